What follows belongs to an exercise in optimizing a design on an open flow for small area, a short achievable clock period and few clock cycles per item; a production flow would make more cautious choices. The RTL was checked by simulation tests, not by an equivalence proof against the original design. Runs are listed by start time; runs that overlapped did not see each other's results, and the first one shown may already differ from the original design. The series may have gaps, and a smaller design here may also do less where the tests do not look.

==> design/flow/design.v <==
module eaglesong_rc_rom (
    input  wire [5:0]   round,
    output reg  [511:0] rc
);
    always @(*) begin
        case (round)
            6'd0: rc = 512'he3779b90_454021d7_a708a81e_08d12e65_6a99b4ac_cc623af3_2e2ac13a_8ff34781_f1bbcdc8_5384540f_b54cda56_1715609d_78dde6e4_daa66d2b_3c6ef372_9e3779b9;
            6'd1: rc = 512'hc6ef3720_28b7bd67_8a8043ae_ec48c9f5_4e11503c_afd9d683_11a25cca_736ae311_d5336958_36fbef9f_98c475e6_fa8cfc2d_5c558274_be1e08bb_1fe68f02_81af1549;
            6'd2: rc = 512'haa66d2b0_0c2f58f7_6df7df3e_cfc06585_3188ebcc_93517213_f519f85a_56e27ea1_b8ab04e8_1a738b2f_7c3c1176_de0497bd_3fcd1e04_a195a44b_035e2a92_6526b0d9;
            6'd3: rc = 512'h8dde6e40_efa6f487_516f7ace_b3380115_1500875c_76c90da3_d89193ea_3a5a1a31_9c22a078_fdeb26bf_5fb3ad06_c17c334d_2344b994_850d3fdb_e6d5c622_489e4c69;
            6'd4: rc = 512'h715609d0_d31e9017_34e7165e_96af9ca5_f87822ec_5a40a933_bc092f7a_1dd1b5c1_7f9a3c08_e162c24f_432b4896_a4f3cedd_06bc5524_6884db6b_ca4d61b2_2c15e7f9;
            6'd5: rc = 512'h54cda560_b6962ba7_185eb1ee_7a273835_dbefbe7c_3db844c3_9f80cb0a_01495151_6311d798_c4da5ddf_26a2e426_886b6a6d_ea33f0b4_4bfc76fb_adc4fd42_0f8d8389;
            6'd6: rc = 512'h384540f0_9a0dc737_fbd64d7e_5d9ed3c5_bf675a0c_212fe053_82f8669a_e4c0ece1_46897328_a851f96f_0a1a7fb6_6be305fd_cdab8c44_2f74128b_913c98d2_f3051f19;
            6'd7: rc = 512'h1bbcdc80_7d8562c7_df4de90e_41166f55_a2def59c_04a77be3_6670022a_c8388871_2a010eb8_8bc994ff_ed921b46_4f5aa18d_b12327d4_12ebae1b_74b43462_d67cbaa9;
            6'd8: rc = 512'hff347810_60fcfe57_c2c5849e_248e0ae5_8656912c_e81f1773_49e79dba_abb02401_0d78aa48_6f41308f_d109b6d6_32d23d1d_949ac364_f66349ab_582bcff2_b9f45639;
            6'd9: rc = 512'he2ac13a0_447499e7_a63d202e_0805a675_69ce2cbc_cb96b303_2d5f394a_8f27bf91_f0f045d8_52b8cc1f_b4815266_1649d8ad_78125ef4_d9dae53b_3ba36b82_9d6bf1c9;
            6'd10: rc = 512'hc623af30_27ec3577_89b4bbbe_eb7d4205_4d45c84c_af0e4e93_10d6d4da_729f5b21_d467e168_363067af_97f8edf6_f9c1743d_5b89fa84_bd5280cb_1f1b0712_80e38d59;
            6'd11: rc = 512'ha99b4ac0_0b63d107_6d2c574e_cef4dd95_30bd63dc_9285ea23_f44e706a_5616f6b1_b7df7cf8_19a8033f_7b708986_dd390fcd_3f019614_a0ca1c5b_0292a2a2_645b28e9;
            6'd12: rc = 512'h8d12e650_eedb6c97_50a3f2de_b26c7925_1434ff6c_75fd85b3_d7c60bfa_398e9241_9b571888_fd1f9ecf_5ee82516_c0b0ab5d_227931a4_8441b7eb_e60a3e32_47d2c479;
            6'd13: rc = 512'h708a81e0_d2530827_341b8e6e_95e414b5_f7ac9afc_59752143_bb3da78a_1d062dd1_7eceb418_e0973a5f_425fc0a6_a42846ed_05f0cd34_67b9537b_c981d9c2_2b4a6009;
            6'd14: rc = 512'h54021d70_b5caa3b7_179329fe_795bb045_db24368c_3cecbcd3_9eb5431a_007dc961_62464fa8_c40ed5ef_25d75c36_879fe27d_e96868c4_4b30ef0b_acf97552_0ec1fb99;
            6'd15: rc = 512'h3779b900_99423f47_fb0ac58e_5cd34bd5_be9bd21c_20645863_822cdeaa_e3f564f1_45bdeb38_a786717f_094ef7c6_6b177e0d_cce00454_2ea88a9b_907110e2_f2399729;
            6'd16: rc = 512'h1af15490_7cb9dad7_de82611e_404ae765_a2136dac_03dbf3f3_65a47a3a_c76d0081_293586c8_8afe0d0f_ecc69356_4e8f199d_b0579fe4_1220262b_73e8ac72_d5b132b9;
            6'd17: rc = 512'hfe68f020_60317667_c1f9fcae_23c282f5_858b093c_e7538f83_491c15ca_aae49c11_0cad2258_6e75a89f_d03e2ee6_3206b52d_93cf3b74_f597c1bb_57604802_b928ce49;
            6'd18: rc = 512'he1e08bb0_43a911f7_a571983e_073a1e85_6902a4cc_cacb2b13_2c93b15a_8e5c37a1_f024bde8_51ed442f_b3b5ca76_157e50bd_7746d704_d90f5d4b_3ad7e392_9ca069d9;
            6'd19: rc = 512'hc5582740_2720ad87_88e933ce_eab1ba15_4c7a405c_ae42c6a3_100b4cea_71d3d331_d39c5978_3564dfbf_972d6606_f8f5ec4d_5abe7294_bc86f8db_1e4f7f22_80180569;
            6'd20: rc = 512'ha8cfc2d0_0a984917_6c60cf5e_ce2955a5_2ff1dbec_91ba6233_f382e87a_554b6ec1_b713f508_18dc7b4f_7aa50196_dc6d87dd_3e360e24_9ffe946b_01c71ab2_638fa0f9;
            6'd21: rc = 512'h8c475e60_ee0fe4a7_4fd86aee_b1a0f135_1369777c_7531fdc3_d6fa840a_38c30a51_9a8b9098_fc5416df_5e1c9d26_bfe5236d_21ada9b4_83762ffb_e53eb642_47073c89;
            6'd22: rc = 512'h6fbef9f0_d1878037_3350067e_95188cc5_f6e1130c_58a99953_ba721f9a_1c3aa5e1_7e032c28_dfcbb26f_419438b6_a35cbefd_05254544_66edcb8b_c8b651d2_2a7ed819;
            6'd23: rc = 512'h53369580_b4ff1bc7_16c7a20e_78902855_da58ae9c_3c2134e3_9de9bb2a_ffb24171_617ac7b8_c3434dff_250bd446_86d45a8d_e89ce0d4_4a65671b_ac2ded62_0df673a9;
            6'd24: rc = 512'h36ae3110_9876b757_fa3f3d9e_5c07c3e5_bdd04a2c_1f98d073_816156ba_e329dd01_44f26348_a6bae98f_08836fd6_6a4bf61d_cc147c64_2ddd02ab_8fa588f2_f16e0f39;
            6'd25: rc = 512'h1a25cca0_7bee52e7_ddb6d92e_3f7f5f75_a147e5bc_03106c03_64d8f24a_c6a17891_2869fed8_8a32851f_ebfb0b66_4dc391ad_af8c17f4_11549e3b_731d2482_d4e5aac9;
            6'd26: rc = 512'hfd9d6830_5f65ee77_c12e74be_22f6fb05_84bf814c_e6880793_48508dda_aa191421_0be19a68_6daa20af_cf72a6f6_313b2d3d_9303b384_f4cc39cb_5694c012_b85d4659;
            6'd27: rc = 512'he11503c0_42dd8a07_a4a6104e_066e9695_68371cdc_c9ffa323_2bc8296a_8d90afb1_ef5935f8_5121bc3f_b2ea4286_14b2c8cd_767b4f14_d843d55b_3a0c5ba2_9bd4e1e9;
            6'd28: rc = 512'hc48c9f50_26552597_881dabde_e9e63225_4baeb86c_ad773eb3_0f3fc4fa_71084b41_d2d0d188_349957cf_9661de16_f82a645d_59f2eaa4_bbbb70eb_1d83f732_7f4c7d79;
            6'd29: rc = 512'ha8043ae0_09ccc127_6b95476e_cd5dcdb5_2f2653fc_90eeda43_f2b7608a_547fe6d1_b6486d18_1810f35f_79d979a6_dba1ffed_3d6a8634_9f330c7b_00fb92c2_62c41909;
            6'd30: rc = 512'h8b7bd670_ed445cb7_4f0ce2fe_b0d56945_129def8c_746675d3_d62efc1a_37f78261_99c008a8_fb888eef_5d511536_bf199b7d_20e221c4_82aaa80b_e4732e52_463bb499;
            6'd31: rc = 512'h6ef37200_d0bbf847_32847e8e_944d04d5_f6158b1c_57de1163_b9a697aa_1b6f1df1_7d37a438_df002a7f_40c8b0c6_a291370d_0459bd54_6622439b_c7eac9e2_29b35029;
            6'd32: rc = 512'h526b0d90_b43393d7_15fc1a1e_77c4a065_d98d26ac_3b55acf3_9d1e333a_fee6b981_60af3fc8_c277c60f_24404c56_8608d29d_e7d158e4_4999df2b_ab626572_0d2aebb9;
            6'd33: rc = 512'h35e2a920_97ab2f67_f973b5ae_5b3c3bf5_bd04c23c_1ecd4883_8095ceca_e25e5511_4426db58_a5ef619f_07b7e7e6_69806e2d_cb48f474_2d117abb_8eda0102_f0a28749;
            6'd34: rc = 512'h195a44b0_7b22caf7_dceb513e_3eb3d785_a07c5dcc_0244e413_640d6a5a_c5d5f0a1_279e76e8_8966fd2f_eb2f8376_4cf809bd_aec09004_1089164b_72519c92_d41a22d9;
            6'd35: rc = 512'hfcd1e040_5e9a6687_c062ecce_222b7315_83f3f95c_e5bc7fa3_478505ea_a94d8c31_0b161278_6cde98bf_cea71f06_306fa54d_92382b94_f400b1db_55c93822_b791be69;
            6'd36: rc = 512'he0497bd0_42120217_a3da885e_05a30ea5_676b94ec_c9341b33_2afca17a_8cc527c1_ee8dae08_5056344f_b21eba96_13e740dd_75afc724_d7784d6b_3940d3b2_9b0959f9;
            6'd37: rc = 512'hc3c11760_25899da7_875223ee_e91aaa35_4ae3307c_acabb6c3_0e743d0a_703cc351_d2054998_33cdcfdf_95965626_f75edc6d_592762b4_baefe8fb_1cb86f42_7e80f589;
            6'd38: rc = 512'ha738b2f0_09013937_6ac9bf7e_cc9245c5_2e5acc0c_90235253_f1ebd89a_53b45ee1_b57ce528_17456b6f_790df1b6_dad677fd_3c9efe44_9e67848b_00300ad2_61f89119;
            6'd39: rc = 512'h8ab04e80_ec78d4c7_4e415b0e_b009e155_11d2679c_739aede3_d563742a_372bfa71_98f480b8_fabd06ff_5c858d46_be4e138d_201699d4_81df201b_e3a7a662_45702ca9;
            6'd40: rc = 512'h6e27ea10_cff07057_31b8f69e_93817ce5_f54a032c_57128973_b8db0fba_1aa39601_7c6c1c48_de34a28f_3ffd28d6_a1c5af1d_038e3564_6556bbab_c71f41f2_28e7c839;
            6'd41: rc = 512'h519f85a0_b3680be7_1530922e_76f91875_d8c19ebc_3a8a2503_9c52ab4a_fe1b3191_5fe3b7d8_c1ac3e1f_2374c466_853d4aad_e705d0f4_48ce573b_aa96dd82_0c5f63c9;
            6'd42: rc = 512'h35172130_96dfa777_f8a82dbe_5a70b405_bc393a4c_1e01c093_7fca46da_e192cd21_435b5368_a523d9af_06ec5ff6_68b4e63d_ca7d6c84_2c45f2cb_8e0e7912_efd6ff59;
            default: rc = 512'h0;
        endcase
    end
endmodule
module eaglesong_round (
    input  wire [511:0] s_in,
    input  wire [511:0] rc,
    output wire [511:0] s_out
);
    localparam [255:0] MTX_ROWS = {
        16'hfc54, 16'heee0, 16'hd699, 16'ha8fc, 16'hd32d, 16'he59a, 16'h69cb, 16'h0eee,
        16'h7770, 16'hd396, 16'h59a7, 16'hb4cb, 16'h3f15, 16'h996b, 16'h0777, 16'h2a3f
    };
    wire [511:0] diff;
    wire [511:0] mix;
    genvar i, j;
    generate
        for (j = 0; j < 16; j = j + 1) begin : g_diff
            reg [31:0] acc;
            integer k;
            always @(*) begin
                acc = 32'h0;
                for (k = 0; k < 16; k = k + 1)
                    if (MTX_ROWS[16*j + k])
                        acc = acc ^ s_in[32*k +: 32];
            end
            assign diff[32*j +: 32] = acc;
        end
    endgenerate
    generate
        for (i = 0; i < 16; i = i + 1) begin : g_mix
            localparam integer R1 = (i + 1) % 32;
            localparam integer R2 = (2 * i + 5) % 32;
            wire [31:0] x = diff[32*i +: 32];
            wire [31:0] x_r1 = {x[31-R1:0], x[31:32-R1]};    
            wire [31:0] x_r2 = {x[31-R2:0], x[31:32-R2]};    
            assign mix[32*i +: 32] = x ^ x_r1 ^ x_r2 ^ rc[32*i +: 32];
        end
    endgenerate
    generate
        for (i = 0; i < 8; i = i + 1) begin : g_arx
            wire [31:0] a   = mix[32*(2*i) +: 32];
            wire [31:0] b   = mix[32*(2*i+1) +: 32];
            wire [31:0] sum = a + b;
            wire [31:0] a_n = {sum[23:0], sum[31:24]};      
            wire [31:0] b_r = {b[7:0], b[31:8]};            
            assign s_out[32*(2*i) +: 32]   = a_n;
            assign s_out[32*(2*i+1) +: 32] = a_n + b_r;
        end
    endgenerate
endmodule
module eaglesong_hash #(
    parameter integer NR = 43
) (
    input  wire         clk,
    input  wire         rst,
    input  wire         in_valid,
    output wire         in_ready,
    input  wire [31:0]  in_data,
    input  wire [2:0]   in_nbytes,
    input  wire         in_last,
    output wire         out_valid,
    input  wire         out_ready,
    output wire [255:0] out_digest
);
    localparam [1:0] ST_ABSORB = 2'd0,
                     ST_PERM   = 2'd1,
                     ST_OUT    = 2'd2;
    localparam [7:0] DELIM = 8'h06;
    reg [1:0]   state;
    reg [511:0] s;           
    reg [2:0]   widx;        
    reg [5:0]   round;
    reg         final_blk;   
    reg         pad_blk;     
    wire [511:0] rc;
    wire [511:0] round_out;
    eaglesong_rc_rom u_rom (
        .round (round),
        .rc    (rc)
    );
    eaglesong_round u_round (
        .s_in  (s),
        .rc    (rc),
        .s_out (round_out)
    );
    reg [31:0] word_in;
    always @(*) begin
        case (in_nbytes)
            3'd0:    word_in = {DELIM, 24'h0};
            3'd1:    word_in = {in_data[31:24], DELIM, 16'h0};
            3'd2:    word_in = {in_data[31:16], DELIM, 8'h0};
            3'd3:    word_in = {in_data[31:8], DELIM};
            default: word_in = in_data;
        endcase
    end
    wire full_word = (in_nbytes[2] == 1'b1);
    wire accept    = in_valid && in_ready;
    assign in_ready   = (state == ST_ABSORB);
    assign out_valid  = (state == ST_OUT);
    assign out_digest = s[255:0];
    integer i;
    reg [511:0] s_absorb;
    always @(*) begin
        s_absorb = s;
        for (i = 0; i < 8; i = i + 1) begin
            if (widx == i)
                s_absorb[32*i +: 32] = s[32*i +: 32] ^ word_in;
            if (in_last && full_word && (widx + 3'd1 == i) && (widx != 3'd7))
                s_absorb[32*i +: 32] = s[32*i +: 32] ^ {DELIM, 24'h0};
        end
    end
    always @(posedge clk) begin
        if (rst) begin
            state     <= ST_ABSORB;
            s         <= 512'h0;
            widx      <= 3'd0;
            round     <= 6'd0;
            final_blk <= 1'b0;
            pad_blk   <= 1'b0;
        end else begin
            case (state)
                ST_ABSORB: begin
                    if (accept) begin
                        s <= s_absorb;
                        if (in_last) begin
                            state     <= ST_PERM;
                            round     <= 6'd0;
                            final_blk <= !(full_word && widx == 3'd7);
                            pad_blk   <=  (full_word && widx == 3'd7);
                        end else if (widx == 3'd7) begin
                            state     <= ST_PERM;
                            round     <= 6'd0;
                            final_blk <= 1'b0;
                            pad_blk   <= 1'b0;
                        end else begin
                            widx <= widx + 3'd1;
                        end
                    end
                end
                ST_PERM: begin
                    s     <= round_out;
                    round <= round + 6'd1;
                    if (round == NR - 1) begin
                        round <= 6'd0;
                        widx  <= 3'd0;
                        if (final_blk) begin
                            state <= ST_OUT;
                        end else if (pad_blk) begin
                            s         <= round_out ^ {480'h0, DELIM, 24'h0};
                            final_blk <= 1'b1;
                            pad_blk   <= 1'b0;
                        end else begin
                            state <= ST_ABSORB;
                        end
                    end
                end
                ST_OUT: begin
                    if (out_ready) begin
                        state <= ST_ABSORB;
                        s     <= 512'h0;
                    end
                end
                default: state <= ST_ABSORB;
            endcase
        end
    end
endmodule
==> design/flow/run.sh <==
#!/bin/bash
# synth_recipe.tcl (not shown) runs the flow's synth.tcl, then flattens the netlist and writes it again
# the make line also repeats each setting of config.mk as NAME=value (left out here)
make -C /OpenROAD-flow-scripts/flow DESIGN_CONFIG=/design/flow/config.mk WORK_HOME=/design/flow/orfs CLKGATE_MAP_FILE= SYNTH_SCRIPT=/design/flow/synth_recipe.tcl finish
==> design/flow/config.mk <==
export PLATFORM = sky130hd
export DESIGN_NAME = eaglesong_hash
export DESIGN_NICKNAME = eaglesong_hash
export VERILOG_FILES = /design/flow/design.v
export SDC_FILE = /design/flow/constraint.sdc
export NUM_CORES = 4
export LEC_CHECK = 0
export CAP_MARGIN = 40
export CORE_MARGIN = 2
export CORE_UTILIZATION = 25
export PLACE_DENSITY = 0.45
export SLEW_MARGIN = 30
export SYNTH_MEMORY_MAX_BITS = 65536
==> design/flow/constraint.sdc <==
create_clock -name core_clock -period 12.5 [get_ports {clk}]
set_input_delay 2.5000 -clock core_clock [delete_from_list [all_inputs] [get_ports {clk}]]
set_output_delay 2.5000 -clock core_clock [all_outputs]
set_load 0.01 [all_outputs]
==> results of run 1 <==
metal layers:
metal | up-vias | routed length, µm
met3 | 2016 | 107000
met4 | 38 | 103000
met2 | 8543 | 344000
met1 | 54097 | 351000
li1 | 43018 | -
met5 | - | 354
final timing paths:
| path | slack, ps | end | cells past startpoint | from |
|---|---|---|---|---|
| max | 340 | s[445]$_SDFFE_PP0P_ | 52 | s[353]$_SDFFE_PP0P_ |
| min | 500 | final_blk$_SDFFE_PP0P_ | 2 | final_blk$_SDFFE_PP0P_ |
| max reg2reg | 340 | s[445]$_SDFFE_PP0P_ | 52 | s[353]$_SDFFE_PP0P_ |
| min reg2reg | 500 | final_blk$_SDFFE_PP0P_ | 2 | final_blk$_SDFFE_PP0P_ |
logic make-up after synthesis:
family,count (synthesis),share of synthesized area
flops,909,0.177
compound gates,3024,0.189
buf+inv,1320,0.0584
mux,6,0.000596
fa+ha+maj,518,0.0622
xor+xnor,4131,0.408
simple gates,2477,0.105
through the flow:
stage | std cells | util | hold WS, ps | setup WS [ps] | area [µm²]
after global routing | 18345 | 0.302 | 528 | 31.3 | 124000
after CTS | 18259 | 0.301 | 497 | 207 | 123000
after global placement | 17821 | 0.282 | 479 | 93.0 | 115000
after floorplan | 12385 | - | 461 | 3070 | 103000
final | 18388 | 0.302 | 499 | 339 | 124000
after detailed placement | 18007 | 0.289 | 489 | 265 | 118000
layout by cell type (no fill, tap or decap), types with 94 or more instances in the layout:
| master | instances |
|---|---|
| a31oi_1 | 94 |
| o32ai_1 | 101 |
| nand2_1 | 872 |
| inv_1 | 186 |
| dfxtp_1 | 905 |
| xor2_1 | 1000 |
| clkbuf_16 | 144 |
| a22oi_1 | 429 |
| xnor2_2 | 223 |
| o31ai_1 | 151 |
| o21ai_0 | 800 |
| buf_4 | 899 |
| nor2_1 | 926 |
| xnor3_1 | 309 |
| a21o_1 | 204 |
| xnor2_1 | 2424 |
| clkdlybuf4s50_1 | 296 |
| ha_1 | 448 |
| nand3_1 | 157 |
| a21oi_1 | 604 |
| diode_2 | 99 |
worst max-delay path: cells and delay by family (launching register included):
| family | cells | cell delay [ps] |
|---|---|---|
| AND/OR/NAND/NOR | 11 | 1930 |
| flip-flops | 1 | 400 |
| AO/OA/AOI/OAI | 24 | 5110 |
| buffers and inverters | 6 | 1140 |
| XOR/XNOR | 7 | 2040 |
| adder cells (fa/ha/maj) | 4 | 1390 |
registers in the layout (all words and copies together) (netlist names):
register    cells
u_round.rc    384
s             512
round           6
final_blk       1
state           2
widx            3
pad_blk         1
synthesized netlist by cell type, types with 52 or more instances:
cell	instances	area (µm²)
a21o_1	204	1530
a31oi_1	94	588
buf_2	55	275
maj3_1	54	541
dfxtp_1	909	18200
o22ai_1	53	332
o21bai_1	54	405
a21oi_1	616	3080
inv_1	189	709
o31ai_1	151	1130
buf_1	76	285
xor2_1	1045	9150
nor3_1	93	465
buf_4	258	1940
xnor3_1	310	6980
xnor2_1	2666	23300
o32ai_1	101	885
a22oi_1	429	3220
ha_1	449	5620
xor3_1	85	2020
clkbuf_1	737	2770
nand3_1	157	786
nor2_1	937	3520
o21ai_0	817	4090
a211oi_1	52	390
nor2b_1	57	357
nand2b_1	81	507
and2_1	72	450
o21a_1	52	390
nand2_1	879	3300
layout make-up:
class | instances | area [µm²] | share of cell area
clock buffer | 182 | 3920 | 0.0317
multi-input combinational | 10156 | 81600 | 0.660
clock inverter | 70 | 832 | 0.00673
tap | 5451 | 6820 | 0.0551
sequential | 909 | 18200 | 0.147
timing repair buffer | 1332 | 11400 | 0.0919
antenna | 99 | 248 | 0.00200
inverter | 189 | 712 | 0.00575
==> impl_metrics.tcl, run 1 <==
set metrics [dict create \
    outcome "finished clean" \
    route.detailed.drc 0 \
    avgRoutedWirePerCell_um 49.2 \
    busiest_layer "met2" \
    worstSkewPairLatency_ps 920 \
    nFillCells 43855 \
    fin_crit_ps 12160 \
    drive_above_1_share 0.135 \
    startpoint_type "flip-flop" \
    cp_data_required_time_ps 13250 \
    layout.nets 13226 \
    tns_ps 0 \
    worstPathArrival_ps 12910 \
    clkTransAtPathRegs_ps 60 \
    synthesis.area_um2 103000 \
    floorplan.initialDensity 0.251 \
    grt_util_met1 0.520 \
    core_area_um2 410000 \
    grt_pass1_vias 95541 \
    vias_per_cell 5.86 \
    synth-main-ff-cell "dfxtp_1" \
    grt_pass1_wl_um 1120000 \
    ant_nets 0 \
    routed_wl_um 905000 \
    cts_tree "done" \
    syn-num-nets 12882 \
    slew_headroom 0.221 \
    netlist_instances 12385 \
    crit_path_top_delay_cell "xnor2_1" \
    row_count 235 \
    drt_iter0_drc 19152 \
    cts_setup_buffers 0 \
    skew_ps 51.9 \
    final_max_slew_viol_count 0 \
    io_pins 298 \
    antenna_found_initial 122 \
    hp-class "flip-flop to flip-flop" \
    die_w_um 645 \
    maxCapViolations 0 \
    dieHeight_um 645 \
    path_class "flip-flop to flip-flop" \
    grt_max_degree 106 \
    hpwlAfterDp_um 782000 \
    grtUsageMet3 0.137 \
    drt_pass1_iterations 10 \
    clock_tree.buffer_depth 4 \
    cts_buffers 141 \
    h-tree-depth 4 \
    gp_congestion 1.19 \
    track_usage 0.418 \
    overflow 0 \
    fin_crit_sh 0.973 \
    ys_warn_count 3 \
    worstPathMaxFanout 4 \
    tightest_slew_ps 1170 \
    synthArstFlopShare 0 \
    yosysSeqAreaShare 0.177 \
    area_growth_pct 20.3 \
    holdBufCountCts 0 \
    ys_ff_latch 909 \
    rsz0062_at_grt "false" \
    num_vias 107712 \
    die_area_um2 417000 \
    met2_usage 0.567 \
    finalHoldViolations 0 \
    yosys.cell_types.count 106 \
    portBuffers 297 \
    syn_area_per_cell_um2 8.31 \
    cts.sinks 909 \
    end_kind "flip-flop" \
    root_buffer "clkbuf_16" \
    synth-edff-count 0 \
    clock.fmax_ghz 0.0822 \
    finalSetupViolCount 0 \
    cts_resized 0 \
    max_stage_delay_ps 600 \
]
Testbench counts, summed over its fixed seeds: cycles 54,094, bytes 31,107.
Power of run 1 is not shown: default switching activity piles up to over one toggle a cycle in this logic, so the estimate is an artifact.
==> inputs of run 2 (changes only) <==
==> design/flow/design.v (replaced) <==
module eaglesong_rc_rom (
    input  wire [5:0]   round,
    output wire [511:0] rc
);
    assign rc[0] = 1'b1;
    assign rc[1] = 1'b0;
    assign rc[2] = 1'b0;
    assign rc[3] = 1'b1;
    localparam [63:0] T4 = 64'hfffffd5555555555;
    assign rc[4] = T4[round];
    localparam [63:0] T5 = 64'h0000019999999999;
    assign rc[5] = T5[round];
    localparam [63:0] T6 = 64'hfffffe1e1e1e1e1e;
    assign rc[6] = T6[round];
    localparam [63:0] T7 = 64'h000002b54ab54ab5;
    assign rc[7] = T7[round];
    localparam [63:0] T8 = 64'hfffffe73398cc673;
    assign rc[8] = T8[round];
    localparam [63:0] T9 = 64'hfffffe0f0783c1f0;
    assign rc[9] = T9[round];
    localparam [63:0] T10 = 64'hfffffcaa552a955a;
    assign rc[10] = T10[round];
    localparam [63:0] T11 = 64'hfffffd9933664cc9;
    assign rc[11] = T11[round];
    localparam [63:0] T12 = 64'hfffffc78f0e1c3c7;
    assign rc[12] = T12[round];
    localparam [63:0] T13 = 64'hfffffead5ab56a95;
    assign rc[13] = T13[round];
    localparam [63:0] T14 = 64'hffffff319cc67319;
    assign rc[14] = T14[round];
    localparam [63:0] T15 = 64'hfffffd6b4a52d6b4;
    assign rc[15] = T15[round];
    localparam [63:0] T16 = 64'h00000318c631ce73;
    assign rc[16] = T16[round];
    localparam [63:0] T17 = 64'hffffff07c1f03e0f;
    assign rc[17] = T17[round];
    localparam [63:0] T18 = 64'hffffff003ff001ff;
    assign rc[18] = T18[round];
    localparam [63:0] T19 = 64'h00000255555aaaaa;
    assign rc[19] = T19[round];
    localparam [63:0] T20 = 64'hfffffeccccc99999;
    assign rc[20] = T20[round];
    localparam [63:0] T21 = 64'h000001c3c3c78787;
    assign rc[21] = T21[round];
    localparam [63:0] T22 = 64'hffffffc03fc07f80;
    assign rc[22] = T22[round];
    localparam [63:0] T23 = 64'hfffffd6aaa95552a;
    assign rc[23] = T23[round];
    localparam [63:0] T24 = 64'hfffffcd999b33366;
    assign rc[24] = T24[round];
    localparam [63:0] T25 = 64'hfffffc387870f0e1;
    assign rc[25] = T25[round];
    localparam [63:0] T26 = 64'hfffffead52a55ab5;
    assign rc[26] = T26[round];
    localparam [63:0] T27 = 64'hffffff319cc66339;
    assign rc[27] = T27[round];
    localparam [63:0] T28 = 64'h0000003e1f0783c1;
    assign rc[28] = T28[round];
    localparam [63:0] T29 = 64'hfffffd6ab552a954;
    assign rc[29] = T29[round];
    localparam [63:0] T30 = 64'hfffffce6733198cc;
    assign rc[30] = T30[round];
    localparam [63:0] T31 = 64'hfffffc1e0f0f87c3;
    assign rc[31] = T31[round];
    assign rc[32] = 1'b0;
    assign rc[33] = 1'b1;
    assign rc[34] = 1'b0;
    assign rc[35] = 1'b0;
    localparam [63:0] T36 = 64'hfffffd5555555555;
    assign rc[36] = T36[round];
    localparam [63:0] T37 = 64'h0000019999999999;
    assign rc[37] = T37[round];
    localparam [63:0] T38 = 64'h000001e1e1e1e1e1;
    assign rc[38] = T38[round];
    localparam [63:0] T39 = 64'h00000354ab54ab54;
    assign rc[39] = T39[round];
    localparam [63:0] T40 = 64'hffffff3398cc6733;
    assign rc[40] = T40[round];
    localparam [63:0] T41 = 64'h000000f0783c1f0f;
    assign rc[41] = T41[round];
    localparam [63:0] T42 = 64'h000002a552a955aa;
    assign rc[42] = T42[round];
    localparam [63:0] T43 = 64'hfffffe6cc99b3366;
    assign rc[43] = T43[round];
    localparam [63:0] T44 = 64'hfffffe1c3878f0e1;
    assign rc[44] = T44[round];
    localparam [63:0] T45 = 64'hfffffca952ad5ab5;
    assign rc[45] = T45[round];
    localparam [63:0] T46 = 64'hffffff319cce6339;
    assign rc[46] = T46[round];
    localparam [63:0] T47 = 64'h00000294b5a5296b;
    assign rc[47] = T47[round];
    localparam [63:0] T48 = 64'h0000018c739ce718;
    assign rc[48] = T48[round];
    localparam [63:0] T49 = 64'hffffff83f07c1f07;
    assign rc[49] = T49[round];
    localparam [63:0] T50 = 64'hffffff800ffc00ff;
    assign rc[50] = T50[round];
    localparam [63:0] T51 = 64'hfffffd2aaaa95555;
    assign rc[51] = T51[round];
    localparam [63:0] T52 = 64'h000003666664cccc;
    assign rc[52] = T52[round];
    localparam [63:0] T53 = 64'h000000e1e1e3c3c3;
    assign rc[53] = T53[round];
    localparam [63:0] T54 = 64'h0000001fe01fc03f;
    assign rc[54] = T54[round];
    localparam [63:0] T55 = 64'h000002aab5556aaa;
    assign rc[55] = T55[round];
    localparam [63:0] T56 = 64'h0000019993332666;
    assign rc[56] = T56[round];
    localparam [63:0] T57 = 64'hffffff878f0f1e1e;
    assign rc[57] = T57[round];
    localparam [63:0] T58 = 64'hfffffd2ad5aa54ab;
    assign rc[58] = T58[round];
    localparam [63:0] T59 = 64'hfffffe3319cc6733;
    assign rc[59] = T59[round];
    localparam [63:0] T60 = 64'h0000003c1e0f87c3;
    assign rc[60] = T60[round];
    localparam [63:0] T61 = 64'h000002954aa552a9;
    assign rc[61] = T61[round];
    localparam [63:0] T62 = 64'h0000018cc6633198;
    assign rc[62] = T62[round];
    localparam [63:0] T63 = 64'hffffff83c1e0f078;
    assign rc[63] = T63[round];
    assign rc[64] = 1'b1;
    assign rc[65] = 1'b1;
    assign rc[66] = 1'b0;
    assign rc[67] = 1'b1;
    localparam [63:0] T68 = 64'h000002aaaaaaaaaa;
    assign rc[68] = T68[round];
    localparam [63:0] T69 = 64'h0000033333333333;
    assign rc[69] = T69[round];
    localparam [63:0] T70 = 64'hfffffc3c3c3c3c3c;
    assign rc[70] = T70[round];
    localparam [63:0] T71 = 64'hfffffd6a956a956a;
    assign rc[71] = T71[round];
    localparam [63:0] T72 = 64'h000003198ce67319;
    assign rc[72] = T72[round];
    localparam [63:0] T73 = 64'hffffff0783e1f0f8;
    assign rc[73] = T73[round];
    localparam [63:0] T74 = 64'h000002552ab55aad;
    assign rc[74] = T74[round];
    localparam [63:0] T75 = 64'h00000133666cc99b;
    assign rc[75] = T75[round];
    localparam [63:0] T76 = 64'hffffff0f1e1c3878;
    assign rc[76] = T76[round];
    localparam [63:0] T77 = 64'hfffffdaa54a952ad;
    assign rc[77] = T77[round];
    localparam [63:0] T78 = 64'hfffffe3398ce6331;
    assign rc[78] = T78[round];
    localparam [63:0] T79 = 64'hfffffd694a5ad694;
    assign rc[79] = T79[round];
    localparam [63:0] T80 = 64'hfffffce739c6318c;
    assign rc[80] = T80[round];
    localparam [63:0] T81 = 64'h000003e0f83e0f83;
    assign rc[81] = T81[round];
    localparam [63:0] T82 = 64'hffffffe007fe007f;
    assign rc[82] = T82[round];
    localparam [63:0] T83 = 64'h000002b55554aaaa;
    assign rc[83] = T83[round];
    localparam [63:0] T84 = 64'h0000019333326666;
    assign rc[84] = T84[round];
    localparam [63:0] T85 = 64'h00000070f0f1e1e1;
    assign rc[85] = T85[round];
    localparam [63:0] T86 = 64'hfffffff00ff01fe0;
    assign rc[86] = T86[round];
    localparam [63:0] T87 = 64'h000002a5555aaab5;
    assign rc[87] = T87[round];
    localparam [63:0] T88 = 64'h000001933336666c;
    assign rc[88] = T88[round];
    localparam [63:0] T89 = 64'h00000070f0f1e1e3;
    assign rc[89] = T89[round];
    localparam [63:0] T90 = 64'hfffffd5aa55ab54a;
    assign rc[90] = T90[round];
    localparam [63:0] T91 = 64'hfffffe63399cc673;
    assign rc[91] = T91[round];
    localparam [63:0] T92 = 64'h0000007c3e1f0783;
    assign rc[92] = T92[round];
    localparam [63:0] T93 = 64'hfffffd2a954aad56;
    assign rc[93] = T93[round];
    localparam [63:0] T94 = 64'h000003198cc66331;
    assign rc[94] = T94[round];
    localparam [63:0] T95 = 64'h000000f87c3e1f0f;
    assign rc[95] = T95[round];
    assign rc[96] = 1'b0;
    assign rc[97] = 1'b0;
    assign rc[98] = 1'b1;
    assign rc[99] = 1'b0;
    localparam [63:0] T100 = 64'h000002aaaaaaaaaa;
    assign rc[100] = T100[round];
    localparam [63:0] T101 = 64'h0000033333333333;
    assign rc[101] = T101[round];
    localparam [63:0] T102 = 64'h000003c3c3c3c3c3;
    assign rc[102] = T102[round];
    localparam [63:0] T103 = 64'hfffffea956a956a9;
    assign rc[103] = T103[round];
    localparam [63:0] T104 = 64'h00000198ce673198;
    assign rc[104] = T104[round];
    localparam [63:0] T105 = 64'h000000783e1f0f87;
    assign rc[105] = T105[round];
    localparam [63:0] T106 = 64'hfffffd52ab55aad5;
    assign rc[106] = T106[round];
    localparam [63:0] T107 = 64'hfffffcc99933664c;
    assign rc[107] = T107[round];
    localparam [63:0] T108 = 64'h000003c7870f1e3c;
    assign rc[108] = T108[round];
    localparam [63:0] T109 = 64'hfffffd6ad5aa54a9;
    assign rc[109] = T109[round];
    localparam [63:0] T110 = 64'hfffffe7319cc6731;
    assign rc[110] = T110[round];
    localparam [63:0] T111 = 64'h000002d6b4a52d6b;
    assign rc[111] = T111[round];
    localparam [63:0] T112 = 64'hfffffe318c631ce7;
    assign rc[112] = T112[round];
    localparam [63:0] T113 = 64'h000001f07c1f03e0;
    assign rc[113] = T113[round];
    localparam [63:0] T114 = 64'hfffffff003ff001f;
    assign rc[114] = T114[round];
    localparam [63:0] T115 = 64'hfffffd5aaaaa5555;
    assign rc[115] = T115[round];
    localparam [63:0] T116 = 64'hfffffcc999993333;
    assign rc[116] = T116[round];
    localparam [63:0] T117 = 64'hfffffc387878f0f0;
    assign rc[117] = T117[round];
    localparam [63:0] T118 = 64'hfffffc07f807f00f;
    assign rc[118] = T118[round];
    localparam [63:0] T119 = 64'h0000015552aaa555;
    assign rc[119] = T119[round];
    localparam [63:0] T120 = 64'h0000033336666ccc;
    assign rc[120] = T120[round];
    localparam [63:0] T121 = 64'hffffff0f0e1e1c3c;
    assign rc[121] = T121[round];
    localparam [63:0] T122 = 64'h00000255ab54a956;
    assign rc[122] = T122[round];
    localparam [63:0] T123 = 64'hfffffc663398ce67;
    assign rc[123] = T123[round];
    localparam [63:0] T124 = 64'h000000783c1f0f87;
    assign rc[124] = T124[round];
    localparam [63:0] T125 = 64'h000002d56ab55aad;
    assign rc[125] = T125[round];
    localparam [63:0] T126 = 64'hfffffe33198cc663;
    assign rc[126] = T126[round];
    localparam [63:0] T127 = 64'hfffffe0f0783c1e0;
    assign rc[127] = T127[round];
    assign rc[128] = 1'b1;
    assign rc[129] = 1'b0;
    assign rc[130] = 1'b1;
    assign rc[131] = 1'b1;
    localparam [63:0] T132 = 64'hfffffd5555555555;
    assign rc[132] = T132[round];
    localparam [63:0] T133 = 64'hfffffe6666666666;
    assign rc[133] = T133[round];
    localparam [63:0] T134 = 64'h0000007878787878;
    assign rc[134] = T134[round];
    localparam [63:0] T135 = 64'h000002d52ad52ad5;
    assign rc[135] = T135[round];
    localparam [63:0] T136 = 64'h000001cce63319cc;
    assign rc[136] = T136[round];
    localparam [63:0] T137 = 64'hffffffc3e1f0f83c;
    assign rc[137] = T137[round];
    localparam [63:0] T138 = 64'hfffffd6ab55aad56;
    assign rc[138] = T138[round];
    localparam [63:0] T139 = 64'h000003266cc99b32;
    assign rc[139] = T139[round];
    localparam [63:0] T140 = 64'h000000e1e3c7870e;
    assign rc[140] = T140[round];
    localparam [63:0] T141 = 64'hfffffd4ab56ad5ab;
    assign rc[141] = T141[round];
    localparam [63:0] T142 = 64'hfffffe73398ce633;
    assign rc[142] = T142[round];
    localparam [63:0] T143 = 64'hfffffd296b5a5296;
    assign rc[143] = T143[round];
    localparam [63:0] T144 = 64'h00000318e739ce71;
    assign rc[144] = T144[round];
    localparam [63:0] T145 = 64'h000000f81f07c1f0;
    assign rc[145] = T145[round];
    localparam [63:0] T146 = 64'hfffffff800ffc00f;
    assign rc[146] = T146[round];
    localparam [63:0] T147 = 64'h000002ad55556aaa;
    assign rc[147] = T147[round];
    localparam [63:0] T148 = 64'hfffffe64ccccd999;
    assign rc[148] = T148[round];
    localparam [63:0] T149 = 64'hfffffe1c3c3c3878;
    assign rc[149] = T149[round];
    localparam [63:0] T150 = 64'h000001fc03fc07f8;
    assign rc[150] = T150[round];
    localparam [63:0] T151 = 64'hfffffd56aaa95552;
    assign rc[151] = T151[round];
    localparam [63:0] T152 = 64'h000003326664ccc9;
    assign rc[152] = T152[round];
    localparam [63:0] T153 = 64'h000000f1e1e3c3c7;
    assign rc[153] = T153[round];
    localparam [63:0] T154 = 64'h000002a54ab56a95;
    assign rc[154] = T154[round];
    localparam [63:0] T155 = 64'hfffffcc673398ce6;
    assign rc[155] = T155[round];
    localparam [63:0] T156 = 64'h000000f87c3e0f07;
    assign rc[156] = T156[round];
    localparam [63:0] T157 = 64'hfffffdaad56aa552;
    assign rc[157] = T157[round];
    localparam [63:0] T158 = 64'hfffffc6633199cce;
    assign rc[158] = T158[round];
    localparam [63:0] T159 = 64'h000003e1f0f87c3e;
    assign rc[159] = T159[round];
    assign rc[160] = 1'b0;
    assign rc[161] = 1'b1;
    assign rc[162] = 1'b1;
    assign rc[163] = 1'b0;
    localparam [63:0] T164 = 64'hfffffd5555555555;
    assign rc[164] = T164[round];
    localparam [63:0] T165 = 64'hfffffe6666666666;
    assign rc[165] = T165[round];
    localparam [63:0] T166 = 64'hffffff8787878787;
    assign rc[166] = T166[round];
    localparam [63:0] T167 = 64'hfffffd52ad52ad52;
    assign rc[167] = T167[round];
    localparam [63:0] T168 = 64'hfffffcce63319cce;
    assign rc[168] = T168[round];
    localparam [63:0] T169 = 64'hfffffc3e1f0f83c1;
    assign rc[169] = T169[round];
    localparam [63:0] T170 = 64'hfffffeab55aad56a;
    assign rc[170] = T170[round];
    localparam [63:0] T171 = 64'hfffffd9933664cd9;
    assign rc[171] = T171[round];
    localparam [63:0] T172 = 64'hfffffc78f0e1c3c7;
    assign rc[172] = T172[round];
    localparam [63:0] T173 = 64'h00000152a54a956a;
    assign rc[173] = T173[round];
    localparam [63:0] T174 = 64'hfffffe63398ce673;
    assign rc[174] = T174[round];
    localparam [63:0] T175 = 64'h000002d694a5ad29;
    assign rc[175] = T175[round];
    localparam [63:0] T176 = 64'h000001ce739c6318;
    assign rc[176] = T176[round];
    localparam [63:0] T177 = 64'h0000003e0f83e0f8;
    assign rc[177] = T177[round];
    localparam [63:0] T178 = 64'hfffffffe007fe007;
    assign rc[178] = T178[round];
    localparam [63:0] T179 = 64'hfffffd54aaaab555;
    assign rc[179] = T179[round];
    localparam [63:0] T180 = 64'h0000033266666ccc;
    assign rc[180] = T180[round];
    localparam [63:0] T181 = 64'hffffff0e1e1e1c3c;
    assign rc[181] = T181[round];
    localparam [63:0] T182 = 64'hffffff01fe01fc03;
    assign rc[182] = T182[round];
    localparam [63:0] T183 = 64'hfffffdaaab5556aa;
    assign rc[183] = T183[round];
    localparam [63:0] T184 = 64'h0000036666cccd99;
    assign rc[184] = T184[round];
    localparam [63:0] T185 = 64'hffffff1e1e3c3c78;
    assign rc[185] = T185[round];
    localparam [63:0] T186 = 64'hfffffdab54a956ad;
    assign rc[186] = T186[round];
    localparam [63:0] T187 = 64'h000001cc673198ce;
    assign rc[187] = T187[round];
    localparam [63:0] T188 = 64'h000001f0783e1f0f;
    assign rc[188] = T188[round];
    localparam [63:0] T189 = 64'h000003552a954aa5;
    assign rc[189] = T189[round];
    localparam [63:0] T190 = 64'h000000cce673399c;
    assign rc[190] = T190[round];
    localparam [63:0] T191 = 64'h0000003c1e0f0783;
    assign rc[191] = T191[round];
    assign rc[192] = 1'b1;
    assign rc[193] = 1'b1;
    assign rc[194] = 1'b1;
    assign rc[195] = 1'b1;
    localparam [63:0] T196 = 64'h000002aaaaaaaaaa;
    assign rc[196] = T196[round];
    localparam [63:0] T197 = 64'hfffffccccccccccc;
    assign rc[197] = T197[round];
    localparam [63:0] T198 = 64'h000000f0f0f0f0f0;
    assign rc[198] = T198[round];
    localparam [63:0] T199 = 64'hfffffdaa55aa55aa;
    assign rc[199] = T199[round];
    localparam [63:0] T200 = 64'hfffffc663399cc66;
    assign rc[200] = T200[round];
    localparam [63:0] T201 = 64'h000003e1f0783c1e;
    assign rc[201] = T201[round];
    localparam [63:0] T202 = 64'h000002b55aad56ab;
    assign rc[202] = T202[round];
    localparam [63:0] T203 = 64'hfffffe6cc99b3266;
    assign rc[203] = T203[round];
    localparam [63:0] T204 = 64'hfffffe1c3878f1e1;
    assign rc[204] = T204[round];
    localparam [63:0] T205 = 64'h00000356ad52a54a;
    assign rc[205] = T205[round];
    localparam [63:0] T206 = 64'hfffffc67319cc673;
    assign rc[206] = T206[round];
    localparam [63:0] T207 = 64'hfffffd2d6b4a52d6;
    assign rc[207] = T207[round];
    localparam [63:0] T208 = 64'hfffffce318c631ce;
    assign rc[208] = T208[round];
    localparam [63:0] T209 = 64'hfffffc1f07c1f03e;
    assign rc[209] = T209[round];
    localparam [63:0] T210 = 64'h000003ff003ff001;
    assign rc[210] = T210[round];
    localparam [63:0] T211 = 64'h000002aa55555aaa;
    assign rc[211] = T211[round];
    localparam [63:0] T212 = 64'h0000019933333666;
    assign rc[212] = T212[round];
    localparam [63:0] T213 = 64'hffffff870f0f0e1e;
    assign rc[213] = T213[round];
    localparam [63:0] T214 = 64'h0000007f00ff01fe;
    assign rc[214] = T214[round];
    localparam [63:0] T215 = 64'h000002aa5555aaab;
    assign rc[215] = T215[round];
    localparam [63:0] T216 = 64'hfffffe66cccc9999;
    assign rc[216] = T216[round];
    localparam [63:0] T217 = 64'h000001e1c3c38787;
    assign rc[217] = T217[round];
    localparam [63:0] T218 = 64'hfffffd4a956ad52a;
    assign rc[218] = T218[round];
    localparam [63:0] T219 = 64'h0000018ce67319cc;
    assign rc[219] = T219[round];
    localparam [63:0] T220 = 64'h000001f0f87c1e0f;
    assign rc[220] = T220[round];
    localparam [63:0] T221 = 64'hfffffcaa552ab55a;
    assign rc[221] = T221[round];
    localparam [63:0] T222 = 64'h00000399cce67339;
    assign rc[222] = T222[round];
    localparam [63:0] T223 = 64'hffffff87c3e1f0f8;
    assign rc[223] = T223[round];
    assign rc[224] = 1'b0;
    assign rc[225] = 1'b0;
    assign rc[226] = 1'b0;
    assign rc[227] = 1'b1;
    localparam [63:0] T228 = 64'h000002aaaaaaaaaa;
    assign rc[228] = T228[round];
    localparam [63:0] T229 = 64'hfffffccccccccccc;
    assign rc[229] = T229[round];
    localparam [63:0] T230 = 64'hffffff0f0f0f0f0f;
    assign rc[230] = T230[round];
    localparam [63:0] T231 = 64'h000002a55aa55aa5;
    assign rc[231] = T231[round];
    localparam [63:0] T232 = 64'hfffffe63399cc663;
    assign rc[232] = T232[round];
    localparam [63:0] T233 = 64'hfffffe1f0783c1e0;
    assign rc[233] = T233[round];
    localparam [63:0] T234 = 64'h00000355aad56ab5;
    assign rc[234] = T234[round];
    localparam [63:0] T235 = 64'h00000133664cd993;
    assign rc[235] = T235[round];
    localparam [63:0] T236 = 64'hffffff0f1e3c3870;
    assign rc[236] = T236[round];
    localparam [63:0] T237 = 64'h00000255ab56ad5a;
    assign rc[237] = T237[round];
    localparam [63:0] T238 = 64'hfffffc663398ce63;
    assign rc[238] = T238[round];
    localparam [63:0] T239 = 64'h000002d296b5a529;
    assign rc[239] = T239[round];
    localparam [63:0] T240 = 64'hfffffe318e739ce7;
    assign rc[240] = T240[round];
    localparam [63:0] T241 = 64'hfffffe0f81f07c1f;
    assign rc[241] = T241[round];
    localparam [63:0] T242 = 64'h000001ff800ffc00;
    assign rc[242] = T242[round];
    localparam [63:0] T243 = 64'hfffffd552aaaa955;
    assign rc[243] = T243[round];
    localparam [63:0] T244 = 64'hfffffccc99999b33;
    assign rc[244] = T244[round];
    localparam [63:0] T245 = 64'h000003c38787870f;
    assign rc[245] = T245[round];
    localparam [63:0] T246 = 64'hffffffc07f807f00;
    assign rc[246] = T246[round];
    localparam [63:0] T247 = 64'h00000295552aaa55;
    assign rc[247] = T247[round];
    localparam [63:0] T248 = 64'hfffffe4ccc999933;
    assign rc[248] = T248[round];
    localparam [63:0] T249 = 64'hfffffe3c3c7878f0;
    assign rc[249] = T249[round];
    localparam [63:0] T250 = 64'h00000356a952ad5a;
    assign rc[250] = T250[round];
    localparam [63:0] T251 = 64'h00000398ce63319c;
    assign rc[251] = T251[round];
    localparam [63:0] T252 = 64'h000003e0f07c3e1f;
    assign rc[252] = T252[round];
    localparam [63:0] T253 = 64'h00000155aad56ab5;
    assign rc[253] = T253[round];
    localparam [63:0] T254 = 64'hffffff3399cce673;
    assign rc[254] = T254[round];
    localparam [63:0] T255 = 64'h000000f0783c1e0f;
    assign rc[255] = T255[round];
    assign rc[256] = 1'b1;
    assign rc[257] = 1'b0;
    assign rc[258] = 1'b0;
    assign rc[259] = 1'b0;
    localparam [63:0] T260 = 64'h000002aaaaaaaaaa;
    assign rc[260] = T260[round];
    localparam [63:0] T261 = 64'hfffffccccccccccc;
    assign rc[261] = T261[round];
    localparam [63:0] T262 = 64'h000000f0f0f0f0f0;
    assign rc[262] = T262[round];
    localparam [63:0] T263 = 64'h00000255aa55aa55;
    assign rc[263] = T263[round];
    localparam [63:0] T264 = 64'hfffffe3399cc6633;
    assign rc[264] = T264[round];
    localparam [63:0] T265 = 64'h000001f0783c1e0f;
    assign rc[265] = T265[round];
    localparam [63:0] T266 = 64'hfffffd5aad56ab55;
    assign rc[266] = T266[round];
    localparam [63:0] T267 = 64'hfffffcc99b3266cc;
    assign rc[267] = T267[round];
    localparam [63:0] T268 = 64'h000003c7870e1e3c;
    assign rc[268] = T268[round];
    localparam [63:0] T269 = 64'h000002952a54ab56;
    assign rc[269] = T269[round];
    localparam [63:0] T270 = 64'hfffffce63398cc67;
    assign rc[270] = T270[round];
    localparam [63:0] T271 = 64'hfffffdad694a5ad2;
    assign rc[271] = T271[round];
    localparam [63:0] T272 = 64'h0000039ce739c631;
    assign rc[272] = T272[round];
    localparam [63:0] T273 = 64'hffffff83e0f83e0f;
    assign rc[273] = T273[round];
    localparam [63:0] T274 = 64'h0000007fe007fe00;
    assign rc[274] = T274[round];
    localparam [63:0] T275 = 64'h000002aab55554aa;
    assign rc[275] = T275[round];
    localparam [63:0] T276 = 64'hfffffe666ccccd99;
    assign rc[276] = T276[round];
    localparam [63:0] T277 = 64'h000001e1e3c3c387;
    assign rc[277] = T277[round];
    localparam [63:0] T278 = 64'h0000001fe03fc07f;
    assign rc[278] = T278[round];
    localparam [63:0] T279 = 64'hfffffd554aaa9555;
    assign rc[279] = T279[round];
    localparam [63:0] T280 = 64'hfffffcccd999b333;
    assign rc[280] = T280[round];
    localparam [63:0] T281 = 64'h000003c3c7878f0f;
    assign rc[281] = T281[round];
    localparam [63:0] T282 = 64'h000002956ad52a55;
    assign rc[282] = T282[round];
    localparam [63:0] T283 = 64'h000003198ce63399;
    assign rc[283] = T283[round];
    localparam [63:0] T284 = 64'h000003e1f0f83c1e;
    assign rc[284] = T284[round];
    localparam [63:0] T285 = 64'hfffffeab55aa954a;
    assign rc[285] = T285[round];
    localparam [63:0] T286 = 64'hfffffe6733998cc6;
    assign rc[286] = T286[round];
    localparam [63:0] T287 = 64'hfffffe1f0f8783c1;
    assign rc[287] = T287[round];
    assign rc[288] = 1'b0;
    assign rc[289] = 1'b1;
    assign rc[290] = 1'b0;
    assign rc[291] = 1'b1;
    localparam [63:0] T292 = 64'hfffffd5555555555;
    assign rc[292] = T292[round];
    localparam [63:0] T293 = 64'h0000019999999999;
    assign rc[293] = T293[round];
    localparam [63:0] T294 = 64'hfffffe1e1e1e1e1e;
    assign rc[294] = T294[round];
    localparam [63:0] T295 = 64'hfffffd4ab54ab54a;
    assign rc[295] = T295[round];
    localparam [63:0] T296 = 64'h000003398cc67339;
    assign rc[296] = T296[round];
    localparam [63:0] T297 = 64'hffffff0783c1f0f8;
    assign rc[297] = T297[round];
    localparam [63:0] T298 = 64'hfffffdaad56aa552;
    assign rc[298] = T298[round];
    localparam [63:0] T299 = 64'h000003664cd99336;
    assign rc[299] = T299[round];
    localparam [63:0] T300 = 64'h000000e1c3c78f0e;
    assign rc[300] = T300[round];
    localparam [63:0] T301 = 64'h000002b56a952a54;
    assign rc[301] = T301[round];
    localparam [63:0] T302 = 64'hfffffcc67319cc67;
    assign rc[302] = T302[round];
    localparam [63:0] T303 = 64'h00000252d6b4a52d;
    assign rc[303] = T303[round];
    localparam [63:0] T304 = 64'h000001ce318c631c;
    assign rc[304] = T304[round];
    localparam [63:0] T305 = 64'hffffffc1f07c1f03;
    assign rc[305] = T305[round];
    localparam [63:0] T306 = 64'h0000003ff003ff00;
    assign rc[306] = T306[round];
    localparam [63:0] T307 = 64'hfffffd555aaaaa55;
    assign rc[307] = T307[round];
    localparam [63:0] T308 = 64'h00000333366666cc;
    assign rc[308] = T308[round];
    localparam [63:0] T309 = 64'h000000f0f1e1e1c3;
    assign rc[309] = T309[round];
    localparam [63:0] T310 = 64'hfffffff00fe01fc0;
    assign rc[310] = T310[round];
    localparam [63:0] T311 = 64'hfffffd5aaab5556a;
    assign rc[311] = T311[round];
    localparam [63:0] T312 = 64'hfffffcc999933326;
    assign rc[312] = T312[round];
    localparam [63:0] T313 = 64'hfffffc387870f0e1;
    assign rc[313] = T313[round];
    localparam [63:0] T314 = 64'hfffffead52a55ab5;
    assign rc[314] = T314[round];
    localparam [63:0] T315 = 64'hffffff319cc66339;
    assign rc[315] = T315[round];
    localparam [63:0] T316 = 64'hffffffc1e0f87c3e;
    assign rc[316] = T316[round];
    localparam [63:0] T317 = 64'hfffffd54aa552a95;
    assign rc[317] = T317[round];
    localparam [63:0] T318 = 64'hfffffccc6633198c;
    assign rc[318] = T318[round];
    localparam [63:0] T319 = 64'h000003c3e1f0f87c;
    assign rc[319] = T319[round];
    assign rc[320] = 1'b1;
    assign rc[321] = 1'b1;
    assign rc[322] = 1'b0;
    assign rc[323] = 1'b0;
    localparam [63:0] T324 = 64'hfffffd5555555555;
    assign rc[324] = T324[round];
    localparam [63:0] T325 = 64'h0000019999999999;
    assign rc[325] = T325[round];
    localparam [63:0] T326 = 64'h000001e1e1e1e1e1;
    assign rc[326] = T326[round];
    localparam [63:0] T327 = 64'hfffffcab54ab54ab;
    assign rc[327] = T327[round];
    localparam [63:0] T328 = 64'h00000398cc673398;
    assign rc[328] = T328[round];
    localparam [63:0] T329 = 64'h000000783c1f0f87;
    assign rc[329] = T329[round];
    localparam [63:0] T330 = 64'h000002ad56aa552a;
    assign rc[330] = T330[round];
    localparam [63:0] T331 = 64'h0000019b3266cc99;
    assign rc[331] = T331[round];
    localparam [63:0] T332 = 64'h00000078f1e1c387;
    assign rc[332] = T332[round];
    localparam [63:0] T333 = 64'h000002ad5ab56ad5;
    assign rc[333] = T333[round];
    localparam [63:0] T334 = 64'hfffffcce63398ce6;
    assign rc[334] = T334[round];
    localparam [63:0] T335 = 64'hfffffda5296b5a52;
    assign rc[335] = T335[round];
    localparam [63:0] T336 = 64'hfffffc6318e739ce;
    assign rc[336] = T336[round];
    localparam [63:0] T337 = 64'h000003e0f81f07c1;
    assign rc[337] = T337[round];
    localparam [63:0] T338 = 64'h0000001ff800ffc0;
    assign rc[338] = T338[round];
    localparam [63:0] T339 = 64'h000002aaad55556a;
    assign rc[339] = T339[round];
    localparam [63:0] T340 = 64'h000001999b333326;
    assign rc[340] = T340[round];
    localparam [63:0] T341 = 64'h0000007878f0f0e1;
    assign rc[341] = T341[round];
    localparam [63:0] T342 = 64'h00000007f80ff01f;
    assign rc[342] = T342[round];
    localparam [63:0] T343 = 64'h000002aaad555aaa;
    assign rc[343] = T343[round];
    localparam [63:0] T344 = 64'h000001999b333666;
    assign rc[344] = T344[round];
    localparam [63:0] T345 = 64'hffffff87870f0e1e;
    assign rc[345] = T345[round];
    localparam [63:0] T346 = 64'hfffffd2ad5aa54ab;
    assign rc[346] = T346[round];
    localparam [63:0] T347 = 64'hfffffe3319cc6733;
    assign rc[347] = T347[round];
    localparam [63:0] T348 = 64'hffffffc3e1f0783c;
    assign rc[348] = T348[round];
    localparam [63:0] T349 = 64'h000002a954aad56a;
    assign rc[349] = T349[round];
    localparam [63:0] T350 = 64'h00000198cc663319;
    assign rc[350] = T350[round];
    localparam [63:0] T351 = 64'h000000783c1e0f07;
    assign rc[351] = T351[round];
    assign rc[352] = 1'b0;
    assign rc[353] = 1'b0;
    assign rc[354] = 1'b1;
    assign rc[355] = 1'b1;
    localparam [63:0] T356 = 64'h000002aaaaaaaaaa;
    assign rc[356] = T356[round];
    localparam [63:0] T357 = 64'h0000033333333333;
    assign rc[357] = T357[round];
    localparam [63:0] T358 = 64'hfffffc3c3c3c3c3c;
    assign rc[358] = T358[round];
    localparam [63:0] T359 = 64'h000002956a956a95;
    assign rc[359] = T359[round];
    localparam [63:0] T360 = 64'h0000018ce673198c;
    assign rc[360] = T360[round];
    localparam [63:0] T361 = 64'hffffff83e1f0f87c;
    assign rc[361] = T361[round];
    localparam [63:0] T362 = 64'h000002d54aa552a9;
    assign rc[362] = T362[round];
    localparam [63:0] T363 = 64'hfffffe4cd9933664;
    assign rc[363] = T363[round];
    localparam [63:0] T364 = 64'hfffffe3c3870f1e3;
    assign rc[364] = T364[round];
    localparam [63:0] T365 = 64'hfffffca952a55ab5;
    assign rc[365] = T365[round];
    localparam [63:0] T366 = 64'h000000ce63399cc6;
    assign rc[366] = T366[round];
    localparam [63:0] T367 = 64'h0000025ad694b5ad;
    assign rc[367] = T367[round];
    localparam [63:0] T368 = 64'hfffffe39ce738c63;
    assign rc[368] = T368[round];
    localparam [63:0] T369 = 64'h000001f83e0f83e0;
    assign rc[369] = T369[round];
    localparam [63:0] T370 = 64'h00000007fe007fe0;
    assign rc[370] = T370[round];
    localparam [63:0] T371 = 64'hfffffd5554aaaab5;
    assign rc[371] = T371[round];
    localparam [63:0] T372 = 64'hfffffccccd999993;
    assign rc[372] = T372[round];
    localparam [63:0] T373 = 64'hfffffc3c3c787870;
    assign rc[373] = T373[round];
    localparam [63:0] T374 = 64'h000003fc03f807f0;
    assign rc[374] = T374[round];
    localparam [63:0] T375 = 64'h000002a95552aaa5;
    assign rc[375] = T375[round];
    localparam [63:0] T376 = 64'h0000019b3336666c;
    assign rc[376] = T376[round];
    localparam [63:0] T377 = 64'h00000078f0f1e1e3;
    assign rc[377] = T377[round];
    localparam [63:0] T378 = 64'hfffffd52a55ab54a;
    assign rc[378] = T378[round];
    localparam [63:0] T379 = 64'hfffffe63399cc673;
    assign rc[379] = T379[round];
    localparam [63:0] T380 = 64'hffffff83c1e0f87c;
    assign rc[380] = T380[round];
    localparam [63:0] T381 = 64'hfffffd56ab55aad5;
    assign rc[381] = T381[round];
    localparam [63:0] T382 = 64'h0000033198cc6633;
    assign rc[382] = T382[round];
    localparam [63:0] T383 = 64'hffffff0f87c3e1f0;
    assign rc[383] = T383[round];
    assign rc[384] = 1'b1;
    assign rc[385] = 1'b0;
    assign rc[386] = 1'b1;
    assign rc[387] = 1'b0;
    localparam [63:0] T388 = 64'h000002aaaaaaaaaa;
    assign rc[388] = T388[round];
    localparam [63:0] T389 = 64'h0000033333333333;
    assign rc[389] = T389[round];
    localparam [63:0] T390 = 64'h000003c3c3c3c3c3;
    assign rc[390] = T390[round];
    localparam [63:0] T391 = 64'h00000156a956a956;
    assign rc[391] = T391[round];
    localparam [63:0] T392 = 64'h000000ce673198ce;
    assign rc[392] = T392[round];
    localparam [63:0] T393 = 64'h0000003e1f0f87c1;
    assign rc[393] = T393[round];
    localparam [63:0] T394 = 64'hfffffd54aa552a95;
    assign rc[394] = T394[round];
    localparam [63:0] T395 = 64'h0000033266cc99b3;
    assign rc[395] = T395[round];
    localparam [63:0] T396 = 64'hffffff0e1e3c7870;
    assign rc[396] = T396[round];
    localparam [63:0] T397 = 64'hfffffdab54a952a5;
    assign rc[397] = T397[round];
    localparam [63:0] T398 = 64'h000001cc67319cc6;
    assign rc[398] = T398[round];
    localparam [63:0] T399 = 64'hfffffca52d6b4a52;
    assign rc[399] = T399[round];
    localparam [63:0] T400 = 64'h0000039ce318c631;
    assign rc[400] = T400[round];
    localparam [63:0] T401 = 64'h0000007c1f07c1f0;
    assign rc[401] = T401[round];
    localparam [63:0] T402 = 64'h00000003ff003ff0;
    assign rc[402] = T402[round];
    localparam [63:0] T403 = 64'h000002aaaa55555a;
    assign rc[403] = T403[round];
    localparam [63:0] T404 = 64'hfffffe6666ccccc9;
    assign rc[404] = T404[round];
    localparam [63:0] T405 = 64'hfffffe1e1e3c3c38;
    assign rc[405] = T405[round];
    localparam [63:0] T406 = 64'hfffffe01fe03fc07;
    assign rc[406] = T406[round];
    localparam [63:0] T407 = 64'h0000035554aaa955;
    assign rc[407] = T407[round];
    localparam [63:0] T408 = 64'h00000133326664cc;
    assign rc[408] = T408[round];
    localparam [63:0] T409 = 64'hffffff0f0e1e1c3c;
    assign rc[409] = T409[round];
    localparam [63:0] T410 = 64'h00000255ab54a956;
    assign rc[410] = T410[round];
    localparam [63:0] T411 = 64'hfffffc663398ce67;
    assign rc[411] = T411[round];
    localparam [63:0] T412 = 64'hffffff87c3e0f078;
    assign rc[412] = T412[round];
    localparam [63:0] T413 = 64'h000002ad56aa552a;
    assign rc[413] = T413[round];
    localparam [63:0] T414 = 64'hfffffe633199cce6;
    assign rc[414] = T414[round];
    localparam [63:0] T415 = 64'h000001e0f0783c1e;
    assign rc[415] = T415[round];
    assign rc[416] = 1'b0;
    assign rc[417] = 1'b1;
    assign rc[418] = 1'b1;
    assign rc[419] = 1'b1;
    localparam [63:0] T420 = 64'hfffffd5555555555;
    assign rc[420] = T420[round];
    localparam [63:0] T421 = 64'hfffffe6666666666;
    assign rc[421] = T421[round];
    localparam [63:0] T422 = 64'h0000007878787878;
    assign rc[422] = T422[round];
    localparam [63:0] T423 = 64'hfffffd2ad52ad52a;
    assign rc[423] = T423[round];
    localparam [63:0] T424 = 64'hfffffce63319cce6;
    assign rc[424] = T424[round];
    localparam [63:0] T425 = 64'h000003e1f0f83c1e;
    assign rc[425] = T425[round];
    localparam [63:0] T426 = 64'hfffffd4aa552a954;
    assign rc[426] = T426[round];
    localparam [63:0] T427 = 64'hfffffcd9933664cd;
    assign rc[427] = T427[round];
    localparam [63:0] T428 = 64'h000003c78f0e1c3c;
    assign rc[428] = T428[round];
    localparam [63:0] T429 = 64'hfffffd6ad5ab56a9;
    assign rc[429] = T429[round];
    localparam [63:0] T430 = 64'h0000018ce63398ce;
    assign rc[430] = T430[round];
    localparam [63:0] T431 = 64'h0000035a5296b5a5;
    assign rc[431] = T431[round];
    localparam [63:0] T432 = 64'h000000c6318e739c;
    assign rc[432] = T432[round];
    localparam [63:0] T433 = 64'h0000003e0f81f07c;
    assign rc[433] = T433[round];
    localparam [63:0] T434 = 64'h00000001ff800ffc;
    assign rc[434] = T434[round];
    localparam [63:0] T435 = 64'hfffffd55552aaaa9;
    assign rc[435] = T435[round];
    localparam [63:0] T436 = 64'h0000033333666664;
    assign rc[436] = T436[round];
    localparam [63:0] T437 = 64'hffffff0f0f1e1e1c;
    assign rc[437] = T437[round];
    localparam [63:0] T438 = 64'h000000ff00fe01fc;
    assign rc[438] = T438[round];
    localparam [63:0] T439 = 64'hfffffd55aaab5556;
    assign rc[439] = T439[round];
    localparam [63:0] T440 = 64'h000003336666cccd;
    assign rc[440] = T440[round];
    localparam [63:0] T441 = 64'h000000f0e1e1c3c3;
    assign rc[441] = T441[round];
    localparam [63:0] T442 = 64'h000002a54ab56a95;
    assign rc[442] = T442[round];
    localparam [63:0] T443 = 64'hfffffcc673398ce6;
    assign rc[443] = T443[round];
    localparam [63:0] T444 = 64'hffffff0783c1f0f8;
    assign rc[444] = T444[round];
    localparam [63:0] T445 = 64'hfffffd52a954aa55;
    assign rc[445] = T445[round];
    localparam [63:0] T446 = 64'hfffffcce673399cc;
    assign rc[446] = T446[round];
    localparam [63:0] T447 = 64'hfffffc3e1f0f87c3;
    assign rc[447] = T447[round];
    assign rc[448] = 1'b1;
    assign rc[449] = 1'b1;
    assign rc[450] = 1'b1;
    assign rc[451] = 1'b0;
    localparam [63:0] T452 = 64'hfffffd5555555555;
    assign rc[452] = T452[round];
    localparam [63:0] T453 = 64'hfffffe6666666666;
    assign rc[453] = T453[round];
    localparam [63:0] T454 = 64'hffffff8787878787;
    assign rc[454] = T454[round];
    localparam [63:0] T455 = 64'h000002ad52ad52ad;
    assign rc[455] = T455[round];
    localparam [63:0] T456 = 64'hfffffe63319cce63;
    assign rc[456] = T456[round];
    localparam [63:0] T457 = 64'hfffffe1f0f83c1e0;
    assign rc[457] = T457[round];
    localparam [63:0] T458 = 64'hfffffcaa552a954a;
    assign rc[458] = T458[round];
    localparam [63:0] T459 = 64'h00000266cc99b326;
    assign rc[459] = T459[round];
    localparam [63:0] T460 = 64'h000001e1c3878f1e;
    assign rc[460] = T460[round];
    localparam [63:0] T461 = 64'hfffffd4a952ad5ab;
    assign rc[461] = T461[round];
    localparam [63:0] T462 = 64'h0000018ce63319cc;
    assign rc[462] = T462[round];
    localparam [63:0] T463 = 64'hfffffca5ad694b5a;
    assign rc[463] = T463[round];
    localparam [63:0] T464 = 64'hfffffc639ce738c6;
    assign rc[464] = T464[round];
    localparam [63:0] T465 = 64'hfffffc1f83e0f83e;
    assign rc[465] = T465[round];
    localparam [63:0] T466 = 64'hfffffc007fe007fe;
    assign rc[466] = T466[round];
    localparam [63:0] T467 = 64'hfffffeaaaab55554;
    assign rc[467] = T467[round];
    localparam [63:0] T468 = 64'hfffffd9999933332;
    assign rc[468] = T468[round];
    localparam [63:0] T469 = 64'h00000387878f0f0e;
    assign rc[469] = T469[round];
    localparam [63:0] T470 = 64'hffffff807f80ff01;
    assign rc[470] = T470[round];
    localparam [63:0] T471 = 64'hfffffd2aaad555aa;
    assign rc[471] = T471[round];
    localparam [63:0] T472 = 64'h00000366664ccc99;
    assign rc[472] = T472[round];
    localparam [63:0] T473 = 64'hffffff1e1e3c3c78;
    assign rc[473] = T473[round];
    localparam [63:0] T474 = 64'hfffffdab54a956ad;
    assign rc[474] = T474[round];
    localparam [63:0] T475 = 64'h000001cc673198ce;
    assign rc[475] = T475[round];
    localparam [63:0] T476 = 64'hfffffe0f87c1e0f0;
    assign rc[476] = T476[round];
    localparam [63:0] T477 = 64'h000002a552ab55aa;
    assign rc[477] = T477[round];
    localparam [63:0] T478 = 64'h0000019cce673399;
    assign rc[478] = T478[round];
    localparam [63:0] T479 = 64'hffffff83c1e0f078;
    assign rc[479] = T479[round];
    assign rc[480] = 1'b0;
    assign rc[481] = 1'b0;
    assign rc[482] = 1'b0;
    assign rc[483] = 1'b0;
    localparam [63:0] T484 = 64'hfffffd5555555555;
    assign rc[484] = T484[round];
    localparam [63:0] T485 = 64'hfffffe6666666666;
    assign rc[485] = T485[round];
    localparam [63:0] T486 = 64'h0000007878787878;
    assign rc[486] = T486[round];
    localparam [63:0] T487 = 64'h000002d52ad52ad5;
    assign rc[487] = T487[round];
    localparam [63:0] T488 = 64'hfffffe3319cce633;
    assign rc[488] = T488[round];
    localparam [63:0] T489 = 64'h000001f0f83c1e0f;
    assign rc[489] = T489[round];
    localparam [63:0] T490 = 64'h000002a552a954aa;
    assign rc[490] = T490[round];
    localparam [63:0] T491 = 64'h000001933664cd99;
    assign rc[491] = T491[round];
    localparam [63:0] T492 = 64'h00000070f1e3c387;
    assign rc[492] = T492[round];
    localparam [63:0] T493 = 64'hfffffd5aa54a952a;
    assign rc[493] = T493[round];
    localparam [63:0] T494 = 64'h0000019cc67319cc;
    assign rc[494] = T494[round];
    localparam [63:0] T495 = 64'h0000034a52d6b4a5;
    assign rc[495] = T495[round];
    localparam [63:0] T496 = 64'hffffff39ce318c63;
    assign rc[496] = T496[round];
    localparam [63:0] T497 = 64'hffffff07c1f07c1f;
    assign rc[497] = T497[round];
    localparam [63:0] T498 = 64'hffffff003ff003ff;
    assign rc[498] = T498[round];
    localparam [63:0] T499 = 64'h00000255555aaaaa;
    assign rc[499] = T499[round];
    localparam [63:0] T500 = 64'hfffffeccccc99999;
    assign rc[500] = T500[round];
    localparam [63:0] T501 = 64'h000001c3c3c78787;
    assign rc[501] = T501[round];
    localparam [63:0] T502 = 64'h0000003fc03f807f;
    assign rc[502] = T502[round];
    localparam [63:0] T503 = 64'h000002aa95552aaa;
    assign rc[503] = T503[round];
    localparam [63:0] T504 = 64'hfffffe664ccc9999;
    assign rc[504] = T504[round];
    localparam [63:0] T505 = 64'h000001e1c3c38787;
    assign rc[505] = T505[round];
    localparam [63:0] T506 = 64'hfffffd4a956ad52a;
    assign rc[506] = T506[round];
    localparam [63:0] T507 = 64'h0000018ce67319cc;
    assign rc[507] = T507[round];
    localparam [63:0] T508 = 64'hfffffe0f0783e1f0;
    assign rc[508] = T508[round];
    localparam [63:0] T509 = 64'hfffffd5aad56ab55;
    assign rc[509] = T509[round];
    localparam [63:0] T510 = 64'h000003399cce6733;
    assign rc[510] = T510[round];
    localparam [63:0] T511 = 64'h000000f87c3e1f0f;
    assign rc[511] = T511[round];
endmodule
module eaglesong_round (
    input  wire [511:0] s_in,
    input  wire [511:0] rc,
    output wire [511:0] s_out
);
    wire [31:0] t0, t1, t2, t3, t4, t5, t6, t7, t8, t9, t10, t11, t12, t13, t14, t15;
    assign t0 = s_in[0 +: 32];
    assign t1 = s_in[32 +: 32];
    assign t2 = s_in[64 +: 32];
    assign t3 = s_in[96 +: 32];
    assign t4 = s_in[128 +: 32];
    assign t5 = s_in[160 +: 32];
    assign t6 = s_in[192 +: 32];
    assign t7 = s_in[224 +: 32];
    assign t8 = s_in[256 +: 32];
    assign t9 = s_in[288 +: 32];
    assign t10 = s_in[320 +: 32];
    assign t11 = s_in[352 +: 32];
    assign t12 = s_in[384 +: 32];
    assign t13 = s_in[416 +: 32];
    assign t14 = s_in[448 +: 32];
    assign t15 = s_in[480 +: 32];
    wire [31:0] t16 = t12 ^ t15;
    wire [31:0] t17 = t1 ^ t8;
    wire [31:0] t18 = t11 ^ t13;
    wire [31:0] t19 = t9 ^ t10;
    wire [31:0] t20 = t7 ^ t14;
    wire [31:0] t21 = t5 ^ t6;
    wire [31:0] t22 = t0 ^ t3;
    wire [31:0] t23 = t2 ^ t4;
    wire [31:0] t24 = t16 ^ t22;
    wire [31:0] t25 = t17 ^ t20;
    wire [31:0] t26 = t19 ^ t21;
    wire [31:0] t27 = t18 ^ t23;
    wire [31:0] t28 = t4 ^ t13;
    wire [31:0] t29 = t3 ^ t15;
    wire [31:0] t30 = t2 ^ t11;
    wire [31:0] t31 = t8 ^ t14;
    wire [31:0] t32 = t1 ^ t7;
    wire [31:0] t33 = t5 ^ t9;
    wire [31:0] t34 = t0 ^ t12;
    wire [31:0] t35 = t6 ^ t10;
    wire [511:0] diff;
    assign diff[0 +: 32] = (t1 ^ t22) ^ (t27 ^ t33);
    assign diff[32 +: 32] = (t0 ^ t17) ^ (t23 ^ t26);
    assign diff[64 +: 32] = (t11 ^ t17) ^ (t21 ^ t24);
    assign diff[96 +: 32] = (t8 ^ t19) ^ (t27 ^ t34);
    assign diff[128 +: 32] = (t13 ^ t24) ^ (t32 ^ t35);
    assign diff[160 +: 32] = (t5 ^ t25) ^ (t30 ^ t34);
    assign diff[192 +: 32] = (t9 ^ t16) ^ (t23 ^ t25);
    assign diff[224 +: 32] = (t12 ^ t26) ^ (t28 ^ t31);
    assign diff[256 +: 32] = (t3 ^ t26) ^ (t30 ^ t32);
    assign diff[288 +: 32] = (t6 ^ t18) ^ (t22 ^ t25);
    assign diff[320 +: 32] = (t10 ^ t25) ^ (t28 ^ t29);
    assign diff[352 +: 32] = (t2 ^ t24) ^ (t31 ^ t33);
    assign diff[384 +: 32] = (t7 ^ t21) ^ (t27 ^ t29);
    assign diff[416 +: 32] = (t4 ^ t19) ^ (t20 ^ t24);
    assign diff[448 +: 32] = (t15 ^ t18) ^ (t20 ^ t26);
    assign diff[480 +: 32] = (t14 ^ t16) ^ (t27 ^ t35);
    wire [511:0] mix;
    genvar i;
    generate
        for (i = 0; i < 16; i = i + 1) begin : g_mix
            localparam integer R1 = (i + 1) % 32;
            localparam integer R2 = (2 * i + 5) % 32;
            wire [31:0] x = diff[32*i +: 32];
            wire [31:0] x_r1 = {x[31-R1:0], x[31:32-R1]};
            wire [31:0] x_r2 = {x[31-R2:0], x[31:32-R2]};
            assign mix[32*i +: 32] = (x ^ rc[32*i +: 32]) ^ (x_r1 ^ x_r2);
        end
    endgenerate
    generate
        for (i = 0; i < 8; i = i + 1) begin : g_arx
            eaglesong_arx u_arx (
                .a     (mix[32*(2*i) +: 32]),
                .b     (mix[32*(2*i+1) +: 32]),
                .a_out (s_out[32*(2*i) +: 32]),
                .b_out (s_out[32*(2*i+1) +: 32])
            );
        end
    endgenerate
endmodule
module eaglesong_arx (
    input  wire [31:0] a,
    input  wire [31:0] b,
    output wire [31:0] a_out,
    output wire [31:0] b_out
);
    wire [31:0] c = {b[7:0], b[31:8]};           
    wire [23:0] ulo;
    wire        c24;
    eaglesong_add #(.W(24)) u_lo (.x(a[23:0]), .y(b[23:0]), .cin(1'b0), .s(ulo), .cout(c24));
    wire [7:0] v;
    wire       c8;
    eaglesong_add #(.W(8)) u_v (.x(a[31:24]), .y(b[31:24]), .cin(c24), .s(v), .cout(c8));
    wire [7:0] lx = a[31:24] ^ b[31:24] ^ c[7:0];
    wire [7:0] ly = (a[31:24] & b[31:24]) | (a[31:24] & c[7:0]) | (b[31:24] & c[7:0]);
    wire [8:0] s3;
    wire       s3c;
    eaglesong_add #(.W(9)) u_s3 (.x({1'b0, lx}), .y({ly, 1'b0}), .cin(c24), .s(s3), .cout(s3c));
    wire k8 = s3c | (s3[8] & ~c8);
    wire [23:0] ha = a[23:0];
    wire [23:0] hb = b[23:0];
    wire [23:0] hc = c[31:8];
    wire [23:0] sx = ha ^ hb ^ hc;
    wire [23:0] cy = (ha & hb) | (ha & hc) | (hb & hc);
    wire [23:0] bhi;
    eaglesong_add #(.W(24)) u_hi (.x(sx), .y({cy[22:0], 1'b0}), .cin(k8), .s(bhi), .cout());
    assign a_out = {ulo, v};
    assign b_out = {bhi, s3[7:0]};
endmodule
module eaglesong_add #(
    parameter integer W = 24
) (
    input  wire [W-1:0] x,
    input  wire [W-1:0] y,
    input  wire         cin,
    output wire [W-1:0] s,
    output wire         cout
);
    localparam integer L = (W > 16) ? 5 : (W > 8) ? 4 : (W > 4) ? 3 : (W > 2) ? 2 : 1;   
    genvar l, i;
    generate
        for (l = 0; l <= L; l = l + 1) begin : g_lvl
            wire [W-1:0] g;
            wire [W-1:0] p;
            if (l == 0) begin : g_first
                assign g = x & y;
                assign p = x ^ y;
            end else begin : g_next
                localparam integer D = 1 << (l - 1);
                for (i = 0; i < W; i = i + 1) begin : g_bit
                    if ((i / D) % 2 == 1) begin : g_op
                        localparam integer J = (i / D) * D - 1;
                        assign g[i] = g_lvl[l-1].g[i] | (g_lvl[l-1].p[i] & g_lvl[l-1].g[J]);
                        assign p[i] = g_lvl[l-1].p[i] & g_lvl[l-1].p[J];
                    end else begin : g_pass
                        assign g[i] = g_lvl[l-1].g[i];
                        assign p[i] = g_lvl[l-1].p[i];
                    end
                end
            end
        end
    endgenerate
    wire [W-1:0] gg = g_lvl[L].g;
    wire [W-1:0] pp = g_lvl[L].p;
    wire [W:0]   cc = {gg | (pp & {W{cin}}), cin};
    assign s    = g_lvl[0].p ^ cc[W-1:0];
    assign cout = cc[W];
endmodule
module eaglesong_hash #(
    parameter integer NR = 43
) (
    input  wire         clk,
    input  wire         rst,
    input  wire         in_valid,
    output wire         in_ready,
    input  wire [31:0]  in_data,
    input  wire [2:0]   in_nbytes,
    input  wire         in_last,
    output wire         out_valid,
    input  wire         out_ready,
    output wire [255:0] out_digest
);
    localparam [31:0] DELIM_W = 32'h06000000;   
    reg [511:0] s;           
    reg [5:0]   round;
    reg         busy;        
    reg         fin;         
    reg         outv;        
    reg [255:0] buf_q;       
    reg [2:0]   widx;        
    reg         bfull;       
    reg         bfin;        
    reg         bfirst;      
    reg         padpend;     
    wire [511:0] rc;
    wire [511:0] round_out;
    eaglesong_rc_rom u_rom (
        .round (round),
        .rc    (rc)
    );
    eaglesong_round u_round (
        .s_in  (s),
        .rc    (rc),
        .s_out (round_out)
    );
    reg [31:0] word_in;
    always @(*) begin
        case (in_nbytes)
            3'd0:    word_in = DELIM_W;
            3'd1:    word_in = {in_data[31:24], 8'h06, 16'h0};
            3'd2:    word_in = {in_data[31:16], 8'h06, 8'h0};
            3'd3:    word_in = {in_data[31:8], 8'h06};
            default: word_in = in_data;
        endcase
    end
    wire full_word = in_nbytes[2];
    wire accept    = in_valid && !bfull;
    wire take      = outv && out_ready;
    wire absorb    = bfull && !busy && (!outv || out_ready);
    wire last_rnd  = (round == NR - 1);
    assign in_ready   = !bfull;
    assign out_valid  = outv;
    assign out_digest = s[255:0];
    wire padload = absorb && padpend;
    genvar j;
    generate
        for (j = 0; j < 8; j = j + 1) begin : g_buf
            wire here  = (widx == j);
            wire after = in_last && (widx < j);
            wire delim = in_last && full_word && (widx + 3'd1 == j) && (widx != 3'd7);
            always @(posedge clk) begin
                if (padload)
                    buf_q[32*j +: 32] <= (j == 0) ? DELIM_W : 32'h0;
                else if (accept && here)
                    buf_q[32*j +: 32] <= word_in;
                else if (accept && after)
                    buf_q[32*j +: 32] <= delim ? DELIM_W : 32'h0;
            end
        end
    endgenerate
    always @(posedge clk) begin
        if (busy)
            s <= round_out;
        else if (absorb) begin
            s[255:0]   <= bfirst ? buf_q : (s[255:0] ^ buf_q);
            s[511:256] <= bfirst ? 256'h0 : s[511:256];
        end
    end
    always @(posedge clk) begin
        if (rst) begin
            round   <= 6'd0;
            busy    <= 1'b0;
            fin     <= 1'b0;
            outv    <= 1'b0;
            widx    <= 3'd0;
            bfull   <= 1'b0;
            bfin    <= 1'b0;
            bfirst  <= 1'b1;
            padpend <= 1'b0;
        end else begin
            if (take)
                outv <= 1'b0;
            if (busy) begin
                round <= round + 6'd1;
                if (last_rnd) begin
                    round <= 6'd0;
                    busy  <= 1'b0;
                    if (fin) outv <= 1'b1;
                end
            end else if (absorb) begin
                busy   <= 1'b1;
                fin    <= bfin;
                bfirst <= bfin;
                if (padpend) begin
                    bfin    <= 1'b1;
                    padpend <= 1'b0;
                end else begin
                    bfull <= 1'b0;
                end
            end
            if (accept) begin
                if (in_last) begin
                    bfull   <= 1'b1;
                    widx    <= 3'd0;
                    bfin    <= !(full_word && widx == 3'd7);
                    padpend <=  (full_word && widx == 3'd7);
                end else if (widx == 3'd7) begin
                    bfull <= 1'b1;
                    widx  <= 3'd0;
                    bfin  <= 1'b0;
                end else begin
                    widx <= widx + 3'd1;
                end
            end
        end
    end
endmodule
--- a/design/flow/config.mk
+++ b/design/flow/config.mk
@@ -6,4 +6,5 @@
 export NUM_CORES = 4
 export LEC_CHECK = 0
+export ABC_AREA = 1
 export CAP_MARGIN = 40
 export CORE_MARGIN = 2
==> run 2 against run 1 <==
Net effect: critical path depth shrank 23; register-to-register slack gained 3000 ps; clock-buffer cell count shrank 28; hold slack lost 38 ps; flip-flop and latch count shrank 125; clock skew grew 63 ps; non-clock buffer count shrank 189; via count grew 6.3%; die area grew 6.8%; synthesized cell count grew 22%; worst setup slack gained 3000 ps; maximum frequency grew 33%; critical path type unchanged.
==> impl_metrics.tcl, run 2 <==
set metrics [dict create \
    track_usage 0.423 \
    hp-class "flip-flop to flip-flop" \
    yosysSeqAreaShare 0.189 \
    fin_crit_ps 9160 \
    largest_register "s" \
    critPathBufInv 6 \
    path_class "flip-flop to flip-flop" \
    max_stage_delay_ps 690 \
    cts_tree "done" \
    cts.sinks 784 \
    netlist_instances 15165 \
    synth_most_common_cell "nand2_1" \
    die_area_um2 445000 \
    busiest_layer "met2" \
    grt_util_met1 0.536 \
    slew_headroom 0.229 \
    clock_tree.buffer_depth 4 \
    startpoint_type "flip-flop" \
    yosys.cell_types.count 65 \
    finalSetupViolCount 0 \
    r2r_slack_ps 3340 \
    grt_pass1_wl_um 1200000 \
    crit_top_cell "nand2_1" \
    crit_path_top_delay_cell "nor2_2" \
    grtUsageMet3 0.131 \
    clkTransAtPathRegs_ps 60 \
    grt_max_degree 148 \
    syn-num-nets 16036 \
    drive_above_1_share 0.107 \
    layout.nets 16636 \
    root_buffer "clkbuf_16" \
    num_vias 114528 \
    synth_comb_area_leader "XOR/XNOR gates" \
    synth_top_area_frac 0.155 \
    drt_pass1_iterations 8 \
    routed_wl_um 971000 \
    area_growth_pct 20.3 \
    cp_top_family "simple AND/OR/NAND/NOR gates" \
    clock.fmax_ghz 0.109 \
    dieHeight_um 667 \
    tns_ps 0 \
    end_kind "flip-flop" \
    tightest_slew_ps 1150 \
    synth_fa_ha_area_frac 0.115 \
    met2_usage 0.592 \
    h-tree-depth 3 \
    yosys-top-cells-area "xor2_1 (16%), edfxtp_1 (14%), xnor2_1 (11%), nand2_1 (11%), inv_1 (7.1%)" \
    fin_crit_sh 0.733 \
    worstPathArrival_ps 9840 \
    worstSkewPairLatency_ps 970 \
    yosys-top-cells-count "nand2_1 (3,213), inv_1 (2,078), xor2_1 (1,946)" \
    grt_pass1_vias 103456 \
    outcome "finished clean" \
    yosys.area.top_type "xor2_1" \
    hpwlAfterDp_um 858000 \
    worstPathMaxFanout 15 \
    synthSimpleGateAreaFrac 0.193 \
    worstReg2RegStart "round[0]$_SDFFE_PP0P_" \
    cts_setup_buffers 0 \
    synthesis.area_um2 110000 \
    cts_buffers 115 \
    synth-main-ff-cell "edfxtp_1" \
    synth_xor_area_frac 0.292 \
    antenna_found_initial 106 \
    whs_endpoint "buf_q[56]$_SDFFE_PP0P_" \
    avgRoutedWirePerCell_um 44.6 \
    gp_congestion 1.18 \
    portBuffers 297 \
    overflow 0 \
    core_area_um2 438000 \
    io_pins 298 \
    ant_nets 0 \
    whs_path_depth 2 \
    synth-edff-count 512 \
    finalHoldViolations 0 \
    rsz0062_at_grt "false" \
    reg2regPathDepth 29 \
    row_count 243 \
    drt_iter0_drc 16184 \
    cts_resized 0 \
    skew_ps 115 \
    die_w_um 667 \
    syn_area_per_cell_um2 7.25 \
    synthArstFlopShare 0 \
    rr_endpoint "s[41]$_DFFE_PP_" \
    holdBufCountCts 0 \
    ys_warn_count 1 \
    ys_ff_latch 784 \
    synth-compound-area-share 0.107 \
    final_common_cell "nand2_1" \
    final_max_slew_viol_count 0 \
    cp_data_required_time_ps 13180 \
    maxCapViolations 0 \
    largest_reg_flops 512 \
    most-common-layout-cells "nand2_1 (3,210), inv_1 (2,070), xor2_1 (1,775), xnor2_1 (1,317), a21oi_1 (1,095)" \
    route.detailed.drc 0 \
    vias_per_cell 5.25 \
    floorplan.initialDensity 0.251 \
    min_from "buf_q[56]$_SDFFE_PP0P_" \
    muxShareOfSynthArea 0 \
]
==> run 2: changes by cell type in the layout (fill, tap and decap cells not counted), sizes merged, moves of 314 or more <==
cell	change
nand2	+2349
inv	+1898
xnor2	-1167
xor2	+951
dfxtp	-637
nand3	+610
edfxtp	+512
a21oi	+496
a22oi	-425
xnor3	-314
==> run 2: cell type report <==
cell class	count	area (µm²)
flip-flops and latches	784	20800
clock inverters	56	679
repair buffers	1143	11400
multi-input cells	11625	80700
well taps	5880	7360
diodes	59	148
inverters	2096	7890
clock buffers	154	3270
fillers	47997	306000
==> run 2: per-stage QoR <==
| step | setup slack, ps | util | area (µm²) | instances | hold WS, ps |
|---|---|---|---|---|---|
| finish | 3340 | 0.302 | 132000 | 21797 | 461 |
| global route | 3300 | 0.302 | 132000 | 21748 | 477 |
| CTS | 3740 | 0.301 | 132000 | 21713 | 462 |
| detailed placement | 3790 | 0.292 | 128000 | 21503 | 452 |
| global placement | 3810 | 0.280 | 123000 | 21215 | 449 |
| floorplan | 2510 | - | 110000 | 15165 | 439 |
==> run 2: worst max path at each step <==
stage,to,slack [ps],cells past startpoint,start
finish,s[41]$_DFFE_PP_,3340,29,round[0]$_SDFFE_PP0P_
global route,s[41]$_DFFE_PP_,3300,29,round[0]$_SDFFE_PP0P_
CTS,s[41]$_DFFE_PP_,3740,29,round[0]$_SDFFE_PP0P_
detailed placement,s[41]$_DFFE_PP_,3790,29,round[0]$_SDFFE_PP0P_
global placement,s[361]$_SDFFCE_PN0P_,3810,24,round[0]$_SDFFE_PP0P_
floorplan,s[256]$_SDFFCE_PN0P_,2510,4,out_ready
==> run 2: routing by layer <==
layer / share of wire / vias to the layer above
met5: 0.00042 / -
met1: 0.41 / 57759
met3: 0.10 / 1479
met4: 0.094 / 28
li1: - / 48789
met2: 0.40 / 6473
==> run 2: worst register-to-register path: cells and delay by family (launching register included) <==
kind | cells | cell delay (ps)
and+or+nand+nor | 14 | 4220
buffers and inverters | 6 | 1330
adders and majority gates | 4 | 1330
xor gates and xnor gates | 2 | 830
AOI/OAI and AO/OA | 3 | 720
DFF | 1 | 470
==> run 2: kinds of logic (layout without fill, tap and decap cells) <==
group / after synthesis / after routing
and+or+nand+nor: 5166 / 5166
xor gates and xnor gates: 3515 / 3515
buffers and inverters: 2756 / 3449
AOI/OAI and AO/OA: 2113 / 2113
adders and majority gates: 831 / 831
DFF: 784 / 784
other: 0 / 59
Testbench counts for the RTL of run 2, summed over its fixed seeds: cycles 47,196, bytes 31,107.
Power of run 2 is left out for the same reason.
==> inputs of run 3 (changes only) <==
==> design/flow/design.v (replaced) <==
module eaglesong_rc_rom (
    input  wire [5:0]   round,
    output wire [511:0] dnext,
    output wire [511:0] d0
);
    assign d0 = 512'h0c68cfd10d45ef11a5deddf091e33491bc16a95af2fb7b64933efa99d717bd2918c7caed905cde9c38a7fd2e76ab125f43b753051c87b9cd6b373301ed3e265d;
    localparam [63:0] T0 = 64'h000002a60c31f20a;
    assign dnext[0] = T0[round];
    localparam [63:0] T1 = 64'h000001e748bf8623;
    assign dnext[1] = T1[round];
    localparam [63:0] T2 = 64'h000001ae504af415;
    assign dnext[2] = T2[round];
    localparam [63:0] T3 = 64'h000001c864b2f75c;
    assign dnext[3] = T3[round];
    localparam [63:0] T4 = 64'h000002e8ea927bdb;
    assign dnext[4] = T4[round];
    localparam [63:0] T5 = 64'h000003e253a13746;
    assign dnext[5] = T5[round];
    localparam [63:0] T6 = 64'h00000026ab96e22c;
    assign dnext[6] = T6[round];
    localparam [63:0] T7 = 64'h0000030b86be8d93;
    assign dnext[7] = T7[round];
    localparam [63:0] T8 = 64'h0000004d89cfc98b;
    assign dnext[8] = T8[round];
    localparam [63:0] T9 = 64'h000003831a106d86;
    assign dnext[9] = T9[round];
    localparam [63:0] T10 = 64'h0000033f5bbf0574;
    assign dnext[10] = T10[round];
    localparam [63:0] T11 = 64'h00000398d0b0da09;
    assign dnext[11] = T11[round];
    localparam [63:0] T12 = 64'h0000033446da640e;
    assign dnext[12] = T12[round];
    localparam [63:0] T13 = 64'h0000032c31c54d2b;
    assign dnext[13] = T13[round];
    localparam [63:0] T14 = 64'h00000338c229ae33;
    assign dnext[14] = T14[round];
    localparam [63:0] T15 = 64'h000002a078902e9b;
    assign dnext[15] = T15[round];
    localparam [63:0] T16 = 64'h0000009daf0cd8d9;
    assign dnext[16] = T16[round];
    localparam [63:0] T17 = 64'h0000034294bc582f;
    assign dnext[17] = T17[round];
    localparam [63:0] T18 = 64'h0000022c6415b096;
    assign dnext[18] = T18[round];
    localparam [63:0] T19 = 64'h000000ad3ea0e391;
    assign dnext[19] = T19[round];
    localparam [63:0] T20 = 64'h00000258a338dadc;
    assign dnext[20] = T20[round];
    localparam [63:0] T21 = 64'h000001a718a28e60;
    assign dnext[21] = T21[round];
    localparam [63:0] T22 = 64'h0000020cf8b27a54;
    assign dnext[22] = T22[round];
    localparam [63:0] T23 = 64'h000001adc49116a4;
    assign dnext[23] = T23[round];
    localparam [63:0] T24 = 64'h00000028cd3cac7e;
    assign dnext[24] = T24[round];
    localparam [63:0] T25 = 64'h0000004892819592;
    assign dnext[25] = T25[round];
    localparam [63:0] T26 = 64'h000000f0a569d964;
    assign dnext[26] = T26[round];
    localparam [63:0] T27 = 64'h000003b03948b53b;
    assign dnext[27] = T27[round];
    localparam [63:0] T28 = 64'h000002089db64b2b;
    assign dnext[28] = T28[round];
    localparam [63:0] T29 = 64'h0000022ae7399d28;
    assign dnext[29] = T29[round];
    localparam [63:0] T30 = 64'h000002933e672982;
    assign dnext[30] = T30[round];
    localparam [63:0] T31 = 64'h00000144bad0050c;
    assign dnext[31] = T31[round];
    localparam [63:0] T32 = 64'h000003b1288e6c7f;
    assign dnext[32] = T32[round];
    localparam [63:0] T33 = 64'h00000234404dd18c;
    assign dnext[33] = T33[round];
    localparam [63:0] T34 = 64'h000000185ba2704d;
    assign dnext[34] = T34[round];
    localparam [63:0] T35 = 64'h000000593afb8955;
    assign dnext[35] = T35[round];
    localparam [63:0] T36 = 64'h0000007031dacda6;
    assign dnext[36] = T36[round];
    localparam [63:0] T37 = 64'h00000092939b706d;
    assign dnext[37] = T37[round];
    localparam [63:0] T38 = 64'h000003f0cb803285;
    assign dnext[38] = T38[round];
    localparam [63:0] T39 = 64'h000003a2adcf193d;
    assign dnext[39] = T39[round];
    localparam [63:0] T40 = 64'h000002ac3fc7c06e;
    assign dnext[40] = T40[round];
    localparam [63:0] T41 = 64'h0000003d85eb06f6;
    assign dnext[41] = T41[round];
    localparam [63:0] T42 = 64'h000001c73ffed540;
    assign dnext[42] = T42[round];
    localparam [63:0] T43 = 64'h00000119a68849a5;
    assign dnext[43] = T43[round];
    localparam [63:0] T44 = 64'h00000043c2e251ad;
    assign dnext[44] = T44[round];
    localparam [63:0] T45 = 64'h00000254fdf17205;
    assign dnext[45] = T45[round];
    localparam [63:0] T46 = 64'h0000038e2e468b25;
    assign dnext[46] = T46[round];
    localparam [63:0] T47 = 64'h000000af280e2b5b;
    assign dnext[47] = T47[round];
    localparam [63:0] T48 = 64'h000001559a595def;
    assign dnext[48] = T48[round];
    localparam [63:0] T49 = 64'h0000007fe11d7747;
    assign dnext[49] = T49[round];
    localparam [63:0] T50 = 64'h0000026474779ef4;
    assign dnext[50] = T50[round];
    localparam [63:0] T51 = 64'h00000108c6857c4f;
    assign dnext[51] = T51[round];
    localparam [63:0] T52 = 64'h00000268e5ad01f4;
    assign dnext[52] = T52[round];
    localparam [63:0] T53 = 64'h0000015acb9e56fd;
    assign dnext[53] = T53[round];
    localparam [63:0] T54 = 64'h00000298e963df58;
    assign dnext[54] = T54[round];
    localparam [63:0] T55 = 64'h0000038069766d03;
    assign dnext[55] = T55[round];
    localparam [63:0] T56 = 64'h00000206406d5eaa;
    assign dnext[56] = T56[round];
    localparam [63:0] T57 = 64'h000000ac3b99b01c;
    assign dnext[57] = T57[round];
    localparam [63:0] T58 = 64'h000002e0a810e19f;
    assign dnext[58] = T58[round];
    localparam [63:0] T59 = 64'h0000000b00e710e6;
    assign dnext[59] = T59[round];
    localparam [63:0] T60 = 64'h00000359c627eee5;
    assign dnext[60] = T60[round];
    localparam [63:0] T61 = 64'h0000021e2bcdc064;
    assign dnext[61] = T61[round];
    localparam [63:0] T62 = 64'h00000101ab81fb3e;
    assign dnext[62] = T62[round];
    localparam [63:0] T63 = 64'h0000002e674f7333;
    assign dnext[63] = T63[round];
    localparam [63:0] T64 = 64'h000002962f7bf914;
    assign dnext[64] = T64[round];
    localparam [63:0] T65 = 64'h000002217132f76f;
    assign dnext[65] = T65[round];
    localparam [63:0] T66 = 64'h00000150e5d6314b;
    assign dnext[66] = T66[round];
    localparam [63:0] T67 = 64'h0000001aa72d8dec;
    assign dnext[67] = T67[round];
    localparam [63:0] T68 = 64'h00000101a8a19c89;
    assign dnext[68] = T68[round];
    localparam [63:0] T69 = 64'h0000028a95f5efd4;
    assign dnext[69] = T69[round];
    localparam [63:0] T70 = 64'h0000022657c08c32;
    assign dnext[70] = T70[round];
    localparam [63:0] T71 = 64'h0000004f239f6888;
    assign dnext[71] = T71[round];
    localparam [63:0] T72 = 64'h000002422696286f;
    assign dnext[72] = T72[round];
    localparam [63:0] T73 = 64'h000000289eb1b5f9;
    assign dnext[73] = T73[round];
    localparam [63:0] T74 = 64'h000003fc0c30a107;
    assign dnext[74] = T74[round];
    localparam [63:0] T75 = 64'h000000dac8c15e78;
    assign dnext[75] = T75[round];
    localparam [63:0] T76 = 64'h00000152fafd2d8a;
    assign dnext[76] = T76[round];
    localparam [63:0] T77 = 64'h000000d01e28afc5;
    assign dnext[77] = T77[round];
    localparam [63:0] T78 = 64'h000000cf59558997;
    assign dnext[78] = T78[round];
    localparam [63:0] T79 = 64'h0000033e83b8f036;
    assign dnext[79] = T79[round];
    localparam [63:0] T80 = 64'h0000013499490a8d;
    assign dnext[80] = T80[round];
    localparam [63:0] T81 = 64'h000003bda6f85f00;
    assign dnext[81] = T81[round];
    localparam [63:0] T82 = 64'h0000006de63254fa;
    assign dnext[82] = T82[round];
    localparam [63:0] T83 = 64'h000001deddc16e46;
    assign dnext[83] = T83[round];
    localparam [63:0] T84 = 64'h00000206fcdef0cb;
    assign dnext[84] = T84[round];
    localparam [63:0] T85 = 64'h0000032cf07dab31;
    assign dnext[85] = T85[round];
    localparam [63:0] T86 = 64'h0000009ce75c06dd;
    assign dnext[86] = T86[round];
    localparam [63:0] T87 = 64'h000002a5def16b4c;
    assign dnext[87] = T87[round];
    localparam [63:0] T88 = 64'h000000320afa7eaf;
    assign dnext[88] = T88[round];
    localparam [63:0] T89 = 64'h000001e689fa7999;
    assign dnext[89] = T89[round];
    localparam [63:0] T90 = 64'h000003d4d9eb06be;
    assign dnext[90] = T90[round];
    localparam [63:0] T91 = 64'h000002190044a869;
    assign dnext[91] = T91[round];
    localparam [63:0] T92 = 64'h000001e645ecc1e6;
    assign dnext[92] = T92[round];
    localparam [63:0] T93 = 64'h00000087828e36c8;
    assign dnext[93] = T93[round];
    localparam [63:0] T94 = 64'h000003194365580c;
    assign dnext[94] = T94[round];
    localparam [63:0] T95 = 64'h00000200680323b2;
    assign dnext[95] = T95[round];
    localparam [63:0] T96 = 64'h000000f7ca72ea6f;
    assign dnext[96] = T96[round];
    localparam [63:0] T97 = 64'h0000021e4e573b95;
    assign dnext[97] = T97[round];
    localparam [63:0] T98 = 64'h0000018d2fbdcd4f;
    assign dnext[98] = T98[round];
    localparam [63:0] T99 = 64'h00000239e462038a;
    assign dnext[99] = T99[round];
    localparam [63:0] T100 = 64'h00000177a1039279;
    assign dnext[100] = T100[round];
    localparam [63:0] T101 = 64'h000000af8390d4e2;
    assign dnext[101] = T101[round];
    localparam [63:0] T102 = 64'h00000255bf12bee3;
    assign dnext[102] = T102[round];
    localparam [63:0] T103 = 64'h000001b308f27537;
    assign dnext[103] = T103[round];
    localparam [63:0] T104 = 64'h0000015522812da6;
    assign dnext[104] = T104[round];
    localparam [63:0] T105 = 64'h0000037ed6a31836;
    assign dnext[105] = T105[round];
    localparam [63:0] T106 = 64'h0000006499db4222;
    assign dnext[106] = T106[round];
    localparam [63:0] T107 = 64'h000003946b53c4fb;
    assign dnext[107] = T107[round];
    localparam [63:0] T108 = 64'h00000076559d99c5;
    assign dnext[108] = T108[round];
    localparam [63:0] T109 = 64'h0000028c780cd58a;
    assign dnext[109] = T109[round];
    localparam [63:0] T110 = 64'h00000371589dc249;
    assign dnext[110] = T110[round];
    localparam [63:0] T111 = 64'h000002877512a176;
    assign dnext[111] = T111[round];
    localparam [63:0] T112 = 64'h000001f809c16e31;
    assign dnext[112] = T112[round];
    localparam [63:0] T113 = 64'h000000f4c5ddf324;
    assign dnext[113] = T113[round];
    localparam [63:0] T114 = 64'h0000013593fb63a3;
    assign dnext[114] = T114[round];
    localparam [63:0] T115 = 64'h000001fd4ce4d12d;
    assign dnext[115] = T115[round];
    localparam [63:0] T116 = 64'h00000219d82b9e70;
    assign dnext[116] = T116[round];
    localparam [63:0] T117 = 64'h000003b6aca409bb;
    assign dnext[117] = T117[round];
    localparam [63:0] T118 = 64'h0000033e1e095a0a;
    assign dnext[118] = T118[round];
    localparam [63:0] T119 = 64'h000002e1fd286243;
    assign dnext[119] = T119[round];
    localparam [63:0] T120 = 64'h0000020e4d0fa03e;
    assign dnext[120] = T120[round];
    localparam [63:0] T121 = 64'h000000731d84a04e;
    assign dnext[121] = T121[round];
    localparam [63:0] T122 = 64'h0000031d1809f6a7;
    assign dnext[122] = T122[round];
    localparam [63:0] T123 = 64'h000001ee2f5e1763;
    assign dnext[123] = T123[round];
    localparam [63:0] T124 = 64'h0000039b1df13789;
    assign dnext[124] = T124[round];
    localparam [63:0] T125 = 64'h000000a96cda8e1a;
    assign dnext[125] = T125[round];
    localparam [63:0] T126 = 64'h0000008855fb63f3;
    assign dnext[126] = T126[round];
    localparam [63:0] T127 = 64'h000002cb6948da37;
    assign dnext[127] = T127[round];
    localparam [63:0] T128 = 64'h000002afbc2d44ef;
    assign dnext[128] = T128[round];
    localparam [63:0] T129 = 64'h000001c6c0ff96fb;
    assign dnext[129] = T129[round];
    localparam [63:0] T130 = 64'h000002e01c1acc0e;
    assign dnext[130] = T130[round];
    localparam [63:0] T131 = 64'h000001eadddcab74;
    assign dnext[131] = T131[round];
    localparam [63:0] T132 = 64'h00000234fb46f7f2;
    assign dnext[132] = T132[round];
    localparam [63:0] T133 = 64'h0000036515622a6c;
    assign dnext[133] = T133[round];
    localparam [63:0] T134 = 64'h000002acf2fbc7d8;
    assign dnext[134] = T134[round];
    localparam [63:0] T135 = 64'h000001cf4911c539;
    assign dnext[135] = T135[round];
    localparam [63:0] T136 = 64'h0000024d792d31eb;
    assign dnext[136] = T136[round];
    localparam [63:0] T137 = 64'h0000005bce81e57d;
    assign dnext[137] = T137[round];
    localparam [63:0] T138 = 64'h0000024404b6074e;
    assign dnext[138] = T138[round];
    localparam [63:0] T139 = 64'h00000039e48c62d5;
    assign dnext[139] = T139[round];
    localparam [63:0] T140 = 64'h00000199bd68ce3d;
    assign dnext[140] = T140[round];
    localparam [63:0] T141 = 64'h000001c4bba12a77;
    assign dnext[141] = T141[round];
    localparam [63:0] T142 = 64'h000003684059bae8;
    assign dnext[142] = T142[round];
    localparam [63:0] T143 = 64'h000001212070aace;
    assign dnext[143] = T143[round];
    localparam [63:0] T144 = 64'h00000328bd9dca43;
    assign dnext[144] = T144[round];
    localparam [63:0] T145 = 64'h000002b4144c5694;
    assign dnext[145] = T145[round];
    localparam [63:0] T146 = 64'h00000013dcad09e5;
    assign dnext[146] = T146[round];
    localparam [63:0] T147 = 64'h00000085ce567bc2;
    assign dnext[147] = T147[round];
    localparam [63:0] T148 = 64'h000003812e9e068d;
    assign dnext[148] = T148[round];
    localparam [63:0] T149 = 64'h000001768a777e7c;
    assign dnext[149] = T149[round];
    localparam [63:0] T150 = 64'h0000033b106fa8ae;
    assign dnext[150] = T150[round];
    localparam [63:0] T151 = 64'h00000083050655dd;
    assign dnext[151] = T151[round];
    localparam [63:0] T152 = 64'h0000035c1c2b11a1;
    assign dnext[152] = T152[round];
    localparam [63:0] T153 = 64'h0000035d5cfafdac;
    assign dnext[153] = T153[round];
    localparam [63:0] T154 = 64'h00000027f73deee7;
    assign dnext[154] = T154[round];
    localparam [63:0] T155 = 64'h000003ff7818679c;
    assign dnext[155] = T155[round];
    localparam [63:0] T156 = 64'h000003f4746d3d65;
    assign dnext[156] = T156[round];
    localparam [63:0] T157 = 64'h000002cedffbbe7f;
    assign dnext[157] = T157[round];
    localparam [63:0] T158 = 64'h0000026d0468d99f;
    assign dnext[158] = T158[round];
    localparam [63:0] T159 = 64'h00000006bb1db91e;
    assign dnext[159] = T159[round];
    localparam [63:0] T160 = 64'h0000001c8a49bb16;
    assign dnext[160] = T160[round];
    localparam [63:0] T161 = 64'h00000125aae9ba89;
    assign dnext[161] = T161[round];
    localparam [63:0] T162 = 64'h00000392af968d73;
    assign dnext[162] = T162[round];
    localparam [63:0] T163 = 64'h000000965af5b57d;
    assign dnext[163] = T163[round];
    localparam [63:0] T164 = 64'h0000025550e38bb4;
    assign dnext[164] = T164[round];
    localparam [63:0] T165 = 64'h0000019e019098bb;
    assign dnext[165] = T165[round];
    localparam [63:0] T166 = 64'h000002032f24d082;
    assign dnext[166] = T166[round];
    localparam [63:0] T167 = 64'h00000282652b90fd;
    assign dnext[167] = T167[round];
    localparam [63:0] T168 = 64'h0000035d9b985686;
    assign dnext[168] = T168[round];
    localparam [63:0] T169 = 64'h000003727c75869f;
    assign dnext[169] = T169[round];
    localparam [63:0] T170 = 64'h000002aa401a98ab;
    assign dnext[170] = T170[round];
    localparam [63:0] T171 = 64'h0000029b6a71ff3a;
    assign dnext[171] = T171[round];
    localparam [63:0] T172 = 64'h0000011269d1435f;
    assign dnext[172] = T172[round];
    localparam [63:0] T173 = 64'h000000c2001f79ec;
    assign dnext[173] = T173[round];
    localparam [63:0] T174 = 64'h0000020f7de56ba3;
    assign dnext[174] = T174[round];
    localparam [63:0] T175 = 64'h000003e8848fcaa3;
    assign dnext[175] = T175[round];
    localparam [63:0] T176 = 64'h000003b2c5b9e1a2;
    assign dnext[176] = T176[round];
    localparam [63:0] T177 = 64'h000001a347e872d4;
    assign dnext[177] = T177[round];
    localparam [63:0] T178 = 64'h0000004bba0fc814;
    assign dnext[178] = T178[round];
    localparam [63:0] T179 = 64'h0000027df80f24a6;
    assign dnext[179] = T179[round];
    localparam [63:0] T180 = 64'h0000032701e96929;
    assign dnext[180] = T180[round];
    localparam [63:0] T181 = 64'h000001b4bb7f5531;
    assign dnext[181] = T181[round];
    localparam [63:0] T182 = 64'h0000000e2e78da3b;
    assign dnext[182] = T182[round];
    localparam [63:0] T183 = 64'h000002808b520da6;
    assign dnext[183] = T183[round];
    localparam [63:0] T184 = 64'h000003b979c3caf0;
    assign dnext[184] = T184[round];
    localparam [63:0] T185 = 64'h0000024ee88fc6f5;
    assign dnext[185] = T185[round];
    localparam [63:0] T186 = 64'h00000248049f8d16;
    assign dnext[186] = T186[round];
    localparam [63:0] T187 = 64'h000002636651614f;
    assign dnext[187] = T187[round];
    localparam [63:0] T188 = 64'h0000006259ae9bcf;
    assign dnext[188] = T188[round];
    localparam [63:0] T189 = 64'h00000108ec2e97a5;
    assign dnext[189] = T189[round];
    localparam [63:0] T190 = 64'h0000017591775e02;
    assign dnext[190] = T190[round];
    localparam [63:0] T191 = 64'h00000337d6b9a6a5;
    assign dnext[191] = T191[round];
    localparam [63:0] T192 = 64'h0000038129bac53d;
    assign dnext[192] = T192[round];
    localparam [63:0] T193 = 64'h00000320d7fa2c14;
    assign dnext[193] = T193[round];
    localparam [63:0] T194 = 64'h0000030be2fc6511;
    assign dnext[194] = T194[round];
    localparam [63:0] T195 = 64'h000001b56a35da4c;
    assign dnext[195] = T195[round];
    localparam [63:0] T196 = 64'h00000107b7b8d6ce;
    assign dnext[196] = T196[round];
    localparam [63:0] T197 = 64'h0000032e557e09a6;
    assign dnext[197] = T197[round];
    localparam [63:0] T198 = 64'h00000260be082962;
    assign dnext[198] = T198[round];
    localparam [63:0] T199 = 64'h000003d009c508b1;
    assign dnext[199] = T199[round];
    localparam [63:0] T200 = 64'h0000029edfa21f04;
    assign dnext[200] = T200[round];
    localparam [63:0] T201 = 64'h000000c111d07a5f;
    assign dnext[201] = T201[round];
    localparam [63:0] T202 = 64'h00000214e224844f;
    assign dnext[202] = T202[round];
    localparam [63:0] T203 = 64'h000000067144806d;
    assign dnext[203] = T203[round];
    localparam [63:0] T204 = 64'h000003a549bfa684;
    assign dnext[204] = T204[round];
    localparam [63:0] T205 = 64'h00000007d10547a2;
    assign dnext[205] = T205[round];
    localparam [63:0] T206 = 64'h000002017335df36;
    assign dnext[206] = T206[round];
    localparam [63:0] T207 = 64'h000003579568f789;
    assign dnext[207] = T207[round];
    localparam [63:0] T208 = 64'h000000e9f9927f22;
    assign dnext[208] = T208[round];
    localparam [63:0] T209 = 64'h000000c86a6716bf;
    assign dnext[209] = T209[round];
    localparam [63:0] T210 = 64'h00000236b3a8527f;
    assign dnext[210] = T210[round];
    localparam [63:0] T211 = 64'h0000036c7b14b59c;
    assign dnext[211] = T211[round];
    localparam [63:0] T212 = 64'h000000000c5e4374;
    assign dnext[212] = T212[round];
    localparam [63:0] T213 = 64'h000001b4bb8cddba;
    assign dnext[213] = T213[round];
    localparam [63:0] T214 = 64'h000000a7ea7e066d;
    assign dnext[214] = T214[round];
    localparam [63:0] T215 = 64'h000001b719667397;
    assign dnext[215] = T215[round];
    localparam [63:0] T216 = 64'h00000197c693b7bc;
    assign dnext[216] = T216[round];
    localparam [63:0] T217 = 64'h0000012135186fe6;
    assign dnext[217] = T217[round];
    localparam [63:0] T218 = 64'h000001bf46a530e5;
    assign dnext[218] = T218[round];
    localparam [63:0] T219 = 64'h0000000dea25f635;
    assign dnext[219] = T219[round];
    localparam [63:0] T220 = 64'h00000118420747d9;
    assign dnext[220] = T220[round];
    localparam [63:0] T221 = 64'h0000004b2eb84e02;
    assign dnext[221] = T221[round];
    localparam [63:0] T222 = 64'h000002fb1ce0f34d;
    assign dnext[222] = T222[round];
    localparam [63:0] T223 = 64'h0000036b1491998b;
    assign dnext[223] = T223[round];
    localparam [63:0] T224 = 64'h000001196d50ba97;
    assign dnext[224] = T224[round];
    localparam [63:0] T225 = 64'h00000033ef3b9fd2;
    assign dnext[225] = T225[round];
    localparam [63:0] T226 = 64'h0000020c57359e4d;
    assign dnext[226] = T226[round];
    localparam [63:0] T227 = 64'h0000007876494397;
    assign dnext[227] = T227[round];
    localparam [63:0] T228 = 64'h00000349dbe294eb;
    assign dnext[228] = T228[round];
    localparam [63:0] T229 = 64'h000003ef3e64cba3;
    assign dnext[229] = T229[round];
    localparam [63:0] T230 = 64'h000001e31f627817;
    assign dnext[230] = T230[round];
    localparam [63:0] T231 = 64'h0000002d9eaaf4d2;
    assign dnext[231] = T231[round];
    localparam [63:0] T232 = 64'h0000024703b8120d;
    assign dnext[232] = T232[round];
    localparam [63:0] T233 = 64'h000001cf16a8b507;
    assign dnext[233] = T233[round];
    localparam [63:0] T234 = 64'h000003838462bcbd;
    assign dnext[234] = T234[round];
    localparam [63:0] T235 = 64'h0000032a256d1df7;
    assign dnext[235] = T235[round];
    localparam [63:0] T236 = 64'h000000b785ec9c21;
    assign dnext[236] = T236[round];
    localparam [63:0] T237 = 64'h000002f7f72ab4a7;
    assign dnext[237] = T237[round];
    localparam [63:0] T238 = 64'h000001cf669a9dbf;
    assign dnext[238] = T238[round];
    localparam [63:0] T239 = 64'h000000acb3202c49;
    assign dnext[239] = T239[round];
    localparam [63:0] T240 = 64'h0000017917603430;
    assign dnext[240] = T240[round];
    localparam [63:0] T241 = 64'h00000281c050b19c;
    assign dnext[241] = T241[round];
    localparam [63:0] T242 = 64'h000000ccb16bf91e;
    assign dnext[242] = T242[round];
    localparam [63:0] T243 = 64'h0000021b745aa980;
    assign dnext[243] = T243[round];
    localparam [63:0] T244 = 64'h000000efd112b5e0;
    assign dnext[244] = T244[round];
    localparam [63:0] T245 = 64'h000002fb5d05eb90;
    assign dnext[245] = T245[round];
    localparam [63:0] T246 = 64'h000003615000edd3;
    assign dnext[246] = T246[round];
    localparam [63:0] T247 = 64'h000000e6c2276708;
    assign dnext[247] = T247[round];
    localparam [63:0] T248 = 64'h00000115cb5d1b12;
    assign dnext[248] = T248[round];
    localparam [63:0] T249 = 64'h000002520964a08c;
    assign dnext[249] = T249[round];
    localparam [63:0] T250 = 64'h0000002c07a13356;
    assign dnext[250] = T250[round];
    localparam [63:0] T251 = 64'h000003e2bd3a10ed;
    assign dnext[251] = T251[round];
    localparam [63:0] T252 = 64'h0000025fa04b6a1e;
    assign dnext[252] = T252[round];
    localparam [63:0] T253 = 64'h000000a391e3665a;
    assign dnext[253] = T253[round];
    localparam [63:0] T254 = 64'h0000035512cc9e94;
    assign dnext[254] = T254[round];
    localparam [63:0] T255 = 64'h00000186e5adfc1d;
    assign dnext[255] = T255[round];
    localparam [63:0] T256 = 64'h0000033953c54086;
    assign dnext[256] = T256[round];
    localparam [63:0] T257 = 64'h000002b959e4841f;
    assign dnext[257] = T257[round];
    localparam [63:0] T258 = 64'h000002ba1ba49be1;
    assign dnext[258] = T258[round];
    localparam [63:0] T259 = 64'h0000007baec25c06;
    assign dnext[259] = T259[round];
    localparam [63:0] T260 = 64'h000000702c7557d0;
    assign dnext[260] = T260[round];
    localparam [63:0] T261 = 64'h00000145e79ee041;
    assign dnext[261] = T261[round];
    localparam [63:0] T262 = 64'h000001fce3788bda;
    assign dnext[262] = T262[round];
    localparam [63:0] T263 = 64'h000001d0daf9945a;
    assign dnext[263] = T263[round];
    localparam [63:0] T264 = 64'h0000018985cad168;
    assign dnext[264] = T264[round];
    localparam [63:0] T265 = 64'h000003de2888426a;
    assign dnext[265] = T265[round];
    localparam [63:0] T266 = 64'h000000006e4cef4f;
    assign dnext[266] = T266[round];
    localparam [63:0] T267 = 64'h000000f1843f320a;
    assign dnext[267] = T267[round];
    localparam [63:0] T268 = 64'h000001a4a3c83c33;
    assign dnext[268] = T268[round];
    localparam [63:0] T269 = 64'h000002d3c4d3e330;
    assign dnext[269] = T269[round];
    localparam [63:0] T270 = 64'h0000028e5c3d116b;
    assign dnext[270] = T270[round];
    localparam [63:0] T271 = 64'h000003478bc84f94;
    assign dnext[271] = T271[round];
    localparam [63:0] T272 = 64'h00000157830e17fe;
    assign dnext[272] = T272[round];
    localparam [63:0] T273 = 64'h0000012c7e027a3d;
    assign dnext[273] = T273[round];
    localparam [63:0] T274 = 64'h000001db69a82115;
    assign dnext[274] = T274[round];
    localparam [63:0] T275 = 64'h00000065a5bfe8a4;
    assign dnext[275] = T275[round];
    localparam [63:0] T276 = 64'h000003990e115c0a;
    assign dnext[276] = T276[round];
    localparam [63:0] T277 = 64'h000000b483fde8f4;
    assign dnext[277] = T277[round];
    localparam [63:0] T278 = 64'h000000403bd4eacd;
    assign dnext[278] = T278[round];
    localparam [63:0] T279 = 64'h000000c68c70fefe;
    assign dnext[279] = T279[round];
    localparam [63:0] T280 = 64'h000002a99a5ab3cb;
    assign dnext[280] = T280[round];
    localparam [63:0] T281 = 64'h0000008cce2f8556;
    assign dnext[281] = T281[round];
    localparam [63:0] T282 = 64'h000001f6fe3917ce;
    assign dnext[282] = T282[round];
    localparam [63:0] T283 = 64'h0000038d09ff1664;
    assign dnext[283] = T283[round];
    localparam [63:0] T284 = 64'h00000228cb779bd2;
    assign dnext[284] = T284[round];
    localparam [63:0] T285 = 64'h0000008f9f141a4a;
    assign dnext[285] = T285[round];
    localparam [63:0] T286 = 64'h000003ae005b7e71;
    assign dnext[286] = T286[round];
    localparam [63:0] T287 = 64'h000000eb8b87211c;
    assign dnext[287] = T287[round];
    localparam [63:0] T288 = 64'h00000029eb489e83;
    assign dnext[288] = T288[round];
    localparam [63:0] T289 = 64'h000001b8c19d8a2f;
    assign dnext[289] = T289[round];
    localparam [63:0] T290 = 64'h000003d29f4aeaa9;
    assign dnext[290] = T290[round];
    localparam [63:0] T291 = 64'h0000024855038a6f;
    assign dnext[291] = T291[round];
    localparam [63:0] T292 = 64'h0000023507d15ada;
    assign dnext[292] = T292[round];
    localparam [63:0] T293 = 64'h0000014472a7a412;
    assign dnext[293] = T293[round];
    localparam [63:0] T294 = 64'h000001a31cfb4fc5;
    assign dnext[294] = T294[round];
    localparam [63:0] T295 = 64'h0000018b901445b9;
    assign dnext[295] = T295[round];
    localparam [63:0] T296 = 64'h0000034df17d0de1;
    assign dnext[296] = T296[round];
    localparam [63:0] T297 = 64'h000003865a1bc52f;
    assign dnext[297] = T297[round];
    localparam [63:0] T298 = 64'h000001378690c482;
    assign dnext[298] = T298[round];
    localparam [63:0] T299 = 64'h00000320b7767df3;
    assign dnext[299] = T299[round];
    localparam [63:0] T300 = 64'h0000018cdef97c68;
    assign dnext[300] = T300[round];
    localparam [63:0] T301 = 64'h000002e1546c2287;
    assign dnext[301] = T301[round];
    localparam [63:0] T302 = 64'h00000329657b7d44;
    assign dnext[302] = T302[round];
    localparam [63:0] T303 = 64'h0000032ed4a7aa8c;
    assign dnext[303] = T303[round];
    localparam [63:0] T304 = 64'h0000016be3a0b2e2;
    assign dnext[304] = T304[round];
    localparam [63:0] T305 = 64'h00000147006ddac6;
    assign dnext[305] = T305[round];
    localparam [63:0] T306 = 64'h000002388641f741;
    assign dnext[306] = T306[round];
    localparam [63:0] T307 = 64'h00000277b63180eb;
    assign dnext[307] = T307[round];
    localparam [63:0] T308 = 64'h000001b8f8100c70;
    assign dnext[308] = T308[round];
    localparam [63:0] T309 = 64'h0000034cccfae866;
    assign dnext[309] = T309[round];
    localparam [63:0] T310 = 64'h000000d0eebaf092;
    assign dnext[310] = T310[round];
    localparam [63:0] T311 = 64'h00000384f437f4c4;
    assign dnext[311] = T311[round];
    localparam [63:0] T312 = 64'h000003ff389cc623;
    assign dnext[312] = T312[round];
    localparam [63:0] T313 = 64'h0000026b2604a875;
    assign dnext[313] = T313[round];
    localparam [63:0] T314 = 64'h000001fafb40ee65;
    assign dnext[314] = T314[round];
    localparam [63:0] T315 = 64'h0000037c3fd777cf;
    assign dnext[315] = T315[round];
    localparam [63:0] T316 = 64'h0000032b19a79b82;
    assign dnext[316] = T316[round];
    localparam [63:0] T317 = 64'h0000037a43ce5d3e;
    assign dnext[317] = T317[round];
    localparam [63:0] T318 = 64'h00000143904456ac;
    assign dnext[318] = T318[round];
    localparam [63:0] T319 = 64'h000001fcc7c95f48;
    assign dnext[319] = T319[round];
    localparam [63:0] T320 = 64'h0000019bf02a902d;
    assign dnext[320] = T320[round];
    localparam [63:0] T321 = 64'h00000021335c362b;
    assign dnext[321] = T321[round];
    localparam [63:0] T322 = 64'h00000358aa575c83;
    assign dnext[322] = T322[round];
    localparam [63:0] T323 = 64'h000000390df6ac28;
    assign dnext[323] = T323[round];
    localparam [63:0] T324 = 64'h000000b89241b0d2;
    assign dnext[324] = T324[round];
    localparam [63:0] T325 = 64'h000002b8b069f7b0;
    assign dnext[325] = T325[round];
    localparam [63:0] T326 = 64'h000003a0611be391;
    assign dnext[326] = T326[round];
    localparam [63:0] T327 = 64'h000003245ff896fa;
    assign dnext[327] = T327[round];
    localparam [63:0] T328 = 64'h000003a1b0c86b63;
    assign dnext[328] = T328[round];
    localparam [63:0] T329 = 64'h000003f545101508;
    assign dnext[329] = T329[round];
    localparam [63:0] T330 = 64'h0000029b04c84869;
    assign dnext[330] = T330[round];
    localparam [63:0] T331 = 64'h000003c955386ec1;
    assign dnext[331] = T331[round];
    localparam [63:0] T332 = 64'h000000e99130a2b4;
    assign dnext[332] = T332[round];
    localparam [63:0] T333 = 64'h000002e86ce65c7c;
    assign dnext[333] = T333[round];
    localparam [63:0] T334 = 64'h000003ee3b54c825;
    assign dnext[334] = T334[round];
    localparam [63:0] T335 = 64'h000001b7ca04e4af;
    assign dnext[335] = T335[round];
    localparam [63:0] T336 = 64'h000002f018865e67;
    assign dnext[336] = T336[round];
    localparam [63:0] T337 = 64'h000001d639fc8777;
    assign dnext[337] = T337[round];
    localparam [63:0] T338 = 64'h000000ccb9feee50;
    assign dnext[338] = T338[round];
    localparam [63:0] T339 = 64'h000002408cb86dbe;
    assign dnext[339] = T339[round];
    localparam [63:0] T340 = 64'h000002156de2f924;
    assign dnext[340] = T340[round];
    localparam [63:0] T341 = 64'h000001c4180d7c4f;
    assign dnext[341] = T341[round];
    localparam [63:0] T342 = 64'h000000d072dee0a1;
    assign dnext[342] = T342[round];
    localparam [63:0] T343 = 64'h000003f36d845ded;
    assign dnext[343] = T343[round];
    localparam [63:0] T344 = 64'h000003cc67d24e81;
    assign dnext[344] = T344[round];
    localparam [63:0] T345 = 64'h000002fd0a891746;
    assign dnext[345] = T345[round];
    localparam [63:0] T346 = 64'h000000c418627bc1;
    assign dnext[346] = T346[round];
    localparam [63:0] T347 = 64'h0000005536e533c0;
    assign dnext[347] = T347[round];
    localparam [63:0] T348 = 64'h000001632e2f5057;
    assign dnext[348] = T348[round];
    localparam [63:0] T349 = 64'h000002cc62816092;
    assign dnext[349] = T349[round];
    localparam [63:0] T350 = 64'h00000297d0f3f7fd;
    assign dnext[350] = T350[round];
    localparam [63:0] T351 = 64'h000002156c9f2590;
    assign dnext[351] = T351[round];
    localparam [63:0] T352 = 64'h00000229f31c150b;
    assign dnext[352] = T352[round];
    localparam [63:0] T353 = 64'h00000048c3a7d367;
    assign dnext[353] = T353[round];
    localparam [63:0] T354 = 64'h000003f7f2053b65;
    assign dnext[354] = T354[round];
    localparam [63:0] T355 = 64'h000001c04ebb451a;
    assign dnext[355] = T355[round];
    localparam [63:0] T356 = 64'h000002df8b220920;
    assign dnext[356] = T356[round];
    localparam [63:0] T357 = 64'h0000015728e8ee16;
    assign dnext[357] = T357[round];
    localparam [63:0] T358 = 64'h000003a8d7dcd808;
    assign dnext[358] = T358[round];
    localparam [63:0] T359 = 64'h0000022af86890a9;
    assign dnext[359] = T359[round];
    localparam [63:0] T360 = 64'h00000030d2cab823;
    assign dnext[360] = T360[round];
    localparam [63:0] T361 = 64'h000000c2ab6cf13a;
    assign dnext[361] = T361[round];
    localparam [63:0] T362 = 64'h0000002aeb74954d;
    assign dnext[362] = T362[round];
    localparam [63:0] T363 = 64'h000000d0524e5a34;
    assign dnext[363] = T363[round];
    localparam [63:0] T364 = 64'h00000398f2daa270;
    assign dnext[364] = T364[round];
    localparam [63:0] T365 = 64'h00000340a343dbf2;
    assign dnext[365] = T365[round];
    localparam [63:0] T366 = 64'h000002586fd7c651;
    assign dnext[366] = T366[round];
    localparam [63:0] T367 = 64'h0000011c8e0a2fe4;
    assign dnext[367] = T367[round];
    localparam [63:0] T368 = 64'h000001d049ae018d;
    assign dnext[368] = T368[round];
    localparam [63:0] T369 = 64'h000003bab901b877;
    assign dnext[369] = T369[round];
    localparam [63:0] T370 = 64'h000002c7e47289ff;
    assign dnext[370] = T370[round];
    localparam [63:0] T371 = 64'h00000297d15097ee;
    assign dnext[371] = T371[round];
    localparam [63:0] T372 = 64'h000003835dd8695f;
    assign dnext[372] = T372[round];
    localparam [63:0] T373 = 64'h0000001671eea22f;
    assign dnext[373] = T373[round];
    localparam [63:0] T374 = 64'h0000026212011ef6;
    assign dnext[374] = T374[round];
    localparam [63:0] T375 = 64'h0000008b1ce8737e;
    assign dnext[375] = T375[round];
    localparam [63:0] T376 = 64'h0000034485aef529;
    assign dnext[376] = T376[round];
    localparam [63:0] T377 = 64'h000000cc3d3b8fe4;
    assign dnext[377] = T377[round];
    localparam [63:0] T378 = 64'h000003329004d8ae;
    assign dnext[378] = T378[round];
    localparam [63:0] T379 = 64'h000002c3b46dda71;
    assign dnext[379] = T379[round];
    localparam [63:0] T380 = 64'h0000029ce276d18b;
    assign dnext[380] = T380[round];
    localparam [63:0] T381 = 64'h00000241278c9c32;
    assign dnext[381] = T381[round];
    localparam [63:0] T382 = 64'h000002af9604f6a1;
    assign dnext[382] = T382[round];
    localparam [63:0] T383 = 64'h000003ad8224c1e8;
    assign dnext[383] = T383[round];
    localparam [63:0] T384 = 64'h000003c7cac286f0;
    assign dnext[384] = T384[round];
    localparam [63:0] T385 = 64'h000000751d2ef25a;
    assign dnext[385] = T385[round];
    localparam [63:0] T386 = 64'h00000250fd4af15a;
    assign dnext[386] = T386[round];
    localparam [63:0] T387 = 64'h000000d0c754b6c7;
    assign dnext[387] = T387[round];
    localparam [63:0] T388 = 64'h000003908fdc709a;
    assign dnext[388] = T388[round];
    localparam [63:0] T389 = 64'h000002e4a20047ea;
    assign dnext[389] = T389[round];
    localparam [63:0] T390 = 64'h000003c3bb796d0b;
    assign dnext[390] = T390[round];
    localparam [63:0] T391 = 64'h0000013564e82f1d;
    assign dnext[391] = T391[round];
    localparam [63:0] T392 = 64'h0000027a36a1073b;
    assign dnext[392] = T392[round];
    localparam [63:0] T393 = 64'h000002649540e4c7;
    assign dnext[393] = T393[round];
    localparam [63:0] T394 = 64'h0000020b42af4bc9;
    assign dnext[394] = T394[round];
    localparam [63:0] T395 = 64'h000003dab027dd5f;
    assign dnext[395] = T395[round];
    localparam [63:0] T396 = 64'h0000005e565972e8;
    assign dnext[396] = T396[round];
    localparam [63:0] T397 = 64'h0000033fb9aea093;
    assign dnext[397] = T397[round];
    localparam [63:0] T398 = 64'h00000195cd03bcd3;
    assign dnext[398] = T398[round];
    localparam [63:0] T399 = 64'h00000210548746ab;
    assign dnext[399] = T399[round];
    localparam [63:0] T400 = 64'h0000031a29f9a59e;
    assign dnext[400] = T400[round];
    localparam [63:0] T401 = 64'h00000120fd33f2ee;
    assign dnext[401] = T401[round];
    localparam [63:0] T402 = 64'h000002add7065698;
    assign dnext[402] = T402[round];
    localparam [63:0] T403 = 64'h000001be0cf6840c;
    assign dnext[403] = T403[round];
    localparam [63:0] T404 = 64'h00000252cce59626;
    assign dnext[404] = T404[round];
    localparam [63:0] T405 = 64'h0000016c77f4982a;
    assign dnext[405] = T405[round];
    localparam [63:0] T406 = 64'h000002dd635a6f67;
    assign dnext[406] = T406[round];
    localparam [63:0] T407 = 64'h0000034755352574;
    assign dnext[407] = T407[round];
    localparam [63:0] T408 = 64'h000002f1969a2bdd;
    assign dnext[408] = T408[round];
    localparam [63:0] T409 = 64'h00000259e0161013;
    assign dnext[409] = T409[round];
    localparam [63:0] T410 = 64'h000001274cc2b393;
    assign dnext[410] = T410[round];
    localparam [63:0] T411 = 64'h00000300bfa5f9f9;
    assign dnext[411] = T411[round];
    localparam [63:0] T412 = 64'h000001b2ccd50cae;
    assign dnext[412] = T412[round];
    localparam [63:0] T413 = 64'h0000013eda42136d;
    assign dnext[413] = T413[round];
    localparam [63:0] T414 = 64'h000003ae35f92b77;
    assign dnext[414] = T414[round];
    localparam [63:0] T415 = 64'h00000282f2fce65e;
    assign dnext[415] = T415[round];
    localparam [63:0] T416 = 64'h000002b851be4119;
    assign dnext[416] = T416[round];
    localparam [63:0] T417 = 64'h00000273c46e4311;
    assign dnext[417] = T417[round];
    localparam [63:0] T418 = 64'h0000033a143c0777;
    assign dnext[418] = T418[round];
    localparam [63:0] T419 = 64'h000001695a82f1fa;
    assign dnext[419] = T419[round];
    localparam [63:0] T420 = 64'h000003ee821e4806;
    assign dnext[420] = T420[round];
    localparam [63:0] T421 = 64'h000003879db42f53;
    assign dnext[421] = T421[round];
    localparam [63:0] T422 = 64'h000002b80fb06b03;
    assign dnext[422] = T422[round];
    localparam [63:0] T423 = 64'h0000005c7bf04ae9;
    assign dnext[423] = T423[round];
    localparam [63:0] T424 = 64'h000001680b642e7f;
    assign dnext[424] = T424[round];
    localparam [63:0] T425 = 64'h000000fa18705e7b;
    assign dnext[425] = T425[round];
    localparam [63:0] T426 = 64'h000002837b3bd338;
    assign dnext[426] = T426[round];
    localparam [63:0] T427 = 64'h000003f81589b28c;
    assign dnext[427] = T427[round];
    localparam [63:0] T428 = 64'h000000703ffe71d2;
    assign dnext[428] = T428[round];
    localparam [63:0] T429 = 64'h0000029adf9e097d;
    assign dnext[429] = T429[round];
    localparam [63:0] T430 = 64'h000001e0a1d114db;
    assign dnext[430] = T430[round];
    localparam [63:0] T431 = 64'h0000011625f0e491;
    assign dnext[431] = T431[round];
    localparam [63:0] T432 = 64'h00000197c29fcaa2;
    assign dnext[432] = T432[round];
    localparam [63:0] T433 = 64'h0000021345e0ca58;
    assign dnext[433] = T433[round];
    localparam [63:0] T434 = 64'h000000a3fe714f9c;
    assign dnext[434] = T434[round];
    localparam [63:0] T435 = 64'h0000015e76b8c424;
    assign dnext[435] = T435[round];
    localparam [63:0] T436 = 64'h0000014fbdad8a30;
    assign dnext[436] = T436[round];
    localparam [63:0] T437 = 64'h0000005102005e5e;
    assign dnext[437] = T437[round];
    localparam [63:0] T438 = 64'h000001728d9d1042;
    assign dnext[438] = T438[round];
    localparam [63:0] T439 = 64'h0000030785019b7c;
    assign dnext[439] = T439[round];
    localparam [63:0] T440 = 64'h00000082fd93c748;
    assign dnext[440] = T440[round];
    localparam [63:0] T441 = 64'h000003ea148bae9f;
    assign dnext[441] = T441[round];
    localparam [63:0] T442 = 64'h000003a97a713bc1;
    assign dnext[442] = T442[round];
    localparam [63:0] T443 = 64'h000001e3c49c5357;
    assign dnext[443] = T443[round];
    localparam [63:0] T444 = 64'h000000fcf073aa1a;
    assign dnext[444] = T444[round];
    localparam [63:0] T445 = 64'h0000016de59e4fac;
    assign dnext[445] = T445[round];
    localparam [63:0] T446 = 64'h000000213fb10e5f;
    assign dnext[446] = T446[round];
    localparam [63:0] T447 = 64'h000003cff280abd5;
    assign dnext[447] = T447[round];
    localparam [63:0] T448 = 64'h0000012761755462;
    assign dnext[448] = T448[round];
    localparam [63:0] T449 = 64'h000003af36ae431b;
    assign dnext[449] = T449[round];
    localparam [63:0] T450 = 64'h0000036b70c80734;
    assign dnext[450] = T450[round];
    localparam [63:0] T451 = 64'h000000ebbd5f0095;
    assign dnext[451] = T451[round];
    localparam [63:0] T452 = 64'h0000018aeabf4d90;
    assign dnext[452] = T452[round];
    localparam [63:0] T453 = 64'h000000f3f9d2c90b;
    assign dnext[453] = T453[round];
    localparam [63:0] T454 = 64'h00000068bb71aacf;
    assign dnext[454] = T454[round];
    localparam [63:0] T455 = 64'h00000374b11288df;
    assign dnext[455] = T455[round];
    localparam [63:0] T456 = 64'h000003c213963b4b;
    assign dnext[456] = T456[round];
    localparam [63:0] T457 = 64'h000001e8e2c2e993;
    assign dnext[457] = T457[round];
    localparam [63:0] T458 = 64'h000001c5fa52ffbd;
    assign dnext[458] = T458[round];
    localparam [63:0] T459 = 64'h00000335daa34388;
    assign dnext[459] = T459[round];
    localparam [63:0] T460 = 64'h00000264a9cd4a54;
    assign dnext[460] = T460[round];
    localparam [63:0] T461 = 64'h0000033c33e342ff;
    assign dnext[461] = T461[round];
    localparam [63:0] T462 = 64'h0000005da5983651;
    assign dnext[462] = T462[round];
    localparam [63:0] T463 = 64'h0000039a87dc51b9;
    assign dnext[463] = T463[round];
    localparam [63:0] T464 = 64'h0000034bb84f20b9;
    assign dnext[464] = T464[round];
    localparam [63:0] T465 = 64'h0000022156be5acf;
    assign dnext[465] = T465[round];
    localparam [63:0] T466 = 64'h0000018fd4038e0a;
    assign dnext[466] = T466[round];
    localparam [63:0] T467 = 64'h000001c676d50c0d;
    assign dnext[467] = T467[round];
    localparam [63:0] T468 = 64'h00000106cd041e4b;
    assign dnext[468] = T468[round];
    localparam [63:0] T469 = 64'h0000009c4eff1584;
    assign dnext[469] = T469[round];
    localparam [63:0] T470 = 64'h0000010b1cad0321;
    assign dnext[470] = T470[round];
    localparam [63:0] T471 = 64'h000000bce8829095;
    assign dnext[471] = T471[round];
    localparam [63:0] T472 = 64'h0000033863273e95;
    assign dnext[472] = T472[round];
    localparam [63:0] T473 = 64'h000001d6eba42e55;
    assign dnext[473] = T473[round];
    localparam [63:0] T474 = 64'h000003022a8fc442;
    assign dnext[474] = T474[round];
    localparam [63:0] T475 = 64'h000000c1e172ee4d;
    assign dnext[475] = T475[round];
    localparam [63:0] T476 = 64'h000003ea287057c3;
    assign dnext[476] = T476[round];
    localparam [63:0] T477 = 64'h000000bd265fef3d;
    assign dnext[477] = T477[round];
    localparam [63:0] T478 = 64'h0000015268cb1f02;
    assign dnext[478] = T478[round];
    localparam [63:0] T479 = 64'h000000316eac4db9;
    assign dnext[479] = T479[round];
    localparam [63:0] T480 = 64'h000000719ff09268;
    assign dnext[480] = T480[round];
    localparam [63:0] T481 = 64'h000003920c48f009;
    assign dnext[481] = T481[round];
    localparam [63:0] T482 = 64'h0000010c436f024d;
    assign dnext[482] = T482[round];
    localparam [63:0] T483 = 64'h000000dad2c3a2b6;
    assign dnext[483] = T483[round];
    localparam [63:0] T484 = 64'h0000033c6cca24e1;
    assign dnext[484] = T484[round];
    localparam [63:0] T485 = 64'h000003a8efe3ed39;
    assign dnext[485] = T485[round];
    localparam [63:0] T486 = 64'h000000362562ebea;
    assign dnext[486] = T486[round];
    localparam [63:0] T487 = 64'h00000011c78bfb12;
    assign dnext[487] = T487[round];
    localparam [63:0] T488 = 64'h0000004bfa241e7c;
    assign dnext[488] = T488[round];
    localparam [63:0] T489 = 64'h00000112afeb29d0;
    assign dnext[489] = T489[round];
    localparam [63:0] T490 = 64'h00000161736514ca;
    assign dnext[490] = T490[round];
    localparam [63:0] T491 = 64'h000003a6a6b31687;
    assign dnext[491] = T491[round];
    localparam [63:0] T492 = 64'h000000709b395734;
    assign dnext[492] = T492[round];
    localparam [63:0] T493 = 64'h00000094a34f3deb;
    assign dnext[493] = T493[round];
    localparam [63:0] T494 = 64'h00000277dbc6240d;
    assign dnext[494] = T494[round];
    localparam [63:0] T495 = 64'h0000012d492d64b6;
    assign dnext[495] = T495[round];
    localparam [63:0] T496 = 64'h0000011aa9c906d5;
    assign dnext[496] = T496[round];
    localparam [63:0] T497 = 64'h000001e60fe78ea1;
    assign dnext[497] = T497[round];
    localparam [63:0] T498 = 64'h0000030962ac03d7;
    assign dnext[498] = T498[round];
    localparam [63:0] T499 = 64'h000003d144101a96;
    assign dnext[499] = T499[round];
    localparam [63:0] T500 = 64'h000000a8fb237281;
    assign dnext[500] = T500[round];
    localparam [63:0] T501 = 64'h000000a15d03a381;
    assign dnext[501] = T501[round];
    localparam [63:0] T502 = 64'h000000d99529f8b5;
    assign dnext[502] = T502[round];
    localparam [63:0] T503 = 64'h000002b0c5f038a2;
    assign dnext[503] = T503[round];
    localparam [63:0] T504 = 64'h000002aee4778283;
    assign dnext[504] = T504[round];
    localparam [63:0] T505 = 64'h000003105c264685;
    assign dnext[505] = T505[round];
    localparam [63:0] T506 = 64'h000001074d9aa458;
    assign dnext[506] = T506[round];
    localparam [63:0] T507 = 64'h00000340a4259904;
    assign dnext[507] = T507[round];
    localparam [63:0] T508 = 64'h000001ad8aeec589;
    assign dnext[508] = T508[round];
    localparam [63:0] T509 = 64'h0000034b85eedcbc;
    assign dnext[509] = T509[round];
    localparam [63:0] T510 = 64'h000000a6b3572fce;
    assign dnext[510] = T510[round];
    localparam [63:0] T511 = 64'h0000027b9534179d;
    assign dnext[511] = T511[round];
endmodule
module eaglesong_round (
    input  wire [511:0] s_in,
    input  wire [511:0] dnext,
    output wire [511:0] s_out
);
    wire [31:0] t0, t1, t2, t3, t4, t5, t6, t7, t8, t9, t10, t11, t12, t13, t14, t15;
    assign t0 = s_in[0 +: 32];
    assign t1 = s_in[32 +: 32];
    assign t2 = s_in[64 +: 32];
    assign t3 = s_in[96 +: 32];
    assign t4 = s_in[128 +: 32];
    assign t5 = s_in[160 +: 32];
    assign t6 = s_in[192 +: 32];
    assign t7 = s_in[224 +: 32];
    assign t8 = s_in[256 +: 32];
    assign t9 = s_in[288 +: 32];
    assign t10 = s_in[320 +: 32];
    assign t11 = s_in[352 +: 32];
    assign t12 = s_in[384 +: 32];
    assign t13 = s_in[416 +: 32];
    assign t14 = s_in[448 +: 32];
    assign t15 = s_in[480 +: 32];
    wire [31:0] t16 = t1 ^ t7;
    wire [31:0] t17 = t4 ^ t13;
    wire [31:0] t18 = t2 ^ t11;
    wire [31:0] t19 = t0 ^ t12;
    wire [31:0] t20 = t8 ^ t9;
    wire [31:0] t21 = t3 ^ t15;
    wire [31:0] t22 = t6 ^ t10;
    wire [31:0] t23 = t14 ^ t16;
    wire [31:0] t24 = t5 ^ t18;
    wire [31:0] t25 = t19 ^ t21;
    wire [31:0] t26 = t5 ^ t22;
    wire [31:0] t27 = t8 ^ t23;
    wire [31:0] t28 = t2 ^ t20;
    wire [31:0] t29 = t7 ^ t14;
    wire [31:0] t30 = t17 ^ t21;
    wire [31:0] t31 = t0 ^ t1;
    wire [31:0] t32 = t16 ^ t22;
    wire [31:0] t33 = t12 ^ t14;
    wire [31:0] t34 = t3 ^ t9;
    wire [31:0] t35 = t9 ^ t29;
    wire [31:0] t36 = t17 ^ t33;
    wire [31:0] t37 = t11 ^ t13;
    wire [31:0] t38 = t24 ^ t34;
    wire [31:0] t39 = t4 ^ t28;
    wire [31:0] t40 = t5 ^ t25;
    wire [511:0] diff;
    assign diff[0 +: 32] = t17 ^ t31 ^ t38;
    assign diff[32 +: 32] = t26 ^ t31 ^ t39;
    assign diff[64 +: 32] = t1 ^ t6 ^ t8 ^ t11 ^ t40;
    assign diff[96 +: 32] = t10 ^ t17 ^ t18 ^ t19 ^ t20;
    assign diff[128 +: 32] = t13 ^ t25 ^ t32;
    assign diff[160 +: 32] = t19 ^ t24 ^ t27;
    assign diff[192 +: 32] = (t12 ^ t15) ^ (t23 ^ t39);
    assign diff[224 +: 32] = t20 ^ t26 ^ t36;
    assign diff[256 +: 32] = t32 ^ t38;
    assign diff[288 +: 32] = t0 ^ t3 ^ t6 ^ t27 ^ t37;
    assign diff[320 +: 32] = t10 ^ t27 ^ t30;
    assign diff[352 +: 32] = t14 ^ t28 ^ t40;
    assign diff[384 +: 32] = (t6 ^ t7) ^ (t24 ^ t30);
    assign diff[416 +: 32] = (t4 ^ t10) ^ (t25 ^ t35);
    assign diff[448 +: 32] = (t15 ^ t26) ^ (t35 ^ t37);
    assign diff[480 +: 32] = (t15 ^ t18) ^ (t22 ^ t36);
    wire [511:0] mix;
    genvar i;
    generate
        for (i = 0; i < 16; i = i + 1) begin : g_mix
            localparam integer R1 = (i + 1) % 32;
            localparam integer R2 = (2 * i + 5) % 32;
            wire [31:0] x = diff[32*i +: 32];
            wire [31:0] x_r1 = {x[31-R1:0], x[31:32-R1]};
            wire [31:0] x_r2 = {x[31-R2:0], x[31:32-R2]};
            assign mix[32*i +: 32] = x ^ x_r1 ^ x_r2;
        end
    endgenerate
    generate
        for (i = 0; i < 8; i = i + 1) begin : g_arx
            eaglesong_arx u_arx (
                .a     (mix[32*(2*i) +: 32]),
                .b     (mix[32*(2*i+1) +: 32]),
                .da    (dnext[32*(2*i) +: 32]),
                .db    (dnext[32*(2*i+1) +: 32]),
                .a_out (s_out[32*(2*i) +: 32]),
                .b_out (s_out[32*(2*i+1) +: 32])
            );
        end
    endgenerate
endmodule
module eaglesong_arx (
    input  wire [31:0] a,
    input  wire [31:0] b,
    input  wire [31:0] da,       
    input  wire [31:0] db,       
    output wire [31:0] a_out,
    output wire [31:0] b_out
);
    wire [31:0] c = {b[15:0], b[31:16]};
    wire [31:0] p = a ^ b;
    wire [31:0] g = a & b;
    wire [23:0] ulo;
    wire        c24;
    eaglesong_pfx #(.W(24)) u_lo (.pi(p[23:0]), .gi(g[23:0]), .cin(1'b0), .d(da[31:8]), .s(ulo), .cout(c24));
    wire [7:0] v;
    wire       c8;
    eaglesong_pfx #(.W(8)) u_v (.pi(p[31:24]), .gi(g[31:24]), .cin(c24), .d(da[7:0]), .s(v), .cout(c8));
    wire [31:0] x = p ^ c;
    wire [31:0] y = g | (p & c);
    wire [8:0] s3;
    wire       s3c;
    eaglesong_add #(.W(9)) u_s3 (.x({1'b0, x[31:24]}), .y({y[31:24], 1'b0}), .cin(c24), .d({1'b0, db[7:0]}), .s(s3), .cout(s3c));
    wire k8 = s3c | (s3[8] & ~c8);
    wire [23:0] bhi;
    eaglesong_add #(.W(24)) u_hi (.x(x[23:0]), .y({y[22:0], 1'b0}), .cin(k8), .d(db[31:8]), .s(bhi), .cout());
    assign a_out = {ulo, v};
    assign b_out = {bhi, s3[7:0]};
endmodule
module eaglesong_add #(
    parameter integer W = 24
) (
    input  wire [W-1:0] x,
    input  wire [W-1:0] y,
    input  wire         cin,
    input  wire [W-1:0] d,       
    output wire [W-1:0] s,
    output wire         cout
);
    localparam integer L = (W > 16) ? 5 : (W > 8) ? 4 : (W > 4) ? 3 : (W > 2) ? 2 : 1;   
    genvar l, i;
    generate
        for (l = 0; l <= L; l = l + 1) begin : g_lvl
            wire [W-1:0] g;
            wire [W-1:0] p;
            if (l == 0) begin : g_first
                assign g = x & y;
                assign p = x ^ y;
            end else begin : g_next
                localparam integer D = 1 << (l - 1);
                for (i = 0; i < W; i = i + 1) begin : g_bit
                    if ((i / D) % 2 == 1) begin : g_op
                        localparam integer J = (i / D) * D - 1;
                        assign g[i] = g_lvl[l-1].g[i] | (g_lvl[l-1].p[i] & g_lvl[l-1].g[J]);
                        assign p[i] = g_lvl[l-1].p[i] & g_lvl[l-1].p[J];
                    end else begin : g_pass
                        assign g[i] = g_lvl[l-1].g[i];
                        assign p[i] = g_lvl[l-1].p[i];
                    end
                end
            end
        end
    endgenerate
    wire [W-1:0] gg = g_lvl[L].g;
    wire [W-1:0] pp = g_lvl[L].p;
    wire [W:0]   cc = {gg | (pp & {W{cin}}), cin};
    assign s    = (g_lvl[0].p ^ d) ^ cc[W-1:0];
    assign cout = cc[W];
endmodule
module eaglesong_pfx #(
    parameter integer W = 24
) (
    input  wire [W-1:0] pi,
    input  wire [W-1:0] gi,
    input  wire         cin,
    input  wire [W-1:0] d,       
    output wire [W-1:0] s,
    output wire         cout
);
    localparam integer L = (W > 16) ? 5 : (W > 8) ? 4 : (W > 4) ? 3 : (W > 2) ? 2 : 1;   
    genvar l, i;
    generate
        for (l = 0; l <= L; l = l + 1) begin : g_lvl
            wire [W-1:0] g;
            wire [W-1:0] p;
            if (l == 0) begin : g_first
                assign g = gi;
                assign p = pi;
            end else begin : g_next
                localparam integer D = 1 << (l - 1);
                for (i = 0; i < W; i = i + 1) begin : g_bit
                    if ((i / D) % 2 == 1) begin : g_op
                        localparam integer J = (i / D) * D - 1;
                        assign g[i] = g_lvl[l-1].g[i] | (g_lvl[l-1].p[i] & g_lvl[l-1].g[J]);
                        assign p[i] = g_lvl[l-1].p[i] & g_lvl[l-1].p[J];
                    end else begin : g_pass
                        assign g[i] = g_lvl[l-1].g[i];
                        assign p[i] = g_lvl[l-1].p[i];
                    end
                end
            end
        end
    endgenerate
    wire [W-1:0] gg = g_lvl[L].g;
    wire [W-1:0] pp = g_lvl[L].p;
    wire [W:0]   cc = {gg | (pp & {W{cin}}), cin};
    assign s    = (g_lvl[0].p ^ d) ^ cc[W-1:0];
    assign cout = cc[W];
endmodule
module eaglesong_hash #(
    parameter integer NR = 43
) (
    input  wire         clk,
    input  wire         rst,
    input  wire         in_valid,
    output wire         in_ready,
    input  wire [31:0]  in_data,
    input  wire [2:0]   in_nbytes,
    input  wire         in_last,
    output wire         out_valid,
    input  wire         out_ready,
    output wire [255:0] out_digest
);
    localparam [31:0] DELIM_W = 32'h06000000;   
    reg [511:0] s;           
    reg [5:0]   round;
    reg         busy;        
    reg         fin;         
    reg         outv;        
    reg [255:0] buf_q;       
    reg [2:0]   widx;        
    reg         bfull;       
    reg         bfin;        
    reg         bfirst;      
    reg         padpend;     
    wire [511:0] dnext;      
    wire [511:0] d0;         
    wire [511:0] round_out;
    eaglesong_rc_rom u_rom (
        .round (round),
        .dnext (dnext),
        .d0    (d0)
    );
    eaglesong_round u_round (
        .s_in  (s),
        .dnext (dnext),
        .s_out (round_out)
    );
    reg [31:0] word_in;
    always @(*) begin
        case (in_nbytes)
            3'd0:    word_in = DELIM_W;
            3'd1:    word_in = {in_data[31:24], 8'h06, 16'h0};
            3'd2:    word_in = {in_data[31:16], 8'h06, 8'h0};
            3'd3:    word_in = {in_data[31:8], 8'h06};
            default: word_in = in_data;
        endcase
    end
    wire full_word = in_nbytes[2];
    wire accept    = in_valid && !bfull;
    wire take      = outv && out_ready;
    wire absorb    = bfull && !busy && (!outv || out_ready);
    wire last_rnd  = (round == NR - 1);
    assign in_ready   = !bfull;
    assign out_valid  = outv;
    assign out_digest = s[255:0];
    wire padload = absorb && padpend;
    genvar j;
    generate
        for (j = 0; j < 8; j = j + 1) begin : g_buf
            wire here  = (widx == j);
            wire after = in_last && (widx < j);
            wire delim = in_last && full_word && (widx + 3'd1 == j) && (widx != 3'd7);
            always @(posedge clk) begin
                if (padload)
                    buf_q[32*j +: 32] <= (j == 0) ? DELIM_W : 32'h0;
                else if (accept && here)
                    buf_q[32*j +: 32] <= word_in;
                else if (accept && after)
                    buf_q[32*j +: 32] <= delim ? DELIM_W : 32'h0;
            end
        end
    endgenerate
    always @(posedge clk) begin
        if (busy)
            s <= round_out;
        else if (absorb) begin
            s[255:0]   <= (bfirst ? buf_q : (s[255:0] ^ buf_q)) ^ d0[255:0];
            s[511:256] <= (bfirst ? 256'h0 : s[511:256]) ^ d0[511:256];
        end
    end
    always @(posedge clk) begin
        if (rst) begin
            round   <= 6'd0;
            busy    <= 1'b0;
            fin     <= 1'b0;
            outv    <= 1'b0;
            widx    <= 3'd0;
            bfull   <= 1'b0;
            bfin    <= 1'b0;
            bfirst  <= 1'b1;
            padpend <= 1'b0;
        end else begin
            if (take)
                outv <= 1'b0;
            if (busy) begin
                round <= round + 6'd1;
                if (last_rnd) begin
                    round <= 6'd0;
                    busy  <= 1'b0;
                    if (fin) outv <= 1'b1;
                end
            end else if (absorb) begin
                busy   <= 1'b1;
                fin    <= bfin;
                bfirst <= bfin;
                if (padpend) begin
                    bfin    <= 1'b1;
                    padpend <= 1'b0;
                end else begin
                    bfull <= 1'b0;
                end
            end
            if (accept) begin
                if (in_last) begin
                    bfull   <= 1'b1;
                    widx    <= 3'd0;
                    bfin    <= !(full_word && widx == 3'd7);
                    padpend <=  (full_word && widx == 3'd7);
                end else if (widx == 3'd7) begin
                    bfull <= 1'b1;
                    widx  <= 3'd0;
                    bfin  <= 1'b0;
                end else begin
                    widx <= widx + 3'd1;
                end
            end
        end
    end
endmodule
--- a/design/flow/config.mk
+++ b/design/flow/config.mk
@@ -9,6 +9,6 @@
 export CAP_MARGIN = 40
 export CORE_MARGIN = 2
-export CORE_UTILIZATION = 25
-export PLACE_DENSITY = 0.45
+export CORE_UTILIZATION = 40
+export PLACE_DENSITY = 0.6
 export SLEW_MARGIN = 30
 export SYNTH_MEMORY_MAX_BITS = 65536
==> run 3 against run 2 <==
Net effect: the run now fails in 5_1_grt; synthesized area is 6.6% higher; synthesized cell count is 10% higher.
==> impl_metrics.tcl, run 3 <==
set metrics [dict create \
    outcome "did not finish" \
    h-tree-depth 3 \
    gp_congestion 1.45 \
    dpl.cell_count 21043 \
    stop_error "[ERROR GRT-0116] Global routing finished with congestion. Check the congestion regions in the DRC Viewer." \
    portBuffers 297 \
    dieHeight_um 545 \
    root_buffer "clkbuf_16" \
    hpwlAfterDp_um 973000 \
    ys_warn_count 1 \
    cts.sinks 784 \
    synth_most_common_cell "nand2_1" \
    synth_top_area_frac 0.155 \
    grt_max_degree 111 \
    ys_ff_latch 784 \
    netlist_instances 16740 \
    clock_tree.buffer_depth 4 \
    track_usage 0.827 \
    cts_buffers 109 \
    overflow 2370 \
    row_count 198 \
    synth-main-ff-cell "edfxtp_1" \
    cts_setup_buffers 0 \
    grt_pass1_vias 151777 \
    holdBufCountCts 0 \
    floorplan.initialDensity 0.402 \
    yosysSeqAreaShare 0.178 \
    cts_resized 0 \
    grt_pass1_wl_um 1690000 \
    yosys-top-cells-count "nand2_1 (3,369), inv_1 (2,108), xor2_1 (2,070)" \
    failing_step "5_1_grt" \
    yosys-top-cells-area "xor2_1 (15%), edfxtp_1 (13%), nand2_1 (11%), xnor2_1 (10%), inv_1 (6.8%)" \
    synthesis.area_um2 117000 \
    syn_area_per_cell_um2 7.00 \
    synthArstFlopShare 0 \
    synth-edff-count 512 \
    yosys.area.top_type "xor2_1" \
    yosys.cell_types.count 67 \
    syn-num-nets 17542 \
    io_pins 298 \
    die_w_um 545 \
]
==> run 3: changes by cell type after synthesis, sizes merged, moves of 89 or more <==
cell / delta
o21ai: +399
clkbuf: +89
nand2: +156
xor2: +128
nand3: +286
buf: +116
nor3: +93
==> run 3: through the flow <==
stage,area [µm²],setup slack (ps),util,hold slack [ps]
2_1_floorplan,117000,434,-,441
4_1_cts,136000,4750,0.466,464
3_5_place_dp,132000,4690,0.453,454
3_3_place_gp,128000,4020,0.439,449
==> run 3: kinds of logic after synthesis <==
family	after synthesis	share of synthesized area
AND/OR/NAND/NOR	5700	0.202
buffers and inverters	2983	0.106
AO/OA/AOI/OAI	2931	0.142
adder cells (fa/ha/maj)	762	0.0972
flip-flops	784	0.178
XOR/XNOR	3580	0.275
==> run 3: how the worst min path moves through the flow <==
stage	depth (start not counted)	startpoint	endpoint
2_1_floorplan	2	buf_q[124]$_SDFFE_PP0P_	buf_q[124]$_SDFFE_PP0P_
3_3_place_gp	2	buf_q[84]$_SDFFE_PP0P_	buf_q[84]$_SDFFE_PP0P_
3_5_place_dp	2	buf_q[160]$_SDFFE_PP0P_	buf_q[160]$_SDFFE_PP0P_
4_1_cts	2	buf_q[166]$_SDFFE_PP0P_	buf_q[166]$_SDFFE_PP0P_
==> run 3: routing by layer <==
metal / overflow / track usage
met3: 224 / 0.726
met4: 646 / 0.778
met2: 1293 / 0.936
met1: 180 / 0.846
met5: 27 / 0.515
Testbench counts for the RTL of run 3, summed over its fixed seeds: cycles 47,196, bytes 31,107.
==> inputs of run 4 (changes only) <==
==> design/flow/flow/run.sh (new file) <==
#!/bin/bash
# The standard layout, with timing repair aiming 6.5 ns below the clock period
# (the repair's target only; the clock and constraints are unchanged).
set -o pipefail
bash standard.sh SETUP_SLACK_MARGIN=6.5 finish > standard_flow.log 2>&1
==> design/flow/standard.sh (new file) <==
#!/bin/bash
# synth_recipe.tcl (not shown) runs the flow's synth.tcl, then flattens the netlist and writes it again
# the make line also repeats each setting of config.mk as NAME=value (left out here)
make -C /OpenROAD-flow-scripts/flow DESIGN_CONFIG=/design/flow/config.mk WORK_HOME=/design/flow/orfs CLKGATE_MAP_FILE= SYNTH_SCRIPT=/design/flow/synth_recipe.tcl "${@:-finish}"
removed: design/flow/run.sh
==> run 4 against run 3 <==
Net effect: the flow again stops in 5_1_grt; synthesized area unchanged; synthesized cell count unchanged.
==> impl_metrics.tcl, run 4 <==
set metrics [dict create \
    outcome "did not finish" \
    failing_step "5_1_grt" \
    stop_error "[ERROR GRT-0116] Global routing finished with congestion. Check the congestion regions in the DRC Viewer." \
    cts.sinks 784 \
    die_w_um 545 \
    dpl.cell_count 21070 \
    synth-main-ff-cell "edfxtp_1" \
    h-tree-depth 3 \
    synth_top_area_frac 0.155 \
    hpwlAfterDp_um 959000 \
    row_count 198 \
    ys_warn_count 1 \
    overflow 696 \
    yosys-top-cells-count "nand2_1 (3,369), inv_1 (2,108), xor2_1 (2,070)" \
    floorplan.initialDensity 0.402 \
    yosys.area.top_type "xor2_1" \
    yosys.cell_types.count 67 \
    dieHeight_um 545 \
    portBuffers 297 \
    root_buffer "clkbuf_16" \
    grt_pass1_vias 141194 \
    grt_pass1_wl_um 1530000 \
    ys_ff_latch 784 \
    synth-edff-count 512 \
    synthesis.area_um2 117000 \
    netlist_instances 16740 \
    grt_max_degree 124 \
    syn_area_per_cell_um2 7.00 \
    track_usage 0.771 \
    synth_most_common_cell "nand2_1" \
    cts_buffers 106 \
    clock_tree.buffer_depth 4 \
    yosysSeqAreaShare 0.178 \
    io_pins 298 \
    gp_congestion 1.47 \
    synthArstFlopShare 0 \
    syn-num-nets 17542 \
    yosys-top-cells-area "xor2_1 (15%), edfxtp_1 (13%), nand2_1 (11%), xnor2_1 (10%), inv_1 (6.8%)" \
]
-- run 4: cell counts after synthesis --
Identical to the previous run, type by type.
-- run 4: kinds of logic after synthesis --
kind of cell             share of synthesized area
AND/OR/NAND/NOR                              0.202
XOR/XNOR                                     0.275
buffers and inverters                        0.106
AO/OA/AOI/OAI                                0.142
flip-flops                                   0.178
adder cells (fa/ha/maj)                     0.0972
-- run 4: how the worst max path moves through the flow --
stage | slack [ps] | to | depth (start not counted)
after floorplan | 7090 | s[257]$_DFFE_PP_ | 4
after global placement | 3530 | s[429]$_DFFE_PP_ | 24
after detailed placement | 5090 | s[180]$_DFFE_PP_ | 32
after CTS | 6390 | s[189]$_DFFE_PP_ | 30
-- run 4: layer usage --
metal,track usage,overflow
met5,0.442,5
met1,0.790,47
met4,0.745,210
met2,0.893,372
met3,0.642,62
-- run 4: repair_timing --
action	CTS
endpoints found under the hold margin	0
pin swaps	47
setup buffers	201
hold buffers	0
setup endpoints to repair	281
gates resized for setup	451
-- run 4: per-stage QoR --
step / setup WS (ps) / instance area [µm²]
CTS: 6390 / 141000
detailed placement: 5090 / 132000
global placement: 3530 / 128000
floorplan: 7090 / 117000
==> inputs of run 5 (changes only) <==
==> design/flow/design.v (replaced) <==
module eaglesong_rc_rom (
    input  wire [5:0]   round,
    output wire [511:0] dnext,
    output wire [511:0] d0
);
    assign d0 = 512'h0c68cfd10d45ef11a5deddf091e33491bc16a95af2fb7b64933efa99d717bd2918c7caed905cde9c38a7fd2e76ab125f43b753051c87b9cd6b373301ed3e265d;
    localparam [63:0] T0 = 64'h000006a60c31f20a;
    assign dnext[0] = T0[round];
    localparam [63:0] T1 = 64'h000001e748bf8623;
    assign dnext[1] = T1[round];
    localparam [63:0] T2 = 64'h000005ae504af415;
    assign dnext[2] = T2[round];
    localparam [63:0] T3 = 64'h000005c864b2f75c;
    assign dnext[3] = T3[round];
    localparam [63:0] T4 = 64'h000006e8ea927bdb;
    assign dnext[4] = T4[round];
    localparam [63:0] T5 = 64'h000003e253a13746;
    assign dnext[5] = T5[round];
    localparam [63:0] T6 = 64'h00000426ab96e22c;
    assign dnext[6] = T6[round];
    localparam [63:0] T7 = 64'h0000030b86be8d93;
    assign dnext[7] = T7[round];
    localparam [63:0] T8 = 64'h0000004d89cfc98b;
    assign dnext[8] = T8[round];
    localparam [63:0] T9 = 64'h000007831a106d86;
    assign dnext[9] = T9[round];
    localparam [63:0] T10 = 64'h0000073f5bbf0574;
    assign dnext[10] = T10[round];
    localparam [63:0] T11 = 64'h00000398d0b0da09;
    assign dnext[11] = T11[round];
    localparam [63:0] T12 = 64'h0000033446da640e;
    assign dnext[12] = T12[round];
    localparam [63:0] T13 = 64'h0000072c31c54d2b;
    assign dnext[13] = T13[round];
    localparam [63:0] T14 = 64'h00000338c229ae33;
    assign dnext[14] = T14[round];
    localparam [63:0] T15 = 64'h000002a078902e9b;
    assign dnext[15] = T15[round];
    localparam [63:0] T16 = 64'h0000009daf0cd8d9;
    assign dnext[16] = T16[round];
    localparam [63:0] T17 = 64'h0000074294bc582f;
    assign dnext[17] = T17[round];
    localparam [63:0] T18 = 64'h0000062c6415b096;
    assign dnext[18] = T18[round];
    localparam [63:0] T19 = 64'h000004ad3ea0e391;
    assign dnext[19] = T19[round];
    localparam [63:0] T20 = 64'h00000658a338dadc;
    assign dnext[20] = T20[round];
    localparam [63:0] T21 = 64'h000005a718a28e60;
    assign dnext[21] = T21[round];
    localparam [63:0] T22 = 64'h0000020cf8b27a54;
    assign dnext[22] = T22[round];
    localparam [63:0] T23 = 64'h000001adc49116a4;
    assign dnext[23] = T23[round];
    localparam [63:0] T24 = 64'h00000428cd3cac7e;
    assign dnext[24] = T24[round];
    localparam [63:0] T25 = 64'h0000004892819592;
    assign dnext[25] = T25[round];
    localparam [63:0] T26 = 64'h000004f0a569d964;
    assign dnext[26] = T26[round];
    localparam [63:0] T27 = 64'h000007b03948b53b;
    assign dnext[27] = T27[round];
    localparam [63:0] T28 = 64'h000002089db64b2b;
    assign dnext[28] = T28[round];
    localparam [63:0] T29 = 64'h0000062ae7399d28;
    assign dnext[29] = T29[round];
    localparam [63:0] T30 = 64'h000006933e672982;
    assign dnext[30] = T30[round];
    localparam [63:0] T31 = 64'h00000544bad0050c;
    assign dnext[31] = T31[round];
    localparam [63:0] T32 = 64'h000007b1288e6c7f;
    assign dnext[32] = T32[round];
    localparam [63:0] T33 = 64'h00000234404dd18c;
    assign dnext[33] = T33[round];
    localparam [63:0] T34 = 64'h000000185ba2704d;
    assign dnext[34] = T34[round];
    localparam [63:0] T35 = 64'h000000593afb8955;
    assign dnext[35] = T35[round];
    localparam [63:0] T36 = 64'h0000007031dacda6;
    assign dnext[36] = T36[round];
    localparam [63:0] T37 = 64'h00000092939b706d;
    assign dnext[37] = T37[round];
    localparam [63:0] T38 = 64'h000003f0cb803285;
    assign dnext[38] = T38[round];
    localparam [63:0] T39 = 64'h000003a2adcf193d;
    assign dnext[39] = T39[round];
    localparam [63:0] T40 = 64'h000006ac3fc7c06e;
    assign dnext[40] = T40[round];
    localparam [63:0] T41 = 64'h0000043d85eb06f6;
    assign dnext[41] = T41[round];
    localparam [63:0] T42 = 64'h000001c73ffed540;
    assign dnext[42] = T42[round];
    localparam [63:0] T43 = 64'h00000119a68849a5;
    assign dnext[43] = T43[round];
    localparam [63:0] T44 = 64'h00000443c2e251ad;
    assign dnext[44] = T44[round];
    localparam [63:0] T45 = 64'h00000654fdf17205;
    assign dnext[45] = T45[round];
    localparam [63:0] T46 = 64'h0000038e2e468b25;
    assign dnext[46] = T46[round];
    localparam [63:0] T47 = 64'h000000af280e2b5b;
    assign dnext[47] = T47[round];
    localparam [63:0] T48 = 64'h000005559a595def;
    assign dnext[48] = T48[round];
    localparam [63:0] T49 = 64'h0000047fe11d7747;
    assign dnext[49] = T49[round];
    localparam [63:0] T50 = 64'h0000066474779ef4;
    assign dnext[50] = T50[round];
    localparam [63:0] T51 = 64'h00000108c6857c4f;
    assign dnext[51] = T51[round];
    localparam [63:0] T52 = 64'h00000668e5ad01f4;
    assign dnext[52] = T52[round];
    localparam [63:0] T53 = 64'h0000055acb9e56fd;
    assign dnext[53] = T53[round];
    localparam [63:0] T54 = 64'h00000298e963df58;
    assign dnext[54] = T54[round];
    localparam [63:0] T55 = 64'h0000038069766d03;
    assign dnext[55] = T55[round];
    localparam [63:0] T56 = 64'h00000606406d5eaa;
    assign dnext[56] = T56[round];
    localparam [63:0] T57 = 64'h000004ac3b99b01c;
    assign dnext[57] = T57[round];
    localparam [63:0] T58 = 64'h000002e0a810e19f;
    assign dnext[58] = T58[round];
    localparam [63:0] T59 = 64'h0000040b00e710e6;
    assign dnext[59] = T59[round];
    localparam [63:0] T60 = 64'h00000359c627eee5;
    assign dnext[60] = T60[round];
    localparam [63:0] T61 = 64'h0000061e2bcdc064;
    assign dnext[61] = T61[round];
    localparam [63:0] T62 = 64'h00000501ab81fb3e;
    assign dnext[62] = T62[round];
    localparam [63:0] T63 = 64'h0000002e674f7333;
    assign dnext[63] = T63[round];
    localparam [63:0] T64 = 64'h000006962f7bf914;
    assign dnext[64] = T64[round];
    localparam [63:0] T65 = 64'h000002217132f76f;
    assign dnext[65] = T65[round];
    localparam [63:0] T66 = 64'h00000550e5d6314b;
    assign dnext[66] = T66[round];
    localparam [63:0] T67 = 64'h0000041aa72d8dec;
    assign dnext[67] = T67[round];
    localparam [63:0] T68 = 64'h00000101a8a19c89;
    assign dnext[68] = T68[round];
    localparam [63:0] T69 = 64'h0000028a95f5efd4;
    assign dnext[69] = T69[round];
    localparam [63:0] T70 = 64'h0000062657c08c32;
    assign dnext[70] = T70[round];
    localparam [63:0] T71 = 64'h0000044f239f6888;
    assign dnext[71] = T71[round];
    localparam [63:0] T72 = 64'h000006422696286f;
    assign dnext[72] = T72[round];
    localparam [63:0] T73 = 64'h000000289eb1b5f9;
    assign dnext[73] = T73[round];
    localparam [63:0] T74 = 64'h000003fc0c30a107;
    assign dnext[74] = T74[round];
    localparam [63:0] T75 = 64'h000004dac8c15e78;
    assign dnext[75] = T75[round];
    localparam [63:0] T76 = 64'h00000552fafd2d8a;
    assign dnext[76] = T76[round];
    localparam [63:0] T77 = 64'h000004d01e28afc5;
    assign dnext[77] = T77[round];
    localparam [63:0] T78 = 64'h000000cf59558997;
    assign dnext[78] = T78[round];
    localparam [63:0] T79 = 64'h0000073e83b8f036;
    assign dnext[79] = T79[round];
    localparam [63:0] T80 = 64'h0000053499490a8d;
    assign dnext[80] = T80[round];
    localparam [63:0] T81 = 64'h000007bda6f85f00;
    assign dnext[81] = T81[round];
    localparam [63:0] T82 = 64'h0000046de63254fa;
    assign dnext[82] = T82[round];
    localparam [63:0] T83 = 64'h000001deddc16e46;
    assign dnext[83] = T83[round];
    localparam [63:0] T84 = 64'h00000206fcdef0cb;
    assign dnext[84] = T84[round];
    localparam [63:0] T85 = 64'h0000032cf07dab31;
    assign dnext[85] = T85[round];
    localparam [63:0] T86 = 64'h0000009ce75c06dd;
    assign dnext[86] = T86[round];
    localparam [63:0] T87 = 64'h000006a5def16b4c;
    assign dnext[87] = T87[round];
    localparam [63:0] T88 = 64'h000000320afa7eaf;
    assign dnext[88] = T88[round];
    localparam [63:0] T89 = 64'h000001e689fa7999;
    assign dnext[89] = T89[round];
    localparam [63:0] T90 = 64'h000007d4d9eb06be;
    assign dnext[90] = T90[round];
    localparam [63:0] T91 = 64'h000006190044a869;
    assign dnext[91] = T91[round];
    localparam [63:0] T92 = 64'h000005e645ecc1e6;
    assign dnext[92] = T92[round];
    localparam [63:0] T93 = 64'h00000087828e36c8;
    assign dnext[93] = T93[round];
    localparam [63:0] T94 = 64'h000003194365580c;
    assign dnext[94] = T94[round];
    localparam [63:0] T95 = 64'h00000200680323b2;
    assign dnext[95] = T95[round];
    localparam [63:0] T96 = 64'h000004f7ca72ea6f;
    assign dnext[96] = T96[round];
    localparam [63:0] T97 = 64'h0000021e4e573b95;
    assign dnext[97] = T97[round];
    localparam [63:0] T98 = 64'h0000058d2fbdcd4f;
    assign dnext[98] = T98[round];
    localparam [63:0] T99 = 64'h00000239e462038a;
    assign dnext[99] = T99[round];
    localparam [63:0] T100 = 64'h00000177a1039279;
    assign dnext[100] = T100[round];
    localparam [63:0] T101 = 64'h000000af8390d4e2;
    assign dnext[101] = T101[round];
    localparam [63:0] T102 = 64'h00000255bf12bee3;
    assign dnext[102] = T102[round];
    localparam [63:0] T103 = 64'h000001b308f27537;
    assign dnext[103] = T103[round];
    localparam [63:0] T104 = 64'h0000055522812da6;
    assign dnext[104] = T104[round];
    localparam [63:0] T105 = 64'h0000077ed6a31836;
    assign dnext[105] = T105[round];
    localparam [63:0] T106 = 64'h0000006499db4222;
    assign dnext[106] = T106[round];
    localparam [63:0] T107 = 64'h000003946b53c4fb;
    assign dnext[107] = T107[round];
    localparam [63:0] T108 = 64'h00000476559d99c5;
    assign dnext[108] = T108[round];
    localparam [63:0] T109 = 64'h0000028c780cd58a;
    assign dnext[109] = T109[round];
    localparam [63:0] T110 = 64'h00000771589dc249;
    assign dnext[110] = T110[round];
    localparam [63:0] T111 = 64'h000002877512a176;
    assign dnext[111] = T111[round];
    localparam [63:0] T112 = 64'h000005f809c16e31;
    assign dnext[112] = T112[round];
    localparam [63:0] T113 = 64'h000004f4c5ddf324;
    assign dnext[113] = T113[round];
    localparam [63:0] T114 = 64'h0000053593fb63a3;
    assign dnext[114] = T114[round];
    localparam [63:0] T115 = 64'h000001fd4ce4d12d;
    assign dnext[115] = T115[round];
    localparam [63:0] T116 = 64'h00000619d82b9e70;
    assign dnext[116] = T116[round];
    localparam [63:0] T117 = 64'h000007b6aca409bb;
    assign dnext[117] = T117[round];
    localparam [63:0] T118 = 64'h0000033e1e095a0a;
    assign dnext[118] = T118[round];
    localparam [63:0] T119 = 64'h000006e1fd286243;
    assign dnext[119] = T119[round];
    localparam [63:0] T120 = 64'h0000060e4d0fa03e;
    assign dnext[120] = T120[round];
    localparam [63:0] T121 = 64'h000004731d84a04e;
    assign dnext[121] = T121[round];
    localparam [63:0] T122 = 64'h0000031d1809f6a7;
    assign dnext[122] = T122[round];
    localparam [63:0] T123 = 64'h000001ee2f5e1763;
    assign dnext[123] = T123[round];
    localparam [63:0] T124 = 64'h0000039b1df13789;
    assign dnext[124] = T124[round];
    localparam [63:0] T125 = 64'h000000a96cda8e1a;
    assign dnext[125] = T125[round];
    localparam [63:0] T126 = 64'h0000048855fb63f3;
    assign dnext[126] = T126[round];
    localparam [63:0] T127 = 64'h000002cb6948da37;
    assign dnext[127] = T127[round];
    localparam [63:0] T128 = 64'h000006afbc2d44ef;
    assign dnext[128] = T128[round];
    localparam [63:0] T129 = 64'h000005c6c0ff96fb;
    assign dnext[129] = T129[round];
    localparam [63:0] T130 = 64'h000006e01c1acc0e;
    assign dnext[130] = T130[round];
    localparam [63:0] T131 = 64'h000005eadddcab74;
    assign dnext[131] = T131[round];
    localparam [63:0] T132 = 64'h00000634fb46f7f2;
    assign dnext[132] = T132[round];
    localparam [63:0] T133 = 64'h0000036515622a6c;
    assign dnext[133] = T133[round];
    localparam [63:0] T134 = 64'h000006acf2fbc7d8;
    assign dnext[134] = T134[round];
    localparam [63:0] T135 = 64'h000001cf4911c539;
    assign dnext[135] = T135[round];
    localparam [63:0] T136 = 64'h0000024d792d31eb;
    assign dnext[136] = T136[round];
    localparam [63:0] T137 = 64'h0000045bce81e57d;
    assign dnext[137] = T137[round];
    localparam [63:0] T138 = 64'h0000024404b6074e;
    assign dnext[138] = T138[round];
    localparam [63:0] T139 = 64'h00000039e48c62d5;
    assign dnext[139] = T139[round];
    localparam [63:0] T140 = 64'h00000599bd68ce3d;
    assign dnext[140] = T140[round];
    localparam [63:0] T141 = 64'h000001c4bba12a77;
    assign dnext[141] = T141[round];
    localparam [63:0] T142 = 64'h000003684059bae8;
    assign dnext[142] = T142[round];
    localparam [63:0] T143 = 64'h000001212070aace;
    assign dnext[143] = T143[round];
    localparam [63:0] T144 = 64'h00000728bd9dca43;
    assign dnext[144] = T144[round];
    localparam [63:0] T145 = 64'h000006b4144c5694;
    assign dnext[145] = T145[round];
    localparam [63:0] T146 = 64'h00000013dcad09e5;
    assign dnext[146] = T146[round];
    localparam [63:0] T147 = 64'h00000485ce567bc2;
    assign dnext[147] = T147[round];
    localparam [63:0] T148 = 64'h000003812e9e068d;
    assign dnext[148] = T148[round];
    localparam [63:0] T149 = 64'h000005768a777e7c;
    assign dnext[149] = T149[round];
    localparam [63:0] T150 = 64'h0000033b106fa8ae;
    assign dnext[150] = T150[round];
    localparam [63:0] T151 = 64'h00000483050655dd;
    assign dnext[151] = T151[round];
    localparam [63:0] T152 = 64'h0000035c1c2b11a1;
    assign dnext[152] = T152[round];
    localparam [63:0] T153 = 64'h0000075d5cfafdac;
    assign dnext[153] = T153[round];
    localparam [63:0] T154 = 64'h00000427f73deee7;
    assign dnext[154] = T154[round];
    localparam [63:0] T155 = 64'h000003ff7818679c;
    assign dnext[155] = T155[round];
    localparam [63:0] T156 = 64'h000007f4746d3d65;
    assign dnext[156] = T156[round];
    localparam [63:0] T157 = 64'h000006cedffbbe7f;
    assign dnext[157] = T157[round];
    localparam [63:0] T158 = 64'h0000066d0468d99f;
    assign dnext[158] = T158[round];
    localparam [63:0] T159 = 64'h00000006bb1db91e;
    assign dnext[159] = T159[round];
    localparam [63:0] T160 = 64'h0000001c8a49bb16;
    assign dnext[160] = T160[round];
    localparam [63:0] T161 = 64'h00000525aae9ba89;
    assign dnext[161] = T161[round];
    localparam [63:0] T162 = 64'h00000792af968d73;
    assign dnext[162] = T162[round];
    localparam [63:0] T163 = 64'h000004965af5b57d;
    assign dnext[163] = T163[round];
    localparam [63:0] T164 = 64'h0000025550e38bb4;
    assign dnext[164] = T164[round];
    localparam [63:0] T165 = 64'h0000059e019098bb;
    assign dnext[165] = T165[round];
    localparam [63:0] T166 = 64'h000002032f24d082;
    assign dnext[166] = T166[round];
    localparam [63:0] T167 = 64'h00000282652b90fd;
    assign dnext[167] = T167[round];
    localparam [63:0] T168 = 64'h0000075d9b985686;
    assign dnext[168] = T168[round];
    localparam [63:0] T169 = 64'h000003727c75869f;
    assign dnext[169] = T169[round];
    localparam [63:0] T170 = 64'h000006aa401a98ab;
    assign dnext[170] = T170[round];
    localparam [63:0] T171 = 64'h0000069b6a71ff3a;
    assign dnext[171] = T171[round];
    localparam [63:0] T172 = 64'h0000051269d1435f;
    assign dnext[172] = T172[round];
    localparam [63:0] T173 = 64'h000004c2001f79ec;
    assign dnext[173] = T173[round];
    localparam [63:0] T174 = 64'h0000060f7de56ba3;
    assign dnext[174] = T174[round];
    localparam [63:0] T175 = 64'h000007e8848fcaa3;
    assign dnext[175] = T175[round];
    localparam [63:0] T176 = 64'h000007b2c5b9e1a2;
    assign dnext[176] = T176[round];
    localparam [63:0] T177 = 64'h000005a347e872d4;
    assign dnext[177] = T177[round];
    localparam [63:0] T178 = 64'h0000044bba0fc814;
    assign dnext[178] = T178[round];
    localparam [63:0] T179 = 64'h0000027df80f24a6;
    assign dnext[179] = T179[round];
    localparam [63:0] T180 = 64'h0000032701e96929;
    assign dnext[180] = T180[round];
    localparam [63:0] T181 = 64'h000005b4bb7f5531;
    assign dnext[181] = T181[round];
    localparam [63:0] T182 = 64'h0000000e2e78da3b;
    assign dnext[182] = T182[round];
    localparam [63:0] T183 = 64'h000006808b520da6;
    assign dnext[183] = T183[round];
    localparam [63:0] T184 = 64'h000003b979c3caf0;
    assign dnext[184] = T184[round];
    localparam [63:0] T185 = 64'h0000024ee88fc6f5;
    assign dnext[185] = T185[round];
    localparam [63:0] T186 = 64'h00000248049f8d16;
    assign dnext[186] = T186[round];
    localparam [63:0] T187 = 64'h000006636651614f;
    assign dnext[187] = T187[round];
    localparam [63:0] T188 = 64'h0000046259ae9bcf;
    assign dnext[188] = T188[round];
    localparam [63:0] T189 = 64'h00000508ec2e97a5;
    assign dnext[189] = T189[round];
    localparam [63:0] T190 = 64'h0000017591775e02;
    assign dnext[190] = T190[round];
    localparam [63:0] T191 = 64'h00000337d6b9a6a5;
    assign dnext[191] = T191[round];
    localparam [63:0] T192 = 64'h0000038129bac53d;
    assign dnext[192] = T192[round];
    localparam [63:0] T193 = 64'h00000320d7fa2c14;
    assign dnext[193] = T193[round];
    localparam [63:0] T194 = 64'h0000070be2fc6511;
    assign dnext[194] = T194[round];
    localparam [63:0] T195 = 64'h000005b56a35da4c;
    assign dnext[195] = T195[round];
    localparam [63:0] T196 = 64'h00000507b7b8d6ce;
    assign dnext[196] = T196[round];
    localparam [63:0] T197 = 64'h0000032e557e09a6;
    assign dnext[197] = T197[round];
    localparam [63:0] T198 = 64'h00000260be082962;
    assign dnext[198] = T198[round];
    localparam [63:0] T199 = 64'h000007d009c508b1;
    assign dnext[199] = T199[round];
    localparam [63:0] T200 = 64'h0000029edfa21f04;
    assign dnext[200] = T200[round];
    localparam [63:0] T201 = 64'h000004c111d07a5f;
    assign dnext[201] = T201[round];
    localparam [63:0] T202 = 64'h00000614e224844f;
    assign dnext[202] = T202[round];
    localparam [63:0] T203 = 64'h000004067144806d;
    assign dnext[203] = T203[round];
    localparam [63:0] T204 = 64'h000007a549bfa684;
    assign dnext[204] = T204[round];
    localparam [63:0] T205 = 64'h00000007d10547a2;
    assign dnext[205] = T205[round];
    localparam [63:0] T206 = 64'h000006017335df36;
    assign dnext[206] = T206[round];
    localparam [63:0] T207 = 64'h000007579568f789;
    assign dnext[207] = T207[round];
    localparam [63:0] T208 = 64'h000000e9f9927f22;
    assign dnext[208] = T208[round];
    localparam [63:0] T209 = 64'h000000c86a6716bf;
    assign dnext[209] = T209[round];
    localparam [63:0] T210 = 64'h00000636b3a8527f;
    assign dnext[210] = T210[round];
    localparam [63:0] T211 = 64'h0000076c7b14b59c;
    assign dnext[211] = T211[round];
    localparam [63:0] T212 = 64'h000004000c5e4374;
    assign dnext[212] = T212[round];
    localparam [63:0] T213 = 64'h000001b4bb8cddba;
    assign dnext[213] = T213[round];
    localparam [63:0] T214 = 64'h000004a7ea7e066d;
    assign dnext[214] = T214[round];
    localparam [63:0] T215 = 64'h000001b719667397;
    assign dnext[215] = T215[round];
    localparam [63:0] T216 = 64'h00000197c693b7bc;
    assign dnext[216] = T216[round];
    localparam [63:0] T217 = 64'h0000012135186fe6;
    assign dnext[217] = T217[round];
    localparam [63:0] T218 = 64'h000001bf46a530e5;
    assign dnext[218] = T218[round];
    localparam [63:0] T219 = 64'h0000000dea25f635;
    assign dnext[219] = T219[round];
    localparam [63:0] T220 = 64'h00000518420747d9;
    assign dnext[220] = T220[round];
    localparam [63:0] T221 = 64'h0000004b2eb84e02;
    assign dnext[221] = T221[round];
    localparam [63:0] T222 = 64'h000002fb1ce0f34d;
    assign dnext[222] = T222[round];
    localparam [63:0] T223 = 64'h0000076b1491998b;
    assign dnext[223] = T223[round];
    localparam [63:0] T224 = 64'h000005196d50ba97;
    assign dnext[224] = T224[round];
    localparam [63:0] T225 = 64'h00000033ef3b9fd2;
    assign dnext[225] = T225[round];
    localparam [63:0] T226 = 64'h0000060c57359e4d;
    assign dnext[226] = T226[round];
    localparam [63:0] T227 = 64'h0000047876494397;
    assign dnext[227] = T227[round];
    localparam [63:0] T228 = 64'h00000349dbe294eb;
    assign dnext[228] = T228[round];
    localparam [63:0] T229 = 64'h000007ef3e64cba3;
    assign dnext[229] = T229[round];
    localparam [63:0] T230 = 64'h000005e31f627817;
    assign dnext[230] = T230[round];
    localparam [63:0] T231 = 64'h0000042d9eaaf4d2;
    assign dnext[231] = T231[round];
    localparam [63:0] T232 = 64'h0000024703b8120d;
    assign dnext[232] = T232[round];
    localparam [63:0] T233 = 64'h000005cf16a8b507;
    assign dnext[233] = T233[round];
    localparam [63:0] T234 = 64'h000003838462bcbd;
    assign dnext[234] = T234[round];
    localparam [63:0] T235 = 64'h0000072a256d1df7;
    assign dnext[235] = T235[round];
    localparam [63:0] T236 = 64'h000000b785ec9c21;
    assign dnext[236] = T236[round];
    localparam [63:0] T237 = 64'h000002f7f72ab4a7;
    assign dnext[237] = T237[round];
    localparam [63:0] T238 = 64'h000005cf669a9dbf;
    assign dnext[238] = T238[round];
    localparam [63:0] T239 = 64'h000004acb3202c49;
    assign dnext[239] = T239[round];
    localparam [63:0] T240 = 64'h0000057917603430;
    assign dnext[240] = T240[round];
    localparam [63:0] T241 = 64'h00000681c050b19c;
    assign dnext[241] = T241[round];
    localparam [63:0] T242 = 64'h000004ccb16bf91e;
    assign dnext[242] = T242[round];
    localparam [63:0] T243 = 64'h0000021b745aa980;
    assign dnext[243] = T243[round];
    localparam [63:0] T244 = 64'h000000efd112b5e0;
    assign dnext[244] = T244[round];
    localparam [63:0] T245 = 64'h000002fb5d05eb90;
    assign dnext[245] = T245[round];
    localparam [63:0] T246 = 64'h000007615000edd3;
    assign dnext[246] = T246[round];
    localparam [63:0] T247 = 64'h000004e6c2276708;
    assign dnext[247] = T247[round];
    localparam [63:0] T248 = 64'h00000115cb5d1b12;
    assign dnext[248] = T248[round];
    localparam [63:0] T249 = 64'h000002520964a08c;
    assign dnext[249] = T249[round];
    localparam [63:0] T250 = 64'h0000002c07a13356;
    assign dnext[250] = T250[round];
    localparam [63:0] T251 = 64'h000007e2bd3a10ed;
    assign dnext[251] = T251[round];
    localparam [63:0] T252 = 64'h0000065fa04b6a1e;
    assign dnext[252] = T252[round];
    localparam [63:0] T253 = 64'h000000a391e3665a;
    assign dnext[253] = T253[round];
    localparam [63:0] T254 = 64'h0000035512cc9e94;
    assign dnext[254] = T254[round];
    localparam [63:0] T255 = 64'h00000186e5adfc1d;
    assign dnext[255] = T255[round];
    localparam [63:0] T256 = 64'h0000073953c54086;
    assign dnext[256] = T256[round];
    localparam [63:0] T257 = 64'h000002b959e4841f;
    assign dnext[257] = T257[round];
    localparam [63:0] T258 = 64'h000002ba1ba49be1;
    assign dnext[258] = T258[round];
    localparam [63:0] T259 = 64'h0000047baec25c06;
    assign dnext[259] = T259[round];
    localparam [63:0] T260 = 64'h000000702c7557d0;
    assign dnext[260] = T260[round];
    localparam [63:0] T261 = 64'h00000545e79ee041;
    assign dnext[261] = T261[round];
    localparam [63:0] T262 = 64'h000001fce3788bda;
    assign dnext[262] = T262[round];
    localparam [63:0] T263 = 64'h000001d0daf9945a;
    assign dnext[263] = T263[round];
    localparam [63:0] T264 = 64'h0000058985cad168;
    assign dnext[264] = T264[round];
    localparam [63:0] T265 = 64'h000003de2888426a;
    assign dnext[265] = T265[round];
    localparam [63:0] T266 = 64'h000004006e4cef4f;
    assign dnext[266] = T266[round];
    localparam [63:0] T267 = 64'h000004f1843f320a;
    assign dnext[267] = T267[round];
    localparam [63:0] T268 = 64'h000005a4a3c83c33;
    assign dnext[268] = T268[round];
    localparam [63:0] T269 = 64'h000006d3c4d3e330;
    assign dnext[269] = T269[round];
    localparam [63:0] T270 = 64'h0000028e5c3d116b;
    assign dnext[270] = T270[round];
    localparam [63:0] T271 = 64'h000007478bc84f94;
    assign dnext[271] = T271[round];
    localparam [63:0] T272 = 64'h00000557830e17fe;
    assign dnext[272] = T272[round];
    localparam [63:0] T273 = 64'h0000052c7e027a3d;
    assign dnext[273] = T273[round];
    localparam [63:0] T274 = 64'h000005db69a82115;
    assign dnext[274] = T274[round];
    localparam [63:0] T275 = 64'h00000065a5bfe8a4;
    assign dnext[275] = T275[round];
    localparam [63:0] T276 = 64'h000007990e115c0a;
    assign dnext[276] = T276[round];
    localparam [63:0] T277 = 64'h000000b483fde8f4;
    assign dnext[277] = T277[round];
    localparam [63:0] T278 = 64'h000000403bd4eacd;
    assign dnext[278] = T278[round];
    localparam [63:0] T279 = 64'h000000c68c70fefe;
    assign dnext[279] = T279[round];
    localparam [63:0] T280 = 64'h000006a99a5ab3cb;
    assign dnext[280] = T280[round];
    localparam [63:0] T281 = 64'h0000048cce2f8556;
    assign dnext[281] = T281[round];
    localparam [63:0] T282 = 64'h000005f6fe3917ce;
    assign dnext[282] = T282[round];
    localparam [63:0] T283 = 64'h0000038d09ff1664;
    assign dnext[283] = T283[round];
    localparam [63:0] T284 = 64'h00000628cb779bd2;
    assign dnext[284] = T284[round];
    localparam [63:0] T285 = 64'h0000008f9f141a4a;
    assign dnext[285] = T285[round];
    localparam [63:0] T286 = 64'h000007ae005b7e71;
    assign dnext[286] = T286[round];
    localparam [63:0] T287 = 64'h000004eb8b87211c;
    assign dnext[287] = T287[round];
    localparam [63:0] T288 = 64'h00000429eb489e83;
    assign dnext[288] = T288[round];
    localparam [63:0] T289 = 64'h000001b8c19d8a2f;
    assign dnext[289] = T289[round];
    localparam [63:0] T290 = 64'h000003d29f4aeaa9;
    assign dnext[290] = T290[round];
    localparam [63:0] T291 = 64'h0000064855038a6f;
    assign dnext[291] = T291[round];
    localparam [63:0] T292 = 64'h0000063507d15ada;
    assign dnext[292] = T292[round];
    localparam [63:0] T293 = 64'h0000014472a7a412;
    assign dnext[293] = T293[round];
    localparam [63:0] T294 = 64'h000001a31cfb4fc5;
    assign dnext[294] = T294[round];
    localparam [63:0] T295 = 64'h0000058b901445b9;
    assign dnext[295] = T295[round];
    localparam [63:0] T296 = 64'h0000034df17d0de1;
    assign dnext[296] = T296[round];
    localparam [63:0] T297 = 64'h000007865a1bc52f;
    assign dnext[297] = T297[round];
    localparam [63:0] T298 = 64'h000001378690c482;
    assign dnext[298] = T298[round];
    localparam [63:0] T299 = 64'h00000720b7767df3;
    assign dnext[299] = T299[round];
    localparam [63:0] T300 = 64'h0000058cdef97c68;
    assign dnext[300] = T300[round];
    localparam [63:0] T301 = 64'h000006e1546c2287;
    assign dnext[301] = T301[round];
    localparam [63:0] T302 = 64'h00000729657b7d44;
    assign dnext[302] = T302[round];
    localparam [63:0] T303 = 64'h0000072ed4a7aa8c;
    assign dnext[303] = T303[round];
    localparam [63:0] T304 = 64'h0000016be3a0b2e2;
    assign dnext[304] = T304[round];
    localparam [63:0] T305 = 64'h00000547006ddac6;
    assign dnext[305] = T305[round];
    localparam [63:0] T306 = 64'h000006388641f741;
    assign dnext[306] = T306[round];
    localparam [63:0] T307 = 64'h00000677b63180eb;
    assign dnext[307] = T307[round];
    localparam [63:0] T308 = 64'h000005b8f8100c70;
    assign dnext[308] = T308[round];
    localparam [63:0] T309 = 64'h0000074cccfae866;
    assign dnext[309] = T309[round];
    localparam [63:0] T310 = 64'h000000d0eebaf092;
    assign dnext[310] = T310[round];
    localparam [63:0] T311 = 64'h00000384f437f4c4;
    assign dnext[311] = T311[round];
    localparam [63:0] T312 = 64'h000007ff389cc623;
    assign dnext[312] = T312[round];
    localparam [63:0] T313 = 64'h0000066b2604a875;
    assign dnext[313] = T313[round];
    localparam [63:0] T314 = 64'h000001fafb40ee65;
    assign dnext[314] = T314[round];
    localparam [63:0] T315 = 64'h0000037c3fd777cf;
    assign dnext[315] = T315[round];
    localparam [63:0] T316 = 64'h0000072b19a79b82;
    assign dnext[316] = T316[round];
    localparam [63:0] T317 = 64'h0000037a43ce5d3e;
    assign dnext[317] = T317[round];
    localparam [63:0] T318 = 64'h00000143904456ac;
    assign dnext[318] = T318[round];
    localparam [63:0] T319 = 64'h000005fcc7c95f48;
    assign dnext[319] = T319[round];
    localparam [63:0] T320 = 64'h0000019bf02a902d;
    assign dnext[320] = T320[round];
    localparam [63:0] T321 = 64'h00000021335c362b;
    assign dnext[321] = T321[round];
    localparam [63:0] T322 = 64'h00000758aa575c83;
    assign dnext[322] = T322[round];
    localparam [63:0] T323 = 64'h000000390df6ac28;
    assign dnext[323] = T323[round];
    localparam [63:0] T324 = 64'h000000b89241b0d2;
    assign dnext[324] = T324[round];
    localparam [63:0] T325 = 64'h000006b8b069f7b0;
    assign dnext[325] = T325[round];
    localparam [63:0] T326 = 64'h000007a0611be391;
    assign dnext[326] = T326[round];
    localparam [63:0] T327 = 64'h000003245ff896fa;
    assign dnext[327] = T327[round];
    localparam [63:0] T328 = 64'h000007a1b0c86b63;
    assign dnext[328] = T328[round];
    localparam [63:0] T329 = 64'h000007f545101508;
    assign dnext[329] = T329[round];
    localparam [63:0] T330 = 64'h0000029b04c84869;
    assign dnext[330] = T330[round];
    localparam [63:0] T331 = 64'h000007c955386ec1;
    assign dnext[331] = T331[round];
    localparam [63:0] T332 = 64'h000004e99130a2b4;
    assign dnext[332] = T332[round];
    localparam [63:0] T333 = 64'h000006e86ce65c7c;
    assign dnext[333] = T333[round];
    localparam [63:0] T334 = 64'h000007ee3b54c825;
    assign dnext[334] = T334[round];
    localparam [63:0] T335 = 64'h000001b7ca04e4af;
    assign dnext[335] = T335[round];
    localparam [63:0] T336 = 64'h000006f018865e67;
    assign dnext[336] = T336[round];
    localparam [63:0] T337 = 64'h000005d639fc8777;
    assign dnext[337] = T337[round];
    localparam [63:0] T338 = 64'h000000ccb9feee50;
    assign dnext[338] = T338[round];
    localparam [63:0] T339 = 64'h000006408cb86dbe;
    assign dnext[339] = T339[round];
    localparam [63:0] T340 = 64'h000006156de2f924;
    assign dnext[340] = T340[round];
    localparam [63:0] T341 = 64'h000005c4180d7c4f;
    assign dnext[341] = T341[round];
    localparam [63:0] T342 = 64'h000004d072dee0a1;
    assign dnext[342] = T342[round];
    localparam [63:0] T343 = 64'h000007f36d845ded;
    assign dnext[343] = T343[round];
    localparam [63:0] T344 = 64'h000003cc67d24e81;
    assign dnext[344] = T344[round];
    localparam [63:0] T345 = 64'h000006fd0a891746;
    assign dnext[345] = T345[round];
    localparam [63:0] T346 = 64'h000000c418627bc1;
    assign dnext[346] = T346[round];
    localparam [63:0] T347 = 64'h0000005536e533c0;
    assign dnext[347] = T347[round];
    localparam [63:0] T348 = 64'h000005632e2f5057;
    assign dnext[348] = T348[round];
    localparam [63:0] T349 = 64'h000006cc62816092;
    assign dnext[349] = T349[round];
    localparam [63:0] T350 = 64'h00000697d0f3f7fd;
    assign dnext[350] = T350[round];
    localparam [63:0] T351 = 64'h000006156c9f2590;
    assign dnext[351] = T351[round];
    localparam [63:0] T352 = 64'h00000229f31c150b;
    assign dnext[352] = T352[round];
    localparam [63:0] T353 = 64'h00000448c3a7d367;
    assign dnext[353] = T353[round];
    localparam [63:0] T354 = 64'h000003f7f2053b65;
    assign dnext[354] = T354[round];
    localparam [63:0] T355 = 64'h000005c04ebb451a;
    assign dnext[355] = T355[round];
    localparam [63:0] T356 = 64'h000006df8b220920;
    assign dnext[356] = T356[round];
    localparam [63:0] T357 = 64'h0000015728e8ee16;
    assign dnext[357] = T357[round];
    localparam [63:0] T358 = 64'h000007a8d7dcd808;
    assign dnext[358] = T358[round];
    localparam [63:0] T359 = 64'h0000022af86890a9;
    assign dnext[359] = T359[round];
    localparam [63:0] T360 = 64'h00000430d2cab823;
    assign dnext[360] = T360[round];
    localparam [63:0] T361 = 64'h000000c2ab6cf13a;
    assign dnext[361] = T361[round];
    localparam [63:0] T362 = 64'h0000002aeb74954d;
    assign dnext[362] = T362[round];
    localparam [63:0] T363 = 64'h000004d0524e5a34;
    assign dnext[363] = T363[round];
    localparam [63:0] T364 = 64'h00000398f2daa270;
    assign dnext[364] = T364[round];
    localparam [63:0] T365 = 64'h00000740a343dbf2;
    assign dnext[365] = T365[round];
    localparam [63:0] T366 = 64'h000002586fd7c651;
    assign dnext[366] = T366[round];
    localparam [63:0] T367 = 64'h0000051c8e0a2fe4;
    assign dnext[367] = T367[round];
    localparam [63:0] T368 = 64'h000001d049ae018d;
    assign dnext[368] = T368[round];
    localparam [63:0] T369 = 64'h000007bab901b877;
    assign dnext[369] = T369[round];
    localparam [63:0] T370 = 64'h000006c7e47289ff;
    assign dnext[370] = T370[round];
    localparam [63:0] T371 = 64'h00000297d15097ee;
    assign dnext[371] = T371[round];
    localparam [63:0] T372 = 64'h000007835dd8695f;
    assign dnext[372] = T372[round];
    localparam [63:0] T373 = 64'h0000001671eea22f;
    assign dnext[373] = T373[round];
    localparam [63:0] T374 = 64'h0000026212011ef6;
    assign dnext[374] = T374[round];
    localparam [63:0] T375 = 64'h0000008b1ce8737e;
    assign dnext[375] = T375[round];
    localparam [63:0] T376 = 64'h0000034485aef529;
    assign dnext[376] = T376[round];
    localparam [63:0] T377 = 64'h000000cc3d3b8fe4;
    assign dnext[377] = T377[round];
    localparam [63:0] T378 = 64'h000007329004d8ae;
    assign dnext[378] = T378[round];
    localparam [63:0] T379 = 64'h000006c3b46dda71;
    assign dnext[379] = T379[round];
    localparam [63:0] T380 = 64'h0000069ce276d18b;
    assign dnext[380] = T380[round];
    localparam [63:0] T381 = 64'h00000641278c9c32;
    assign dnext[381] = T381[round];
    localparam [63:0] T382 = 64'h000002af9604f6a1;
    assign dnext[382] = T382[round];
    localparam [63:0] T383 = 64'h000007ad8224c1e8;
    assign dnext[383] = T383[round];
    localparam [63:0] T384 = 64'h000007c7cac286f0;
    assign dnext[384] = T384[round];
    localparam [63:0] T385 = 64'h000000751d2ef25a;
    assign dnext[385] = T385[round];
    localparam [63:0] T386 = 64'h00000250fd4af15a;
    assign dnext[386] = T386[round];
    localparam [63:0] T387 = 64'h000000d0c754b6c7;
    assign dnext[387] = T387[round];
    localparam [63:0] T388 = 64'h000007908fdc709a;
    assign dnext[388] = T388[round];
    localparam [63:0] T389 = 64'h000002e4a20047ea;
    assign dnext[389] = T389[round];
    localparam [63:0] T390 = 64'h000003c3bb796d0b;
    assign dnext[390] = T390[round];
    localparam [63:0] T391 = 64'h0000053564e82f1d;
    assign dnext[391] = T391[round];
    localparam [63:0] T392 = 64'h0000027a36a1073b;
    assign dnext[392] = T392[round];
    localparam [63:0] T393 = 64'h000002649540e4c7;
    assign dnext[393] = T393[round];
    localparam [63:0] T394 = 64'h0000060b42af4bc9;
    assign dnext[394] = T394[round];
    localparam [63:0] T395 = 64'h000003dab027dd5f;
    assign dnext[395] = T395[round];
    localparam [63:0] T396 = 64'h0000045e565972e8;
    assign dnext[396] = T396[round];
    localparam [63:0] T397 = 64'h0000073fb9aea093;
    assign dnext[397] = T397[round];
    localparam [63:0] T398 = 64'h00000195cd03bcd3;
    assign dnext[398] = T398[round];
    localparam [63:0] T399 = 64'h00000210548746ab;
    assign dnext[399] = T399[round];
    localparam [63:0] T400 = 64'h0000071a29f9a59e;
    assign dnext[400] = T400[round];
    localparam [63:0] T401 = 64'h00000520fd33f2ee;
    assign dnext[401] = T401[round];
    localparam [63:0] T402 = 64'h000002add7065698;
    assign dnext[402] = T402[round];
    localparam [63:0] T403 = 64'h000001be0cf6840c;
    assign dnext[403] = T403[round];
    localparam [63:0] T404 = 64'h00000252cce59626;
    assign dnext[404] = T404[round];
    localparam [63:0] T405 = 64'h0000056c77f4982a;
    assign dnext[405] = T405[round];
    localparam [63:0] T406 = 64'h000006dd635a6f67;
    assign dnext[406] = T406[round];
    localparam [63:0] T407 = 64'h0000074755352574;
    assign dnext[407] = T407[round];
    localparam [63:0] T408 = 64'h000006f1969a2bdd;
    assign dnext[408] = T408[round];
    localparam [63:0] T409 = 64'h00000259e0161013;
    assign dnext[409] = T409[round];
    localparam [63:0] T410 = 64'h000001274cc2b393;
    assign dnext[410] = T410[round];
    localparam [63:0] T411 = 64'h00000300bfa5f9f9;
    assign dnext[411] = T411[round];
    localparam [63:0] T412 = 64'h000005b2ccd50cae;
    assign dnext[412] = T412[round];
    localparam [63:0] T413 = 64'h0000013eda42136d;
    assign dnext[413] = T413[round];
    localparam [63:0] T414 = 64'h000003ae35f92b77;
    assign dnext[414] = T414[round];
    localparam [63:0] T415 = 64'h00000682f2fce65e;
    assign dnext[415] = T415[round];
    localparam [63:0] T416 = 64'h000002b851be4119;
    assign dnext[416] = T416[round];
    localparam [63:0] T417 = 64'h00000273c46e4311;
    assign dnext[417] = T417[round];
    localparam [63:0] T418 = 64'h0000033a143c0777;
    assign dnext[418] = T418[round];
    localparam [63:0] T419 = 64'h000001695a82f1fa;
    assign dnext[419] = T419[round];
    localparam [63:0] T420 = 64'h000007ee821e4806;
    assign dnext[420] = T420[round];
    localparam [63:0] T421 = 64'h000007879db42f53;
    assign dnext[421] = T421[round];
    localparam [63:0] T422 = 64'h000006b80fb06b03;
    assign dnext[422] = T422[round];
    localparam [63:0] T423 = 64'h0000045c7bf04ae9;
    assign dnext[423] = T423[round];
    localparam [63:0] T424 = 64'h000005680b642e7f;
    assign dnext[424] = T424[round];
    localparam [63:0] T425 = 64'h000000fa18705e7b;
    assign dnext[425] = T425[round];
    localparam [63:0] T426 = 64'h000006837b3bd338;
    assign dnext[426] = T426[round];
    localparam [63:0] T427 = 64'h000007f81589b28c;
    assign dnext[427] = T427[round];
    localparam [63:0] T428 = 64'h000004703ffe71d2;
    assign dnext[428] = T428[round];
    localparam [63:0] T429 = 64'h0000029adf9e097d;
    assign dnext[429] = T429[round];
    localparam [63:0] T430 = 64'h000005e0a1d114db;
    assign dnext[430] = T430[round];
    localparam [63:0] T431 = 64'h0000051625f0e491;
    assign dnext[431] = T431[round];
    localparam [63:0] T432 = 64'h00000197c29fcaa2;
    assign dnext[432] = T432[round];
    localparam [63:0] T433 = 64'h0000061345e0ca58;
    assign dnext[433] = T433[round];
    localparam [63:0] T434 = 64'h000004a3fe714f9c;
    assign dnext[434] = T434[round];
    localparam [63:0] T435 = 64'h0000055e76b8c424;
    assign dnext[435] = T435[round];
    localparam [63:0] T436 = 64'h0000054fbdad8a30;
    assign dnext[436] = T436[round];
    localparam [63:0] T437 = 64'h0000005102005e5e;
    assign dnext[437] = T437[round];
    localparam [63:0] T438 = 64'h000005728d9d1042;
    assign dnext[438] = T438[round];
    localparam [63:0] T439 = 64'h0000070785019b7c;
    assign dnext[439] = T439[round];
    localparam [63:0] T440 = 64'h00000482fd93c748;
    assign dnext[440] = T440[round];
    localparam [63:0] T441 = 64'h000003ea148bae9f;
    assign dnext[441] = T441[round];
    localparam [63:0] T442 = 64'h000007a97a713bc1;
    assign dnext[442] = T442[round];
    localparam [63:0] T443 = 64'h000001e3c49c5357;
    assign dnext[443] = T443[round];
    localparam [63:0] T444 = 64'h000000fcf073aa1a;
    assign dnext[444] = T444[round];
    localparam [63:0] T445 = 64'h0000056de59e4fac;
    assign dnext[445] = T445[round];
    localparam [63:0] T446 = 64'h000000213fb10e5f;
    assign dnext[446] = T446[round];
    localparam [63:0] T447 = 64'h000007cff280abd5;
    assign dnext[447] = T447[round];
    localparam [63:0] T448 = 64'h0000052761755462;
    assign dnext[448] = T448[round];
    localparam [63:0] T449 = 64'h000003af36ae431b;
    assign dnext[449] = T449[round];
    localparam [63:0] T450 = 64'h0000036b70c80734;
    assign dnext[450] = T450[round];
    localparam [63:0] T451 = 64'h000000ebbd5f0095;
    assign dnext[451] = T451[round];
    localparam [63:0] T452 = 64'h0000058aeabf4d90;
    assign dnext[452] = T452[round];
    localparam [63:0] T453 = 64'h000000f3f9d2c90b;
    assign dnext[453] = T453[round];
    localparam [63:0] T454 = 64'h00000068bb71aacf;
    assign dnext[454] = T454[round];
    localparam [63:0] T455 = 64'h00000374b11288df;
    assign dnext[455] = T455[round];
    localparam [63:0] T456 = 64'h000007c213963b4b;
    assign dnext[456] = T456[round];
    localparam [63:0] T457 = 64'h000005e8e2c2e993;
    assign dnext[457] = T457[round];
    localparam [63:0] T458 = 64'h000005c5fa52ffbd;
    assign dnext[458] = T458[round];
    localparam [63:0] T459 = 64'h00000735daa34388;
    assign dnext[459] = T459[round];
    localparam [63:0] T460 = 64'h00000264a9cd4a54;
    assign dnext[460] = T460[round];
    localparam [63:0] T461 = 64'h0000073c33e342ff;
    assign dnext[461] = T461[round];
    localparam [63:0] T462 = 64'h0000045da5983651;
    assign dnext[462] = T462[round];
    localparam [63:0] T463 = 64'h0000079a87dc51b9;
    assign dnext[463] = T463[round];
    localparam [63:0] T464 = 64'h0000074bb84f20b9;
    assign dnext[464] = T464[round];
    localparam [63:0] T465 = 64'h0000022156be5acf;
    assign dnext[465] = T465[round];
    localparam [63:0] T466 = 64'h0000058fd4038e0a;
    assign dnext[466] = T466[round];
    localparam [63:0] T467 = 64'h000001c676d50c0d;
    assign dnext[467] = T467[round];
    localparam [63:0] T468 = 64'h00000106cd041e4b;
    assign dnext[468] = T468[round];
    localparam [63:0] T469 = 64'h0000009c4eff1584;
    assign dnext[469] = T469[round];
    localparam [63:0] T470 = 64'h0000050b1cad0321;
    assign dnext[470] = T470[round];
    localparam [63:0] T471 = 64'h000000bce8829095;
    assign dnext[471] = T471[round];
    localparam [63:0] T472 = 64'h0000073863273e95;
    assign dnext[472] = T472[round];
    localparam [63:0] T473 = 64'h000001d6eba42e55;
    assign dnext[473] = T473[round];
    localparam [63:0] T474 = 64'h000007022a8fc442;
    assign dnext[474] = T474[round];
    localparam [63:0] T475 = 64'h000004c1e172ee4d;
    assign dnext[475] = T475[round];
    localparam [63:0] T476 = 64'h000003ea287057c3;
    assign dnext[476] = T476[round];
    localparam [63:0] T477 = 64'h000000bd265fef3d;
    assign dnext[477] = T477[round];
    localparam [63:0] T478 = 64'h0000015268cb1f02;
    assign dnext[478] = T478[round];
    localparam [63:0] T479 = 64'h000000316eac4db9;
    assign dnext[479] = T479[round];
    localparam [63:0] T480 = 64'h000004719ff09268;
    assign dnext[480] = T480[round];
    localparam [63:0] T481 = 64'h000003920c48f009;
    assign dnext[481] = T481[round];
    localparam [63:0] T482 = 64'h0000010c436f024d;
    assign dnext[482] = T482[round];
    localparam [63:0] T483 = 64'h000000dad2c3a2b6;
    assign dnext[483] = T483[round];
    localparam [63:0] T484 = 64'h0000073c6cca24e1;
    assign dnext[484] = T484[round];
    localparam [63:0] T485 = 64'h000003a8efe3ed39;
    assign dnext[485] = T485[round];
    localparam [63:0] T486 = 64'h000004362562ebea;
    assign dnext[486] = T486[round];
    localparam [63:0] T487 = 64'h00000411c78bfb12;
    assign dnext[487] = T487[round];
    localparam [63:0] T488 = 64'h0000044bfa241e7c;
    assign dnext[488] = T488[round];
    localparam [63:0] T489 = 64'h00000512afeb29d0;
    assign dnext[489] = T489[round];
    localparam [63:0] T490 = 64'h00000561736514ca;
    assign dnext[490] = T490[round];
    localparam [63:0] T491 = 64'h000007a6a6b31687;
    assign dnext[491] = T491[round];
    localparam [63:0] T492 = 64'h000000709b395734;
    assign dnext[492] = T492[round];
    localparam [63:0] T493 = 64'h00000094a34f3deb;
    assign dnext[493] = T493[round];
    localparam [63:0] T494 = 64'h00000677dbc6240d;
    assign dnext[494] = T494[round];
    localparam [63:0] T495 = 64'h0000052d492d64b6;
    assign dnext[495] = T495[round];
    localparam [63:0] T496 = 64'h0000011aa9c906d5;
    assign dnext[496] = T496[round];
    localparam [63:0] T497 = 64'h000001e60fe78ea1;
    assign dnext[497] = T497[round];
    localparam [63:0] T498 = 64'h0000030962ac03d7;
    assign dnext[498] = T498[round];
    localparam [63:0] T499 = 64'h000007d144101a96;
    assign dnext[499] = T499[round];
    localparam [63:0] T500 = 64'h000000a8fb237281;
    assign dnext[500] = T500[round];
    localparam [63:0] T501 = 64'h000004a15d03a381;
    assign dnext[501] = T501[round];
    localparam [63:0] T502 = 64'h000004d99529f8b5;
    assign dnext[502] = T502[round];
    localparam [63:0] T503 = 64'h000002b0c5f038a2;
    assign dnext[503] = T503[round];
    localparam [63:0] T504 = 64'h000002aee4778283;
    assign dnext[504] = T504[round];
    localparam [63:0] T505 = 64'h000003105c264685;
    assign dnext[505] = T505[round];
    localparam [63:0] T506 = 64'h000005074d9aa458;
    assign dnext[506] = T506[round];
    localparam [63:0] T507 = 64'h00000740a4259904;
    assign dnext[507] = T507[round];
    localparam [63:0] T508 = 64'h000001ad8aeec589;
    assign dnext[508] = T508[round];
    localparam [63:0] T509 = 64'h0000034b85eedcbc;
    assign dnext[509] = T509[round];
    localparam [63:0] T510 = 64'h000000a6b3572fce;
    assign dnext[510] = T510[round];
    localparam [63:0] T511 = 64'h0000027b9534179d;
    assign dnext[511] = T511[round];
endmodule
module eaglesong_round (
    input  wire [511:0] s_in,
    input  wire [511:0] dnext,
    output wire [511:0] s_out
);
    wire [31:0] t0, t1, t2, t3, t4, t5, t6, t7, t8, t9, t10, t11, t12, t13, t14, t15;
    assign t0 = s_in[0 +: 32];
    assign t1 = s_in[32 +: 32];
    assign t2 = s_in[64 +: 32];
    assign t3 = s_in[96 +: 32];
    assign t4 = s_in[128 +: 32];
    assign t5 = s_in[160 +: 32];
    assign t6 = s_in[192 +: 32];
    assign t7 = s_in[224 +: 32];
    assign t8 = s_in[256 +: 32];
    assign t9 = s_in[288 +: 32];
    assign t10 = s_in[320 +: 32];
    assign t11 = s_in[352 +: 32];
    assign t12 = s_in[384 +: 32];
    assign t13 = s_in[416 +: 32];
    assign t14 = s_in[448 +: 32];
    assign t15 = s_in[480 +: 32];
    wire [31:0] t16 = t1 ^ t7;
    wire [31:0] t17 = t4 ^ t13;
    wire [31:0] t18 = t2 ^ t11;
    wire [31:0] t19 = t0 ^ t12;
    wire [31:0] t20 = t8 ^ t9;
    wire [31:0] t21 = t3 ^ t15;
    wire [31:0] t22 = t6 ^ t10;
    wire [31:0] t23 = t14 ^ t16;
    wire [31:0] t24 = t5 ^ t18;
    wire [31:0] t25 = t19 ^ t21;
    wire [31:0] t26 = t5 ^ t22;
    wire [31:0] t27 = t8 ^ t23;
    wire [31:0] t28 = t2 ^ t20;
    wire [31:0] t29 = t7 ^ t14;
    wire [31:0] t30 = t17 ^ t21;
    wire [31:0] t31 = t0 ^ t1;
    wire [31:0] t32 = t16 ^ t22;
    wire [31:0] t33 = t12 ^ t14;
    wire [31:0] t34 = t3 ^ t9;
    wire [31:0] t35 = t9 ^ t29;
    wire [31:0] t36 = t17 ^ t33;
    wire [31:0] t37 = t11 ^ t13;
    wire [31:0] t38 = t24 ^ t34;
    wire [31:0] t39 = t4 ^ t28;
    wire [31:0] t40 = t5 ^ t25;
    wire [511:0] diff;
    assign diff[0 +: 32] = t17 ^ t31 ^ t38;
    assign diff[32 +: 32] = t26 ^ t31 ^ t39;
    assign diff[64 +: 32] = t1 ^ t6 ^ t8 ^ t11 ^ t40;
    assign diff[96 +: 32] = t10 ^ t17 ^ t18 ^ t19 ^ t20;
    assign diff[128 +: 32] = t13 ^ t25 ^ t32;
    assign diff[160 +: 32] = t19 ^ t24 ^ t27;
    assign diff[192 +: 32] = (t12 ^ t15) ^ (t23 ^ t39);
    assign diff[224 +: 32] = t20 ^ t26 ^ t36;
    assign diff[256 +: 32] = t32 ^ t38;
    assign diff[288 +: 32] = t0 ^ t3 ^ t6 ^ t27 ^ t37;
    assign diff[320 +: 32] = t10 ^ t27 ^ t30;
    assign diff[352 +: 32] = t14 ^ t28 ^ t40;
    assign diff[384 +: 32] = (t6 ^ t7) ^ (t24 ^ t30);
    assign diff[416 +: 32] = (t4 ^ t10) ^ (t25 ^ t35);
    assign diff[448 +: 32] = (t15 ^ t26) ^ (t35 ^ t37);
    assign diff[480 +: 32] = (t15 ^ t18) ^ (t22 ^ t36);
    wire [511:0] mix;
    genvar i;
    generate
        for (i = 0; i < 16; i = i + 1) begin : g_mix
            localparam integer R1 = (i + 1) % 32;
            localparam integer R2 = (2 * i + 5) % 32;
            wire [31:0] x = diff[32*i +: 32];
            wire [31:0] x_r1 = {x[31-R1:0], x[31:32-R1]};
            wire [31:0] x_r2 = {x[31-R2:0], x[31:32-R2]};
            assign mix[32*i +: 32] = x ^ x_r1 ^ x_r2;
        end
    endgenerate
    generate
        for (i = 0; i < 8; i = i + 1) begin : g_arx
            eaglesong_arx u_arx (
                .a     (mix[32*(2*i) +: 32]),
                .b     (mix[32*(2*i+1) +: 32]),
                .da    (dnext[32*(2*i) +: 32]),
                .db    (dnext[32*(2*i+1) +: 32]),
                .a_out (s_out[32*(2*i) +: 32]),
                .b_out (s_out[32*(2*i+1) +: 32])
            );
        end
    endgenerate
endmodule
module eaglesong_arx (
    input  wire [31:0] a,
    input  wire [31:0] b,
    input  wire [31:0] da,       
    input  wire [31:0] db,       
    output wire [31:0] a_out,
    output wire [31:0] b_out
);
    wire [31:0] c = {b[15:0], b[31:16]};
    wire [31:0] p = a ^ b;
    wire [31:0] g = a & b;
    wire [23:0] ulo;
    wire        c24;
    eaglesong_pfxbk #(.W(24)) u_lo (.pi(p[23:0]), .gi(g[23:0]), .cin(1'b0), .d(da[31:8]), .s(ulo), .cout(c24));
    wire [7:0] v;
    wire       c8;
    eaglesong_pfx #(.W(8)) u_v (.pi(p[31:24]), .gi(g[31:24]), .cin(c24), .d(da[7:0]), .s(v), .cout(c8));
    wire [31:0] x = p ^ c;
    wire [31:0] y = g | (p & c);
    wire [8:0] s3;
    wire       s3c;
    eaglesong_add #(.W(9)) u_s3 (.x({1'b0, x[31:24]}), .y({y[31:24], 1'b0}), .cin(c24), .d({1'b0, db[7:0]}), .s(s3), .cout(s3c));
    wire k8 = s3c | (s3[8] & ~c8);
    wire [23:0] bhi;
    eaglesong_addbk #(.W(24)) u_hi (.x(x[23:0]), .y({y[22:0], 1'b0}), .cin(k8), .d(db[31:8]), .s(bhi), .cout());
    assign a_out = {ulo, v};
    assign b_out = {bhi, s3[7:0]};
endmodule
module eaglesong_add #(
    parameter integer W = 24
) (
    input  wire [W-1:0] x,
    input  wire [W-1:0] y,
    input  wire         cin,
    input  wire [W-1:0] d,       
    output wire [W-1:0] s,
    output wire         cout
);
    localparam integer L = (W > 16) ? 5 : (W > 8) ? 4 : (W > 4) ? 3 : (W > 2) ? 2 : 1;   
    genvar l, i;
    generate
        for (l = 0; l <= L; l = l + 1) begin : g_lvl
            wire [W-1:0] g;
            wire [W-1:0] p;
            if (l == 0) begin : g_first
                assign g = x & y;
                assign p = x ^ y;
            end else begin : g_next
                localparam integer D = 1 << (l - 1);
                for (i = 0; i < W; i = i + 1) begin : g_bit
                    if ((i / D) % 2 == 1) begin : g_op
                        localparam integer J = (i / D) * D - 1;
                        assign g[i] = g_lvl[l-1].g[i] | (g_lvl[l-1].p[i] & g_lvl[l-1].g[J]);
                        assign p[i] = g_lvl[l-1].p[i] & g_lvl[l-1].p[J];
                    end else begin : g_pass
                        assign g[i] = g_lvl[l-1].g[i];
                        assign p[i] = g_lvl[l-1].p[i];
                    end
                end
            end
        end
    endgenerate
    wire [W-1:0] gg = g_lvl[L].g;
    wire [W-1:0] pp = g_lvl[L].p;
    wire [W:0]   cc = {gg | (pp & {W{cin}}), cin};
    assign s    = (g_lvl[0].p ^ d) ^ cc[W-1:0];
    assign cout = cc[W];
endmodule
module eaglesong_pfx #(
    parameter integer W = 24
) (
    input  wire [W-1:0] pi,
    input  wire [W-1:0] gi,
    input  wire         cin,
    input  wire [W-1:0] d,       
    output wire [W-1:0] s,
    output wire         cout
);
    localparam integer L = (W > 16) ? 5 : (W > 8) ? 4 : (W > 4) ? 3 : (W > 2) ? 2 : 1;   
    genvar l, i;
    generate
        for (l = 0; l <= L; l = l + 1) begin : g_lvl
            wire [W-1:0] g;
            wire [W-1:0] p;
            if (l == 0) begin : g_first
                assign g = gi;
                assign p = pi;
            end else begin : g_next
                localparam integer D = 1 << (l - 1);
                for (i = 0; i < W; i = i + 1) begin : g_bit
                    if ((i / D) % 2 == 1) begin : g_op
                        localparam integer J = (i / D) * D - 1;
                        assign g[i] = g_lvl[l-1].g[i] | (g_lvl[l-1].p[i] & g_lvl[l-1].g[J]);
                        assign p[i] = g_lvl[l-1].p[i] & g_lvl[l-1].p[J];
                    end else begin : g_pass
                        assign g[i] = g_lvl[l-1].g[i];
                        assign p[i] = g_lvl[l-1].p[i];
                    end
                end
            end
        end
    endgenerate
    wire [W-1:0] gg = g_lvl[L].g;
    wire [W-1:0] pp = g_lvl[L].p;
    wire [W:0]   cc = {gg | (pp & {W{cin}}), cin};
    assign s    = (g_lvl[0].p ^ d) ^ cc[W-1:0];
    assign cout = cc[W];
endmodule
module eaglesong_addbk #(
    parameter integer W = 24
) (
    input  wire [W-1:0] x,
    input  wire [W-1:0] y,
    input  wire         cin,
    input  wire [W-1:0] d,       
    output wire [W-1:0] s,
    output wire         cout
);
    localparam integer L = (W > 16) ? 5 : (W > 8) ? 4 : (W > 4) ? 3 : (W > 2) ? 2 : 1;   
    genvar l, i;
    generate
        for (l = 0; l < 2 * L; l = l + 1) begin : g_lvl
            wire [W-1:0] g;
            wire [W-1:0] p;
            if (l == 0) begin : g_first
                assign g = x & y;
                assign p = x ^ y;
            end else begin : g_next
                for (i = 0; i < W; i = i + 1) begin : g_bit
                    if (l <= L && ((i + 1) % (1 << l)) == 0) begin : g_up
                        assign g[i] = g_lvl[l-1].g[i] | (g_lvl[l-1].p[i] & g_lvl[l-1].g[i - (1 << (l-1))]);
                        assign p[i] = g_lvl[l-1].p[i] & g_lvl[l-1].p[i - (1 << (l-1))];
                    end else if (l > L && ((i + 1) % (1 << (2*L - l))) == (1 << (2*L - l - 1)) && i >= (1 << (2*L - l))) begin : g_dn
                        assign g[i] = g_lvl[l-1].g[i] | (g_lvl[l-1].p[i] & g_lvl[l-1].g[i - (1 << (2*L - l - 1))]);
                        assign p[i] = g_lvl[l-1].p[i] & g_lvl[l-1].p[i - (1 << (2*L - l - 1))];
                    end else begin : g_pass
                        assign g[i] = g_lvl[l-1].g[i];
                        assign p[i] = g_lvl[l-1].p[i];
                    end
                end
            end
        end
    endgenerate
    wire [W-1:0] gg = g_lvl[2*L-1].g;
    wire [W-1:0] pp = g_lvl[2*L-1].p;
    wire [W:0]   cc = {gg | (pp & {W{cin}}), cin};
    assign s    = (g_lvl[0].p ^ d) ^ cc[W-1:0];
    assign cout = cc[W];
endmodule
module eaglesong_pfxbk #(
    parameter integer W = 24
) (
    input  wire [W-1:0] pi,
    input  wire [W-1:0] gi,
    input  wire         cin,
    input  wire [W-1:0] d,       
    output wire [W-1:0] s,
    output wire         cout
);
    localparam integer L = (W > 16) ? 5 : (W > 8) ? 4 : (W > 4) ? 3 : (W > 2) ? 2 : 1;   
    genvar l, i;
    generate
        for (l = 0; l < 2 * L; l = l + 1) begin : g_lvl
            wire [W-1:0] g;
            wire [W-1:0] p;
            if (l == 0) begin : g_first
                assign g = gi;
                assign p = pi;
            end else begin : g_next
                for (i = 0; i < W; i = i + 1) begin : g_bit
                    if (l <= L && ((i + 1) % (1 << l)) == 0) begin : g_up
                        assign g[i] = g_lvl[l-1].g[i] | (g_lvl[l-1].p[i] & g_lvl[l-1].g[i - (1 << (l-1))]);
                        assign p[i] = g_lvl[l-1].p[i] & g_lvl[l-1].p[i - (1 << (l-1))];
                    end else if (l > L && ((i + 1) % (1 << (2*L - l))) == (1 << (2*L - l - 1)) && i >= (1 << (2*L - l))) begin : g_dn
                        assign g[i] = g_lvl[l-1].g[i] | (g_lvl[l-1].p[i] & g_lvl[l-1].g[i - (1 << (2*L - l - 1))]);
                        assign p[i] = g_lvl[l-1].p[i] & g_lvl[l-1].p[i - (1 << (2*L - l - 1))];
                    end else begin : g_pass
                        assign g[i] = g_lvl[l-1].g[i];
                        assign p[i] = g_lvl[l-1].p[i];
                    end
                end
            end
        end
    endgenerate
    wire [W-1:0] gg = g_lvl[2*L-1].g;
    wire [W-1:0] pp = g_lvl[2*L-1].p;
    wire [W:0]   cc = {gg | (pp & {W{cin}}), cin};
    assign s    = (g_lvl[0].p ^ d) ^ cc[W-1:0];
    assign cout = cc[W];
endmodule
module eaglesong_hash #(
    parameter integer NR = 43
) (
    input  wire         clk,
    input  wire         rst,
    input  wire         in_valid,
    output wire         in_ready,
    input  wire [31:0]  in_data,
    input  wire [2:0]   in_nbytes,
    input  wire         in_last,
    output wire         out_valid,
    input  wire         out_ready,
    output wire [255:0] out_digest
);
    localparam [31:0] DELIM_W = 32'h06000000;   
    reg [511:0] s;           
    reg [5:0]   round;
    reg         busy;        
    reg         fin;         
    reg         outv;        
    reg [255:0] buf_q;       
    reg [2:0]   widx;        
    reg         bfull;       
    reg         bfin;        
    reg         bfirst;      
    reg         padpend;     
    wire last_rnd = (round == NR - 1);
    wire chain    = busy && last_rnd && !fin && bfull;
    wire stall    = busy && last_rnd && !fin && !bfull;
    wire load     = !busy && bfull && bfirst && (!outv || out_ready);
    wire consume  = chain || load;
    wire [511:0] dnext;      
    wire [511:0] d0;         
    wire [511:0] round_out;
    eaglesong_rc_rom u_rom (
        .round (round),
        .dnext (dnext),
        .d0    (d0)
    );
    eaglesong_round u_round (
        .s_in  (s),
        .dnext ({dnext[511:256], dnext[255:0] ^ (buf_q & {256{chain}})}),
        .s_out (round_out)
    );
    reg [31:0] word_in;
    always @(*) begin
        case (in_nbytes)
            3'd0:    word_in = DELIM_W;
            3'd1:    word_in = {in_data[31:24], 8'h06, 16'h0};
            3'd2:    word_in = {in_data[31:16], 8'h06, 8'h0};
            3'd3:    word_in = {in_data[31:8], 8'h06};
            default: word_in = in_data;
        endcase
    end
    wire full_word = in_nbytes[2];
    wire accept    = in_valid && !bfull;
    wire take      = outv && out_ready;
    assign in_ready   = !bfull;
    assign out_valid  = outv;
    assign out_digest = s[255:0] ^ d0[255:0];
    wire padload = consume && padpend;
    genvar j;
    generate
        for (j = 0; j < 8; j = j + 1) begin : g_buf
            wire here  = (widx == j);
            wire after = in_last && (widx < j);
            wire delim = in_last && full_word && (widx + 3'd1 == j) && (widx != 3'd7);
            always @(posedge clk) begin
                if (padload)
                    buf_q[32*j +: 32] <= (j == 0) ? DELIM_W : 32'h0;
                else if (accept && here)
                    buf_q[32*j +: 32] <= word_in;
                else if (accept && after)
                    buf_q[32*j +: 32] <= delim ? DELIM_W : 32'h0;
            end
        end
    endgenerate
    always @(posedge clk) begin
        if (busy && !stall)
            s <= round_out;
        else if (load)
            s <= {d0[511:256], buf_q ^ d0[255:0]};
    end
    always @(posedge clk) begin
        if (rst) begin
            round   <= 6'd0;
            busy    <= 1'b0;
            fin     <= 1'b0;
            outv    <= 1'b0;
            widx    <= 3'd0;
            bfull   <= 1'b0;
            bfin    <= 1'b0;
            bfirst  <= 1'b1;
            padpend <= 1'b0;
        end else begin
            if (take)
                outv <= 1'b0;
            if (busy) begin
                if (!last_rnd)
                    round <= round + 6'd1;
                else if (fin) begin
                    round <= 6'd0;
                    busy  <= 1'b0;
                    outv  <= 1'b1;
                end else if (bfull) begin
                    round <= 6'd0;
                end
            end else if (load) begin
                busy  <= 1'b1;
                round <= 6'd0;
            end
            if (consume) begin
                fin    <= bfin;
                bfirst <= bfin;
                if (padpend) begin
                    bfin    <= 1'b1;
                    padpend <= 1'b0;
                end else begin
                    bfull <= 1'b0;
                end
            end
            if (accept) begin
                if (in_last) begin
                    bfull   <= 1'b1;
                    widx    <= 3'd0;
                    bfin    <= !(full_word && widx == 3'd7);
                    padpend <=  (full_word && widx == 3'd7);
                end else if (widx == 3'd7) begin
                    bfull <= 1'b1;
                    widx  <= 3'd0;
                    bfin  <= 1'b0;
                end else begin
                    widx <= widx + 3'd1;
                end
            end
        end
    end
endmodule
--- a/design/flow/config.mk
+++ b/design/flow/config.mk
@@ -9,6 +9,6 @@
 export CAP_MARGIN = 40
 export CORE_MARGIN = 2
-export CORE_UTILIZATION = 40
-export PLACE_DENSITY = 0.6
+export CORE_UTILIZATION = 25
+export PLACE_DENSITY = 0.45
 export SLEW_MARGIN = 30
 export SYNTH_MEMORY_MAX_BITS = 65536
==> run 5 against run 4 <==
Net effect: the flow again stops in 5_1_grt; synthesized area down 1.5%; synthesized cell count decreased by 3.0%.
==> impl_metrics.tcl, run 5 <==
set metrics [dict create \
    outcome "did not finish" \
    cts.sinks 784 \
    holdBufCountCts 0 \
    row_count 249 \
    synth_top_area_frac 0.161 \
    synth-main-ff-cell "edfxtp_1" \
    ys_ff_latch 784 \
    synthesis.area_um2 115000 \
    yosys-top-cells-count "nand2_1 (3,162), inv_1 (2,491), xor2_1 (2,128)" \
    syn-num-nets 17039 \
    root_buffer "clkbuf_16" \
    dp_slack_ps 5150 \
    synth-edff-count 512 \
    yosys.cell_types.count 70 \
    portBuffers 297 \
    ys_warn_count 1 \
    overflow 365 \
    yosys.area.top_type "xor2_1" \
    h-tree-depth 3 \
    grt_max_degree 127 \
    grt_pass1_vias 144806 \
    floorplan.initialDensity 0.251 \
    failing_step "5_1_grt" \
    netlist_instances 16237 \
    synth_most_common_cell "nand2_1" \
    hpwlAfterDp_um 1240000 \
    clock_tree.buffer_depth 4 \
    track_usage 0.659 \
    io_pins 298 \
    cts_buffers 123 \
    yosys-top-cells-area "xor2_1 (16%), edfxtp_1 (13%), xnor2_1 (12%), nand2_1 (10%), inv_1 (8.1%)" \
    gp_congestion 1.27 \
    stop_error "[ERROR GRT-0116] Global routing finished with congestion. Check the congestion regions in the DRC Viewer." \
    grt_pass1_wl_um 1980000 \
    yosysSeqAreaShare 0.180 \
    dieHeight_um 683 \
    die_w_um 683 \
    syn_area_per_cell_um2 7.11 \
    synthArstFlopShare 0 \
]
-- run 5: repair_timing --
action | 4_1_cts
pin swaps | 50
resized for setup | 466
setup buffers | 251
endpoints found under the setup margin | 474
-- run 5: cell families after synthesis --
group,count (synthesis),synth area share
buffers and inverters,3123,0.108
AOI/OAI and AO/OA,2354,0.119
and+or+nand+nor,5397,0.196
adders and majority gates,762,0.0987
DFF,784,0.180
xor gates and xnor gates,3817,0.298
-- run 5: how the worst max path moves through the flow --
stage / to / cells past startpoint / start
after CTS: s[173]$_DFFE_PP_ / 28 / s[117]$_DFFE_PP_
after global placement: s[127]$_DFFE_PP_ / 23 / s[445]$_SDFFCE_PN1P_
after detailed placement: s[188]$_DFFE_PP_ / 25 / s[19]$_DFFE_PP_
after floorplan: s[0]$_DFFE_PP_ / 6 / out_ready
-- run 5: through the flow --
stage | std cells | util | cell area (µm²) | hold WS, ps
floorplan | 16237 | - | 115000 | 429
global placement | 23002 | 0.289 | 133000 | 449
detailed placement | 23338 | 0.302 | 139000 | 454
CTS | 23817 | 0.325 | 149000 | 466
-- run 5: layer usage --
metal | global-route usage | GRT overflow
met5 | 0.199 | 0
met4 | 0.647 | 157
met3 | 0.458 | 1
met2 | 0.831 | 207
met1 | 0.687 | 0
Testbench counts for the RTL of run 5, summed over its fixed seeds: cycles 46,317, bytes 31,107.
==> inputs of run 6 (changes only) <==
==> design/flow/flow/run.sh (replaced) <==
#!/bin/bash
# The standard layout, with timing repair aiming 7.0 ns below the clock period
# (the repair's target only; the clock and constraints are unchanged).
set -o pipefail
bash standard.sh SETUP_SLACK_MARGIN=7.0 finish > standard_flow.log 2>&1
==> run 6 against run 5 <==
Net effect: the flow again stops in 5_1_grt; synthesized cell count did not move; synthesized area did not move.
==> impl_metrics.tcl, run 6 <==
set metrics [dict create \
    io_pins 298 \
    synth_top_area_frac 0.161 \
    synth_most_common_cell "nand2_1" \
    die_w_um 683 \
    yosys-top-cells-area "xor2_1 (16%), edfxtp_1 (13%), xnor2_1 (12%), nand2_1 (10%), inv_1 (8.1%)" \
    synth-main-ff-cell "edfxtp_1" \
    yosys.area.top_type "xor2_1" \
    yosys.cell_types.count 70 \
    synthesis.area_um2 115000 \
    ys_warn_count 1 \
    failing_step "5_1_grt" \
    outcome "did not finish" \
    syn-num-nets 17039 \
    h-tree-depth 3 \
    row_count 249 \
    synthArstFlopShare 0 \
    gp_congestion 1.27 \
    floorplan.initialDensity 0.251 \
    portBuffers 297 \
    grt_pass1_vias 148238 \
    yosysSeqAreaShare 0.180 \
    stop_error "[ERROR GRT-0116] Global routing finished with congestion. Check the congestion regions in the DRC Viewer." \
    synth-edff-count 512 \
    root_buffer "clkbuf_16" \
    grt_pass1_wl_um 2010000 \
    ys_ff_latch 784 \
    cts_buffers 123 \
    netlist_instances 16237 \
    syn_area_per_cell_um2 7.11 \
    hpwlAfterDp_um 1240000 \
    overflow 438 \
    grt_max_degree 100 \
    dieHeight_um 683 \
    yosys-top-cells-count "nand2_1 (3,162), inv_1 (2,491), xor2_1 (2,128)" \
    track_usage 0.666 \
    cts.sinks 784 \
    clock_tree.buffer_depth 4 \
]
==> run 6: cell counts after synthesis <==
No cell type changed its count.
==> run 6: how the worst max path moves through the flow <==
| stage | startpoint | to | slack [ps] | cells after the start |
|---|---|---|---|---|
| CTS | s[442]$_SDFFCE_PN1P_ | s[127]$_DFFE_PP_ | 6820 | 19 |
| detailed placement | s[19]$_DFFE_PP_ | s[188]$_DFFE_PP_ | 5150 | 25 |
| global placement | s[445]$_SDFFCE_PN1P_ | s[127]$_DFFE_PP_ | 4510 | 23 |
| floorplan | out_ready | s[0]$_DFFE_PP_ | 1470 | 6 |
==> run 6: through the flow <==
step                instances  setup slack (ps)  hold WS (ps)  utilization  cell area [µm²]
CTS                     24152              6820           466        0.344           158000
floorplan               16237              1470           429            -           115000
global placement        23002              4510           449        0.289           133000
detailed placement      23338              5150           454        0.302           139000
==> run 6: kinds of logic after synthesis <==
group / share of synthesized area
flops: 0.180
compound gates: 0.119
xor+xnor: 0.298
simple gates: 0.196
buf+inv: 0.108
fa+ha+maj: 0.0987
==> run 6: per-layer routing <==
| metal | GRT usage | GRT overflow |
|---|---|---|
| met5 | 0.181 | 0 |
| met4 | 0.654 | 179 |
| met3 | 0.466 | 1 |
| met2 | 0.836 | 258 |
| met1 | 0.696 | 0 |
==> run 6: timing repair <==
item / in CTS
setup buffers: 581
pin swaps: 192
gates cloned: 5
gates resized for setup: 1323
setup endpoints to repair: 987
hold buffers: 0

-- re-timing with driven ports --
Ports are ideal in the flow. The routed layouts listed here were re-timed in OpenROAD. Step 1 assumes that a clkbuf_16 drives the clock port and a buf_2 every other input. Step 2 times the ports against the registers' clock, not the clock port: input delays grow and output delays shrink by t, the midpoint of the rising clock arrivals with the driver on. a / b / c = ideal ports / drivers / drivers and shift; a / b = the first two.
run | t (ns) | setup WS [ns] | worst setup path at the end
run 1 | 1.008 | 0.339 / 0.339 / 0.339 | register to register
run 2 | 1.036 | 3.340 / 3.340 / 3.340 | register to register
After both steps setup and hold are still met in every run listed.
